This is an optimization exercise on Yosys and OpenROAD, whose aim is small area and few clock cycles, not a production implementation.
Where RTL was checked, it was by simulation tests only, not by an equivalence proof against the original.
Order is by start time. A run may have started before the one above it ended, and the first run may already hold edits.
Not every run is shown, and edits may drop behaviour that the tests do not exercise.
Function not checked in runs 3 and 9: the RTL went through the layout flow alone. The clock port is modelled as an ideal driver; clocking choices that lean on that would not hold on a real chip.

File: flow/config.mk
export PLATFORM = sky130hd
export DESIGN_NAME = framer
export DESIGN_NICKNAME = framer
export VERILOG_FILES = /design/flow/design.v
export SDC_FILE = /design/flow/constraint.sdc
export NUM_CORES = 4
export LEC_CHECK = 0
export CAP_MARGIN = 20
export CORE_MARGIN = 2
export CORE_UTILIZATION = 35
export PLACE_DENSITY = 0.45
export SLEW_MARGIN = 20
File: flow/constraint.sdc
create_clock -name core_clock -period 5.5 [get_ports {clk}]
set_input_delay 1.1000 -clock core_clock [delete_from_list [all_inputs] [get_ports {clk}]]
set_output_delay 1.1000 -clock core_clock [all_outputs]
set_load 0.01 [all_outputs]
File: flow/design.v
module framer #(
    parameter CAPACITY = 64
) (
    input  wire       clk,
    input  wire       rst,
    input  wire       rx_valid,
    input  wire [7:0] rx_data,
    output wire       rx_ready,
    output wire       tx_valid,
    output wire [7:0] tx_data,
    input  wire       tx_ready,
    output wire       proc_valid,
    output wire [5:0] proc_len,
    input  wire [5:0] proc_addr,
    input  wire       proc_we,
    input  wire [7:0] proc_wdata,
    output wire [7:0] proc_rdata,
    input  wire       proc_done,
    input  wire [5:0] proc_rlen
);
    localparam HEAD = 5;
    localparam TAIL = 1;
    localparam MAXP = CAPACITY - HEAD - TAIL;
    localparam AW   = $clog2(CAPACITY);
    localparam [7:0] START_SENTINEL     = 8'h1B;
    localparam [7:0] TOKEN_SENTINEL     = 8'h0E;
    localparam [7:0] ANSWER_CKSUM_ERROR = 8'hB0;
    localparam [7:0] STATUS_CKSUM_ERROR = 8'hC1;
    localparam [2:0] P_START   = 3'd0,
                     P_SEQ     = 3'd1,
                     P_LEN_MSB = 3'd2,
                     P_LEN_LSB = 3'd3,
                     P_TOKEN   = 3'd4,
                     P_DATA    = 3'd5,
                     P_CKSUM   = 3'd6;
    localparam [2:0] M_RX   = 3'd0,    
                     M_CALL = 3'd1,    
                     M_ERR  = 3'd2,    
                     M_HDR  = 3'd3,    
                     M_SUM  = 3'd4,    
                     M_CKW  = 3'd5,    
                     M_TX   = 3'd6;    
    reg [7:0]    buffer [0:CAPACITY-1];
    reg [2:0]    mode;
    reg [2:0]    st;
    reg [7:0]    ck;
    reg [7:0]    seq;
    reg [15:0]   len;
    reg [AW-1:0] cnt;
    reg [15:0]   rlen;       
    reg [AW-1:0] step;       
    reg [AW-1:0] txc;        
    reg [AW:0]   txlen;
    wire rx_fire = rx_valid && (mode == M_RX);
    wire tx_fire = (mode == M_TX) && tx_ready;
    wire [15:0] len_full  = {len[15:8], rx_data};
    wire        len_valid = (len_full != 16'd0) && (len_full <= MAXP);
    wire [7:0]  ck_next   = ck ^ rx_data;
    wire [AW-1:0] proc_ptr = HEAD + proc_addr;
    wire [7:0]    rd_byte  = buffer[txc];
    reg [7:0] hdr_byte;
    always @(*) begin
        case (step)
            0:       hdr_byte = START_SENTINEL;
            1:       hdr_byte = seq;
            2:       hdr_byte = rlen[15:8];
            3:       hdr_byte = rlen[7:0];
            default: hdr_byte = TOKEN_SENTINEL;
        endcase
    end
    reg          wr_en;
    reg [AW-1:0] wr_addr;
    reg [7:0]    wr_data;
    always @(*) begin
        wr_en   = 1'b0;
        wr_addr = {AW{1'b0}};
        wr_data = 8'h00;
        case (mode)
            M_RX: begin
                wr_en   = rx_fire && (st == P_DATA);
                wr_addr = HEAD + cnt;
                wr_data = rx_data;
            end
            M_CALL: begin
                wr_en   = proc_we;
                wr_addr = proc_ptr;
                wr_data = proc_wdata;
            end
            M_ERR: begin
                wr_en   = 1'b1;
                wr_addr = HEAD + step;
                wr_data = (step == 0) ? ANSWER_CKSUM_ERROR : STATUS_CKSUM_ERROR;
            end
            M_HDR: begin
                wr_en   = 1'b1;
                wr_addr = step;
                wr_data = hdr_byte;
            end
            M_CKW: begin
                wr_en   = 1'b1;
                wr_addr = HEAD + rlen[AW-1:0];
                wr_data = ck;
            end
            default: ;
        endcase
    end
    always @(posedge clk) begin
        if (wr_en)
            buffer[wr_addr] <= wr_data;
    end
    always @(posedge clk) begin
        if (rst) begin
            mode <= M_RX;
            st   <= P_START;
        end else begin
            case (mode)
                M_RX: if (rx_fire) begin
                    case (st)
                        P_START: if (rx_data == START_SENTINEL) begin
                            ck <= rx_data;
                            st <= P_SEQ;
                        end
                        P_SEQ: begin
                            ck  <= ck_next;
                            seq <= rx_data;
                            st  <= P_LEN_MSB;
                        end
                        P_LEN_MSB: begin
                            ck  <= ck_next;
                            len <= {rx_data, 8'h00};
                            st  <= P_LEN_LSB;
                        end
                        P_LEN_LSB: begin
                            ck  <= ck_next;
                            len <= len_full;
                            cnt <= {AW{1'b0}};
                            st  <= len_valid ? P_TOKEN : P_START;
                        end
                        P_TOKEN: begin
                            if (rx_data == TOKEN_SENTINEL) begin
                                ck <= ck_next;
                                st <= P_DATA;
                            end else begin
                                st <= P_START;
                            end
                        end
                        P_DATA: begin
                            ck  <= ck_next;
                            cnt <= cnt + 1'b1;
                            if ({{(16-AW){1'b0}}, cnt} + 16'd1 == len)
                                st <= P_CKSUM;
                        end
                        P_CKSUM: begin
                            ck   <= ck_next;
                            st   <= P_START;
                            step <= {AW{1'b0}};
                            mode <= (ck_next == 8'h00) ? M_CALL : M_ERR;
                        end
                        default: st <= P_START;
                    endcase
                end
                M_CALL: if (proc_done) begin
                    if (proc_rlen == 6'd0) begin
                        mode <= M_RX;
                    end else begin
                        rlen <= {10'd0, proc_rlen};
                        step <= {AW{1'b0}};
                        mode <= M_HDR;
                    end
                end
                M_ERR: begin
                    step <= step + 1'b1;
                    if (step == 1) begin
                        rlen <= 16'd2;
                        step <= {AW{1'b0}};
                        mode <= M_HDR;
                    end
                end
                M_HDR: begin
                    step <= step + 1'b1;
                    if (step == HEAD - 1) begin
                        ck   <= 8'h00;
                        txc  <= {AW{1'b0}};
                        mode <= M_SUM;
                    end
                end
                M_SUM: begin
                    ck  <= ck ^ rd_byte;
                    txc <= txc + 1'b1;
                    if ({{(16-AW){1'b0}}, txc} == HEAD + rlen - 1)
                        mode <= M_CKW;
                end
                M_CKW: begin
                    txlen <= rlen[AW:0] + HEAD + TAIL;
                    txc   <= {AW{1'b0}};
                    mode  <= M_TX;
                end
                M_TX: if (tx_fire) begin
                    txc <= txc + 1'b1;
                    if ({1'b0, txc} == txlen - 1'b1)
                        mode <= M_RX;
                end
                default: mode <= M_RX;
            endcase
        end
    end
    assign rx_ready   = (mode == M_RX);
    assign tx_valid   = (mode == M_TX);
    assign tx_data    = rd_byte;
    assign proc_valid = (mode == M_CALL);
    assign proc_len   = len[5:0];
    assign proc_rdata = buffer[proc_ptr];
endmodule
File: flow/run.sh
#!/bin/bash
# synth_recipe.tcl (not shown) runs the flow's synth.tcl, then flattens the netlist and writes it again
# the make line also repeats each setting of config.mk as NAME=value (left out here)
make -C /OpenROAD-flow-scripts/flow DESIGN_CONFIG=/design/flow/config.mk WORK_HOME=/design/flow/orfs CLKGATE_MAP_FILE= SYNTH_SCRIPT=/design/flow/synth_recipe.tcl finish
==> results by group, run 1 <==
Run status
  • Outcome: no timing/DRC/antenna violations

Yosys
  • Post-synthesis sequential area ratio: 59.19%
  • Area leader, netlist: edfxtp_1
  • Post-Syn Area: 29,580 sq um
  • Syn Inst Count: 1,741
  • Synth warnings: 1
  • Netlist cell types: 74
  • Most frequent cells after synthesis: edfxtp_1 (575), mux4_2 (262), mux2i_1 (71)
  • Count leader, synth: edfxtp_1
  • Yosys top cell area share: 58.37%
  • Main area contributors after synthesis: edfxtp_1 (58%), mux4_2 (20%), mux2i_1 (2.4%)
  • Syn Area/Cell: 16.99 sq um
  • Post-synth EDFFs: 575
  • Most used DFF post-synth: edfxtp_1
  • Async S/R FF share, synth: 0%
  • Flops & latches, synth: 587

Timing
  • Fmax: 0.1832 GHz
  • Worst hold slack: 640.6 ps
  • # setup viols final: 0
  • Fin. Hold Viols: 0
  • Setup Skew: 23.81 ps
  • Unrepaired setup endpoints after global routing: false
  • Final period util: 99.25%
  • Max-slew headroom: 34.46%
  • Crit path time final: 5459 ps
  • Final Max Tran Viols: 0
  • Worst-Margin Slew: 979.4 ps

Cells and area
  • Fill cells: 7,488
  • Post-route cell area: 35,050 sq um
  • Layout net count: 1,949
  • Area growth from synthesis to layout: 18.49%
  • ANT cells: 0
  • Share of cells above drive strength 1: 34.48%

Global routing
  • Remaining Overflow, GRT: 0
  • GR Util All Layers: 22.67%
  • Largest net degree at the start of global routing: 65
  • Initial antenna violation count: 3
  • First-pass GRT wire length: 139.3 mm
  • Vias in the first global route: 18.35k

Critical path
  • Worst r2r dst: buffer[60][1]
  • CP startpoint: proc_addr[1]
  • CP bufs+invs: 4
  • Critical path class: in2out
  • FF-to-FF setup slack: 1080 ps
  • CP Capture Type: output pin
  • WP data required: 4400 ps
  • Delay of the slowest cell on the worst path: 560 ps
  • Worst r2r path cells: 11
  • Sequence of cells on the critical path: clkdlybuf4s50_1, ha_4, buf_12, buf_12, mux4_2, mux4_2, mux4_2, clkdlybuf4s50_1
  • Crit path DAT: 4360 ps
  • Slowest stage cell, crit path: mux4_2
  • Critical R2R Launch: mode[1]
  • Critical path's top delay family: multiplexers
  • Levels on crit path: 8
  • Crit-path max FO: 17
  • Crit path launch type: input pin
  • Most frequent CP cell: mux4_2
  • CP Capture Point: proc_rdata[1]

Floorplanning
  • Die width: 294.7 um
  • Initial Util: 35.35%
  • Top-Level Pins: 59
  • CORE AREA: 83,690 sq um
  • Die ar.: 86,850 sq um
  • Std-Cell Rows: 106
  • Die height: 294.7 um

Routing
  • Post-route DRC: 0
  • Drt pass-1 iters: 5
  • Detailed Route WL: 97.89 mm
  • WL/cell: 31.69 um
  • Routed Antenna Nets: 0
  • Vias/cell: 5.890
  • Vias: 18.19k
  • Number of DRC markers in iteration 0: 1,947

Placement
  • Post-DP HPWL: 66.69 mm
  • Placer Congestion: 0.8536
  • Placed Area: 32,510 sq um
  • # port buffers: 58

Clock tree
  • CTS buffer count: 71
  • Latest clock arrival within the worst-skew pair: 610 ps
  • Hold-fix buffers at CTS: 0
  • CTS tree: done
  • Clk sinks: 587
  • Root Buffer: clkbuf_16
  • Clock Pin Slew Worst Setup and Hold Paths: 60 ps
  • Clock Path Buffers: 3
  • H-tree levels: 3

Run
  • Max Cap Violations: 0

Min path
  • HP Class: reg2reg
==> cell usage in the layout, fill, tap and decap left out, types with 22 or more instances in the layout <==
cell and n:
a21oi_1 39, clkbuf_16 78, nor4_2 45, mux2_2 30
edfxtp_1 575, nor2_1 59, mux2i_1 70, clkdlybuf4s50_1 53
buf_4 156, mux4_2 267, and2_1 27, o21ai_0 23
xor2_1 23, nand2_1 67, o22ai_1 29, nor3_1 22
xnor2_1 38
==> stage by stage <==
| stage | std cells | worst slack, ps | TNS [ps] | util (%) |
|---|---|---|---|---|
| global placement | 2943 | -75.00 | -315.0 | 38.81 |
| floorplan | 1741 | 678.3 | 0 | - |
| detailed placement | 2944 | -79.81 | -294.9 | 38.84 |
| CTS | 3078 | 4.841 | 0 | 41.71 |
| global route | 3089 | 15.44 | 0 | 41.88 |
| finish | 3089 | 41.00 | 0 | 41.88 |
==> worst min-delay path by stage <==
stage | start | endpoint | cells after the start
2_1_floorplan | rlen[0] | txlen[0] | 0
3_3_place_gp | st[0] | st[0] | 2
3_5_place_dp | st[0] | st[0] | 2
4_1_cts | st[0] | st[0] | 2
5_1_grt | st[0] | st[0] | 2
6_report | st[0] | st[0] | 2
==> routing by layer <==
| metal | routed length (um) | GRT usage (%) | up-vias |
|---|---|---|---|
| li1 | - | - | 7543 |
| met4 | 2954 | 7.043 | 0 |
| met5 | 0 | 0 | - |
| met3 | 6262 | 3.733 | 147 |
| met2 | 46020 | 35.82 | 767 |
| met1 | 42650 | 32.08 | 9737 |
==> kinds of logic after synthesis <==
| logic type | synth area share [%] |
|---|---|
| DFF | 59.19 |
| muxes | 23.99 |
| and+or+nand+nor | 6.971 |
| AOI/OAI and AO/OA | 4.551 |
| buffers and inverters | 2.847 |
| xor gates and xnor gates | 1.950 |
| adders and majority gates | 0.5076 |
==> cell type report <==
cell class                      count  area, sq um  share of cell area [%]
Inverter                           17        63.81                  0.1821
Clock inverter                     39        362.8                   1.035
Tap cell                         1134         1419                   4.048
Multi-Input combinational cell    991        11540                   32.92
Sequential cell                   587        17520                   49.98
Timing Repair Buffer              235         2165                   6.176
Clock buffer                       86         1982                   5.655
==> tightest hold or removal path, delay by kind of cell (launching register included) <==
kind	cells	cell delay [ps]
flops	1	400
compound gates	1	50
simple gates	1	140
==> repair_timing <==
item	4_1_cts	5_1_grt
gates cloned	0	0
setup buffers	9	9
gates resized for setup	9	0
pin swaps	1	1
endpoints found under the setup margin	7	5
==> state kept, by name, indices dropped and copies added (netlist names), named ones only <==
register	cells
rlen	6
len	16
txc	6
step	6
buffer	512
mode	3
seq	8
ck	8
st	3
txlen	7
cnt	6
Testbench counts, summed over its fixed seeds: cycles 138,505.
Power of run 1 is not shown: the default activity estimate is doubtful for this run.
==> inputs of run 2 (changes only) <==
==> flow/design.v (replaced) <==
module framer #(
    parameter CAPACITY = 64
) (
    input  wire       clk,
    input  wire       rst,
    input  wire       rx_valid,
    input  wire [7:0] rx_data,
    output wire       rx_ready,
    output wire       tx_valid,
    output wire [7:0] tx_data,
    input  wire       tx_ready,
    output wire       proc_valid,
    output wire [5:0] proc_len,
    input  wire [5:0] proc_addr,
    input  wire       proc_we,
    input  wire [7:0] proc_wdata,
    output wire [7:0] proc_rdata,
    input  wire       proc_done,
    input  wire [5:0] proc_rlen
);
    localparam HEAD = 5;
    localparam TAIL = 1;
    localparam MAXP = CAPACITY - HEAD - TAIL;
    localparam [7:0] START_SENTINEL     = 8'h1B;
    localparam [7:0] TOKEN_SENTINEL     = 8'h0E;
    localparam [7:0] ANSWER_CKSUM_ERROR = 8'hB0;
    localparam [7:0] STATUS_CKSUM_ERROR = 8'hC1;
    localparam [2:0] P_START   = 3'd0,
                     P_SEQ     = 3'd1,
                     P_LEN_MSB = 3'd2,
                     P_LEN_LSB = 3'd3,
                     P_TOKEN   = 3'd4,
                     P_DATA    = 3'd5,
                     P_CKSUM   = 3'd6;
    localparam [1:0] T_IDLE = 2'd0,
                     T_HDR  = 2'd1,
                     T_PAY  = 2'd2,
                     T_CK   = 2'd3;
    reg [7:0] buffer [0:MAXP-1];
    reg [2:0] st;
    reg [7:0] ck;
    reg [7:0] seq;
    reg       len_hz;        
    reg [5:0] len;
    reg [5:0] cnt;
    reg       calling;       
    reg [1:0] ts;
    reg [5:0] tidx;          
    reg [5:0] rlen;
    reg       terr;          
    reg [7:0] tck;
    wire tx_fire  = (ts != T_IDLE) && tx_ready;
    wire tx_free  = (ts == T_IDLE) || ((ts == T_CK) && tx_ready);
    wire seq_free = !(ts == T_HDR) || (tidx[2:1] != 2'b00) ||
                    (tidx[0] && tx_ready);
    wire slot_free = (ts == T_IDLE) || (ts == T_CK) || terr ||
                     ((ts == T_PAY) && ((tidx > cnt) || ((tidx == cnt) && tx_ready)));
    assign proc_valid = calling && tx_free;
    assign proc_len   = len;
    wire [7:0] ck_next = ck ^ rx_data;
    wire       is_start = (rx_data == START_SENTINEL);
    reg rx_ok;
    always @(*) begin
        case (st)
            P_SEQ:   rx_ok = seq_free;
            P_DATA:  rx_ok = slot_free;
            P_CKSUM: rx_ok = tx_free;
            default: rx_ok = 1'b1;
        endcase
    end
    assign rx_ready = calling ? ((st == P_START) && !is_start) : rx_ok;
    wire rx_fire = rx_valid && rx_ready;
    wire call_end = proc_valid && proc_done;
    wire [5:0] rd_addr = proc_valid ? proc_addr : tidx;
    wire [7:0] rd_byte = buffer[rd_addr];
    assign proc_rdata = rd_byte;
    wire       wr_en   = calling ? (proc_valid && proc_we) : (rx_fire && (st == P_DATA));
    wire [5:0] wr_addr = calling ? proc_addr : cnt;
    wire [7:0] wr_data = calling ? proc_wdata : rx_data;
    always @(posedge clk) begin
        if (wr_en && (wr_addr < MAXP))
            buffer[wr_addr] <= wr_data;
    end
    reg [7:0] tbyte;
    always @(*) begin
        case (ts)
            T_HDR: case (tidx[2:0])
                3'd0:    tbyte = START_SENTINEL;
                3'd1:    tbyte = seq;
                3'd2:    tbyte = 8'h00;
                3'd3:    tbyte = {2'b00, rlen};
                default: tbyte = TOKEN_SENTINEL;
            endcase
            T_PAY:   tbyte = terr ? (tidx[0] ? STATUS_CKSUM_ERROR : ANSWER_CKSUM_ERROR)
                                  : rd_byte;
            default: tbyte = tck;
        endcase
    end
    assign tx_valid = (ts != T_IDLE);
    assign tx_data  = tbyte;
    wire ld_ok  = call_end && (proc_rlen != 6'd0);
    wire ld_err = rx_fire && !calling && (st == P_CKSUM) && (ck_next != 8'h00);
    always @(posedge clk) begin
        if (rst) begin
            ts <= T_IDLE;
        end else if (ld_ok || ld_err) begin
            ts   <= T_HDR;
            tidx <= 6'd0;
            tck  <= 8'h00;
            terr <= ld_err;
            rlen <= ld_err ? 6'd2 : proc_rlen;
        end else if (tx_fire) begin
            tck  <= tck ^ tbyte;
            tidx <= tidx + 1'b1;
            case (ts)
                T_HDR: if (tidx[2]) begin
                    tidx <= 6'd0;
                    ts   <= T_PAY;
                end
                T_PAY: if (tidx + 1'b1 == rlen)
                    ts <= T_CK;
                default: ts <= T_IDLE;
            endcase
        end
    end
    always @(posedge clk) begin
        if (rst) begin
            st      <= P_START;
            calling <= 1'b0;
        end else begin
            if (call_end)
                calling <= 1'b0;
            if (rx_fire) begin
                case (st)
                    P_START: if (is_start) begin
                        ck <= rx_data;
                        st <= P_SEQ;
                    end
                    P_SEQ: begin
                        ck  <= ck_next;
                        seq <= rx_data;
                        st  <= P_LEN_MSB;
                    end
                    P_LEN_MSB: begin
                        ck     <= ck_next;
                        len_hz <= (rx_data == 8'h00);
                        st     <= P_LEN_LSB;
                    end
                    P_LEN_LSB: begin
                        ck  <= ck_next;
                        len <= rx_data[5:0];
                        cnt <= 6'd0;
                        st  <= (len_hz && (rx_data != 8'h00) && (rx_data <= MAXP))
                               ? P_TOKEN : P_START;
                    end
                    P_TOKEN: begin
                        ck <= ck_next;
                        st <= (rx_data == TOKEN_SENTINEL) ? P_DATA : P_START;
                    end
                    P_DATA: begin
                        ck  <= ck_next;
                        cnt <= cnt + 1'b1;
                        if (cnt + 1'b1 == len)
                            st <= P_CKSUM;
                    end
                    P_CKSUM: begin
                        st <= P_START;
                        if (ck_next == 8'h00)
                            calling <= 1'b1;
                    end
                    default: st <= P_START;
                endcase
            end
        end
    end
endmodule
==> results by group, run 2 <==
Yosys
  • Post-synthesis sequential area ratio: 68.78% (+9.6 points)
  • Most frequent cells after synthesis: edfxtp_1 (514), nand2_1 (260), mux2i_1 (116)
  • Most used DFF post-synth: edfxtp_1
  • Netlist cell types: 72 (-2.7%)
  • Syn Area/Cell: 13.72 sq um (-19%)
  • Area leader, netlist: edfxtp_1
  • Main area contributors after synthesis: edfxtp_1 (68%), mux2i_1 (5.1%), nand2_1 (4.3%)
  • Yosys top cell area share: 68.25% (+9.9 points)
  • Syn Inst Count: 1,648 (-5.3%)
  • Flops & latches, synth: 520 (-11%)
  • Count leader, synth: edfxtp_1
  • Post-Syn Area: 22,620 sq um (-24%)
  • Async S/R FF share, synth: 0% (unchanged)
  • Post-synth EDFFs: 514 (-11%)
  • Synth warnings: 1 (unchanged)

Critical path
  • Delay of the slowest cell on the worst path: 570 ps (about the same)
  • Worst r2r path cells: 11 (unchanged)
  • WP data required: 4400 ps (about the same)
  • Crit path launch type: input pin
  • Sequence of cells on the critical path: clkdlybuf4s50_1, and2_4, a22o_4, buf_12, buf_12, mux2i_1, mux2i_2, o32ai_2, or4_4, o32ai_2, buf_4, clkdlybuf4s50_1
  • Slowest stage cell, crit path: or4_4
  • CP Capture Type: output pin
  • Critical path class: in2out
  • Crit-path max FO: 13 (-4)
  • Crit path DAT: 4320 ps (-40 ps)

Floorplanning
  • Top-Level Pins: 59 (unchanged)
  • Std-Cell Rows: 93 (-12%)
  • CORE AREA: 64,120 sq um (-23%)
  • Die width: 258.2 um (-12%)
  • Die height: 258.2 um (-12%)
  • Initial Util: 35.27% (-0.072 points)
  • Die ar.: 66,660 sq um (-23%)

Placement
  • Post-DP HPWL: 48.06 mm (-28%)
  • Placer Congestion: 0.8144 (-4.6%)
  • # port buffers: 58 (unchanged)

Routing
  • Post-route DRC: 0 (unchanged)
  • Drt pass-1 iters: 6 (+1)
  • Routed Antenna Nets: 0 (unchanged)
  • Number of DRC markers in iteration 0: 1,248 (-36%)
  • Vias/cell: 5.341 (-9.3%)
  • Detailed Route WL: 70.75 mm (-28%)
  • Vias: 14.91k (-18%)
  • WL/cell: 25.34 um (-20%)

Timing
  • # setup viols final: 0 (unchanged)
  • Final period util: 98.55% (-0.70 points)
  • Fin. Hold Viols: 0 (unchanged)
  • Worst-Margin Slew: 1096 ps (+116.5 ps)
  • Max-slew headroom: 26.67% (-7.8 points)
  • Fmax: 0.1845 GHz (+0.71%)
  • Final Max Tran Viols: 0 (unchanged)
  • Crit path time final: 5420 ps (-38.70 ps)
  • Setup Skew: 23.58 ps (-0.2278 ps)
  • Unrepaired setup endpoints after global routing: false
  • Setup TNS Final: 0 ps (unchanged)

Clock tree
  • Latest clock arrival within the worst-skew pair: 640 ps (+30 ps)
  • Clock Pin Slew Worst Setup and Hold Paths: 60 ps (about the same)
  • Clock Path Buffers: 3 (unchanged)
  • CTS buffer count: 59 (-17%)
  • H-tree levels: 2 (-1)
  • Clk sinks: 520 (-11%)
  • Root Buffer: clkbuf_16
  • CTS tree: done

Global routing
  • GR Util All Layers: 21.26% (-1.4 points)
  • Met3 capacity usage during global routing: 3.455% (-0.28 points)
  • Largest net degree at the start of global routing: 59 (-9.2%)
  • GRT met1 Usage: 29.11% (-3.0 points)
  • Grt peak-use layer: met2
  • Global routing usage on met2: 35.10% (-0.72 points)
  • Remaining Overflow, GRT: 0 (unchanged)
  • Vias in the first global route: 15.16k (-17%)
  • Initial antenna violation count: 2 (-1)
  • First-pass GRT wire length: 104.0 mm (-25%)

Cells and area
  • Layout net count: 1,941 (-0.41%)
  • Most frequent cells in the layout: edfxtp_1 (514), nand2_1 (260), buf_4 (182)
  • ANT cells: 0 (unchanged)
  • Reg with most FFs: buffer
  • Most common cell after layout, fill and taps aside: edfxtp_1
  • Area growth from synthesis to layout: 24.36%
  • Max reg flops: 464 (-9.4%)
  • Share of cells above drive strength 1: 21.32% (-13 points)

Min path
  • HP Class: reg2reg
  • Worst hold path cell count: 2 (unchanged)

Run
  • Max Cap Violations: 0 (unchanged)

Run status
  • Outcome: no timing/DRC/antenna violations
==> run 2: changes by cell type after synthesis, sizes merged, moves of 49 or more <==
cell | before | now
edfxtp | 575 | 514
mux4 | 267 | 7
nand2 | 69 | 260
nand3 | 10 | 75
nor2 | 62 | 111
nor4 | 62 | 9
==> run 2: kinds of logic after synthesis <==
logic type / synth area share (%)
buffers and inverters: 2.999
AOI/OAI and AO/OA: 9.057
adders and majority gates: 0.8852
muxes: 6.528
DFF: 68.78
and+or+nand+nor: 10.12
xor gates and xnor gates: 1.627
==> run 2: cell type report <==
| cell class | count | area [sq um] |
|---|---|---|
| sequential | 520 | 15560 |
| tap | 855 | 1070 |
| inverter | 34 | 127.6 |
| clock buffer | 70 | 1560 |
| fill | 5876 | 35990 |
| timing repair buffer | 280 | 2709 |
| clock inverter | 37 | 325.3 |
| multi-input combinational | 996 | 6775 |
==> run 2: critical path: cells and delay by family <==
kind / cells / cell delay [ps]
buffers and inverters: 5 / 1510
AND/OR/NAND/NOR: 2 / 760
AO/OA/AOI/OAI: 3 / 540
multiplexers: 2 / 400
==> run 2: final timing paths <==
path                 from       endpoint  slack (ps)
max reg2reg       tidx[1]  buffer[19][3]        1250
max          proc_addr[1]  proc_rdata[1]          80
min                 ts[1]          ts[1]         570
min reg2reg         ts[1]          ts[1]         570
==> run 2: timing repair <==
item | 4_1_cts | 5_1_grt
hold buffers | 0 | 0
pin swaps | 20 | 12
endpoints found under the setup margin | 16 | 10
setup buffers | 17 | 1
cloned | 2 | 0
resized for setup | 82 | 23
==> run 2: stage by stage <==
| stage | setup slack, ps | hold slack, ps | utilization, % | cells | area [sq um] |
|---|---|---|---|---|---|
| after detailed placement | -760.9 | 575.9 | 40.01 | 2665 | 25650 |
| after global placement | -699.1 | 578.7 | 40.01 | 2665 | 25650 |
| after floorplan | 1038 | 535.5 | - | 1648 | 22620 |
| final | 79.71 | 570.3 | 43.87 | 2792 | 28120 |
| after CTS | 2.683 | 566.6 | 43.71 | 2791 | 28020 |
| after global routing | 0.5027 | 590.0 | 43.87 | 2792 | 28120 |
==> run 2: layer usage <==
| layer | wire (um) | vias up |
|---|---|---|
| met2 | 34010 | 404 |
| li1 | - | 6791 |
| met1 | 31170 | 7618 |
| met4 | 1658 | 2 |
| met5 | 18 | - |
| met3 | 3891 | 97 |
Testbench counts for the RTL of run 2, summed over its fixed seeds: cycles 87,503.
Power of run 2 is not shown: the default activity estimate is doubtful for this run.
==> inputs of run 3 (changes only) <==
--- a/flow/design.v
+++ b/flow/design.v
@@ -66,3 +66,3 @@
             P_DATA:  rx_ok = slot_free;
-            P_CKSUM: rx_ok = tx_free;
+            P_CKSUM: rx_ok = tx_free || (ck_next == 8'h00);
             default: rx_ok = 1'b1;
@@ -73,3 +73,4 @@
     wire call_end = proc_valid && proc_done;
-    wire [5:0] rd_addr = proc_valid ? proc_addr : tidx;
+    wire       tx_reads = (ts == T_PAY) && !terr;
+    wire [5:0] rd_addr  = tx_reads ? tidx : proc_addr;
     wire [7:0] rd_byte = buffer[rd_addr];
--- a/flow/config.mk
+++ b/flow/config.mk
@@ -9,4 +9,6 @@
 export CORE_MARGIN = 2
-export CORE_UTILIZATION = 35
-export PLACE_DENSITY = 0.45
+export CORE_UTILIZATION = 60
+export CTS_BUF_LIST = sky130_fd_sc_hd__clkbuf_4 sky130_fd_sc_hd__clkbuf_8
+export CTS_CLUSTER_SIZE = 30
+export PLACE_DENSITY = 0.7
 export SLEW_MARGIN = 20
==> results by group, run 3 <==
Floorplanning
  • CORE AREA: 38,560 sq um (-40%)
  • Die ar.: 40,500 sq um (-39%)
  • Top-Level Pins: 59 (unchanged)
  • Die height: 201.2 um (-22%)
  • Std-Cell Rows: 72 (-23%)
  • Die width: 201.2 um (-22%)
  • Initial Util: 60.54% (+25 points)

Routing
  • WL/cell: 26.70 um (+5.4%)
  • Routed Antenna Nets: 0 (unchanged)
  • Detailed Route WL: 68.99 mm (-2.5%)
  • Post-route DRC: 0 (unchanged)
  • Vias/cell: 6.434 (+20%)
  • Number of DRC markers in iteration 0: 1,946 (+56%)
  • Drt pass-1 iters: 6 (unchanged)
  • Vias: 16.63k (+11%)

Timing
  • Crit path time final: 5367 ps (-53.30 ps)
  • Worst-Margin Slew: 960.3 ps (-135.6 ps)
  • Final period util: 97.58% (-0.97 points)
  • Unrepaired setup endpoints after global routing: false
  • # setup viols final: 0 (unchanged)
  • Setup Skew: 30.96 ps (+7.378 ps)
  • Final Max Tran Viols: 0 (unchanged)
  • Fmax: 0.1863 GHz (+0.99%)
  • Max-slew headroom: 35.98% (+9.3 points)
  • Final worst setup slack: 133.0 ps (+53.30 ps)
  • Fin. Hold Viols: 0 (unchanged)

Global routing
  • Remaining Overflow, GRT: 0 (unchanged)
  • First-pass GRT wire length: 101.5 mm (-2.4%)
  • Largest net degree at the start of global routing: 59 (unchanged)
  • Initial antenna violation count: 0 (-2)
  • Vias in the first global route: 15.97k (+5.3%)
  • GR Util All Layers: 34.07% (+13 points)

Yosys
  • Xor and xnor area share after synthesis: 1.335% (-0.29 points)
  • Mux contribution to synthesized area: 6.802% (+0.27 points)
  • Main area contributors after synthesis: edfxtp_1 (66%), mux2i_1 (5.5%), nand2_1 (4.4%)
  • Netlist cell types: 79 (+9.7%)
  • Combinational family with the most area after synthesis: simple AND/OR/NAND/NOR gates
  • Flops & latches, synth: 520 (unchanged)
  • Yosys top cell area share: 66.12% (-2.1 points)
  • Post-synthesis adder-cell area fraction: 0.8576% (-0.028 points)
  • Post-synthesis sequential area ratio: 66.63% (-2.1 points)
  • Count leader, synth: edfxtp_1
  • Syn Area/Cell: 13.24 sq um (-3.5%)
  • Most used DFF post-synth: edfxtp_1
  • Post-synth EDFFs: 514 (unchanged)
  • Syn Inst Count: 1,763 (+7.0%)
  • Post-Syn Area: 23,340 sq um (+3.2%)
  • Compound-Gate Fraction of Synth Area: 9.889% (+0.83 points)
  • Simple-gate portion of the synthesized area: 11.22% (+1.1 points)
  • Synth warnings: 1 (unchanged)
  • Async S/R FF share, synth: 0% (unchanged)
  • Area leader, netlist: edfxtp_1
  • Most frequent cells after synthesis: edfxtp_1 (514), nand2_1 (272), mux2i_1 (128)

Min path
  • Worst hold path cell count: 2 (unchanged)
  • Hold EP: ts[0]
  • Min-delay src: ts[0]
  • HP Class: reg2reg

Placement
  • # port buffers: 58 (unchanged)
  • Placed Area: 25,580 sq um (-0.29%)
  • Placer Congestion: 0.9752 (+20%)
  • Post-DP HPWL: 45.99 mm (-4.3%)
  • Pre-CTS setup slack: -415.6 ps (+345.2 ps)

Run
  • Max Cap Violations: 0 (unchanged)

Clock tree
  • Latest clock arrival within the worst-skew pair: 650 ps (about the same)
  • Clock Pin Slew Worst Setup and Hold Paths: 60 ps (about the same)
  • CTS buffer count: 79 (+34%)
  • Hold-fix buffers at CTS: 0 (unchanged)
  • Root Buffer: clkbuf_8
  • CTS tree: done
  • H-tree levels: 3 (+1)
  • Clock Path Buffers: 3 (unchanged)
  • Clk sinks: 520 (unchanged)

Cells and area
  • Max reg flops: 464 (unchanged)
  • Area growth from synthesis to layout: 18.86%
  • Reg with most FFs: buffer
  • Layout net count: 2,055 (+5.9%)
  • Multi-input logic area: 7406 sq um (+9.3%)
  • Post-route cell area: 27,750 sq um (-1.3%)
  • Most common cell after layout, fill and taps aside: edfxtp_1
  • Share of cells above drive strength 1: 20.28% (-1.0 points)
  • ANT cells: 0 (unchanged)
  • Storage cell area: 15,560 sq um (about the same)
  • Most frequent cells in the layout: edfxtp_1 (514), nand2_1 (272), buf_4 (192)
  • Fill cells: 2,705 (-54%)

Critical path
  • WP data required: 4400 ps (about the same)
  • CP bufs+invs: 6 (+1)
  • FF-to-FF setup slack: 1060 ps (-190 ps)
  • Critical R2R Launch: tidx[0]
  • Most frequent CP cell: buf_4
  • Sequence of cells on the critical path: clkdlybuf4s50_1, buf_4, buf_4, a31oi_4, buf_6, a211oi_1, a211oi_1, o21ai_0, nand2_1, nor2_1, o31ai_2, buf_4, clkdlybuf4s50_1
  • Worst r2r path cells: 13 (+2)
  • Worst r2r dst: buffer[43][4]
  • Delay of the slowest cell on the worst path: 530 ps (-40 ps)
  • CP Capture Type: output pin
  • Slowest stage cell, crit path: clkdlybuf4s50_1
  • Crit path launch type: input pin
  • Crit-path max FO: 8 (-5)
  • Critical path's top delay family: buffers and inverters
  • Crit path DAT: 4270 ps (-50 ps)
  • Critical path class: in2out

Run status
  • Outcome: no timing/DRC/antenna violations
## run 3: changes by cell type in the layout (fill, tap and decap cells not counted), sizes merged, moves of 13 or more
cell    previous run  this run
mux2i            116       129
nand3             75        58
inv               36        51
nand2b             4        19
nor3              27        70
xnor2             31        17
nor2             111        48
a211oi            28        66
a31oi             24        50
clkbuf            72       105
## run 3: tightest hold or removal path: cells and delay by family, from the launching register on
| kind | cells | cell delay (ps) |
|---|---|---|
| flip-flops | 1 | 340 |
| multiplexers | 1 | 140 |
| AO/OA/AOI/OAI | 1 | 80 |
## run 3: kinds of logic (layout without fill, tap and decap cells)
kind of cell,after synthesis,after routing
and+or+nand+nor,562,563
buffers and inverters,165,466
xor gates and xnor gates,34,34
DFF,520,520
muxes,149,149
AOI/OAI and AO/OA,317,318
adders and majority gates,16,16
## run 3: how the worst max path moves through the flow
stage	start	to	slack (ps)	cells past startpoint
after CTS	ts[0]	tx_data[0]	-3	15
after detailed placement	proc_addr[2]	tx_data[7]	-420	12
after floorplan	proc_addr[1]	tx_data[1]	1300	11
final	proc_addr[1]	proc_rdata[2]	130	13
after global routing	ts[0]	proc_rdata[3]	1	16
after global placement	proc_addr[2]	tx_data[7]	-480	12
## run 3: per-layer routing
layer | GRT usage (%) | up-vias | part of all wire [%]
li1 | - | 7290 | -
met1 | 47.50 | 8183 | 40
met2 | 53.35 | 968 | 47
met3 | 6.916 | 185 | 9.8
met4 | 13.37 | 0 | 4.1
met5 | 0 | - | 0
## run 3: cell type report
type	count	area share [%]
inverters	52	0.7170
repair buffers	272	8.856
clock inverters	39	0.7215
well taps	518	2.336
flip-flops and latches	520	56.07
multi-input cells	1080	26.69
clock buffers	103	4.613
## run 3: through the flow
stage / TNS (ps) / instances / hold slack [ps] / util [%]
2_1_floorplan: 0 / 1763 / 535.5 / -
3_3_place_gp: -2516 / 2415 / 553.3 / 66.33
3_5_place_dp: -2119 / 2415 / 580.3 / 66.33
4_1_cts: -2.989 / 2571 / 618.0 / 71.15
5_1_grt: 0 / 2584 / 635.0 / 71.96
6_report: 0 / 2584 / 607.0 / 71.96
## run 3: timing repair
item | 4_1_cts | 5_1_grt
gates cloned | 4 | 2
endpoints found under the setup margin | 16 | 15
pin swaps | 10 | 12
gates resized for setup | 42 | 39
setup buffers | 10 | 10
Power of run 3 is not shown: the default activity estimate is doubtful for this run.
==> inputs of run 4 (changes only) <==
--- a/flow/design.v
+++ b/flow/design.v
@@ -48,2 +48,3 @@
     reg [5:0] tidx;          
+    reg [7:0] tq;            
     reg [5:0] rlen;
@@ -53,6 +54,5 @@
     wire tx_free  = (ts == T_IDLE) || ((ts == T_CK) && tx_ready);
-    wire seq_free = !(ts == T_HDR) || (tidx[2:1] != 2'b00) ||
-                    (tidx[0] && tx_ready);
+    wire seq_free  = !((ts == T_HDR) && (tidx[2:0] == 3'd4) && !tx_ready);
     wire slot_free = (ts == T_IDLE) || (ts == T_CK) || terr ||
-                     ((ts == T_PAY) && ((tidx > cnt) || ((tidx == cnt) && tx_ready)));
+                     ((ts == T_PAY) && (tidx > cnt));
     assign proc_valid = calling && tx_free;
@@ -73,5 +73,15 @@
     wire call_end = proc_valid && proc_done;
-    wire       tx_reads = (ts == T_PAY) && !terr;
+    wire       tx_reads = ((ts == T_HDR) || (ts == T_PAY)) && !terr;
     wire [5:0] rd_addr  = tx_reads ? tidx : proc_addr;
-    wire [7:0] rd_byte = buffer[rd_addr];
+    wire [MAXP-1:0]   rsel;
+    wire [8*MAXP-1:0] rflat;
+    wire [7:0]        rd_byte;
+    genvar gi;
+    generate
+        for (gi = 0; gi < MAXP; gi = gi + 1) begin : g_rflat
+            assign rflat[8*gi +: 8] = buffer[gi];
+        end
+    endgenerate
+    framer_dec #(.N(MAXP)) u_rdec (.a(rd_addr), .sel(rsel));
+    framer_rmux #(.N(MAXP)) u_rmux (.sel(rsel), .d(rflat), .q(rd_byte));
     assign proc_rdata = rd_byte;
@@ -84,15 +94,16 @@
     end
-    reg [7:0] tbyte;
+    wire       hdr_end = (tidx[2:0] == 3'd0);    
+    wire       last    = (ts == T_PAY) && (tidx == rlen);
+    reg  [7:0] tbyte;
     always @(*) begin
-        case (ts)
-            T_HDR: case (tidx[2:0])
-                3'd0:    tbyte = START_SENTINEL;
-                3'd1:    tbyte = seq;
-                3'd2:    tbyte = 8'h00;
-                3'd3:    tbyte = {2'b00, rlen};
-                default: tbyte = TOKEN_SENTINEL;
-            endcase
-            T_PAY:   tbyte = terr ? (tidx[0] ? STATUS_CKSUM_ERROR : ANSWER_CKSUM_ERROR)
-                                  : rd_byte;
-            default: tbyte = tck;
+        if (last)
+            tbyte = tck ^ tq;
+        else if ((ts == T_PAY) || hdr_end)
+            tbyte = terr ? (tidx[0] ? STATUS_CKSUM_ERROR : ANSWER_CKSUM_ERROR)
+                         : rd_byte;
+        else case (tidx[1:0])
+            2'd0:    tbyte = seq;
+            2'd1:    tbyte = 8'h00;
+            2'd2:    tbyte = {2'b00, rlen};
+            default: tbyte = TOKEN_SENTINEL;
         endcase
@@ -100,3 +111,3 @@
     assign tx_valid = (ts != T_IDLE);
-    assign tx_data  = tbyte;
+    assign tx_data  = tq;
     wire ld_ok  = call_end && (proc_rlen != 6'd0);
@@ -108,3 +119,4 @@
             ts   <= T_HDR;
-            tidx <= 6'd0;
+            tidx <= 6'd60;
+            tq   <= START_SENTINEL;
             tck  <= 8'h00;
@@ -113,10 +125,9 @@
         end else if (tx_fire) begin
-            tck  <= tck ^ tbyte;
+            tck  <= tck ^ tq;
+            tq   <= tbyte;
             tidx <= tidx + 1'b1;
             case (ts)
-                T_HDR: if (tidx[2]) begin
-                    tidx <= 6'd0;
-                    ts   <= T_PAY;
-                end
-                T_PAY: if (tidx + 1'b1 == rlen)
+                T_HDR: if (hdr_end)
+                    ts <= T_PAY;
+                T_PAY: if (last)
                     ts <= T_CK;
@@ -177 +188,28 @@
 endmodule
+module framer_dec #(
+    parameter N = 58
+) (
+    input  wire [5:0]   a,
+    output wire [N-1:0] sel
+);
+    genvar i;
+    generate
+        for (i = 0; i < N; i = i + 1) begin : g_sel
+            assign sel[i] = (a == i);
+        end
+    endgenerate
+endmodule
+module framer_rmux #(
+    parameter N = 58
+) (
+    input  wire [N-1:0]   sel,
+    input  wire [8*N-1:0] d,
+    output reg  [7:0]     q
+);
+    integer i;
+    always @(*) begin
+        q = 8'h00;
+        for (i = 0; i < N; i = i + 1)
+            q = q | (d[8*i +: 8] & {8{sel[i]}});
+    end
+endmodule
--- a/flow/config.mk
+++ b/flow/config.mk
@@ -10,5 +10,8 @@
 export CORE_UTILIZATION = 60
-export CTS_BUF_LIST = sky130_fd_sc_hd__clkbuf_4 sky130_fd_sc_hd__clkbuf_8
-export CTS_CLUSTER_SIZE = 30
+export CTS_BUF_LIST = sky130_fd_sc_hd__clkbuf_16
+export CTS_CLUSTER_DIAMETER = 100
+export CTS_CLUSTER_SIZE = 25
 export PLACE_DENSITY = 0.7
+export SETUP_SLACK_MARGIN = 0.1
 export SLEW_MARGIN = 20
+export SYNTH_HIERARCHICAL = 1
==> results by group, run 4 <==
Timing
  • Max-slew headroom: 26.12% (-9.9 points)
  • # setup viols final: 0 (unchanged)
  • Setup Skew: 20.43 ps (-10.54 ps)
  • Fmax: 0.1846 GHz (-0.93%)
  • Final Max Tran Viols: 0 (unchanged)
  • Crit path time final: 5417 ps (+50.27 ps)
  • Final period util: 98.50% (+0.91 points)
  • Unrepaired setup endpoints after global routing: false
  • Worst-Margin Slew: 1108 ps (+147.9 ps)
  • Fin. Hold Viols: 0 (unchanged)

Yosys
  • Post-Syn Area: 21,580 sq um (-7.5%)
  • Main area contributors after synthesis: edfxtp_1 (73%), a221oi_1 (4.3%), a22o_1 (4.2%)
  • Netlist cell types: 70 (-11%)
  • Post-synthesis sequential area ratio: 73.18% (+6.5 points)
  • Synth warnings: 8 (+7)
  • Post-synth EDFFs: 522 (+1.6%)
  • Most frequent cells after synthesis: edfxtp_1 (522), a221oi_1 (106), a22o_1 (104)
  • Async S/R FF share, synth: 0% (unchanged)
  • Most used DFF post-synth: edfxtp_1
  • Yosys top cell area share: 72.63% (+6.5 points)
  • Syn Inst Count: 1,356 (-23%)
  • Syn Area/Cell: 15.92 sq um (+20%)
  • Area leader, netlist: edfxtp_1
  • Flops & latches, synth: 528 (+1.5%)
  • Count leader, synth: edfxtp_1

Clock tree
  • CTS tree: done
  • Latest clock arrival within the worst-skew pair: 590 ps (-60 ps)
  • Clock Pin Slew Worst Setup and Hold Paths: 90 ps (+30 ps)
  • H-tree levels: 1 (-2)
  • Clock Path Buffers: 3 (unchanged)
  • Clk sinks: 528 (+1.5%)
  • CTS buffer count: 25 (-68%)
  • Root Buffer: clkbuf_16

Critical path
  • Crit path DAT: 4320 ps (+50 ps)
  • Critical R2R Launch: ts[0]
  • Crit-path max FO: 14 (+6)
  • Critical path class: in2out
  • Crit path launch type: input pin
  • CP startpoint: proc_addr[4]
  • CP Capture Type: output pin
  • WP data required: 4400 ps (about the same)

Cells and area
  • Reg with most FFs: buffer
  • Most frequent cells in the layout: edfxtp_1 (522), buf_4 (200), a22o_1 (104)
  • Area growth from synthesis to layout: 15.79%
  • Fill cells: 2,373 (-12%)
  • Share of cells above drive strength 1: 22.39% (+2.1 points)
  • Most common cell after layout, fill and taps aside: edfxtp_1
  • Post-route cell area: 24,990 sq um (-9.9%)
  • ANT cells: 0 (unchanged)
  • Max reg flops: 464 (unchanged)
  • Layout net count: 1,605 (-22%)

Placement
  • # port buffers: 58 (unchanged)
  • Placed Area: 23,780 sq um (-7.0%)
  • Post-DP HPWL: 47.20 mm (+2.6%)
  • Placer Congestion: 1.010 (+3.6%)

Routing
  • Vias: 14.07k (-15%)
  • Drt pass-1 iters: 5 (-1)
  • Detailed Route WL: 66.05 mm (-4.3%)
  • Post-route DRC: 0 (unchanged)
  • Number of DRC markers in iteration 0: 1,738 (-11%)
  • WL/cell: 32.70 um (+22%)
  • Vias/cell: 6.966 (+8.3%)
  • Routed Antenna Nets: 0 (unchanged)

Floorplanning
  • Initial Util: 60.83% (+0.28 points)
  • CORE AREA: 35,480 sq um (-8.0%)
  • Die ar.: 37,500 sq um (-7.4%)
  • Std-Cell Rows: 69 (-4.2%)
  • Die width: 193.7 um (-3.8%)
  • Die height: 193.7 um (-3.8%)
  • Top-Level Pins: 59 (unchanged)

Global routing
  • Largest net degree at the start of global routing: 59 (unchanged)
  • GR Util All Layers: 34.94% (+0.86 points)
  • Remaining Overflow, GRT: 0 (unchanged)
  • Initial antenna violation count: 0 (unchanged)
  • Vias in the first global route: 13.52k (-15%)
  • First-pass GRT wire length: 94.29 mm (-7.1%)

Min path
  • HP Class: reg2reg
  • Min-delay src: ts[1]

Run status
  • Outcome: no timing/DRC/antenna violations

Run
  • Max Cap Violations: 0 (unchanged)
-- run 4: metal layers --
| layer | global-route usage, % | up-vias | share of wire (%) |
|---|---|---|---|
| li1 | - | 5886 | - |
| met1 | 48.45 | 7062 | 38 |
| met3 | 5.479 | 213 | 11 |
| met4 | 17.92 | 0 | 6.5 |
| met2 | 54.42 | 911 | 45 |
| met5 | 0.1277 | - | 0 |
-- run 4: worst max-delay path, stage by stage --
cell and delay, ps:
clkdlybuf4s50_1 450, mux2_4 360, buf_4 170, nand4bb_1 110
buf_4 150, nor2_1 170, buf_4 230, a221oi_4 360
nand4_1 290, or4_4 600, dlygate4sd2_1 310
-- run 4: layout make-up --
class,count,area (sq um),area share [%]
Tap cell,461,576.8,2.308
Clock buffer,25,625.6,2.503
Clock inverter,4,47.55,0.1903
Timing Repair Buffer,268,2268,9.077
Inverter,18,67.56,0.2704
Sequential cell,528,15800,63.22
Multi-Input combinational cell,716,5605,22.43
-- run 4: path summary, 6_finish.rpt --
check | end | slack, ps | cells after the start
setup / recovery | proc_rdata[1] | 80 | 11
hold / removal | ts[1] | 590 | 2
setup reg to reg | tq[5] | 1250 | 16
hold reg to reg | ts[1] | 590 | 2
-- run 4: cells by family after synthesis --
family	after synthesis	synth area share (%)
adder cells (fa/ha/maj)	14	0.8116
XOR/XNOR	42	1.704
flip-flops	528	73.18
buffers and inverters	113	3.038
AND/OR/NAND/NOR	332	8.290
AO/OA/AOI/OAI	307	11.97
multiplexers	20	1.009
-- run 4: per-stage QoR --
| stage | TNS, ps | setup slack (ps) | util [%] | cells | hold slack, ps |
|---|---|---|---|---|---|
| final | 0 | 82.73 | 70.43 | 2020 | 587.9 |
| after detailed placement | -1821 | -352.3 | 67.01 | 1974 | 604.1 |
| after global placement | -1668 | -334.5 | 66.93 | 1974 | 595.0 |
| after CTS | 0 | 13.88 | 69.67 | 2006 | 596.6 |
| after global routing | 0 | 92.13 | 70.43 | 2020 | 640.7 |
| after floorplan | 0 | 1239 | - | 1356 | 554.4 |
-- run 4: timing repair --
action,CTS,global route
cloned,0,1
pin swaps,8,11
resized for setup,65,26
hold buffers,0,0
setup buffers,3,12
setup endpoints to repair,8,8
Testbench counts for the RTL of run 4, summed over its fixed seeds: cycles 87,179.
Power of run 4 is not shown: the default activity estimate is doubtful for this run.
==> inputs of run 5 (changes only) <==
--- a/flow/config.mk
+++ b/flow/config.mk
@@ -13,2 +13,3 @@
 export CTS_CLUSTER_SIZE = 25
+export GPL_TIMING_DRIVEN = 0
 export PLACE_DENSITY = 0.7
==> results by group, run 5 <==
Cells and area
  • Layout net count: 1,537 (-4.2%)
  • Reg with most FFs: buffer
  • Share of cells above drive strength 1: 22.99% (+0.60 points)
  • Most common cell after layout, fill and taps aside: edfxtp_1
  • Storage cell area: 15,800 sq um (about the same)
  • Fill cells: 2,339 (-1.4%)
  • Max reg flops: 464 (unchanged)
  • Most frequent cells in the layout: edfxtp_1 (522), a22o_1 (104), nor2_1 (76)
  • Area growth from synthesis to layout: 15.49%
  • Multi-input logic area: 6167 sq um (+10%)
  • Post-layout util: 70.25% (-0.18 points)

Routing
  • Vias: 13.70k (-2.6%)
  • Detailed Route WL: 64.72 mm (-2.0%)
  • Number of DRC markers in iteration 0: 1,857 (+6.8%)
  • Vias/cell: 7.013 (+0.67%)
  • Routed Antenna Nets: 0 (unchanged)
  • WL/cell: 33.12 um (+1.3%)
  • Drt pass-1 iters: 5 (unchanged)
  • Post-route DRC: 0 (unchanged)

Yosys
  • Post-Syn Area: 21,580 sq um (unchanged)
  • Post-synth EDFFs: 522 (unchanged)
  • Main area contributors after synthesis: edfxtp_1 (73%), a221oi_1 (4.3%), a22o_1 (4.2%)
  • Syn Area/Cell: 15.92 sq um (unchanged)
  • Flops & latches, synth: 528 (unchanged)
  • Area leader, netlist: edfxtp_1
  • Synth warnings: 8 (unchanged)
  • Count leader, synth: edfxtp_1
  • Netlist cell types: 70 (unchanged)
  • Yosys top cell area share: 72.63% (unchanged)
  • Most frequent cells after synthesis: edfxtp_1 (522), a221oi_1 (106), a22o_1 (104)
  • Post-synthesis sequential area ratio: 73.18% (unchanged)
  • Syn Inst Count: 1,356 (unchanged)
  • Async S/R FF share, synth: 0% (unchanged)
  • Most used DFF post-synth: edfxtp_1

Timing
  • Unrepaired setup endpoints after global routing: true
  • Final Max Tran Viols: 0 (unchanged)
  • Crit path time final: 5408 ps (-9.490 ps)
  • Final period util: 98.32% (-0.17 points)
  • Setup TNS Final: 0 ps (unchanged)
  • Max-slew headroom: 34.83% (+8.7 points)
  • Fmax: 0.1849 GHz (+0.18%)
  • Fin. Hold Viols: 0 (unchanged)
  • Setup Skew: 15.66 ps (-4.762 ps)
  • Worst-Margin Slew: 977.6 ps (-130.7 ps)
  • # setup viols final: 0 (unchanged)

Placement
  • # port buffers: 58 (unchanged)
  • Post-DP HPWL: 45.02 mm (-4.6%)
  • Placer Congestion: 1.002 (-0.84%)

Clock tree
  • Clk sinks: 528 (unchanged)
  • Latest clock arrival within the worst-skew pair: 590 ps (about the same)
  • CTS tree: done
  • Clock Pin Slew Worst Setup and Hold Paths: 90 ps (about the same)
  • H-tree levels: 1 (unchanged)
  • CTS buffer count: 25 (unchanged)
  • Clock Path Buffers: 3 (unchanged)
  • Hold-fix buffers at CTS: 0 (unchanged)
  • Root Buffer: clkbuf_16

Min path
  • Min-delay src: ts[1]
  • Hold EP: ts[1]
  • Worst hold path cell count: 2 (unchanged)
  • HP Class: reg2reg

Critical path
  • Critical R2R Launch: ts[0]
  • Crit path DAT: 4310 ps (about the same)
  • WP data required: 4400 ps (about the same)
  • Crit-path max FO: 10 (-4)
  • FF-to-FF setup slack: 1130 ps (-120 ps)
  • Worst r2r dst: tq[5]
  • CP Capture Type: output pin
  • Worst r2r path cells: 17 (+1)
  • Crit path launch type: flop
  • Critical path class: reg2out

Floorplanning
  • Initial Util: 60.83% (unchanged)
  • Top-Level Pins: 59 (unchanged)
  • Std-Cell Rows: 69 (unchanged)
  • Die height: 193.7 um (unchanged)
  • Die width: 193.7 um (unchanged)
  • Die ar.: 37,500 sq um (unchanged)
  • CORE AREA: 35,480 sq um (unchanged)

Global routing
  • First-pass GRT wire length: 91.91 mm (-2.5%)
  • Largest net degree at the start of global routing: 59 (unchanged)
  • Initial antenna violation count: 0 (unchanged)
  • Remaining Overflow, GRT: 0 (unchanged)
  • GR Util All Layers: 34.32% (-0.62 points)
  • Vias in the first global route: 13.05k (-3.5%)

Run
  • Max Cap Violations: 0 (unchanged)

Run status
  • Outcome: no timing/DRC/antenna violations
run 5: cell types whose count changed in the layout (fill, tap and decap cells not counted), moves of 7 or more:
cell	change
a221oi_2	+18
buf_6	+38
a221oi_4	+10
clkbuf_1	+13
a221oi_1	-28
clkbuf_4	+9
nor2_1	+11
nor2_2	-10
nor3_1	-45
buf_2	+31
clkbuf_2	+7
nor3_2	+45
buf_4	-154
buf_12	-9
run 5: cell type report:
| type | instances | share of cell area [%] |
|---|---|---|
| diodes | 1 | 0.01004 |
| inverters | 18 | 0.2711 |
| plain buffers | 86 | 2.490 |
| clock inverters | 5 | 0.2008 |
| clock buffers | 25 | 2.510 |
| flip-flops and latches | 528 | 63.38 |
| repair buffers | 115 | 4.086 |
| well taps | 461 | 2.314 |
| multi-input cells | 715 | 24.74 |
run 5: how the worst max path moves through the flow:
stage	start	end	cells after the start	slack, ps
after floorplan	proc_addr[1]	proc_rdata[2]	11	1240
after global placement	proc_addr[1]	proc_rdata[3]	13	-840
after detailed placement	proc_addr[1]	proc_rdata[3]	13	-890
after CTS	ts[0]	proc_rdata[1]	13	90
after global routing	ts[0]	proc_rdata[1]	14	50
final	ts[0]	proc_rdata[1]	14	90
run 5: kinds of logic (layout without fill, tap and decap cells):
logic type | Yosys count | in the layout | synth area share, %
DFF | 528 | 528 | 73.18
and+or+nand+nor | 332 | 332 | 8.290
AOI/OAI and AO/OA | 307 | 307 | 11.97
buffers and inverters | 113 | 249 | 3.038
xor gates and xnor gates | 42 | 42 | 1.704
muxes | 20 | 20 | 1.009
adders and majority gates | 14 | 14 | 0.8116
other | 0 | 1 | 0
run 5: stage by stage:
stage / hold WS, ps / instance area (sq um) / std cells / setup slack (ps)
final: 577.6 / 24930 / 1954 / 92.22
after global routing: 599.5 / 24920 / 1953 / 47.66
after CTS: 579.5 / 24710 / 1946 / 91.73
after detailed placement: 603.6 / 23440 / 1921 / -886.1
after global placement: 581.3 / 22740 / 1875 / -839.7
after floorplan: 554.4 / 21580 / 1356 / 1239
run 5: routing by layer:
layer	part of all wire [%]	GRT usage (%)	up-vias
met5	0	0	-
met4	6.6	18.69	0
met3	11	6.540	183
met2	45	52.59	889
met1	37	47.13	6878
li1	-	-	5753
run 5: worst max-delay path, stage by stage (launching register included):
cell and delay, ps:
dfxtp_2 350, inv_1 60, ha_1 300, nand2b_1 140, buf_6 150, mux2_4 350
buf_4 200, nand4bb_4 140, nor2_1 70, clkbuf_4 220, a22o_1 240, a221oi_2 230
nand4_1 410, or4_4 680, clkbuf_2 160
run 5: repair_timing:
item | 4_1_cts | 5_1_grt
setup endpoints to repair | 8 | 8
gates resized for setup | 123 | 43
pin swaps | 23 | 21
setup buffers | 3 | 7
cloned | 0 | 1
Power of run 5 is not shown: the default activity estimate is doubtful for this run.
==> inputs of run 6 (changes only) <==
==> flow/flow/run.sh (new file) <==
#!/bin/bash
# The standard layout, with plain buffers on the ports and no CTS dummy loads.
set -euo pipefail
export BUFFER_PORTS_ARGS="-buffer_cell sky130_fd_sc_hd__buf_2"
export CTS_ARGS="-sink_clustering_enable -repair_clock_nets -sink_clustering_size 25 -sink_clustering_max_diameter 100 -buf_list sky130_fd_sc_hd__clkbuf_16 -dont_use_dummy_load"
bash standard.sh > standard_flow.log 2>&1
==> flow/standard.sh (new file) <==
#!/bin/bash
# synth_recipe.tcl (not shown) runs the flow's synth.tcl, then flattens the netlist and writes it again
# the make line also repeats each setting of config.mk as NAME=value (left out here)
make -C /OpenROAD-flow-scripts/flow DESIGN_CONFIG=/design/flow/config.mk WORK_HOME=/design/flow/orfs CLKGATE_MAP_FILE= SYNTH_SCRIPT=/design/flow/synth_recipe.tcl "${@:-finish}"
removed: flow/run.sh
==> results by group, run 6 <==
Yosys
  • Yosys top cell area share: 72.63% (unchanged)
  • Syn Area/Cell: 15.92 sq um (unchanged)
  • Syn Inst Count: 1,356 (unchanged)
  • Netlist cell types: 70 (unchanged)
  • Count leader, synth: edfxtp_1
  • Async S/R FF share, synth: 0% (unchanged)
  • Post-synth EDFFs: 522 (unchanged)
  • Most frequent cells after synthesis: edfxtp_1 (522), a221oi_1 (106), a22o_1 (104)
  • Post-Syn Area: 21,580 sq um (unchanged)
  • Main area contributors after synthesis: edfxtp_1 (73%), a221oi_1 (4.3%), a22o_1 (4.2%)
  • Most used DFF post-synth: edfxtp_1
  • Flops & latches, synth: 528 (unchanged)
  • Area leader, netlist: edfxtp_1
  • Post-synthesis sequential area ratio: 73.18% (unchanged)
  • Synth warnings: 8 (unchanged)

Floorplanning
  • Initial Util: 60.83% (unchanged)
  • Die ar.: 37,500 sq um (unchanged)
  • Top-Level Pins: 59 (unchanged)
  • Die height: 193.7 um (unchanged)
  • CORE AREA: 35,480 sq um (unchanged)
  • Die width: 193.7 um (unchanged)
  • Std-Cell Rows: 69 (unchanged)

Routing
  • WL/cell: 32.86 um (-0.80%)
  • Vias: 13.62k (-0.58%)
  • Vias/cell: 6.997 (-0.22%)
  • Detailed Route WL: 63.97 mm (-1.2%)
  • Post-route DRC: 0 (unchanged)
  • Drt pass-1 iters: 6 (+1)
  • Routed Antenna Nets: 0 (unchanged)
  • Number of DRC markers in iteration 0: 1,670 (-10%)

Global routing
  • Met3 capacity usage during global routing: 5.497% (-1.0 points)
  • Remaining Overflow, GRT: 0 (unchanged)
  • GRT met1 Usage: 45.79% (-1.3 points)
  • First-pass GRT wire length: 91.02 mm (-0.96%)
  • Largest net degree at the start of global routing: 59 (unchanged)
  • Global routing usage on met2: 54.62% (+2.0 points)
  • GR Util All Layers: 33.95% (-0.36 points)
  • Vias in the first global route: 13.13k (+0.67%)
  • Initial antenna violation count: 1 (+1)
  • Grt peak-use layer: met2

Timing
  • Max-slew headroom: 25.90% (-8.9 points)
  • Final Max Tran Viols: 0 (unchanged)
  • Fmax: 0.1875 GHz (+1.4%)
  • Worst-Margin Slew: 1107 ps (+129.9 ps)
  • Fin. Hold Viols: 0 (unchanged)
  • Setup Skew: 82.39 ps (+66.73 ps)
  • Final period util: 96.97% (-1.4 points)
  • Unrepaired setup endpoints after global routing: false
  • # setup viols final: 0 (unchanged)
  • Worst hold slack: 600.2 ps (+22.57 ps)
  • Crit path time final: 5333 ps (-74.29 ps)

Clock tree
  • CTS tree: done
  • Clock Path Buffers: 3 (unchanged)
  • Root Buffer: clkbuf_16
  • Clk sinks: 528 (unchanged)
  • CTS buffer count: 25 (unchanged)
  • Latest clock arrival within the worst-skew pair: 600 ps (about the same)
  • H-tree levels: 1 (unchanged)
  • Clock Pin Slew Worst Setup and Hold Paths: 100 ps (about the same)

Cells and area
  • Share of cells above drive strength 1: 23.69% (+0.70 points)
  • Final Non-Filler Cells: 1,947 (-0.36%)
  • Max reg flops: 464 (unchanged)
  • Layout net count: 1,536 (-0.065%)
  • Area growth from synthesis to layout: 12.27%
  • Most frequent cells in the layout: edfxtp_1 (522), a22o_1 (104), buf_2 (96)
  • Reg with most FFs: buffer
  • ANT cells: 0 (-1)
  • Post-layout util: 68.29% (-2.0 points)
  • Fill cells: 2,452 (+4.8%)
  • Most common cell after layout, fill and taps aside: edfxtp_1
  • Post-route cell area: 24,230 sq um (-2.8%)

Critical path
  • FF-to-FF setup slack: 1090 ps (-40 ps)
  • Slowest stage cell, crit path: or4_4
  • WP data required: 4400 ps (about the same)
  • CP Capture Type: output pin
  • Crit-path max FO: 10 (unchanged)
  • Most frequent CP cell: buf_2
  • Critical path class: reg2out
  • Sequence of cells on the critical path: inv_1, ha_4, nand2b_1, buf_2, o21ai_2, nand2b_2, buf_2, nor2_1, clkbuf_1, a221oi_1, nand4_1, or4_4, buf_2
  • Crit path launch type: flop
  • Delay of the slowest cell on the worst path: 600 ps (-80 ps)
  • Crit path DAT: 4230 ps (-80 ps)

Run status
  • Outcome: no timing/DRC/antenna violations

Placement
  • Post-DP HPWL: 45.48 mm (+1.0%)
  • Placed Area: 23,150 sq um (-1.2%)
  • Placer Congestion: 1.008 (+0.64%)
  • Placed cell count: 1,922 (+0.052%)
  • # port buffers: 58 (unchanged)

Min path
  • HP Class: reg2reg

Run
  • Max Cap Violations: 0 (unchanged)
run 6: cell counts after synthesis:
No cell type changed its count.
run 6: path summary, 6_finish.rpt:
check,from,end,cells past startpoint
worst min register to register,ts[1],ts[1],2
worst min-delay path,ts[1],ts[1],2
worst max-delay path,ts[1],proc_rdata[7],13
worst max register to register,ts[1],tq[6],18
run 6: timing repair:
| action | in CTS | in global routing |
|---|---|---|
| pin swaps | 9 | 8 |
| endpoints found under the hold margin | 0 | 0 |
| gates cloned | 0 | 1 |
| setup buffers | 3 | 7 |
| resized for setup | 54 | 35 |
| setup endpoints to repair | 9 | 8 |
| hold buffers | 0 | 0 |
run 6: logic make-up after synthesis:
logic type | count (synthesis) | share of synthesized area, %
compound gates | 307 | 11.97
mux | 20 | 1.009
fa+ha+maj | 14 | 0.8116
simple gates | 332 | 8.290
buf+inv | 113 | 3.038
xor+xnor | 42 | 1.704
flops | 528 | 73.18
run 6: cell type report:
type,instances,area [sq um],area share [%]
buffer,84,585.6,2.417
multi-input combinational,715,5809,23.98
inverter,18,67.56,0.2788
clock buffer,25,625.6,2.582
timing repair buffer,116,765.7,3.160
tap,461,576.8,2.380
sequential,528,15800,65.21
run 6: stage by stage:
step	worst slack (ps)	setup TNS, ps
floorplan	1239	0
global placement	-456.1	-1589
detailed placement	-446.3	-1577
CTS	61.75	0
global route	94.19	0
finish	166.5	0
run 6: layer usage:
| layer | vias up | wire length (um) |
|---|---|---|
| met5 | - | 0 |
| met4 | 0 | 3712 |
| met3 | 166 | 6197 |
| met2 | 841 | 30390 |
| met1 | 6865 | 23680 |
| li1 | 5752 | - |
run 6: critical path: cells and delay by family (launching register included):
kind                       cells  cell delay, ps
and+or+nand+nor                5            1270
buffers and inverters          5            1010
DFF                            1             380
AOI/OAI and AO/OA              2             750
adders and majority gates      1             270
Power of run 6 is not shown: the default activity estimate is doubtful for this run.
==> inputs of run 7 (changes only) <==
--- a/flow/flow/run.sh
+++ b/flow/flow/run.sh
@@ -4,2 +4,3 @@
 export BUFFER_PORTS_ARGS="-buffer_cell sky130_fd_sc_hd__buf_2"
+export REMOVE_ABC_BUFFERS=1
 export CTS_ARGS="-sink_clustering_enable -repair_clock_nets -sink_clustering_size 25 -sink_clustering_max_diameter 100 -buf_list sky130_fd_sc_hd__clkbuf_16 -dont_use_dummy_load"
--- a/flow/config.mk
+++ b/flow/config.mk
@@ -9,8 +9,5 @@
 export CORE_MARGIN = 2
-export CORE_UTILIZATION = 60
-export CTS_BUF_LIST = sky130_fd_sc_hd__clkbuf_16
-export CTS_CLUSTER_DIAMETER = 100
-export CTS_CLUSTER_SIZE = 25
+export CORE_UTILIZATION = 66
 export GPL_TIMING_DRIVEN = 0
-export PLACE_DENSITY = 0.7
+export PLACE_DENSITY = 0.74
 export SETUP_SLACK_MARGIN = 0.1
==> results by group, run 7 <==
Routing
  • Post-route DRC: 0 (unchanged)
  • Routed Antenna Nets: 0 (unchanged)
  • Number of DRC markers in iteration 0: 2,338 (+40%)
  • Detailed Route WL: 58.47 mm (-8.6%)
  • Vias/cell: 7.332 (+4.8%)
  • Vias: 13.46k (-1.2%)
  • WL/cell: 31.85 um (-3.1%)
  • Drt pass-1 iters: 8 (+2)

Timing
  • Unrepaired setup endpoints after global routing: true
  • Final Max Tran Viols: 0 (unchanged)
  • Crit path time final: 5506 ps (+172.1 ps)
  • # setup viols final: 1 (+1)
  • Fin. Hold Viols: 0 (unchanged)
  • Worst-Margin Slew: 1174 ps (+66.48 ps)
  • Fmax: 0.1816 GHz (-3.1%)
  • Final period util: 100.1% (+3.1 points)
  • Setup Skew: 52.29 ps (-30.11 ps)
  • Final worst setup slack: -5.557 ps (-172.1 ps)
  • Max-slew headroom: 21.45% (-4.4 points)

Yosys
  • Post-Syn Area: 21,580 sq um (unchanged)
  • Most used DFF post-synth: edfxtp_1
  • Syn Area/Cell: 15.92 sq um (unchanged)
  • Area leader, netlist: edfxtp_1
  • Main area contributors after synthesis: edfxtp_1 (73%), a221oi_1 (4.3%), a22o_1 (4.2%)
  • Post-synth EDFFs: 522 (unchanged)
  • Async S/R FF share, synth: 0% (unchanged)
  • Yosys top cell area share: 72.63% (unchanged)
  • Synth warnings: 8 (unchanged)
  • Netlist cell types: 70 (unchanged)
  • Count leader, synth: edfxtp_1
  • Post-synthesis sequential area ratio: 73.18% (unchanged)
  • Most frequent cells after synthesis: edfxtp_1 (522), a221oi_1 (106), a22o_1 (104)
  • Syn Inst Count: 1,356 (unchanged)
  • Flops & latches, synth: 528 (unchanged)

Cells and area
  • Share of cells above drive strength 1: 20.30% (-3.4 points)
  • ANT cells: 0 (unchanged)
  • Most frequent cells in the layout: edfxtp_1 (522), a22o_1 (104), a221oi_1 (92)
  • Layout net count: 1,444 (-6.0%)
  • Area growth from synthesis to layout: 8.875%
  • Most common cell after layout, fill and taps aside: edfxtp_1
  • Max reg flops: 464 (unchanged)
  • Post-layout util: 72.59% (+4.3 points)
  • Fill cells: 2,047 (-17%)
  • Storage cell area: 15,800 sq um (about the same)
  • Multi-input logic area: 5729 sq um (-1.4%)
  • Reg with most FFs: buffer

Critical path
  • Crit-path max FO: 15 (+5)
  • CP Capture Type: output pin
  • Slowest stage cell, crit path: nor2_1
  • Sequence of cells on the critical path: inv_1, ha_1, nand2b_4, mux2_4, nand4bb_1, nor2_1, a221oi_1, nand4_1, or4_4, buf_2
  • Critical path class: reg2out
  • Critical R2R Launch: ts[0]
  • Delay of the slowest cell on the worst path: 920 ps (+320 ps)
  • Crit path DAT: 4410 ps (+180 ps)
  • WP data required: 4400 ps (about the same)
  • Crit path launch type: flop
  • CP bufs+invs: 2 (-3)
  • CP startpoint: ts[0]
  • Critical path's top delay family: simple AND/OR/NAND/NOR gates

Clock tree
  • Hold-fix buffers at CTS: 0 (unchanged)
  • Clock Pin Slew Worst Setup and Hold Paths: 100 ps (about the same)
  • Clock Path Buffers: 3 (unchanged)
  • H-tree levels: 1 (unchanged)
  • Latest clock arrival within the worst-skew pair: 570 ps (-30 ps)
  • Clk sinks: 528 (unchanged)
  • CTS buffer count: 25 (unchanged)
  • Root Buffer: clkbuf_16
  • CTS tree: done

Global routing
  • Remaining Overflow, GRT: 0 (unchanged)
  • GR Util All Layers: 34.50% (+0.55 points)
  • Initial antenna violation count: 0 (-1)
  • First-pass GRT wire length: 83.50 mm (-8.3%)
  • Largest net degree at the start of global routing: 59 (unchanged)
  • Vias in the first global route: 12.51k (-4.7%)

Placement
  • # port buffers: 58 (unchanged)
  • Placer Congestion: 0.9940 (-1.4%)
  • Post-DP HPWL: 40.42 mm (-11%)

Floorplanning
  • Die ar.: 34,160 sq um (-8.9%)
  • Initial Util: 66.67% (+5.8 points)
  • Die height: 184.8 um (-4.6%)
  • Top-Level Pins: 59 (unchanged)
  • CORE AREA: 32,370 sq um (-8.8%)
  • Die width: 184.8 um (-4.6%)
  • Std-Cell Rows: 66 (-4.3%)

Run
  • Max Cap Violations: 0 (unchanged)

Min path
  • Min-delay src: ts[1]
  • HP Class: reg2reg

Run status
  • Failed Checks: negative setup slack
  • Outcome: finished with violations
==> run 7: kinds of logic (layout without fill, tap and decap cells) <==
logic type	count (synthesis)	in the layout	share of synthesized area, %
buffers and inverters	113	151	3.038
muxes	20	20	1.009
AOI/OAI and AO/OA	307	307	11.97
adders and majority gates	14	14	0.8116
xor gates and xnor gates	42	42	1.704
and+or+nand+nor	332	332	8.290
DFF	528	528	73.18
==> run 7: path summary, 6_finish.rpt <==
path	end	slack (ps)	depth (start not counted)
worst min register to register	ts[1]	610	2
worst min-delay path	ts[1]	610	2
worst max-delay path	proc_rdata[4]	-6	10
worst max register to register	tq[4]	1090	13
==> run 7: area by class of cell <==
type	count	share of cell area, %
Sequential cell	528	67.22
Multi-Input combinational cell	715	24.38
Timing Repair Buffer	108	3.094
Clock buffer	25	2.662
Tap cell	442	2.353
Inverter	18	0.2875
==> run 7: through the flow <==
| step | TNS [ps] | cells | instance area (sq um) | worst slack [ps] | hold WS [ps] |
|---|---|---|---|---|---|
| CTS | 0 | 1825 | 23270 | 39.20 | 611.6 |
| global route | 0 | 1836 | 23500 | 63.91 | 648.7 |
| finish | -5.557 | 1836 | 23500 | -5.557 | 612.7 |
| floorplan | 0 | 1261 | 21000 | 1447 | 554.4 |
| global placement | -169.7 | 1761 | 21840 | -59.07 | 582.3 |
| detailed placement | -168.4 | 1800 | 22480 | -110.5 | 598.1 |
==> run 7: repair_timing <==
| action | in CTS | in global routing |
|---|---|---|
| endpoints found under the setup margin | 8 | 8 |
| pin swaps | 5 | 6 |
| resized for setup | 47 | 21 |
| setup buffers | 0 | 10 |
| endpoints found under the hold margin | 0 | 0 |
==> run 7: per-layer routing <==
metal | global-route usage, % | wire, um
met1 | 50.08 | 21330
met2 | 50.55 | 25560
met3 | 8.907 | 8370
met4 | 14.06 | 3217
met5 | 0 | 0
==> run 7: worst register-to-register path: cells and delay by family (launching register included) <==
family                   cells  cell delay, ps
multiplexers                 1             150
adder cells (fa/ha/maj)      1             360
buffers and inverters        1             100
AND/OR/NAND/NOR              6            1890
flip-flops                   1             400
AO/OA/AOI/OAI                4            1280
Power of run 7 is not shown: the default activity estimate is doubtful for this run.
==> inputs of run 8 (changes only) <==
--- a/flow/config.mk
+++ b/flow/config.mk
@@ -9,5 +9,8 @@
 export CORE_MARGIN = 2
-export CORE_UTILIZATION = 66
+export CORE_UTILIZATION = 60
+export CTS_BUF_LIST = sky130_fd_sc_hd__clkbuf_16
+export CTS_CLUSTER_DIAMETER = 100
+export CTS_CLUSTER_SIZE = 25
 export GPL_TIMING_DRIVEN = 0
-export PLACE_DENSITY = 0.74
+export PLACE_DENSITY = 0.7
 export SETUP_SLACK_MARGIN = 0.1
==> results by group, run 8 <==
Floorplanning
  • Std-Cell Rows: 69 (+4.5%)
  • Die height: 193.7 um (+4.8%)
  • CORE AREA: 35,480 sq um (+9.6%)
  • Die width: 193.7 um (+4.8%)
  • Die ar.: 37,500 sq um (+9.8%)
  • Top-Level Pins: 59 (unchanged)
  • Initial Util: 60.83% (-5.8 points)

Critical path
  • CP Capture Type: output pin
  • Critical R2R Launch: ts[0]
  • CP Capture Point: proc_rdata[1]
  • FF-to-FF setup slack: 1180 ps (+90 ps)
  • WP data required: 4400 ps (about the same)
  • Worst r2r path cells: 13 (unchanged)
  • Crit path DAT: 4280 ps (-130 ps)
  • Crit path launch type: flop
  • Critical path class: reg2out
  • Crit-path max FO: 13 (-2)
  • Worst r2r dst: tq[4]
  • CP startpoint: ts[0]

Yosys
  • Post-Syn Area: 21,580 sq um (unchanged)
  • Async S/R FF share, synth: 0% (unchanged)
  • Most frequent cells after synthesis: edfxtp_1 (522), a221oi_1 (106), a22o_1 (104)
  • Main area contributors after synthesis: edfxtp_1 (73%), a221oi_1 (4.3%), a22o_1 (4.2%)
  • Area leader, netlist: edfxtp_1
  • Syn Inst Count: 1,356 (unchanged)
  • Yosys top cell area share: 72.63% (unchanged)
  • Syn Area/Cell: 15.92 sq um (unchanged)
  • Flops & latches, synth: 528 (unchanged)
  • Post-synth EDFFs: 522 (unchanged)
  • Post-synthesis sequential area ratio: 73.18% (unchanged)
  • Synth warnings: 8 (unchanged)
  • Count leader, synth: edfxtp_1
  • Most used DFF post-synth: edfxtp_1
  • Netlist cell types: 70 (unchanged)

Cells and area
  • Reg with most FFs: buffer
  • Post-layout util: 66.61% (-6.0 points)
  • Share of cells above drive strength 1: 21.48% (+1.2 points)
  • Layout net count: 1,451 (+0.48%)
  • Most common cell after layout, fill and taps aside: edfxtp_1
  • Fill cells: 2,383 (+16%)
  • Post-route cell area: 23,640 sq um (+0.59%)
  • ANT cells: 0 (unchanged)
  • Max reg flops: 464 (unchanged)
  • Most frequent cells in the layout: edfxtp_1 (522), a22o_1 (104), a221oi_1 (92)
  • Area growth from synthesis to layout: 9.513%

Timing
  • # setup viols final: 0 (-1)
  • Final Max Tran Viols: 0 (unchanged)
  • Max-slew headroom: 16.45% (-5.0 points)
  • Fmax: 0.1860 GHz (+2.4%)
  • Worst hold slack: 616.2 ps (+3.431 ps)
  • Setup Skew: 88.18 ps (+35.90 ps)
  • Crit path time final: 5376 ps (-129.6 ps)
  • Worst-Margin Slew: 1249 ps (+74.70 ps)
  • Unrepaired setup endpoints after global routing: true
  • Fin. Hold Viols: 0 (unchanged)
  • Final period util: 97.74% (-2.4 points)

Run status
  • Outcome: no timing/DRC/antenna violations

Clock tree
  • Latest clock arrival within the worst-skew pair: 590 ps (+20 ps)
  • Root Buffer: clkbuf_16
  • CTS tree: done
  • CTS buffer count: 25 (unchanged)
  • Clk sinks: 528 (unchanged)
  • Clock Pin Slew Worst Setup and Hold Paths: 100 ps (about the same)
  • Hold-fix buffers at CTS: 0 (unchanged)
  • Clock Path Buffers: 3 (unchanged)
  • H-tree levels: 1 (unchanged)

Routing
  • Vias/cell: 7.295 (-0.50%)
  • Number of DRC markers in iteration 0: 1,957 (-16%)
  • Detailed Route WL: 60.11 mm (+2.8%)
  • Drt pass-1 iters: 5 (-3)
  • Routed Antenna Nets: 0 (unchanged)
  • Post-route DRC: 0 (unchanged)
  • WL/cell: 32.28 um (+1.4%)
  • Vias: 13.58k (+0.91%)

Global routing
  • Remaining Overflow, GRT: 0 (unchanged)
  • Largest net degree at the start of global routing: 59 (unchanged)
  • GR Util All Layers: 31.65% (-2.9 points)
  • First-pass GRT wire length: 86.60 mm (+3.7%)
  • Initial antenna violation count: 2 (+2)
  • Vias in the first global route: 12.75k (+1.9%)

Run
  • Max Cap Violations: 0 (unchanged)

Min path
  • Min-delay src: ts[1]
  • HP Class: reg2reg

Placement
  • Post-DP HPWL: 41.86 mm (+3.6%)
  • # port buffers: 58 (unchanged)
  • Placer Congestion: 0.9453 (-4.9%)
  • Placed Area: 22,540 sq um (+0.26%)
## run 8: cell types whose count changed in the layout (fill, tap and decap cells not counted), sizes merged
cell / previous run / this run
buf: 108 / 115
## run 8: per-stage QoR
| step | instances | worst slack [ps] | setup TNS (ps) |
|---|---|---|---|
| after floorplan | 1261 | 1447 | 0 |
| after global placement | 1780 | -79.89 | -134.8 |
| after detailed placement | 1822 | -169.6 | -248.7 |
| after CTS | 1847 | 84.52 | 0 |
| after global routing | 1862 | 68.48 | 0 |
| final | 1862 | 124.0 | 0 |
## run 8: cell families after synthesis
group | count (synthesis) | synth area share, %
AO/OA/AOI/OAI | 307 | 11.97
multiplexers | 20 | 1.009
buffers and inverters | 113 | 3.038
flip-flops | 528 | 73.18
AND/OR/NAND/NOR | 332 | 8.290
adder cells (fa/ha/maj) | 14 | 0.8116
XOR/XNOR | 42 | 1.704
## run 8: cell type report
| cell class | count | area [sq um] | share of cell area [%] |
|---|---|---|---|
| Tap cell | 461 | 576.8 | 2.440 |
| Timing Repair Buffer | 115 | 782.0 | 3.308 |
| Clock buffer | 25 | 625.6 | 2.647 |
| Inverter | 18 | 67.56 | 0.2859 |
| Multi-Input combinational cell | 715 | 5788 | 24.49 |
| Sequential cell | 528 | 15800 | 66.83 |
## run 8: repair_timing
item / 4_1_cts / 5_1_grt
setup buffers: 0 / 14
resized for setup: 45 / 37
endpoints found under the setup margin: 8 / 8
pin swaps: 2 / 6
## run 8: metal layers
metal	part of all wire [%]	wire [um]	global-route usage [%]
met4	4.8	2898	12.07
met2	44	26590	46.84
met5	0.038	23	0
met3	13	7896	6.349
met1	38	22700	47.05
## run 8: worst min-delay path by stage
stage / endpoint / depth (start not counted)
floorplan: ts[1] / 2
global placement: ts[1] / 2
detailed placement: tck[1] / 2
CTS: ts[1] / 2
global route: ts[1] / 2
finish: ts[1] / 2
## run 8: worst max-delay path, stage by stage, from the launching register on
cell	delay, ps
dfxtp_1	390
inv_1	80
ha_1	350
nand2b_4	140
o21ai_2	350
or2_4	320
nor2_1	310
a22o_1	310
a221oi_2	410
nand4_1	310
or4_4	550
buf_2	170
Power of run 8 is not shown: the default activity estimate is doubtful for this run.
==> inputs of run 9 (changes only) <==
--- a/flow/design.v
+++ b/flow/design.v
@@ -48,3 +48,2 @@
     reg [5:0] tidx;          
-    reg [7:0] tq;            
     reg [5:0] rlen;
@@ -54,5 +53,6 @@
     wire tx_free  = (ts == T_IDLE) || ((ts == T_CK) && tx_ready);
-    wire seq_free  = !((ts == T_HDR) && (tidx[2:0] == 3'd4) && !tx_ready);
+    wire seq_free = !(ts == T_HDR) || (tidx[2:1] != 2'b00) ||
+                    (tidx[0] && tx_ready);
     wire slot_free = (ts == T_IDLE) || (ts == T_CK) || terr ||
-                     ((ts == T_PAY) && (tidx > cnt));
+                     ((ts == T_PAY) && ((tidx > cnt) || ((tidx == cnt) && tx_ready)));
     assign proc_valid = calling && tx_free;
@@ -73,3 +73,3 @@
     wire call_end = proc_valid && proc_done;
-    wire       tx_reads = ((ts == T_HDR) || (ts == T_PAY)) && !terr;
+    wire       tx_reads = (ts == T_PAY) && !terr;
     wire [5:0] rd_addr  = tx_reads ? tidx : proc_addr;
@@ -94,16 +94,15 @@
     end
-    wire       hdr_end = (tidx[2:0] == 3'd0);    
-    wire       last    = (ts == T_PAY) && (tidx == rlen);
-    reg  [7:0] tbyte;
+    reg [7:0] tbyte;
     always @(*) begin
-        if (last)
-            tbyte = tck ^ tq;
-        else if ((ts == T_PAY) || hdr_end)
-            tbyte = terr ? (tidx[0] ? STATUS_CKSUM_ERROR : ANSWER_CKSUM_ERROR)
-                         : rd_byte;
-        else case (tidx[1:0])
-            2'd0:    tbyte = seq;
-            2'd1:    tbyte = 8'h00;
-            2'd2:    tbyte = {2'b00, rlen};
-            default: tbyte = TOKEN_SENTINEL;
+        case (ts)
+            T_HDR: case (tidx[2:0])
+                3'd0:    tbyte = START_SENTINEL;
+                3'd1:    tbyte = seq;
+                3'd2:    tbyte = 8'h00;
+                3'd3:    tbyte = {2'b00, rlen};
+                default: tbyte = TOKEN_SENTINEL;
+            endcase
+            T_PAY:   tbyte = terr ? (tidx[0] ? STATUS_CKSUM_ERROR : ANSWER_CKSUM_ERROR)
+                                  : rd_byte;
+            default: tbyte = tck;
         endcase
@@ -111,3 +110,3 @@
     assign tx_valid = (ts != T_IDLE);
-    assign tx_data  = tq;
+    assign tx_data  = tbyte;
     wire ld_ok  = call_end && (proc_rlen != 6'd0);
@@ -119,4 +118,3 @@
             ts   <= T_HDR;
-            tidx <= 6'd60;
-            tq   <= START_SENTINEL;
+            tidx <= 6'd0;
             tck  <= 8'h00;
@@ -125,9 +123,10 @@
         end else if (tx_fire) begin
-            tck  <= tck ^ tq;
-            tq   <= tbyte;
+            tck  <= tck ^ tbyte;
             tidx <= tidx + 1'b1;
             case (ts)
-                T_HDR: if (hdr_end)
-                    ts <= T_PAY;
-                T_PAY: if (last)
+                T_HDR: if (tidx[2]) begin
+                    tidx <= 6'd0;
+                    ts   <= T_PAY;
+                end
+                T_PAY: if (tidx + 1'b1 == rlen)
                     ts <= T_CK;
==> results by group, run 9 <==
Critical path
  • Sequence of cells on the critical path: inv_4, ha_4, nor2b_4, nand2_4, nand2_8, buf_4, nand4bb_4, nor2_2, a22o_1, a221oi_2, nand4_1, or4_4, nor2b_2, o21ai_2, nand3_1, a21boi_2, buf_2
  • Crit path launch type: flop
  • WP data required: 4400 ps (about the same)
  • Delay of the slowest cell on the worst path: 630 ps (+80 ps)
  • Crit-path max FO: 8 (-5)
  • Critical path's top delay family: simple AND/OR/NAND/NOR gates
  • Crit path DAT: 4640 ps (+360 ps)
  • CP bufs+invs: 3 (+1)
  • Slowest stage cell, crit path: or4_4
  • CP Capture Type: output pin
  • Critical path class: reg2out

Cells and area
  • Most frequent cells in the layout: edfxtp_1 (514), a22o_1 (103), buf_4 (72)
  • Area growth from synthesis to layout: 13.71%
  • Reg with most FFs: buffer
  • Share of cells above drive strength 1: 27.69% (+6.2 points)
  • Fill cells: 2,259 (-5.2%)
  • Max reg flops: 464 (unchanged)
  • Most common cell after layout, fill and taps aside: edfxtp_1
  • Storage cell area: 15,560 sq um (-1.5%)
  • Layout net count: 1,511 (+4.1%)
  • Multi-input logic area: 6459 sq um (+12%)
  • Post-route cell area: 24,350 sq um (+3.0%)

Yosys
  • Area leader, netlist: edfxtp_1
  • Netlist cell types: 71 (+1.4%)
  • Post-synth EDFFs: 514 (-1.5%)
  • Yosys top cell area share: 72.08% (-0.54 points)
  • Most frequent cells after synthesis: edfxtp_1 (514), a221oi_1 (106), a22o_1 (105)
  • Flops & latches, synth: 520 (-1.5%)
  • Syn Area/Cell: 15.53 sq um (-2.4%)
  • Most used DFF post-synth: edfxtp_1
  • Main area contributors after synthesis: edfxtp_1 (72%), a221oi_1 (4.3%), a22o_1 (4.3%)
  • Async S/R FF share, synth: 0% (unchanged)
  • Count leader, synth: edfxtp_1
  • Synth warnings: 8 (unchanged)
  • Post-Syn Area: 21,410 sq um (-0.79%)
  • Post-synthesis sequential area ratio: 72.64% (-0.54 points)
  • Syn Inst Count: 1,379 (+1.7%)

Routing
  • WL/cell: 32.14 um (-0.43%)
  • Detailed Route WL: 61.77 mm (+2.8%)
  • Number of DRC markers in iteration 0: 2,032 (+3.8%)
  • Drt pass-1 iters: 6 (+1)
  • Vias/cell: 7.258 (-0.50%)
  • Vias: 13.95k (+2.7%)
  • Routed Antenna Nets: 0 (unchanged)
  • Post-route DRC: 0 (unchanged)

Floorplanning
  • Std-Cell Rows: 69 (unchanged)
  • Initial Util: 60.49% (-0.33 points)
  • CORE AREA: 35,400 sq um (-0.24%)
  • Die ar.: 37,220 sq um (-0.77%)
  • Top-Level Pins: 59 (unchanged)
  • Die height: 192.9 um (-0.38%)
  • Die width: 192.9 um (-0.38%)

Placement
  • Post-DP HPWL: 41.07 mm (-1.9%)
  • Placer Congestion: 0.9554 (+1.1%)
  • Placed Area: 22,350 sq um (-0.85%)
  • # port buffers: 58 (unchanged)

Clock tree
  • Clk sinks: 520 (-1.5%)
  • CTS buffer count: 24 (-4.0%)
  • CTS tree: done
  • Clock Pin Slew Worst Setup and Hold Paths: 100 ps (about the same)
  • Latest clock arrival within the worst-skew pair: 570 ps (-20 ps)
  • Root Buffer: clkbuf_16
  • H-tree levels: 1 (unchanged)
  • Clock Path Buffers: 3 (unchanged)

Timing
  • Fmax: 0.1743 GHz (-6.3%)
  • Setup Skew: 16.39 ps (-71.79 ps)
  • Unrepaired setup endpoints after global routing: true
  • Crit path time final: 5736 ps (+359.7 ps)
  • Max-slew headroom: 13.75% (-2.7 points)
  • Final worst setup slack: -235.7 ps (-359.7 ps)
  • Final period util: 104.3% (+6.5 points)
  • Fin. Hold Viols: 0 (unchanged)
  • Worst-Margin Slew: 1289 ps (+40.33 ps)
  • Final Max Tran Viols: 0 (unchanged)
  • # setup viols final: 7 (+7)

Global routing
  • Largest net degree at the start of global routing: 59 (unchanged)
  • Remaining Overflow, GRT: 0 (unchanged)
  • First-pass GRT wire length: 87.33 mm (+0.84%)
  • Vias in the first global route: 13.04k (+2.3%)
  • Initial antenna violation count: 2 (unchanged)
  • GR Util All Layers: 32.88% (+1.2 points)

Min path
  • HP Class: reg2reg

Run status
  • Failed Checks: negative setup slack
  • Outcome: finished with violations

Run
  • Max Cap Violations: 0 (unchanged)
[run 9: cell families after synthesis]
| kind of cell | after synthesis | share of synthesized area [%] |
|---|---|---|
| buffers and inverters | 115 | 3.050 |
| XOR/XNOR | 34 | 1.496 |
| adder cells (fa/ha/maj) | 16 | 0.9349 |
| flip-flops | 520 | 72.64 |
| AND/OR/NAND/NOR | 352 | 8.560 |
| multiplexers | 18 | 0.9057 |
| AO/OA/AOI/OAI | 324 | 12.41 |
[run 9: worst register-to-register path: stages, from the launching register on]
cell	delay (ps)
dfxtp_4	380
inv_4	70
ha_4	170
nor2b_4	300
nand2_2	120
o21ai_4	140
buf_6	180
or4b_4	190
buf_4	140
nor2_4	70
a22o_1	300
a221oi_2	200
nand4_1	310
or4_4	660
mux2_4	310
a221oi_4	290
buf_4	160
nor3_1	30
a21oi_1	140
nor2_1	50
[run 9: what timing repair did]
action,4_1_cts,5_1_grt
pin swaps,24,35
gates cloned,3,0
setup endpoints to repair,19,8
hold buffers,0,0
gates resized for setup,152,44
setup buffers,30,23
[run 9: final cells by class]
class,instances,share of cell area [%]
Tap cell,461,2.369
Multi-Input combinational cell,746,26.53
Antenna cell,2,0.02055
Sequential cell,520,63.91
Inverter,19,0.3032
Clock buffer,24,2.467
Timing Repair Buffer,150,4.404
[run 9: worst paths after layout]
kind | start | to | slack, ps | cells past startpoint
setup / recovery | ts[0] | tx_data[5] | -240 | 17
hold / removal | ts[1] | ts[1] | 580 | 2
setup reg to reg | ts[0] | tck[0] | 1020 | 19
hold reg to reg | ts[1] | ts[1] | 580 | 2
[run 9: stage by stage]
stage | hold slack (ps) | worst slack [ps] | util [%] | std cells | setup TNS, ps
2_1_floorplan | 532.7 | 268.6 | - | 1283 | 0
3_3_place_gp | 567.6 | -1321 | 61.30 | 1802 | -17530
3_5_place_dp | 563.7 | -770.1 | 63.14 | 1839 | -5360
4_1_cts | 578.3 | 70.65 | 67.55 | 1896 | 0
5_1_grt | 608.8 | -246.2 | 68.78 | 1921 | -1145
6_report | 579.9 | -235.7 | 68.79 | 1922 | -1153
[run 9: routing by layer]
| metal | track usage [%] | vias to the layer above | part of all wire, % |
|---|---|---|---|
| met2 | 50.21 | 1020 | 44 |
| met3 | 9.893 | 261 | 13 |
| li1 | - | 5757 | - |
| met4 | 13.00 | 4 | 5.7 |
| met1 | 44.76 | 6908 | 36 |
| met5 | 0 | - | 0.079 |
Power of run 9 is not shown: the default activity estimate is doubtful for this run.
==> inputs of run 10 (changes only) <==
--- a/flow/design.v
+++ b/flow/design.v
@@ -48,4 +48,6 @@
     reg [5:0] tidx;          
+    reg [7:0] tq;            
     reg [5:0] rlen;
     reg       terr;          
+    reg       trd;           
     reg [7:0] tck;
@@ -53,6 +55,4 @@
     wire tx_free  = (ts == T_IDLE) || ((ts == T_CK) && tx_ready);
-    wire seq_free = !(ts == T_HDR) || (tidx[2:1] != 2'b00) ||
-                    (tidx[0] && tx_ready);
-    wire slot_free = (ts == T_IDLE) || (ts == T_CK) || terr ||
-                     ((ts == T_PAY) && ((tidx > cnt) || ((tidx == cnt) && tx_ready)));
+    wire seq_free  = !((ts == T_HDR) && (tidx[2:0] == 3'd4) && !tx_ready);
+    wire slot_free = !trd || ((ts == T_PAY) && (tidx > cnt));
     assign proc_valid = calling && tx_free;
@@ -73,4 +73,3 @@
     wire call_end = proc_valid && proc_done;
-    wire       tx_reads = (ts == T_PAY) && !terr;
-    wire [5:0] rd_addr  = tx_reads ? tidx : proc_addr;
+    wire [5:0] rd_addr  = trd ? tidx : proc_addr;
     wire [MAXP-1:0]   rsel;
@@ -94,15 +93,16 @@
     end
-    reg [7:0] tbyte;
+    wire       hdr_end = (tidx[2:0] == 3'd0);    
+    wire       last    = (ts == T_PAY) && (tidx == rlen);
+    reg  [7:0] tbyte;
     always @(*) begin
-        case (ts)
-            T_HDR: case (tidx[2:0])
-                3'd0:    tbyte = START_SENTINEL;
-                3'd1:    tbyte = seq;
-                3'd2:    tbyte = 8'h00;
-                3'd3:    tbyte = {2'b00, rlen};
-                default: tbyte = TOKEN_SENTINEL;
-            endcase
-            T_PAY:   tbyte = terr ? (tidx[0] ? STATUS_CKSUM_ERROR : ANSWER_CKSUM_ERROR)
-                                  : rd_byte;
-            default: tbyte = tck;
+        if (last)
+            tbyte = tck ^ tq;
+        else if ((ts == T_PAY) || hdr_end)
+            tbyte = terr ? (tidx[0] ? STATUS_CKSUM_ERROR : ANSWER_CKSUM_ERROR)
+                         : rd_byte;
+        else case (tidx[1:0])
+            2'd0:    tbyte = seq;
+            2'd1:    tbyte = 8'h00;
+            2'd2:    tbyte = {2'b00, rlen};
+            default: tbyte = TOKEN_SENTINEL;
         endcase
@@ -110,3 +110,3 @@
     assign tx_valid = (ts != T_IDLE);
-    assign tx_data  = tbyte;
+    assign tx_data  = tq;
     wire ld_ok  = call_end && (proc_rlen != 6'd0);
@@ -115,19 +115,23 @@
         if (rst) begin
-            ts <= T_IDLE;
+            ts  <= T_IDLE;
+            trd <= 1'b0;
         end else if (ld_ok || ld_err) begin
             ts   <= T_HDR;
-            tidx <= 6'd0;
+            tidx <= 6'd60;
+            tq   <= START_SENTINEL;
             tck  <= 8'h00;
             terr <= ld_err;
+            trd  <= !ld_err;
             rlen <= ld_err ? 6'd2 : proc_rlen;
         end else if (tx_fire) begin
-            tck  <= tck ^ tbyte;
+            tck  <= tck ^ tq;
+            tq   <= tbyte;
             tidx <= tidx + 1'b1;
             case (ts)
-                T_HDR: if (tidx[2]) begin
-                    tidx <= 6'd0;
-                    ts   <= T_PAY;
+                T_HDR: if (hdr_end)
+                    ts <= T_PAY;
+                T_PAY: if (last) begin
+                    ts  <= T_CK;
+                    trd <= 1'b0;
                 end
-                T_PAY: if (tidx + 1'b1 == rlen)
-                    ts <= T_CK;
                 default: ts <= T_IDLE;
==> flow/flow/run.sh (replaced) <==
#!/bin/bash
# The standard layout, with plain buffers on the ports and no CTS dummy loads.
set -euo pipefail
export BUFFER_PORTS_ARGS="-buffer_cell sky130_fd_sc_hd__buf_2"
export REMOVE_ABC_BUFFERS=1
export CTS_ARGS="-sink_clustering_enable -repair_clock_nets -sink_clustering_size 30 -sink_clustering_max_diameter 100 -buf_list sky130_fd_sc_hd__clkbuf_16 -dont_use_dummy_load"
bash standard.sh > standard_flow.log 2>&1
--- a/flow/config.mk
+++ b/flow/config.mk
@@ -10,8 +10,5 @@
 export CORE_UTILIZATION = 60
-export CTS_BUF_LIST = sky130_fd_sc_hd__clkbuf_16
-export CTS_CLUSTER_DIAMETER = 100
-export CTS_CLUSTER_SIZE = 25
 export GPL_TIMING_DRIVEN = 0
 export PLACE_DENSITY = 0.7
-export SETUP_SLACK_MARGIN = 0.1
+export SETUP_SLACK_MARGIN = 0.05
 export SLEW_MARGIN = 20
==> results by group, run 10 <==
Routing
  • Vias: 13.08k (-6.2%)
  • Vias/cell: 7.161 (-1.3%)
  • Detailed Route WL: 57.79 mm (-6.4%)
  • Post-route DRC: 0 (unchanged)
  • WL/cell: 31.63 um (-1.6%)
  • Drt pass-1 iters: 6 (unchanged)
  • Routed Antenna Nets: 0 (unchanged)
  • Number of DRC markers in iteration 0: 1,907 (-6.2%)

Clock tree
  • CTS buffer count: 21 (-13%)
  • Clock Path Buffers: 3 (unchanged)
  • Clock Pin Slew Worst Setup and Hold Paths: 110 ps (about the same)
  • Latest clock arrival within the worst-skew pair: 570 ps (about the same)
  • H-tree levels: 1 (unchanged)
  • Hold-fix buffers at CTS: 0 (unchanged)
  • CTS tree: done
  • Clk sinks: 529 (+1.7%)
  • Root Buffer: clkbuf_16

Timing
  • Fmax: 0.1859 GHz (+6.6%)
  • Setup Skew: 28.71 ps (+12.32 ps)
  • # setup viols final: 0 (-7)
  • Setup TNS Final: 0 ps (+1153 ps)
  • Final period util: 97.80% (-6.5 points)
  • Crit path time final: 5379 ps (-356.5 ps)
  • Max-slew headroom: 20.81% (+7.1 points)
  • Worst-Margin Slew: 1184 ps (-105.4 ps)
  • Fin. Hold Viols: 0 (unchanged)
  • Worst hold slack: 614.6 ps (+34.70 ps)
  • Unrepaired setup endpoints after global routing: false
  • Final Max Tran Viols: 0 (unchanged)

Critical path
  • Worst r2r dst: tq[5]
  • Critical path class: in2out
  • Crit path launch type: input pin
  • Crit-path max FO: 15 (+7)
  • Critical R2R Launch: trd
  • Crit path DAT: 4280 ps (-360 ps)
  • FF-to-FF setup slack: 1130 ps (+110 ps)
  • Worst r2r path cells: 10 (-9)
  • CP startpoint: proc_addr[1]
  • WP data required: 4400 ps (about the same)
  • CP Capture Type: output pin

Global routing
  • Vias in the first global route: 12.25k (-6.0%)
  • GR Util All Layers: 31.67% (-1.2 points)
  • Initial antenna violation count: 2 (unchanged)
  • Remaining Overflow, GRT: 0 (unchanged)
  • First-pass GRT wire length: 83.52 mm (-4.4%)
  • Largest net degree at the start of global routing: 59 (unchanged)

Cells and area
  • Area growth from synthesis to layout: 7.541%
  • Most common cell after layout, fill and taps aside: edfxtp_1
  • Post-layout util: 65.13% (-3.7 points)
  • Share of cells above drive strength 1: 16.26% (-11 points)
  • Fill cells: 2,488 (+10%)
  • Most frequent cells in the layout: edfxtp_1 (522), a221oi_1 (104), a22o_1 (104)
  • Post-route cell area: 23,050 sq um (-5.3%)
  • Reg with most FFs: buffer
  • Max reg flops: 464 (unchanged)
  • Layout net count: 1,415 (-6.4%)

Min path
  • Min-delay src: ts[1]
  • HP Class: reg2reg
  • Hold EP: ts[1]
  • Worst hold path cell count: 2 (unchanged)

Floorplanning
  • Die height: 193.0 um (about the same)
  • Std-Cell Rows: 69 (unchanged)
  • Die width: 193.0 um (about the same)
  • Top-Level Pins: 59 (unchanged)
  • CORE AREA: 35,400 sq um (unchanged)
  • Initial Util: 60.56% (+0.064 points)
  • Die ar.: 37,250 sq um (+0.10%)

Placement
  • # port buffers: 58 (unchanged)
  • Placer Congestion: 0.9774 (+2.3%)
  • Post-DP HPWL: 40.72 mm (-0.87%)
  • Placed Area: 22,480 sq um (+0.61%)

Yosys
  • Post-synth EDFFs: 522 (+1.6%)
  • Most used DFF post-synth: edfxtp_1
  • Yosys top cell area share: 73.13% (+1.0 points)
  • Netlist cell types: 63 (-11%)
  • Flops & latches, synth: 529 (+1.7%)
  • Post-Syn Area: 21,440 sq um (+0.11%)
  • Synth warnings: 8 (unchanged)
  • Most frequent cells after synthesis: edfxtp_1 (522), a221oi_1 (106), a22o_1 (104)
  • Syn Inst Count: 1,336 (-3.1%)
  • Post-synthesis sequential area ratio: 73.78% (+1.1 points)
  • Main area contributors after synthesis: edfxtp_1 (73%), a221oi_1 (4.3%), a22o_1 (4.2%)
  • Async S/R FF share, synth: 0% (unchanged)
  • Syn Area/Cell: 16.04 sq um (+3.3%)
  • Count leader, synth: edfxtp_1
  • Area leader, netlist: edfxtp_1

Run
  • Max Cap Violations: 0 (unchanged)

Run status
  • Outcome: no timing/DRC/antenna violations
-- run 10: worst max path at each step --
stage / end / depth (start not counted)
finish: proc_rdata[6] / 10
global route: proc_rdata[1] / 10
CTS: proc_rdata[2] / 10
detailed placement: proc_rdata[2] / 10
global placement: proc_rdata[7] / 9
floorplan: proc_rdata[1] / 8
-- run 10: critical path: stages --
cell and delay [ps]:
buf_2 110, inv_1 60, o21ai_1 330, nand2b_2 430, nor2_1 310, a22o_1 270
a221oi_1 720, nand4_1 160, or4_1 570, buf_2 200
-- run 10: layer usage --
| layer | vias to the layer above | part of all wire, % | track usage [%] |
|---|---|---|---|
| met2 | 818 | 45 | 48.15 |
| met5 | - | 0 | 0 |
| met4 | 0 | 4.2 | 10.14 |
| met3 | 165 | 12 | 7.294 |
| li1 | 5481 | - | - |
| met1 | 6620 | 39 | 46.03 |
-- run 10: area by class of cell --
cell class	instances	area [sq um]	area share (%)
antenna	1	2.502	0.01086
clock buffer	21	525.5	2.280
inverter	16	60.06	0.2605
multi-input combinational	695	5368	23.28
sequential	529	15820	68.61
tap	461	576.8	2.502
timing repair buffer	104	703.2	3.050
-- run 10: repair_timing --
action / 4_1_cts / 5_1_grt
gates cloned: 0 / 0
endpoints found under the setup margin: 7 / 6
resized for setup: 1 / 5
setup buffers: 0 / 0
-- run 10: logic make-up after synthesis --
| kind of cell | count (synthesis) | share of synthesized area, % |
|---|---|---|
| flops | 529 | 73.78 |
| simple gates | 316 | 7.839 |
| compound gates | 301 | 11.74 |
| buf+inv | 112 | 2.942 |
| xor+xnor | 44 | 1.862 |
| mux | 20 | 1.016 |
| fa+ha+maj | 14 | 0.8172 |
-- run 10: stage by stage --
stage               cells  setup WS (ps)
finish               1827          120.8
global route         1827          77.85
CTS                  1826          54.37
detailed placement   1805         -249.7
global placement     1759         -660.7
floorplan            1240           1045
Testbench counts for the RTL of run 10, summed over its fixed seeds: cycles 87,179.
Power of run 10 is not shown: the default activity estimate is doubtful for this run.
==> inputs of run 11 (changes only) <==
--- a/flow/config.mk
+++ b/flow/config.mk
@@ -7,3 +7,3 @@
 export LEC_CHECK = 0
-export CAP_MARGIN = 20
+export CAP_MARGIN = 5
 export CORE_MARGIN = 2
@@ -13,3 +13,3 @@
 export SETUP_SLACK_MARGIN = 0.05
-export SLEW_MARGIN = 20
+export SLEW_MARGIN = 5
 export SYNTH_HIERARCHICAL = 1
==> results by group, run 11 <==
Clock tree
  • Clock Path Buffers: 3 (unchanged)
  • CTS buffer count: 21 (unchanged)
  • Latest clock arrival within the worst-skew pair: 570 ps (about the same)
  • Root Buffer: clkbuf_16
  • Clk sinks: 529 (unchanged)
  • CTS tree: done
  • Clock Pin Slew Worst Setup and Hold Paths: 100 ps (about the same)
  • H-tree levels: 1 (unchanged)
  • Hold-fix buffers at CTS: 0 (unchanged)

Routing
  • WL/cell: 31.71 um (+0.24%)
  • Vias/cell: 7.181 (+0.27%)
  • Routed Antenna Nets: 0 (unchanged)
  • Number of DRC markers in iteration 0: 1,799 (-5.7%)
  • Post-route DRC: 0 (unchanged)
  • Vias: 12.99k (-0.72%)
  • Drt pass-1 iters: 5 (-1)
  • Detailed Route WL: 57.36 mm (-0.75%)

Min path
  • Worst hold path cell count: 2 (unchanged)
  • HP Class: reg2reg

Critical path
  • Crit path launch type: input pin
  • WP data required: 4400 ps (about the same)
  • CP Capture Type: output pin
  • Crit path DAT: 4410 ps (+130 ps)
  • Worst r2r path cells: 10 (unchanged)
  • Crit-path max FO: 14 (-1)
  • Critical path class: in2out
  • FF-to-FF setup slack: 1000 ps (-130 ps)

Cells and area
  • Most common cell after layout, fill and taps aside: edfxtp_1
  • Post-route cell area: 22,820 sq um (-1.0%)
  • Layout net count: 1,394 (-1.5%)
  • Reg with most FFs: buffer
  • Area growth from synthesis to layout: 6.444%
  • Post-layout util: 64.46% (-0.66 points)
  • Share of cells above drive strength 1: 14.21% (-2.1 points)
  • Most frequent cells in the layout: edfxtp_1 (522), a221oi_1 (105), a22o_1 (104)
  • Max reg flops: 464 (unchanged)

Global routing
  • Vias in the first global route: 12.08k (-1.4%)
  • Remaining Overflow, GRT: 0 (unchanged)
  • Largest net degree at the start of global routing: 59 (unchanged)
  • First-pass GRT wire length: 82.34 mm (-1.4%)
  • Initial antenna violation count: 4 (+2)
  • GR Util All Layers: 31.30% (-0.38 points)

Placement
  • Post-DP HPWL: 39.61 mm (-2.7%)
  • Placer Congestion: 0.9774 (unchanged)
  • # port buffers: 58 (unchanged)
  • Placed Area: 22,230 sq um (-1.1%)

Yosys
  • Flops & latches, synth: 529 (unchanged)
  • Most frequent cells after synthesis: edfxtp_1 (522), a221oi_1 (106), a22o_1 (104)
  • Netlist cell types: 63 (unchanged)
  • Async S/R FF share, synth: 0% (unchanged)
  • Synth warnings: 8 (unchanged)
  • Yosys top cell area share: 73.13% (unchanged)
  • Syn Area/Cell: 16.04 sq um (unchanged)
  • Count leader, synth: edfxtp_1
  • Post-Syn Area: 21,440 sq um (unchanged)
  • Post-synthesis sequential area ratio: 73.78% (unchanged)
  • Area leader, netlist: edfxtp_1
  • Post-synth EDFFs: 522 (unchanged)
  • Most used DFF post-synth: edfxtp_1
  • Main area contributors after synthesis: edfxtp_1 (73%), a221oi_1 (4.3%), a22o_1 (4.2%)
  • Syn Inst Count: 1,336 (unchanged)

Timing
  • # setup viols final: 2 (+2)
  • Fmax: 0.1816 GHz (-2.3%)
  • Worst hold slack: 611.3 ps (-3.276 ps)
  • Final worst setup slack: -6.695 ps (-127.5 ps)
  • Setup Skew: 33.70 ps (+4.987 ps)
  • Fin. Hold Viols: 0 (unchanged)
  • Crit path time final: 5507 ps (+127.5 ps)
  • Final Max Tran Viols: 0 (unchanged)
  • Worst-Margin Slew: 1349 ps (+165.6 ps)
  • Unrepaired setup endpoints after global routing: true
  • Max-slew headroom: 9.365% (-11 points)
  • Final period util: 100.1% (+2.3 points)

Run status
  • Outcome: finished with violations
  • Failed Checks: negative setup slack

Run
  • Max Cap Violations: 0 (unchanged)

Floorplanning
  • Die ar.: 37,250 sq um (unchanged)
  • CORE AREA: 35,400 sq um (unchanged)
  • Top-Level Pins: 59 (unchanged)
  • Initial Util: 60.56% (unchanged)
  • Std-Cell Rows: 69 (unchanged)
  • Die height: 193.0 um (unchanged)
  • Die width: 193.0 um (unchanged)
[run 11: changes by cell type in the layout (fill, tap and decap cells not counted), sizes merged]
cell,before,now
buf,104,83
diode,1,4
[run 11: what timing repair did]
action                                  4_1_cts  5_1_grt
endpoints found under the hold margin         0        0
gates resized for setup                       2        0
endpoints found under the setup margin        7        3
setup buffers                                 0        0
pin swaps                                     0        0
[run 11: worst max-delay path: stages]
cell	delay [ps]
buf_2	120
inv_1	80
o21ai_0	180
nand2b_1	560
nor2_1	440
a22o_1	340
a221oi_1	320
nand4_1	330
or4_1	730
buf_2	200
[run 11: cells by family (layout without fill, tap and decap cells)]
group,after synthesis,after routing,share of synthesized area (%)
flip-flops,529,529,73.78
XOR/XNOR,44,44,1.862
AO/OA/AOI/OAI,301,301,11.74
adder cells (fa/ha/maj),14,14,0.8172
AND/OR/NAND/NOR,316,316,7.839
buffers and inverters,112,120,2.942
other,0,4,0
multiplexers,20,20,1.016
[run 11: per-layer routing]
metal / vias up / share of wire [%] / track usage [%]
met3: 167 / 11 / 5.593
met1: 6571 / 40 / 46.51
met5: - / 0 / 0
li1: 5443 / - / -
met4: 0 / 4.5 / 11.22
met2: 809 / 45 / 47.13
[run 11: worst paths after layout]
kind	endpoint	startpoint
max	proc_rdata[3]	proc_addr[1]
min reg2reg	ts[1]	ts[1]
max reg2reg	tq[5]	tidx[0]
min	ts[1]	ts[1]
[run 11: metrics by stage]
| step | cells | TNS [ps] | setup WS, ps |
|---|---|---|---|
| 5_1_grt | 1808 | -22.11 | -19.16 |
| 3_3_place_gp | 1759 | -6000 | -660.7 |
| 2_1_floorplan | 1240 | 0 | 1045 |
| 3_5_place_dp | 1783 | -784.5 | -244.2 |
| 4_1_cts | 1804 | 0 | 81.28 |
| 6_report | 1809 | -7.558 | -6.695 |
[run 11: cell type report]
| class | count | area [sq um] |
|---|---|---|
| sequential | 529 | 15820 |
| fill | 2481 | 12580 |
| multi-input combinational | 695 | 5299 |
| tap | 461 | 576.8 |
| timing repair buffer | 83 | 530.5 |
| clock buffer | 21 | 525.5 |
| inverter | 16 | 60.06 |
| antenna | 4 | 10.01 |
Power of run 11 is not shown: the default activity estimate is doubtful for this run.
==> inputs of run 12 (changes only) <==
--- a/flow/config.mk
+++ b/flow/config.mk
@@ -7,9 +7,9 @@
 export LEC_CHECK = 0
-export CAP_MARGIN = 5
+export CAP_MARGIN = 20
 export CORE_MARGIN = 2
-export CORE_UTILIZATION = 60
+export CORE_UTILIZATION = 63
 export GPL_TIMING_DRIVEN = 0
-export PLACE_DENSITY = 0.7
+export PLACE_DENSITY = 0.72
 export SETUP_SLACK_MARGIN = 0.05
-export SLEW_MARGIN = 5
+export SLEW_MARGIN = 20
 export SYNTH_HIERARCHICAL = 1
==> results by group, run 12 <==
Run status
  • Outcome: finished with violations
  • Failed Checks: negative setup slack

Timing
  • Crit path time final: 5504 ps (-2.960 ps)
  • Fmax: 0.1817 GHz (about the same)
  • Unrepaired setup endpoints after global routing: false
  • Final worst setup slack: -3.735 ps (+2.960 ps)
  • Worst-Margin Slew: 1225 ps (-124.6 ps)
  • Setup Skew: 57.66 ps (+23.96 ps)
  • Max-slew headroom: 18.06% (+8.7 points)
  • Fin. Hold Viols: 0 (unchanged)
  • Final period util: 100.1% (about the same)
  • # setup viols final: 1 (-1)
  • Final Max Tran Viols: 0 (unchanged)

Critical path
  • Levels on crit path: 8 (-2)
  • Critical path class: reg2out
  • Crit-path max FO: 14 (unchanged)
  • Sequence of cells on the critical path: mux2_2, nand2_1, nor2_1, a22o_1, a221oi_2, nand4_1, or4_1, buf_2
  • Crit path launch type: flop
  • CP bufs+invs: 1 (-2)
  • Slowest stage cell, crit path: or4_1
  • Crit path DAT: 4400 ps (about the same)
  • Critical path's top delay family: simple AND/OR/NAND/NOR gates
  • WP data required: 4400 ps (about the same)
  • CP Capture Type: output pin
  • Worst r2r path cells: 10 (unchanged)
  • Delay of the slowest cell on the worst path: 610 ps (-120 ps)

Yosys
  • Most frequent cells after synthesis: edfxtp_1 (522), a221oi_1 (106), a22o_1 (104)
  • Post-synthesis sequential area ratio: 73.78% (unchanged)
  • Post-synth EDFFs: 522 (unchanged)
  • Syn Inst Count: 1,336 (unchanged)
  • Count leader, synth: edfxtp_1
  • Synth warnings: 8 (unchanged)
  • Post-Syn Area: 21,440 sq um (unchanged)
  • Main area contributors after synthesis: edfxtp_1 (73%), a221oi_1 (4.3%), a22o_1 (4.2%)
  • Netlist cell types: 63 (unchanged)
  • Syn Area/Cell: 16.04 sq um (unchanged)
  • Area leader, netlist: edfxtp_1
  • Yosys top cell area share: 73.13% (unchanged)
  • Async S/R FF share, synth: 0% (unchanged)
  • Flops & latches, synth: 529 (unchanged)
  • Most used DFF post-synth: edfxtp_1

Cells and area
  • Post-layout util: 68.46% (+4.0 points)
  • Area growth from synthesis to layout: 7.086%
  • Max reg flops: 464 (unchanged)
  • Reg with most FFs: buffer
  • Most frequent cells in the layout: edfxtp_1 (522), a22o_1 (104), a221oi_1 (103)
  • Final Non-Filler Cells: 1,804 (-0.28%)
  • Share of cells above drive strength 1: 15.58% (+1.4 points)
  • Most common cell after layout, fill and taps aside: edfxtp_1
  • Layout net count: 1,404 (+0.72%)

Global routing
  • Largest net degree at the start of global routing: 59 (unchanged)
  • First-pass GRT wire length: 82.68 mm (+0.41%)
  • Remaining Overflow, GRT: 0 (unchanged)
  • Vias in the first global route: 12.39k (+2.5%)
  • Initial antenna violation count: 2 (-2)
  • GR Util All Layers: 32.21% (+0.91 points)

Clock tree
  • Root Buffer: clkbuf_16
  • Clock Path Buffers: 3 (unchanged)
  • Latest clock arrival within the worst-skew pair: 580 ps (about the same)
  • H-tree levels: 1 (unchanged)
  • Hold-fix buffers at CTS: 0 (unchanged)
  • Clk sinks: 529 (unchanged)
  • Clock Pin Slew Worst Setup and Hold Paths: 110 ps (about the same)
  • CTS tree: done
  • CTS buffer count: 21 (unchanged)

Floorplanning
  • CORE AREA: 33,530 sq um (-5.3%)
  • Initial Util: 63.93% (+3.4 points)
  • Die height: 188.5 um (-2.4%)
  • Top-Level Pins: 59 (unchanged)
  • Die width: 188.5 um (-2.4%)
  • Std-Cell Rows: 67 (-2.9%)
  • Die ar.: 35,520 sq um (-4.7%)

Placement
  • Post-DP HPWL: 39.46 mm (-0.37%)
  • Placer Congestion: 0.9659 (-1.2%)
  • Placed cell count: 1,781 (-0.11%)
  • # port buffers: 58 (unchanged)

Routing
  • Vias/cell: 7.243 (+0.87%)
  • Post-route DRC: 0 (unchanged)
  • WL/cell: 31.67 um (-0.12%)
  • Vias: 13.07k (+0.59%)
  • Drt pass-1 iters: 9 (+4)
  • Detailed Route WL: 57.13 mm (-0.40%)
  • Number of DRC markers in iteration 0: 1,988 (+11%)
  • Routed Antenna Nets: 0 (unchanged)

Min path
  • Worst hold path cell count: 2 (unchanged)
  • HP Class: reg2reg

Run
  • Max Cap Violations: 0 (unchanged)
## run 12: cell counts after synthesis
Identical to the previous run, type by type.
## run 12: stage by stage
step	instance area (sq um)	worst slack [ps]	setup TNS, ps	hold slack (ps)
after floorplan	20870	1045	0	532.7
after global placement	21720	-711.7	-6993	554.0
after detailed placement	22370	-442.7	-1005	560.5
after CTS	22920	76.62	0	580.1
after global routing	22950	51.08	0	618.3
final	22950	-3.735	-3.735	581.3
## run 12: kinds of logic (layout without fill, tap and decap cells)
| family | Yosys count | count (layout) | synth area share [%] |
|---|---|---|---|
| other cells | 0 | 2 | 0 |
| fa+ha+maj | 14 | 14 | 0.8172 |
| mux | 20 | 20 | 1.016 |
| simple gates | 316 | 316 | 7.839 |
| buf+inv | 112 | 130 | 2.942 |
| xor+xnor | 44 | 44 | 1.862 |
| compound gates | 301 | 301 | 11.74 |
| flops | 529 | 529 | 73.78 |
## run 12: path summary, 6_finish.rpt
| path | startpoint | end | slack [ps] |
|---|---|---|---|
| min | ts[1] | ts[1] | 580 |
| min reg2reg | ts[1] | ts[1] | 580 |
| max | tidx[0] | proc_rdata[2] | -4 |
| max reg2reg | tidx[0] | tq[5] | 980 |
## run 12: routing by layer
layer / GRT usage, % / up-vias / share of wire (%)
li1: - / 5463 / -
met1: 47.33 / 6545 / 39
met2: 48.43 / 881 / 45
met3: 7.301 / 178 / 12
met4: 10.79 / 0 / 4.6
met5: 0 / - / 0
## run 12: what timing repair did
item / CTS / global route
endpoints found under the setup margin: 7 / 3
setup buffers: 0 / 0
cloned: 0 / 0
gates resized for setup: 5 / 3
## run 12: worst min-delay path: stages, from the launching register on
cell     delay, ps
dfxtp_1        360
mux2i_1        140
nor3_1          50
## run 12: area by class of cell
| class | count | area (sq um) |
|---|---|---|
| inverter | 16 | 60.06 |
| multi-input combinational | 695 | 5383 |
| tap | 448 | 560.5 |
| antenna | 2 | 5.005 |
| sequential | 529 | 15820 |
| fill | 2198 | 10580 |
| timing repair buffer | 93 | 604.3 |
| clock buffer | 21 | 525.5 |
Power of run 12 is not shown: the default activity estimate is doubtful for this run.
==> inputs of run 13 (changes only) <==
==> flow/config.mk (replaced) <==
export PLATFORM = sky130hd
export DESIGN_NAME = framer
export DESIGN_NICKNAME = framer
export VERILOG_FILES = /design/flow/design.v
export SDC_FILE = /design/flow/constraint.sdc
export NUM_CORES = 4
export LEC_CHECK = 0
export CAP_MARGIN = 10
export CORE_MARGIN = 2
export CORE_UTILIZATION = 60
export GPL_TIMING_DRIVEN = 0
export PLACE_DENSITY = 0.7
export SETUP_SLACK_MARGIN = 0.12
export SLEW_MARGIN = 10
export SYNTH_HIERARCHICAL = 1
==> results by group, run 13 <==
Run status
  • Outcome: no timing/DRC/antenna violations

Yosys
  • Syn Area/Cell: 16.04 sq um (unchanged)
  • Most used DFF post-synth: edfxtp_1
  • Simple-gate portion of the synthesized area: 7.839% (unchanged)
  • Combinational family with the most area after synthesis: compound AO/OA/AOI/OAI gates
  • Async S/R FF share, synth: 0% (unchanged)
  • Xor and xnor area share after synthesis: 1.862% (unchanged)
  • Area leader, netlist: edfxtp_1
  • Most frequent cells after synthesis: edfxtp_1 (522), a221oi_1 (106), a22o_1 (104)
  • Flops & latches, synth: 529 (unchanged)
  • Synth warnings: 8 (unchanged)
  • Compound-Gate Fraction of Synth Area: 11.74% (unchanged)
  • Count leader, synth: edfxtp_1
  • Main area contributors after synthesis: edfxtp_1 (73%), a221oi_1 (4.3%), a22o_1 (4.2%)
  • Mux contribution to synthesized area: 1.016% (unchanged)
  • Syn Inst Count: 1,336 (unchanged)
  • Post-synthesis sequential area ratio: 73.78% (unchanged)
  • Post-synthesis adder-cell area fraction: 0.8172% (unchanged)
  • Post-Syn Area: 21,440 sq um (unchanged)
  • Yosys top cell area share: 73.13% (unchanged)
  • Post-synth EDFFs: 522 (unchanged)
  • Netlist cell types: 63 (unchanged)

Critical path
  • WP data required: 4400 ps (about the same)
  • Crit path DAT: 4160 ps (-240 ps)
  • Crit-path max FO: 15 (+1)
  • CP Capture Type: output pin
  • Crit path launch type: flop
  • Critical R2R Launch: trd
  • CP startpoint: trd
  • Critical path class: reg2out

Timing
  • Worst-Margin Slew: 1304 ps (+79.05 ps)
  • Crit path time final: 5259 ps (-245.0 ps)
  • Final period util: 95.61% (-4.5 points)
  • Unrepaired setup endpoints after global routing: false
  • # setup viols final: 0 (-1)
  • Final worst setup slack: 241.2 ps (+245.0 ps)
  • Max-slew headroom: 12.77% (-5.3 points)
  • Final Max Tran Viols: 0 (unchanged)
  • Fmax: 0.1902 GHz (+4.7%)
  • Setup Skew: 44.61 ps (-13.05 ps)
  • Fin. Hold Viols: 0 (unchanged)

Clock tree
  • Clock Path Buffers: 3 (unchanged)
  • Post-CTS sizing: 3 (-2)
  • CTS tree: done
  • Clock Pin Slew Worst Setup and Hold Paths: 100 ps (about the same)
  • H-tree levels: 1 (unchanged)
  • Latest clock arrival within the worst-skew pair: 570 ps (about the same)
  • Postcts setup bufs: 0 (unchanged)
  • Hold-fix buffers at CTS: 0 (unchanged)
  • Clk sinks: 529 (unchanged)
  • CTS buffer count: 21 (unchanged)
  • Root Buffer: clkbuf_16

Floorplanning
  • Die width: 193.0 um (+2.4%)
  • Initial Util: 60.56% (-3.4 points)
  • Top-Level Pins: 59 (unchanged)
  • Die ar.: 37,250 sq um (+4.9%)
  • Std-Cell Rows: 69 (+3.0%)
  • Die height: 193.0 um (+2.4%)
  • CORE AREA: 35,400 sq um (+5.6%)

Global routing
  • Largest net degree at the start of global routing: 59 (unchanged)
  • Global routing usage on met2: 48.15% (-0.28 points)
  • First-pass GRT wire length: 83.20 mm (+0.64%)
  • GRT met1 Usage: 46.19% (-1.1 points)
  • Vias in the first global route: 12.13k (-2.1%)
  • Met3 capacity usage during global routing: 6.588% (-0.71 points)
  • Remaining Overflow, GRT: 0 (unchanged)
  • Initial antenna violation count: 3 (+1)
  • GR Util All Layers: 31.55% (-0.66 points)
  • Grt peak-use layer: met2

Routing
  • WL/cell: 31.78 um (+0.36%)
  • Detailed Route WL: 57.69 mm (+0.97%)
  • Drt pass-1 iters: 6 (-3)
  • Number of DRC markers in iteration 0: 1,906 (-4.1%)
  • Vias: 13.04k (-0.20%)
  • Post-route DRC: 0 (unchanged)
  • Vias/cell: 7.185 (-0.80%)
  • Routed Antenna Nets: 0 (unchanged)

Min path
  • HP Class: reg2reg
  • Min-delay src: ts[1]

Placement
  • Placer Congestion: 0.9774 (+1.2%)
  • Pre-CTS setup slack: -234.4 ps (+208.2 ps)
  • # port buffers: 58 (unchanged)
  • Post-DP HPWL: 40.00 mm (+1.4%)

Cells and area
  • Max reg flops: 464 (unchanged)
  • Fill cells: 2,479 (+13%)
  • Area growth from synthesis to layout: 7.069% (about the same)
  • Reg with most FFs: buffer
  • Share of cells above drive strength 1: 15.45% (-0.14 points)
  • Layout net count: 1,403 (-0.071%)
  • Most common cell after layout, fill and taps aside: edfxtp_1
  • Most frequent cells in the layout: edfxtp_1 (522), a22o_1 (104), a221oi_1 (103)

Run
  • Max Cap Violations: 0 (unchanged)
==> run 13: worst paths after layout <==
path                   end  slack (ps)  depth (start not counted)
min                  ts[1]         610                          2
max reg2reg          tq[4]        1240                         11
min reg2reg          ts[1]         610                          2
max          proc_rdata[4]         240                          8
==> run 13: through the flow <==
step | std cells | cell area, sq um | util [%] | TNS [ps] | hold WS (ps)
floorplan | 1240 | 20870 | - | 0 | 532.7
global route | 1815 | 22950 | 64.84 | 0 | 632.0
global placement | 1759 | 21730 | 61.40 | -6000 | 570.0
detailed placement | 1792 | 22320 | 63.05 | -668.3 | 597.5
CTS | 1813 | 22860 | 64.58 | 0 | 615.2
finish | 1815 | 22950 | 64.84 | 0 | 609.5
==> run 13: layout make-up <==
cell class	count	area (sq um)	area share, %
clock buffer	21	525.5	2.290
tap	461	576.8	2.513
timing repair buffer	92	614.3	2.677
inverter	16	60.06	0.2617
sequential	529	15820	68.91
multi-input combinational	695	5355	23.33
antenna	1	2.502	0.01090
==> run 13: kinds of logic after synthesis <==
| kind of cell | Yosys count |
|---|---|
| AO/OA/AOI/OAI | 301 |
| XOR/XNOR | 44 |
| adder cells (fa/ha/maj) | 14 |
| AND/OR/NAND/NOR | 316 |
| buffers and inverters | 112 |
| flip-flops | 529 |
| multiplexers | 20 |
==> run 13: worst max-delay path, cell delays in order (launching register included) <==
cell	delay (ps)
dfxtp_1	560
mux2_2	530
or4b_4	590
nor2_1	890
a22o_1	320
a221oi_1	60
nand4_1	250
or4_1	250
buf_2	170
==> run 13: layer usage <==
metal / share of wire (%) / wire length, um
met4: 4.5 / 2577
met2: 45 / 25820
met5: 0 / 0
met3: 13 / 7220
met1: 38 / 22070
Power of run 13 is not shown: the default activity estimate is doubtful for this run.
==> inputs of run 14 (changes only) <==
--- a/flow/config.mk
+++ b/flow/config.mk
@@ -9,5 +9,5 @@
 export CORE_MARGIN = 2
-export CORE_UTILIZATION = 60
+export CORE_UTILIZATION = 63
 export GPL_TIMING_DRIVEN = 0
-export PLACE_DENSITY = 0.7
+export PLACE_DENSITY = 0.72
 export SETUP_SLACK_MARGIN = 0.12
==> results by group, run 14 <==
Run status
  • Outcome: no timing/DRC/antenna violations

Routing
  • Number of DRC markers in iteration 0: 1,990 (+4.4%)
  • Routed Antenna Nets: 0 (unchanged)
  • Detailed Route WL: 56.68 mm (-1.7%)
  • WL/cell: 31.45 um (-1.0%)
  • Vias: 12.91k (-0.99%)
  • Post-route DRC: 0 (unchanged)
  • Vias/cell: 7.165 (-0.27%)
  • Drt pass-1 iters: 6 (unchanged)

Cells and area
  • Multi-input logic area: 5345 sq um (-0.19%)
  • Post-route cell area: 22,920 sq um (-0.13%)
  • Max reg flops: 464 (unchanged)
  • Fill cells: 2,220 (-10%)
  • Post-layout util: 68.36% (+3.5 points)
  • Layout net count: 1,402 (-0.071%)
  • Reg with most FFs: buffer
  • Share of cells above drive strength 1: 15.31% (-0.14 points)
  • Area growth from synthesis to layout: 6.934%
  • Most frequent cells in the layout: edfxtp_1 (522), a22o_1 (104), a221oi_1 (103)
  • Storage cell area: 15,820 sq um (about the same)
  • Most common cell after layout, fill and taps aside: edfxtp_1

Clock tree
  • H-tree levels: 1 (unchanged)
  • CTS buffer count: 21 (unchanged)
  • Root Buffer: clkbuf_16
  • Clock Path Buffers: 3 (unchanged)
  • Clk sinks: 529 (unchanged)
  • CTS tree: done
  • Postcts setup bufs: 0 (unchanged)
  • Hold-fix buffers at CTS: 0 (unchanged)
  • Latest clock arrival within the worst-skew pair: 580 ps (about the same)
  • Clock Pin Slew Worst Setup and Hold Paths: 120 ps (+20 ps)

Timing
  • Setup Skew: 58.01 ps (+13.40 ps)
  • Final period util: 97.38% (+1.8 points)
  • Unrepaired setup endpoints after global routing: false
  • Final worst setup slack: 143.9 ps (-97.31 ps)
  • Crit path time final: 5356 ps (+97.31 ps)
  • Final Max Tran Viols: 0 (unchanged)
  • Worst-Margin Slew: 1252 ps (-51.12 ps)
  • Fin. Hold Viols: 0 (unchanged)
  • Max-slew headroom: 16.50% (+3.7 points)
  • Fmax: 0.1867 GHz (-1.8%)
  • # setup viols final: 0 (unchanged)
  • Worst hold slack: 574.9 ps (-34.57 ps)

Global routing
  • First-pass GRT wire length: 82.79 mm (-0.49%)
  • Largest net degree at the start of global routing: 59 (unchanged)
  • Remaining Overflow, GRT: 0 (unchanged)
  • Initial antenna violation count: 3 (unchanged)
  • Vias in the first global route: 12.40k (+2.2%)
  • GR Util All Layers: 32.28% (+0.73 points)

Placement
  • Post-DP HPWL: 39.19 mm (-2.0%)
  • # port buffers: 58 (unchanged)
  • Pre-CTS setup slack: -430.4 ps (-196.0 ps)
  • Placed Area: 22,320 sq um (about the same)
  • Placer Congestion: 0.9659 (-1.2%)

Floorplanning
  • Initial Util: 63.93% (+3.4 points)
  • CORE AREA: 33,530 sq um (-5.3%)
  • Std-Cell Rows: 67 (-2.9%)
  • Die ar.: 35,520 sq um (-4.7%)
  • Top-Level Pins: 59 (unchanged)
  • Die height: 188.5 um (-2.4%)
  • Die width: 188.5 um (-2.4%)

Yosys
  • Syn Inst Count: 1,336 (unchanged)
  • Synth warnings: 8 (unchanged)
  • Post-Syn Area: 21,440 sq um (unchanged)
  • Most used DFF post-synth: edfxtp_1
  • Post-synthesis sequential area ratio: 73.78% (unchanged)
  • Most frequent cells after synthesis: edfxtp_1 (522), a221oi_1 (106), a22o_1 (104)
  • Count leader, synth: edfxtp_1
  • Async S/R FF share, synth: 0% (unchanged)
  • Netlist cell types: 63 (unchanged)
  • Post-synth EDFFs: 522 (unchanged)
  • Area leader, netlist: edfxtp_1
  • Yosys top cell area share: 73.13% (unchanged)
  • Main area contributors after synthesis: edfxtp_1 (73%), a221oi_1 (4.3%), a22o_1 (4.2%)
  • Flops & latches, synth: 529 (unchanged)
  • Syn Area/Cell: 16.04 sq um (unchanged)

Critical path
  • Critical path class: in2out
  • WP data required: 4400 ps (about the same)
  • CP Capture Type: output pin
  • Crit-path max FO: 15 (unchanged)
  • Crit path DAT: 4260 ps (+100 ps)
  • Crit path launch type: input pin

Run
  • Max Cap Violations: 0 (unchanged)

Min path
  • HP Class: reg2reg
[run 14: final cells by class]
cell class	count	share of cell area, %
repair buffers	91	2.664
clock buffers	21	2.293
diodes	2	0.02183
inverters	16	0.2620
flip-flops and latches	529	69.00
multi-input cells	695	23.32
well taps	448	2.445
[run 14: worst paths after layout]
kind / cells after the start / endpoint / startpoint / slack (ps)
max reg2reg: 10 / tq[5] / trd / 1270
min: 2 / ts[1] / ts[1] / 570
max: 10 / proc_rdata[2] / proc_addr[1] / 140
min reg2reg: 2 / ts[1] / ts[1] / 570
[run 14: logic make-up (layout without fill, tap and decap cells)]
logic type / count (synthesis) / after routing / share of synthesized area [%]
fa+ha+maj: 14 / 14 / 0.8172
mux: 20 / 20 / 1.016
simple gates: 316 / 316 / 7.839
compound gates: 301 / 301 / 11.74
buf+inv: 112 / 128 / 2.942
other cells: 0 / 2 / 0
flops: 529 / 529 / 73.78
xor+xnor: 44 / 44 / 1.862
[run 14: routing by layer]
metal,GRT usage (%),vias up,routed length [um]
met1,46.95,6393,21100
met4,10.94,2,2446
met3,7.208,165,7442
met5,0,-,12
li1,-,5448,-
met2,49.08,904,25680
[run 14: stage by stage]
step	setup TNS [ps]	std cells
after floorplan	0	1240
after global placement	-6993	1746
after detailed placement	-1220	1778
after CTS	0	1799
after global routing	0	1801
final	0	1802
[run 14: repair_timing]
action / in CTS / in global routing
cloned: 0 / 0
resized for setup: 6 / 4
pin swaps: 0 / 0
setup endpoints to repair: 8 / 8
[run 14: worst max-delay path, stage by stage]
cell	delay (ps)
buf_2	110
inv_1	60
o21ai_1	390
nand2b_4	360
nor2_1	320
a22o_1	300
a221oi_1	440
nand4_1	320
or4_1	680
buf_2	190
Power of run 14 is not shown: the default activity estimate is doubtful for this run.
==> inputs of run 15 (changes only) <==
==> flow/config.mk (replaced) <==
export PLATFORM = sky130hd
export DESIGN_NAME = framer
export DESIGN_NICKNAME = framer
export VERILOG_FILES = /design/flow/design.v
export SDC_FILE = /design/flow/constraint.sdc
export NUM_CORES = 4
export LEC_CHECK = 0
export CAP_MARGIN = 5
export CORE_MARGIN = 2
export CORE_UTILIZATION = 60
export GPL_TIMING_DRIVEN = 0
export PLACE_DENSITY = 0.7
export SETUP_SLACK_MARGIN = 0.15
export SLEW_MARGIN = 5
export SYNTH_HIERARCHICAL = 1
==> results by group, run 15 <==
Run status
  • Outcome: no timing/DRC/antenna violations

Placement
  • # port buffers: 58 (unchanged)
  • Post-DP HPWL: 39.61 mm (+1.1%)
  • Placed Area: 22,230 sq um (-0.42%)
  • Placer Congestion: 0.9774 (+1.2%)

Critical path
  • WP data required: 4400 ps (about the same)
  • Crit path launch type: input pin
  • Slowest stage cell, crit path: or4_1
  • Most frequent CP cell: buf_2
  • CP bufs+invs: 3 (unchanged)
  • Sequence of cells on the critical path: buf_2, inv_1, o21ai_1, or2_4, nor2_1, a22o_1, a221oi_1, nand4_1, or4_1, buf_2
  • Delay of the slowest cell on the worst path: 640 ps (-40 ps)
  • Critical path class: in2out
  • CP Capture Type: output pin
  • Critical path's top delay family: simple AND/OR/NAND/NOR gates
  • Crit path DAT: 4250 ps (about the same)
  • Crit-path max FO: 15 (unchanged)

Clock tree
  • H-tree levels: 1 (unchanged)
  • Clock Path Buffers: 3 (unchanged)
  • CTS tree: done
  • Latest clock arrival within the worst-skew pair: 570 ps (about the same)
  • Root Buffer: clkbuf_16
  • Clk sinks: 529 (unchanged)
  • CTS buffer count: 21 (unchanged)
  • Clock Pin Slew Worst Setup and Hold Paths: 100 ps (-20 ps)
  • Hold-fix buffers at CTS: 0 (unchanged)

Yosys
  • Most used DFF post-synth: edfxtp_1
  • Most frequent cells after synthesis: edfxtp_1 (522), a221oi_1 (106), a22o_1 (104)
  • Syn Inst Count: 1,336 (unchanged)
  • Async S/R FF share, synth: 0% (unchanged)
  • Netlist cell types: 63 (unchanged)
  • Main area contributors after synthesis: edfxtp_1 (73%), a221oi_1 (4.3%), a22o_1 (4.2%)
  • Post-synth EDFFs: 522 (unchanged)
  • Syn Area/Cell: 16.04 sq um (unchanged)
  • Mux contribution to synthesized area: 1.016% (unchanged)
  • Xor and xnor area share after synthesis: 1.862% (unchanged)
  • Area leader, netlist: edfxtp_1
  • Post-Syn Area: 21,440 sq um (unchanged)
  • Synth warnings: 8 (unchanged)
  • Post-synthesis sequential area ratio: 73.78% (unchanged)
  • Simple-gate portion of the synthesized area: 7.839% (unchanged)
  • Compound-Gate Fraction of Synth Area: 11.74% (unchanged)
  • Flops & latches, synth: 529 (unchanged)
  • Post-synthesis adder-cell area fraction: 0.8172% (unchanged)
  • Count leader, synth: edfxtp_1
  • Combinational family with the most area after synthesis: compound AO/OA/AOI/OAI gates
  • Yosys top cell area share: 73.13% (unchanged)

Global routing
  • First-pass GRT wire length: 82.30 mm (-0.60%)
  • GR Util All Layers: 31.30% (-0.98 points)
  • Initial antenna violation count: 4 (+1)
  • Largest net degree at the start of global routing: 59 (unchanged)
  • Remaining Overflow, GRT: 0 (unchanged)
  • Vias in the first global route: 12.09k (-2.5%)

Timing
  • Setup Skew: 37.26 ps (-20.75 ps)
  • Final Max Tran Viols: 0 (unchanged)
  • # setup viols final: 0 (unchanged)
  • Fmax: 0.1870 GHz (+0.18%)
  • Max-slew headroom: 11.46% (-5.0 points)
  • Crit path time final: 5346 ps (-9.584 ps)
  • Final period util: 97.21% (-0.17 points)
  • Fin. Hold Viols: 0 (unchanged)
  • Worst-Margin Slew: 1318 ps (+65.52 ps)
  • Unrepaired setup endpoints after global routing: false

Cells and area
  • Most frequent cells in the layout: edfxtp_1 (522), a221oi_1 (104), a22o_1 (104)
  • Fill cells: 2,485 (+12%)
  • Share of cells above drive strength 1: 14.58% (-0.73 points)
  • Reg with most FFs: buffer
  • Max reg flops: 464 (unchanged)
  • Layout net count: 1,394 (-0.57%)
  • Area growth from synthesis to layout: 6.555%
  • Most common cell after layout, fill and taps aside: edfxtp_1
  • Post-route cell area: 22,840 sq um (-0.35%)

Floorplanning
  • CORE AREA: 35,400 sq um (+5.6%)
  • Top-Level Pins: 59 (unchanged)
  • Std-Cell Rows: 69 (+3.0%)
  • Die width: 193.0 um (+2.4%)
  • Die height: 193.0 um (+2.4%)
  • Die ar.: 37,250 sq um (+4.9%)
  • Initial Util: 60.56% (-3.4 points)

Routing
  • Detailed Route WL: 57.39 mm (+1.3%)
  • Drt pass-1 iters: 6 (unchanged)
  • Vias: 13.00k (+0.70%)
  • Routed Antenna Nets: 0 (unchanged)
  • Number of DRC markers in iteration 0: 1,948 (-2.1%)
  • Post-route DRC: 0 (unchanged)
  • Vias/cell: 7.188 (+0.32%)
  • WL/cell: 31.73 um (+0.87%)

Run
  • Max Cap Violations: 0 (unchanged)

Min path
  • HP Class: reg2reg
==> run 15: cell count changes in the layout (fill, tap and decap cells not counted), sizes merged <==
cell and delta:
buf -8, diode +2
==> run 15: worst min-delay path, cell delays in order, from the launching register on <==
cell     delay (ps)
dfxtp_1         350
mux2i_1         160
nor3_1           60
==> run 15: timing repair <==
item                       CTS  global route
resized for setup            3             7
setup buffers                0             0
setup endpoints to repair    8             7
cloned                       0             0
==> run 15: cell type report <==
class                      count  area (sq um)  share of cell area [%]
multi-input combinational    695          5323                   23.30
sequential                   529         15820                   69.24
inverter                      16         60.06                  0.2629
tap                          461         576.8                   2.525
clock buffer                  21         525.5                   2.301
antenna                        4         10.01                 0.04382
timing repair buffer          83         530.5                   2.323
==> run 15: logic make-up (layout without fill, tap and decap cells) <==
logic type                 count (synthesis)  in the layout
AOI/OAI and AO/OA                        301            301
adders and majority gates                 14             14
other                                      0              4
buffers and inverters                    112            120
xor gates and xnor gates                  44             44
and+or+nand+nor                          316            316
DFF                                      529            529
muxes                                     20             20
==> run 15: routing by layer <==
layer / GRT usage (%) / part of all wire, % / routed length (um) / up-vias
li1: - / - / - / 5446
met2: 47.11 / 44 / 25480 / 835
met4: 11.25 / 4.7 / 2671 / 0
met1: 46.62 / 40 / 22910 / 6550
met3: 5.466 / 11 / 6339 / 172
met5: 0 / 0 / 0 / -
==> run 15: path summary, 6_finish.rpt <==
path                      from            end  slack, ps  depth (start not counted)
setup reg to reg       tidx[0]          tq[5]       1220                         10
setup / recovery  proc_addr[1]  proc_rdata[7]        150                         10
hold / removal           ts[1]          ts[1]        610                          2
hold reg to reg          ts[1]          ts[1]        610                          2
==> run 15: per-stage QoR <==
stage          utilization [%]  hold slack (ps)  setup TNS, ps  std cells  setup WS, ps
4_1_cts                  64.32            614.9              0       1804         128.3
3_5_place_dp             62.80            597.1         -784.5       1783        -244.2
3_3_place_gp             61.40            570.0          -6000       1759        -660.7
2_1_floorplan                -            532.7              0       1240          1045
6_report                 64.53            610.0              0       1809         153.5
5_1_grt                  64.52            632.1              0       1808         223.9
Power of run 15 is not shown: the default activity estimate is doubtful for this run.
==> inputs of run 16 (changes only) <==
--- a/flow/config.mk
+++ b/flow/config.mk
@@ -11,3 +11,3 @@
 export GPL_TIMING_DRIVEN = 0
-export PLACE_DENSITY = 0.7
+export PLACE_DENSITY = 0.62
 export SETUP_SLACK_MARGIN = 0.15
==> results by group, run 16 <==
Routing
  • Vias/cell: 7.078 (-1.5%)
  • Post-route DRC: 0 (unchanged)
  • Met2 Wirelength: 26.79 mm (+5.2%)
  • Met3 routed WL: 6.538 mm (+3.1%)
  • Drt pass-1 iters: 6 (unchanged)
  • Routed Antenna Nets: 0 (unchanged)
  • Number of DRC markers in iteration 0: 1,915 (-1.7%)
  • Highest routed layer: met5
  • WL/cell: 32.78 um (+3.3%)
  • Vias: 12.85k (-1.1%)
  • M1 WL: 24.06 mm (+5.0%)
  • Detailed Route WL: 59.53 mm (+3.7%)

Yosys
  • Syn Inst Count: 1,336 (unchanged)
  • Area leader, netlist: edfxtp_1
  • Yosys top cell area share: 73.13% (unchanged)
  • Syn Area/Cell: 16.04 sq um (unchanged)
  • Netlist cell types: 63 (unchanged)
  • Most used DFF post-synth: edfxtp_1
  • Async S/R FF share, synth: 0% (unchanged)
  • Most frequent cells after synthesis: edfxtp_1 (522), a221oi_1 (106), a22o_1 (104)
  • Post-Syn Area: 21,440 sq um (unchanged)
  • Flops & latches, synth: 529 (unchanged)
  • Post-synthesis sequential area ratio: 73.78% (unchanged)
  • Count leader, synth: edfxtp_1
  • Post-synth EDFFs: 522 (unchanged)
  • Synth warnings: 8 (unchanged)
  • Main area contributors after synthesis: edfxtp_1 (73%), a221oi_1 (4.3%), a22o_1 (4.2%)

Cells and area
  • Most common cell after layout, fill and taps aside: edfxtp_1
  • Share of cells above drive strength 1: 15.50% (+0.91 points)
  • Layout net count: 1,405 (+0.79%)
  • Reg with most FFs: buffer
  • Most frequent cells in the layout: edfxtp_1 (522), a22o_1 (104), a221oi_1 (102)
  • Max reg flops: 464 (unchanged)
  • Storage cell area: 15,820 sq um (unchanged)
  • Area growth from synthesis to layout: 7.051%
  • ANT cells: 0 (-4)
  • Fill cells: 2,621 (+5.5%)
  • Multi-input logic area: 5341 sq um (+0.35%)

Critical path
  • CP Capture Type: output pin
  • Slowest stage cell, crit path: or4_1
  • Delay of the slowest cell on the worst path: 760 ps (+120 ps)
  • Crit-path max FO: 15 (unchanged)
  • Sequence of cells on the critical path: buf_2, inv_1, o21ai_1, nand2b_4, nor2_1, a22o_1, a221oi_1, nand4_1, or4_1, buf_2
  • Critical path class: in2out
  • WP data required: 4400 ps (about the same)
  • Crit path launch type: input pin
  • Most frequent CP cell: buf_2
  • Crit path DAT: 4210 ps (-40 ps)

Timing
  • Setup TNS Final: 0 ps (unchanged)
  • Worst-Margin Slew: 1338 ps (+19.97 ps)
  • Unrepaired setup endpoints after global routing: true
  • Final Max Tran Viols: 0 (unchanged)
  • Setup Skew: 53.48 ps (+16.22 ps)
  • Fmax: 0.1885 GHz (+0.76%)
  • Max-slew headroom: 10.12% (-1.3 points)
  • Fin. Hold Viols: 0 (unchanged)
  • Final period util: 96.48% (-0.73 points)
  • # setup viols final: 0 (unchanged)
  • Crit path time final: 5306 ps (-40.14 ps)

Global routing
  • First-pass GRT wire length: 84.37 mm (+2.5%)
  • Remaining Overflow, GRT: 0 (unchanged)
  • Initial antenna violation count: 2 (-2)
  • GR Util All Layers: 32.51% (+1.2 points)
  • Vias in the first global route: 12.23k (+1.2%)
  • Largest net degree at the start of global routing: 59 (unchanged)

Clock tree
  • CTS buffer count: 21 (unchanged)
  • Clk sinks: 529 (unchanged)
  • Latest clock arrival within the worst-skew pair: 590 ps (+20 ps)
  • CTS tree: done
  • Hold-fix buffers at CTS: 0 (unchanged)
  • H-tree levels: 1 (unchanged)
  • Postcts setup bufs: 0 (unchanged)
  • Clock Path Buffers: 3 (unchanged)
  • Root Buffer: clkbuf_16
  • Clock Pin Slew Worst Setup and Hold Paths: 100 ps (about the same)

Min path
  • HP Class: reg2reg

Floorplanning
  • Die height: 193.0 um (unchanged)
  • Die ar.: 37,250 sq um (unchanged)
  • Std-Cell Rows: 69 (unchanged)
  • Die width: 193.0 um (unchanged)
  • Initial Util: 60.56% (unchanged)
  • CORE AREA: 35,400 sq um (unchanged)
  • Top-Level Pins: 59 (unchanged)

Run
  • Max Cap Violations: 0 (unchanged)

Run status
  • Outcome: no timing/DRC/antenna violations

Placement
  • Placer Congestion: 0.9230 (-5.6%)
  • Post-DP HPWL: 41.41 mm (+4.5%)
  • # port buffers: 58 (unchanged)
## run 16: metrics by stage
step	instances	worst slack, ps	instance area (sq um)	utilization (%)	hold slack (ps)
6_report	1816	193.6	22950	64.83	575.8
5_1_grt	1816	110.4	22950	64.83	620.2
4_1_cts	1814	159.1	22890	64.66	588.1
3_5_place_dp	1793	-341.8	22320	63.06	573.3
3_3_place_gp	1759	-689.4	21730	61.40	561.3
2_1_floorplan	1240	1045	20870	-	532.7
## run 16: metal layers
| layer | global-route usage, % | vias to the layer above |
|---|---|---|
| met5 | 0 | - |
| met4 | 9.353 | 2 |
| met3 | 6.878 | 117 |
| met2 | 49.04 | 702 |
| met1 | 48.47 | 6584 |
| li1 | - | 5449 |
## run 16: critical path: cells and delay by family
family / cells / cell delay, ps
compound gates: 3 / 1000
buf+inv: 3 / 380
simple gates: 4 / 1710
## run 16: final timing paths
check                    start       endpoint  slack (ps)  cells after the start
hold reg to reg          ts[1]          ts[1]         580                      2
setup / recovery  proc_addr[1]  proc_rdata[0]         190                     10
hold / removal           ts[1]          ts[1]         580                      2
setup reg to reg           trd          tq[2]        1280                     10
## run 16: cell type report
cell class	instances	share of cell area, %
sequential	529	68.92
multi-input combinational	695	23.28
timing repair buffer	94	2.737
tap	461	2.514
clock buffer	21	2.290
inverter	16	0.2617
## run 16: cell families after synthesis
family,Yosys count,share of synthesized area (%)
flops,529,73.78
fa+ha+maj,14,0.8172
simple gates,316,7.839
compound gates,301,11.74
xor+xnor,44,1.862
buf+inv,112,2.942
mux,20,1.016
## run 16: what timing repair did
item / in CTS / in global routing
pin swaps: 0 / 0
endpoints found under the setup margin: 8 / 7
hold endpoints to repair: 0 / 0
resized for setup: 9 / 4
cloned: 0 / 0
Power of run 16 is not shown: the default activity estimate is doubtful for this run.
==> inputs of run 17 (changes only) <==
--- a/flow/config.mk
+++ b/flow/config.mk
@@ -7,3 +7,3 @@
 export LEC_CHECK = 0
-export CAP_MARGIN = 5
+export CAP_MARGIN = 0
 export CORE_MARGIN = 2
@@ -11,5 +11,5 @@
 export GPL_TIMING_DRIVEN = 0
-export PLACE_DENSITY = 0.62
+export PLACE_DENSITY = 0.7
 export SETUP_SLACK_MARGIN = 0.15
-export SLEW_MARGIN = 5
+export SLEW_MARGIN = 0
 export SYNTH_HIERARCHICAL = 1
==> results by group, run 17 <==
Run status
  • Outcome: no timing/DRC/antenna violations

Cells and area
  • Share of cells above drive strength 1: 13.60% (-1.9 points)
  • Reg with most FFs: buffer
  • Post-layout util: 64.31% (-0.52 points)
  • Max reg flops: 464 (unchanged)
  • Most frequent cells in the layout: edfxtp_1 (522), a22o_1 (104), a221oi_1 (103)
  • Area growth from synthesis to layout: 6.199%
  • Layout net count: 1,388 (-1.2%)
  • Most common cell after layout, fill and taps aside: edfxtp_1

Routing
  • Drt pass-1 iters: 6 (unchanged)
  • Vias/cell: 7.184 (+1.5%)
  • Routed Antenna Nets: 0 (unchanged)
  • Post-route DRC: 0 (unchanged)
  • WL/cell: 31.90 um (-2.7%)
  • Vias: 12.95k (+0.71%)
  • Detailed Route WL: 57.49 mm (-3.4%)
  • Number of DRC markers in iteration 0: 1,851 (-3.3%)

Floorplanning
  • CORE AREA: 35,400 sq um (unchanged)
  • Top-Level Pins: 59 (unchanged)
  • Die ar.: 37,250 sq um (unchanged)
  • Die height: 193.0 um (unchanged)
  • Initial Util: 60.56% (unchanged)
  • Std-Cell Rows: 69 (unchanged)
  • Die width: 193.0 um (unchanged)

Critical path
  • Delay of the slowest cell on the worst path: 660 ps (-100 ps)
  • Crit path launch type: input pin
  • Most frequent CP cell: buf_2
  • Critical path class: in2out
  • Crit-path max FO: 15 (unchanged)
  • CP Capture Type: output pin
  • Crit path DAT: 4300 ps (+90 ps)
  • Sequence of cells on the critical path: buf_2, inv_1, o21ai_1, nand2b_2, nor2_1, a22o_1, a221oi_1, nand4_1, or4_1, buf_2
  • WP data required: 4400 ps (about the same)
  • Slowest stage cell, crit path: or4_1

Timing
  • Unrepaired setup endpoints after global routing: true
  • Max-slew headroom: 6.346% (-3.8 points)
  • Setup Skew: 48.80 ps (-4.679 ps)
  • Fin. Hold Viols: 0 (unchanged)
  • # setup viols final: 0 (unchanged)
  • Final Max Tran Viols: 0 (unchanged)
  • Worst-Margin Slew: 1394 ps (+56.15 ps)
  • Final worst setup slack: 103.7 ps (-90.00 ps)
  • Fmax: 0.1853 GHz (-1.7%)
  • Crit path time final: 5396 ps (+90.00 ps)
  • Final period util: 98.12% (+1.6 points)

Yosys
  • Area leader, netlist: edfxtp_1
  • Post-Syn Area: 21,440 sq um (unchanged)
  • Netlist cell types: 63 (unchanged)
  • Count leader, synth: edfxtp_1
  • Flops & latches, synth: 529 (unchanged)
  • Main area contributors after synthesis: edfxtp_1 (73%), a221oi_1 (4.3%), a22o_1 (4.2%)
  • Post-synth EDFFs: 522 (unchanged)
  • Syn Inst Count: 1,336 (unchanged)
  • Yosys top cell area share: 73.13% (unchanged)
  • Most used DFF post-synth: edfxtp_1
  • Synth warnings: 8 (unchanged)
  • Syn Area/Cell: 16.04 sq um (unchanged)
  • Most frequent cells after synthesis: edfxtp_1 (522), a221oi_1 (106), a22o_1 (104)
  • Post-synthesis sequential area ratio: 73.78% (unchanged)
  • Async S/R FF share, synth: 0% (unchanged)

Clock tree
  • CTS tree: done
  • Clock Pin Slew Worst Setup and Hold Paths: 100 ps (about the same)
  • CTS buffer count: 21 (unchanged)
  • Clock Path Buffers: 3 (unchanged)
  • Root Buffer: clkbuf_16
  • Latest clock arrival within the worst-skew pair: 580 ps (about the same)
  • H-tree levels: 1 (unchanged)
  • Postcts setup bufs: 0 (unchanged)
  • Clk sinks: 529 (unchanged)

Placement
  • # port buffers: 58 (unchanged)
  • Placer Congestion: 0.9774 (+5.9%)
  • Pre-CTS setup slack: -246.0 ps (+95.82 ps)
  • Post-DP HPWL: 39.49 mm (-4.6%)

Global routing
  • Remaining Overflow, GRT: 0 (unchanged)
  • Largest net degree at the start of global routing: 59 (unchanged)
  • GR Util All Layers: 31.42% (-1.1 points)
  • Vias in the first global route: 12.11k (-1.0%)
  • Initial antenna violation count: 3 (+1)
  • First-pass GRT wire length: 83.06 mm (-1.6%)

Min path
  • HP Class: reg2reg

Run
  • Max Cap Violations: 0 (unchanged)
## run 17: cell counts after synthesis
Identical to the previous run, type by type.
## run 17: final timing paths
path                                   start             to  slack, ps  depth (start not counted)
worst max-delay path            proc_addr[1]  proc_rdata[1]        100                         10
worst min register to register         ts[1]          ts[1]        610                          2
worst min-delay path                   ts[1]          ts[1]        610                          2
worst max register to register           trd          tq[4]       1100                         12
## run 17: final cells by class
| class | count | area [sq um] |
|---|---|---|
| timing repair buffer | 77 | 491.7 |
| sequential | 529 | 15820 |
| clock buffer | 21 | 525.5 |
| tap | 461 | 576.8 |
| antenna | 3 | 7.507 |
| multi-input combinational | 695 | 5288 |
| fill | 2518 | 12630 |
| inverter | 16 | 60.06 |
## run 17: layer usage
layer / wire [um] / global-route usage (%) / up-vias
met2: 25820 / 48.03 / 877
met4: 2176 / 8.770 / 2
met3: 6731 / 7.023 / 149
li1: - / - / 5427
met1: 22710 / 46.16 / 6490
met5: 46 / 0 / -
## run 17: cell families after synthesis
kind of cell    Yosys count  share of synthesized area (%)
flops                   529                          73.78
simple gates            316                          7.839
compound gates          301                          11.74
buf+inv                 112                          2.942
xor+xnor                 44                          1.862
mux                      20                          1.016
fa+ha+maj                14                         0.8172
## run 17: critical path: cells and delay by family
family          cells  cell delay [ps]
compound gates      3             1080
buf+inv             3              350
simple gates        4             1740
## run 17: stage by stage
stage	TNS, ps	area (sq um)	hold WS, ps	cells
final	0	22760	609.0	1802
after detailed placement	-711.9	22140	597.8	1776
after global routing	0	22760	630.5	1801
after global placement	-6000	21730	570.0	1759
after floorplan	0	20870	532.7	1240
after CTS	0	22680	616.8	1797
## run 17: timing repair
item / 4_1_cts / 5_1_grt
resized for setup: 4 / 5
pin swaps: 0 / 0
hold buffers: 0 / 0
endpoints found under the setup margin: 8 / 7
Power of run 17 is not shown: the default activity estimate is doubtful for this run.

## static timing again, ports no longer ideal
The results above use ideal ports. As a check the final layouts listed here were re-extracted and re-timed, cells and wires unchanged.
Step 1: set_driving_cell puts a clkbuf_16 on clk and a buf_2 on each other input, an assumption about the parent block.
Step 2, shift: input delay + t, output delay - t, t = (earliest + latest rising clock arrival at the registers) / 2. This alone moves slack from input paths to output paths.
a / b / c = ideal ports / drivers / drivers and shift; a / b = the first two.
| run | t, ns | setup slack, ns | worst setup path after step 2 |
|---|---|---|---|
| run 1 | 0.673 | 0.041 / 0.011 / 0.011 | input to output |
| run 2 | 0.690 | 0.080 / 0.056 / 0.056 | input to output |
| run 3 | 0.697 | 0.133 / 0.072 / 0.072 | input to output |
| run 4 | 0.635 | 0.083 / 0.036 / 0.036 | input to output |
| run 5 | 0.635 | 0.092 / 0.039 / 0.045 | input to output |
| run 6 | 0.613 | 0.167 / 0.111 / 0.446 | input to output |
| run 7 | 0.607 | -0.006 / -0.062 / 0.385 | input to output |
| run 8 | 0.598 | 0.124 / 0.069 / 0.511 | input to output |
| run 9 | 0.616 | -0.236 / -0.291 / -0.140 | input to output |
| run 10 | 0.605 | 0.121 / 0.065 / 0.065 | input to output |
| run 11 | 0.607 | -0.007 / -0.059 / -0.059 | input to output |
| run 12 | 0.603 | -0.004 / -0.058 / -0.031 | input to output |
| run 13 | 0.597 | 0.241 / 0.191 / 0.206 | input to output |
| run 14 | 0.600 | 0.144 / 0.079 / 0.079 | input to output |
| run 15 | 0.605 | 0.154 / 0.095 / 0.095 | input to output |
| run 16 | 0.615 | 0.194 / 0.140 / 0.140 | input to output |
| run 17 | 0.615 | 0.104 / 0.034 / 0.034 | input to output |
For run 17, which loses most, drivers alone change the setup slack by -0.070 ns; drivers and shift together by -0.070 ns.
